Background: an optimization exercise with open tools, aiming at small area, a short achievable clock period and few clock cycles. Do not read the settings as production practice.
Only simulation tests tie the RTL to the original design; equivalence was not proved.
The runs stand in the order in which they began. Some may have run side by side, so a run need not build on the results above it, and the first need not be the original design.
Not every run is shown, and edits may drop behaviour that the tests do not exercise.
No activity file was given, so power comes from the tool's default toggle rates.

==> flow/design.v <==
module ea_divider (
    input  wire        clk,
    input  wire        rst,
    input  wire        start,
    input  wire [47:0] dividend,
    input  wire [31:0] divisor,
    output reg  [47:0] quotient,
    output reg  [31:0] remainder,
    output reg         done
);
    reg        running;
    reg [5:0]  count;
    reg [31:0] divisor_q;
    wire [32:0] shifted = {remainder, quotient[47]};
    wire        fits    = shifted >= {1'b0, divisor_q};
    wire [32:0] reduced = shifted - {1'b0, divisor_q};
    always @(posedge clk) begin
        if (rst) begin
            running   <= 1'b0;
            count     <= 6'd0;
            done      <= 1'b0;
            quotient  <= 48'd0;
            remainder <= 32'd0;
            divisor_q <= 32'd0;
        end else begin
            done <= 1'b0;
            if (start) begin
                running   <= 1'b1;
                count     <= 6'd0;
                quotient  <= dividend;
                remainder <= 32'd0;
                divisor_q <= divisor;
            end else if (running) begin
                remainder <= fits ? reduced[31:0] : shifted[31:0];
                quotient  <= {quotient[46:0], fits};
                count     <= count + 6'd1;
                if (count == 6'd47) begin
                    running <= 1'b0;
                    done    <= 1'b1;
                end
            end
        end
    end
endmodule
module ea_engine (
    input  wire        clk,
    input  wire        rst,
    input  wire        req,
    input  wire        we,
    input  wire [1:0]  space,
    input  wire [7:0]  addr,
    input  wire [31:0] wdata,
    output reg  [31:0] rdata,
    output wire        busy
);
    localparam RX_CAP = 21;
    localparam SP_REG = 2'd0;
    localparam SP_PAY = 2'd1;
    localparam SP_TX  = 2'd2;
    localparam SP_RX  = 2'd3;
    localparam R_CMD       = 8'h00;
    localparam R_STATUS    = 8'h01;
    localparam R_FAULT     = 8'h02;
    localparam R_CSACC     = 8'h03;
    localparam R_CS_IN     = 8'h04;
    localparam R_TX_NODE   = 8'h05;
    localparam R_TX_OBJ    = 8'h06;
    localparam R_PAY_LEN   = 8'h07;
    localparam R_TX_LEN    = 8'h08;
    localparam R_TX_CS     = 8'h09;
    localparam R_RX_LEN    = 8'h0A;
    localparam R_RX_PLEN   = 8'h0B;
    localparam R_RX_CSCALC = 8'h0C;
    localparam R_RX_CSRECV = 8'h0D;
    localparam R_FLD_OFF   = 8'h0E;
    localparam R_RAW16     = 8'h0F;
    localparam R_FLD_W32   = 8'h10;
    localparam R_PHYS      = 8'h11;
    localparam R_CAL_V     = 8'h12;
    localparam R_CAL_I     = 8'h13;
    localparam C_NOP     = 8'h00;
    localparam C_CLRERR  = 8'h01;
    localparam C_CSCLR   = 8'h10;
    localparam C_CSADD   = 8'h11;
    localparam C_ENC_Q   = 8'h20;
    localparam C_ENC_S   = 8'h21;
    localparam C_DEC     = 8'h30;
    localparam C_UNPK16  = 8'h40;
    localparam C_PK16    = 8'h41;
    localparam C_F32BITS = 8'h42;
    localparam C_SCUP_V  = 8'h50;
    localparam C_SCUP_I  = 8'h51;
    localparam C_SCDN_V  = 8'h52;
    localparam C_SCDN_I  = 8'h53;
    localparam C_CALLOCK = 8'h60;
    localparam E_OK          = 4'd0;
    localparam E_ILLEGAL_CMD = 4'd1;
    localparam E_ENC_LENGTH  = 4'd2;
    localparam E_OVERRUN     = 4'd3;
    localparam E_TRUNCATED   = 4'd4;
    localparam E_CHECKSUM    = 4'd5;
    localparam E_DEV_FAULT   = 4'd6;
    localparam E_FIELD_RANGE = 4'd7;
    localparam E_NOT_CAL     = 4'd8;
    localparam E_CAL_INVALID = 4'd9;
    localparam E_RANGE       = 4'd10;
    localparam S_IDLE = 2'd0;
    localparam S_ENC  = 2'd1;
    localparam S_DEC  = 2'd2;
    localparam S_DIV  = 2'd3;
    reg [7:0]  cmd;
    reg [3:0]  err;
    reg        sticky;
    reg        rx_valid;
    reg        rx_ack;
    reg        cal_lock;
    reg [3:0]  fault_kind;
    reg [7:0]  fault_code;
    reg [15:0] csacc;
    reg [7:0]  cs_in;
    reg [7:0]  tx_node;
    reg [7:0]  tx_obj;
    reg [4:0]  pay_len;
    reg [4:0]  tx_len;
    reg [15:0] tx_cs;
    reg [7:0]  rx_len;
    reg [7:0]  rx_plen;
    reg [15:0] rx_cscalc;
    reg [15:0] rx_csrecv;
    reg [7:0]  fld_off;
    reg [15:0] raw16;
    reg [31:0] fld_w32;
    reg [31:0] phys;
    reg [31:0] cal_v;
    reg [31:0] cal_i;
    reg [7:0]  pay [0:15];
    reg [7:0]  tx  [0:20];
    reg [7:0]  rx  [0:RX_CAP-1];
    reg [1:0]  state;
    reg [4:0]  idx;         
    reg [4:0]  enc_n;       
    reg        enc_send;    
    reg [15:0] sum;         
    reg        scl_down;    
    reg        scl_ch;      
    reg        scl_neg;     
    assign busy = (state != S_IDLE);
    wire acc      = req && !busy;
    wire hw       = acc && we;
    wire hw_reg   = hw && (space == SP_REG);
    wire hw_pay   = hw && (space == SP_PAY) && (addr < 8'd16);
    wire hw_rx    = hw && (space == SP_RX) && (addr < RX_CAP);
    wire cmd_go   = hw_reg && (addr == R_CMD);
    wire [7:0] c  = wdata[7:0];
    wire        c_is_scale = (c[7:2] == 6'b010100);     
    wire        c_down     = c[1];
    wire [31:0] c_nominal  = c[0] ? cal_i : cal_v;
    wire        phys_neg   = phys[31];
    wire [31:0] phys_mag   = phys_neg ? (~phys + 32'd1) : phys;
    wire [31:0] mul_a      = c_down ? c_nominal : phys_mag;
    wire [15:0] mul_b      = c_down ? raw16 : 16'd25600;
    wire [47:0] product    = mul_a * mul_b;
    wire [31:0] c_divisor  = c_down ? 32'd25600 : c_nominal;
    wire        div_start  = cmd_go && c_is_scale && cal_lock;
    wire [47:0] quotient;
    wire [31:0] remainder;
    wire        div_done;
    ea_divider u_div (
        .clk       (clk),
        .rst       (rst),
        .start     (div_start),
        .dividend  (product),
        .divisor   (c_divisor),
        .quotient  (quotient),
        .remainder (remainder),
        .done      (div_done)
    );
    wire [31:0] scl_divisor = scl_down ? 32'd25600 : (scl_ch ? cal_i : cal_v);
    wire [32:0] rem_x2      = {remainder, 1'b0};
    wire        round_up    = (rem_x2 > {1'b0, scl_divisor}) ||
                              ((rem_x2 == {1'b0, scl_divisor}) && quotient[0]);
    wire [47:0] q_round     = quotient + {47'd0, round_up};
    wire        up_fits     = scl_neg ? (q_round <= 48'd32768) : (q_round <= 48'd32767);
    wire [15:0] up_raw      = scl_neg ? (~q_round[15:0] + 16'd1) : q_round[15:0];
    wire        down_fits   = (q_round <= 48'h0000_7FFF_FFFF);
    wire [8:0]  fld_end    = {1'b0, fld_off} + 9'd1;
    wire        fld_oob    = fld_end >= {1'b0, rx_len};
    wire [4:0]  fld_i      = fld_off[4:0];
    wire [4:0]  fld_i1     = fld_off[4:0] + 5'd1;
    wire [7:0] enc_sd   = {enc_send, 3'b111, (enc_n == 5'd0) ? 4'd0 : enc_n[3:0] - 4'd1};
    wire [4:0] enc_pi   = idx - 5'd3;
    reg  [7:0] enc_byte;
    always @(*) begin
        if (idx == 5'd0)
            enc_byte = enc_sd;
        else if (idx == 5'd1)
            enc_byte = tx_node;
        else if (idx == 5'd2)
            enc_byte = tx_obj;
        else if (idx < enc_n + 5'd3)
            enc_byte = pay[enc_pi[3:0]];
        else if (idx == enc_n + 5'd3)
            enc_byte = sum[15:8];
        else
            enc_byte = sum[7:0];
    end
    wire enc_in_body = (idx < enc_n + 5'd3);
    wire enc_last    = (idx == enc_n + 5'd4);
    wire [4:0]  dec_end  = rx_len[4:0] - 5'd2;           
    wire        dec_sumd = (idx == dec_end);
    wire [15:0] dec_recv = {rx[dec_end], rx[rx_len[4:0] - 5'd1]};
    wire [7:0]  dec_s    = rx[2];
    wire [7:0]  dec_e    = rx[3];
    reg  [3:0]  dec_kind;
    always @(*) begin
        if (dec_s != 8'hFF)
            dec_kind = 4'd0;
        else begin
            case (dec_e)
                8'h00:   dec_kind = 4'd0;
                8'h03:   dec_kind = 4'd1;
                8'h04:   dec_kind = 4'd2;
                8'h05:   dec_kind = 4'd3;
                8'h07:   dec_kind = 4'd4;
                8'h08:   dec_kind = 4'd5;
                8'h09:   dec_kind = 4'd6;
                8'h0F:   dec_kind = 4'd7;
                8'h30:   dec_kind = 4'd8;
                8'h31:   dec_kind = 4'd9;
                default: dec_kind = 4'd10;
            endcase
        end
    end
    wire pk16_go = cmd_go && (c == C_PK16);
    always @(posedge clk) begin
        if (hw_pay)
            pay[addr[3:0]] <= wdata[7:0];
        if (pk16_go) begin
            pay[0] <= raw16[15:8];
            pay[1] <= raw16[7:0];
        end
        if (hw_rx)
            rx[addr[4:0]] <= wdata[7:0];
        if (!rst && state == S_ENC)
            tx[idx] <= enc_byte;
    end
    always @(posedge clk) begin
        if (rst) begin
            cmd        <= 8'h00;
            err        <= E_OK;
            sticky     <= 1'b0;
            rx_valid   <= 1'b0;
            rx_ack     <= 1'b0;
            cal_lock   <= 1'b0;
            fault_kind <= 4'd0;
            fault_code <= 8'h00;
            csacc      <= 16'h0000;
            cs_in      <= 8'h00;
            tx_node    <= 8'h00;
            tx_obj     <= 8'h00;
            pay_len    <= 5'd0;
            tx_len     <= 5'd0;
            tx_cs      <= 16'h0000;
            rx_len     <= 8'h00;
            rx_plen    <= 8'h00;
            rx_cscalc  <= 16'h0000;
            rx_csrecv  <= 16'h0000;
            fld_off    <= 8'h00;
            raw16      <= 16'h0000;
            fld_w32    <= 32'h0;
            phys       <= 32'h0;
            cal_v      <= 32'h0;
            cal_i      <= 32'h0;
            state      <= S_IDLE;
            idx        <= 5'd0;
            enc_n      <= 5'd0;
            enc_send   <= 1'b0;
            sum        <= 16'h0000;
            scl_down   <= 1'b0;
            scl_ch     <= 1'b0;
            scl_neg    <= 1'b0;
        end else begin
            if (hw_rx) begin
                rx_valid <= 1'b0;
                rx_ack   <= 1'b0;
            end
            if (hw_reg) begin
                case (addr)
                    R_CSACC:   csacc   <= wdata[15:0];
                    R_CS_IN:   cs_in   <= wdata[7:0];
                    R_TX_NODE: tx_node <= wdata[7:0];
                    R_TX_OBJ:  tx_obj  <= wdata[7:0];
                    R_PAY_LEN: pay_len <= wdata[4:0];
                    R_RX_LEN: begin
                        rx_len   <= wdata[7:0];
                        rx_valid <= 1'b0;
                        rx_ack   <= 1'b0;
                    end
                    R_FLD_OFF: fld_off <= wdata[7:0];
                    R_RAW16:   raw16   <= wdata[15:0];
                    R_PHYS:    phys    <= wdata;
                    R_CAL_V:   if (!cal_lock) cal_v <= wdata;
                    R_CAL_I:   if (!cal_lock) cal_i <= wdata;
                    default: ;
                endcase
            end
            if (cmd_go) begin
                cmd <= c;
                err <= E_OK;
                case (c)
                    C_NOP: ;
                    C_CLRERR: sticky <= 1'b0;
                    C_CSCLR: csacc <= 16'h0000;
                    C_CSADD: csacc <= csacc + {8'h00, cs_in};
                    C_ENC_Q, C_ENC_S: begin
                        if (pay_len > 5'd16) begin
                            tx_len <= 5'd0;
                            tx_cs  <= 16'h0000;
                            err    <= E_ENC_LENGTH;
                            sticky <= 1'b1;
                        end else begin
                            state    <= S_ENC;
                            idx      <= 5'd0;
                            sum      <= 16'h0000;
                            enc_n    <= pay_len;
                            enc_send <= c[0];
                        end
                    end
                    C_DEC: begin
                        rx_valid   <= 1'b0;
                        rx_ack     <= 1'b0;
                        fault_kind <= 4'd0;
                        fault_code <= 8'h00;
                        rx_plen    <= 8'h00;
                        if (rx_len > RX_CAP) begin
                            rx_cscalc <= 16'h0000;
                            rx_csrecv <= 16'h0000;
                            err       <= E_OVERRUN;
                            sticky    <= 1'b1;
                        end else if (rx_len < 8'd5) begin
                            rx_cscalc <= 16'h0000;
                            rx_csrecv <= 16'h0000;
                            err       <= E_TRUNCATED;
                            sticky    <= 1'b1;
                        end else begin
                            state <= S_DEC;
                            idx   <= 5'd0;
                            sum   <= 16'h0000;
                        end
                    end
                    C_UNPK16: begin
                        if (rx_len > RX_CAP) begin
                            err    <= E_OVERRUN;
                            sticky <= 1'b1;
                        end else if (fld_oob) begin
                            err    <= E_FIELD_RANGE;
                            sticky <= 1'b1;
                        end else
                            raw16 <= {rx[fld_i], rx[fld_i1]};
                    end
                    C_PK16: pay_len <= 5'd2;
                    C_F32BITS: begin
                        if (rx_len > RX_CAP) begin
                            err    <= E_OVERRUN;
                            sticky <= 1'b1;
                        end else if (rx_len != 8'd9) begin
                            err    <= E_FIELD_RANGE;
                            sticky <= 1'b1;
                        end else
                            fld_w32 <= {rx[6], rx[5], rx[4], rx[3]};
                    end
                    C_SCUP_V, C_SCUP_I, C_SCDN_V, C_SCDN_I: begin
                        if (!cal_lock) begin
                            err    <= E_NOT_CAL;
                            sticky <= 1'b1;
                        end else begin
                            state    <= S_DIV;
                            scl_down <= c_down;
                            scl_ch   <= c[0];
                            scl_neg  <= !c_down && phys_neg;
                        end
                    end
                    C_CALLOCK: begin
                        if (!cal_lock) begin
                            if (cal_v == 32'd0 || cal_i == 32'd0) begin
                                err    <= E_CAL_INVALID;
                                sticky <= 1'b1;
                            end else
                                cal_lock <= 1'b1;
                        end
                    end
                    default: begin
                        err    <= E_ILLEGAL_CMD;
                        sticky <= 1'b1;
                    end
                endcase
            end
            case (state)
                S_ENC: begin
                    if (enc_in_body)
                        sum <= sum + {8'h00, enc_byte};
                    idx <= idx + 5'd1;
                    if (enc_last) begin
                        tx_len <= enc_n + 5'd5;
                        tx_cs  <= sum;
                        state  <= S_IDLE;
                    end
                end
                S_DEC: begin
                    if (!dec_sumd) begin
                        sum <= sum + {8'h00, rx[idx]};
                        idx <= idx + 5'd1;
                    end else begin
                        rx_cscalc <= sum;
                        rx_csrecv <= dec_recv;
                        state     <= S_IDLE;
                        if (sum != dec_recv) begin
                            err    <= E_CHECKSUM;
                            sticky <= 1'b1;
                        end else begin
                            rx_valid <= 1'b1;
                            rx_plen  <= rx_len - 8'd5;
                            rx_ack   <= (dec_s == 8'hFF) && (dec_e == 8'h00);
                            if (dec_kind != 4'd0) begin
                                fault_kind <= dec_kind;
                                fault_code <= dec_e;
                                err        <= E_DEV_FAULT;
                                sticky     <= 1'b1;
                            end
                        end
                    end
                end
                S_DIV: begin
                    if (div_done) begin
                        state <= S_IDLE;
                        if (scl_down) begin
                            if (down_fits)
                                phys <= q_round[31:0];
                            else begin
                                err    <= E_RANGE;
                                sticky <= 1'b1;
                            end
                        end else begin
                            if (up_fits)
                                raw16 <= up_raw;
                            else begin
                                err    <= E_RANGE;
                                sticky <= 1'b1;
                            end
                        end
                    end
                end
                default: ;
            endcase
        end
    end
    always @(*) begin
        rdata = 32'h0;
        case (space)
            SP_REG: begin
                case (addr)
                    R_CMD:       rdata = {24'h0, cmd};
                    R_STATUS:    rdata = {24'h0, cal_lock, rx_ack, rx_valid, sticky, err};
                    R_FAULT:     rdata = {16'h0, fault_code, 4'h0, fault_kind};
                    R_CSACC:     rdata = {16'h0, csacc};
                    R_CS_IN:     rdata = {24'h0, cs_in};
                    R_TX_NODE:   rdata = {24'h0, tx_node};
                    R_TX_OBJ:    rdata = {24'h0, tx_obj};
                    R_PAY_LEN:   rdata = {27'h0, pay_len};
                    R_TX_LEN:    rdata = {27'h0, tx_len};
                    R_TX_CS:     rdata = {16'h0, tx_cs};
                    R_RX_LEN:    rdata = {24'h0, rx_len};
                    R_RX_PLEN:   rdata = {24'h0, rx_plen};
                    R_RX_CSCALC: rdata = {16'h0, rx_cscalc};
                    R_RX_CSRECV: rdata = {16'h0, rx_csrecv};
                    R_FLD_OFF:   rdata = {24'h0, fld_off};
                    R_RAW16:     rdata = {16'h0, raw16};
                    R_FLD_W32:   rdata = fld_w32;
                    R_PHYS:      rdata = phys;
                    R_CAL_V:     rdata = cal_v;
                    R_CAL_I:     rdata = cal_i;
                    default:     rdata = 32'h0;
                endcase
            end
            SP_PAY: if (addr < 8'd16)  rdata = {24'h0, pay[addr[3:0]]};
            SP_TX:  if (addr < 8'd21)  rdata = {24'h0, tx[addr[4:0]]};
            SP_RX:  if (addr < RX_CAP) rdata = {24'h0, rx[addr[4:0]]};
        endcase
    end
endmodule
==> flow/run.sh <==
#!/bin/bash
# synth_recipe.tcl (not shown) runs the flow's synth.tcl, then flattens the netlist and writes it again
# the make line also repeats each setting of config.mk as NAME=value (left out here)
make -C /OpenROAD-flow-scripts/flow DESIGN_CONFIG=/design/flow/config.mk WORK_HOME=/design/flow/orfs CLKGATE_MAP_FILE= SYNTH_SCRIPT=/design/flow/synth_recipe.tcl finish
==> flow/config.mk <==
export PLATFORM = sky130hd
export DESIGN_NAME = ea_engine
export DESIGN_NICKNAME = ea_engine
export VERILOG_FILES = /design/flow/design.v
export SDC_FILE = /design/flow/constraint.sdc
export NUM_CORES = 4
export LEC_CHECK = 0
export CAP_MARGIN = 20
export CORE_MARGIN = 2
export CORE_UTILIZATION = 40
export SLEW_MARGIN = 20
==> flow/constraint.sdc <==
create_clock -name core_clock -period 12.0 [get_ports {clk}]
set_input_delay 2.4000 -clock core_clock [delete_from_list [all_inputs] [get_ports {clk}]]
set_output_delay 2.4000 -clock core_clock [all_outputs]
set_load 0.01 [all_outputs]
==> results of run 1 <==
==> state kept, by name, indices dropped and copies added (netlist names), 32 cells and up, named ones only <==
name and flops:
u_div.divisor_q 32, phys 32, rx 192, pay 128, fld_w32 32, tx 168, u_div.remainder 32, cal_i 32
cal_v 32, u_div.quotient 48
==> per-layer routing <==
metal,track usage,share of wire,up-vias
li1,-,-,25070
met1,0.3811,0.38,29330
met2,0.4612,0.45,3510
met3,0.06060,0.097,789
met4,0.1855,0.075,16
met5,0,0.00037,-
==> cell families after synthesis <==
logic type | synth area share
xor gates and xnor gates | 0.02486
other | 0.00005195
muxes | 0.1847
AOI/OAI and AO/OA | 0.1198
and+or+nand+nor | 0.1283
adders and majority gates | 0.1600
DFF | 0.3281
buffers and inverters | 0.05408
==> final cells by class <==
class	count	area (sq um)	share of cell area
multi-input combinational	5080	44940	0.5665
timing repair buffer	241	2024	0.02552
tap	2355	2947	0.03715
antenna	1	2.502	0.00003155
clock buffer	134	2955	0.03726
clock inverter	61	684.4	0.008628
inverter	550	2064	0.02603
sequential	939	23710	0.2989
==> worst max-delay path, stage by stage <==
cell and delay (ps):
buf_6 430, nand2_1 870, nor2_1 370, fa_1 450, inv_1 100, fa_1 420
fa_1 520, inv_1 50, fa_1 490, fa_1 570, inv_1 60, fa_1 530
inv_1 40, ha_1 390, and3_1 190, o2111ai_1 120, o211ai_1 440, a31oi_1 190
o41ai_1 840, a211oi_1 300, o21ai_0 280, nor3_1 70, a2111oi_0 490
==> final timing paths <==
path,slack (ps),cells after the start,to,startpoint
hold / removal,460,2,fld_w32[4]$_SDFFE_PP0P_,fld_w32[4]$_SDFFE_PP0P_
hold reg to reg,460,2,fld_w32[4]$_SDFFE_PP0P_,fld_w32[4]$_SDFFE_PP0P_
setup reg to reg,2530,26,u_div.quotient[46]$_SDFFE_PP0P_,phys[3]$_SDFF_PP0_
setup / recovery,1730,23,u_div.quotient[37]$_SDFFE_PP0P_,wdata[1]
==> cells in the mapped netlist (140+ instances only) <==
cell type  instances
o21ai_0          190
edfxtp_1         488
clkbuf_1         363
fa_1             422
inv_1            549
dfxtp_1          451
ha_1             248
nand2_1          879
mux4_2           450
a21oi_1          387
nor2_1           606
a22oi_1          140
mux2i_1          232
==> power by group through the flow <==
| stage | combinational (W) | sequential (W) | clock [W] |
|---|---|---|---|
| global placement | 0.000446 | 0.00345 | 0 |
| floorplan | 0.000270 | 0.00345 | 0 |
| finish | 0.000455 | 0.00338 | 0.00343 |
| CTS | 0.000450 | 0.00338 | 0.00346 |
| detailed placement | 0.000449 | 0.00345 | 0 |
| global route | 0.000482 | 0.00338 | 0.00357 |
==> placed cells by master (no fill, tap or decap), types with 65 or more instances in the layout <==
cell type / instances
clkbuf_16: 112
mux2i_1: 232
o21ai_0: 185
a21o_1: 88
buf_4: 159
nand2_1: 878
dfxtp_1: 441
a22oi_1: 140
xor2_1: 78
mux2_2: 78
a21oi_1: 385
a211oi_1: 136
ha_1: 246
nand3_1: 133
clkdlybuf4s50_1: 65
nor3_1: 72
mux4_2: 450
edfxtp_1: 488
inv_1: 549
fa_1: 422
nor2_1: 588
xnor2_1: 121
==> through the flow <==
step	setup WS [ps]	area, sq um	hold slack, ps	std cells	util
finish	1727	79320	458.2	9361	0.4436
global route	1196	79320	480.7	9360	0.4436
CTS	1842	79300	454.0	9359	0.4435
detailed placement	1115	75660	447.2	9164	0.4232
global placement	1257	75660	442.9	9164	0.4232
floorplan	1851	72270	429.1	7027	-
==> results.toml, run 1 <==
[outcome]
status = "complete, no violations"

[logic_synthesis]
synthCells = 7004
synth_ff_type = "edfxtp_1"
ys_types = 91
ys_seq_area_frac = 0.3281
syn_area_per_cell_sq_um = 10.31
ys_top_cells_by_area = "edfxtp_1 (20%), mux4_2 (14%), dfxtp_1 (13%)"
synth_edf_count = 488
ys_ff_latch = 939
yosys_warnings = 2
synth-async-reset-ratio = 0
yosys.area.top_type = "edfxtp_1"
synth_area_sq_mm = 0.07218
synth_top_cell_area_share = 0.2030

[clocking]
cts_hold_buf = 0
postCtsSetupRepairBufs = 0
cts_resized = 0
cts_made_buffers = 105
path_clk_slew_ps = 60
htree_levels = 3
clock_path_buffers = 3
cts_root_buf = "clkbuf_16"
cts_tree = "built"
clock-sinks = 939
clkLatencyLatePin_ps = 800

[timing]
period_share = 0.8561
fin_worst_skew_ps = 99.70
setup_viol = 0
slew-limit-headroom = 0.1228
worst_slew_pin_slew_ps = 1302
finalHoldViolCount = 0
finalCriticalPeriod_ps = 10270
fmax_ghz = 0.09734
rsz0062_at_grt = "no"
tns_ps = 0
drv_slew = 0

[hold_path]
hp-class = "flip-flop to flip-flop"

[layout]
fin_nets = 7633
fillCellCount = 16900
area_delta_synth_final_pct = 9.892
drive_above_1_share = 0.1405

[pwr]
switching_share = 0.2477
power_frac_clock = 0.472
comb_power_share = 0.063
p_leak_nw = 28.86
power.internal_w = 0.005461
power_density_mw_per_mm2 = 91.51
power.switching_w = 0.001798
irDropWorstVdd_mv = 0.1240
power_frac_seq = 0.465
p_total_w = 0.007259

[place]
hpwl_um = 204400
place_congestion = 1.006
numPortBuffers = 78

[grt]
grt_start_max_net_pins = 123
grt_pass1_wl_um = 404800
grt_pass1_vias = 57890
track_usage = 0.2973
antenna_found_initial = 11
grt_overflow = 0

[route]
ant_nets = 0
first_pass_iters = 6
route.detailed.drc = 0
vias_per_cell = 6.273
wl_um = 277600
vias = 58720
wl_per_cell_um = 29.65
drt-initial-drc-count = 7199

[die]
io_pins = 79
die_h_um = 428.8
initial_core_util = 0.4037
core-area_sq_mm = 0.1788
die_x_um = 428.8
fp.dieArea_sq_mm = 0.1839
rows = 155

[worst_setup_path]
start_kind = "primary input"
crit_path_end_kind = "flip-flop"
path_class = "primary input to flip-flop"
cp.required_ps = 12540
cp.arrival_ps = 10810
cp_max_fo = 84

[run]
maxCapViolations = 0
Testbench counts, summed over its fixed seeds: cycles 33,631.
==> run 2: changes to the inputs <==
==> flow/design.v (replaced) <==
module ea_engine (
    input  wire        clk,
    input  wire        rst,
    input  wire        req,
    input  wire        we,
    input  wire [1:0]  space,
    input  wire [7:0]  addr,
    input  wire [31:0] wdata,
    output reg  [31:0] rdata,
    output wire        busy
);
    localparam RX_CAP = 21;
    localparam SP_REG = 2'd0;
    localparam SP_PAY = 2'd1;
    localparam SP_TX  = 2'd2;
    localparam SP_RX  = 2'd3;
    localparam R_CMD       = 8'h00;
    localparam R_STATUS    = 8'h01;
    localparam R_FAULT     = 8'h02;
    localparam R_CSACC     = 8'h03;
    localparam R_CS_IN     = 8'h04;
    localparam R_TX_NODE   = 8'h05;
    localparam R_TX_OBJ    = 8'h06;
    localparam R_PAY_LEN   = 8'h07;
    localparam R_TX_LEN    = 8'h08;
    localparam R_TX_CS     = 8'h09;
    localparam R_RX_LEN    = 8'h0A;
    localparam R_RX_PLEN   = 8'h0B;
    localparam R_RX_CSCALC = 8'h0C;
    localparam R_RX_CSRECV = 8'h0D;
    localparam R_FLD_OFF   = 8'h0E;
    localparam R_RAW16     = 8'h0F;
    localparam R_FLD_W32   = 8'h10;
    localparam R_PHYS      = 8'h11;
    localparam R_CAL_V     = 8'h12;
    localparam R_CAL_I     = 8'h13;
    localparam C_NOP     = 8'h00;
    localparam C_CLRERR  = 8'h01;
    localparam C_CSCLR   = 8'h10;
    localparam C_CSADD   = 8'h11;
    localparam C_ENC_Q   = 8'h20;
    localparam C_ENC_S   = 8'h21;
    localparam C_DEC     = 8'h30;
    localparam C_UNPK16  = 8'h40;
    localparam C_PK16    = 8'h41;
    localparam C_F32BITS = 8'h42;
    localparam C_SCUP_V  = 8'h50;
    localparam C_SCUP_I  = 8'h51;
    localparam C_SCDN_V  = 8'h52;
    localparam C_SCDN_I  = 8'h53;
    localparam C_CALLOCK = 8'h60;
    localparam E_OK          = 4'd0;
    localparam E_ILLEGAL_CMD = 4'd1;
    localparam E_ENC_LENGTH  = 4'd2;
    localparam E_OVERRUN     = 4'd3;
    localparam E_TRUNCATED   = 4'd4;
    localparam E_CHECKSUM    = 4'd5;
    localparam E_DEV_FAULT   = 4'd6;
    localparam E_FIELD_RANGE = 4'd7;
    localparam E_NOT_CAL     = 4'd8;
    localparam E_CAL_INVALID = 4'd9;
    localparam E_RANGE       = 4'd10;
    localparam S_IDLE = 2'd0;
    localparam S_UP   = 2'd1;      
    localparam S_DN   = 2'd2;      
    localparam S_LOCK = 2'd3;      
    reg [7:0]  cmd;
    reg [3:0]  err;
    reg        sticky;
    reg        rx_valid;
    reg        rx_ack;
    reg        cal_lock;
    reg [3:0]  fault_kind;
    reg [7:0]  fault_code;
    reg [15:0] csacc;
    reg [7:0]  cs_in;
    reg [7:0]  tx_node;
    reg [7:0]  tx_obj;
    reg [4:0]  pay_len;
    reg [4:0]  tx_len;
    reg [15:0] tx_cs;
    reg [7:0]  rx_len;
    reg [4:0]  rx_plen;
    reg [12:0] rx_cscalc;
    reg [15:0] rx_csrecv;
    reg [7:0]  fld_off;
    reg [15:0] raw16;
    reg [31:0] fld_w32;
    reg [31:0] phys;
    reg [31:0] cal_v;
    reg [31:0] cal_i;
    reg [127:0] pay;
    reg [167:0] tx;
    reg [167:0] rx;
    reg [17:0] a_v, a_i;
    reg [4:0]  b25_v, b25_i;
    reg [1:0]  state;
    reg [3:0]  step;
    reg        sc_ch;       
    reg        sc_neg;      
    reg        sc_ovf;      
    reg [32:0] sc_rem;      
    reg [6:0]  sc_dl;       
    reg [15:0] sc_q;        
    reg [33:0] dn_q;        
    reg [4:0]  dn_r25;      
    reg [9:0]  dn_lo;       
    reg [18:0] dn_pb;       
    reg [4:0]  dn_c;        
    assign busy = (state != S_IDLE);
    wire acc      = req && !busy;
    wire hw       = acc && we;
    wire hw_reg   = hw && (space == SP_REG);
    wire hw_pay   = hw && (space == SP_PAY) && (addr < 8'd16);
    wire hw_rx    = hw && (space == SP_RX) && (addr < RX_CAP);
    wire cmd_go   = hw_reg && (addr == R_CMD);
    wire [7:0] c  = wdata[7:0];
    function [9:0] div25;             
        input [9:0] x;
        reg   [15:0] m;
        reg   [4:0]  q;
        begin
            m = {1'b0, x, 5'd0} + {3'd0, x, 3'd0} + {6'd0, x};
            q = m[14:10];
            div25 = {q, x[4:0] - ({q[0], 4'd0} + {q[1:0], 3'd0} + q)};
        end
    endfunction
    wire [4:0]  enc_n   = pay_len;
    wire        enc_bad = (pay_len > 5'd16);
    wire [3:0]  enc_nm1 = (enc_n == 5'd0) ? 4'd0 : (enc_n[3:0] - 4'd1);
    reg  [12:0] enc_base;            
    integer ei;
    always @(*) begin
        enc_base = {5'd0, 4'b0111, enc_nm1} + {5'd0, tx_node} + {5'd0, tx_obj};
        for (ei = 0; ei < 16; ei = ei + 1)
            enc_base = enc_base + ((ei < enc_n) ? {5'd0, pay[8*ei +: 8]} : 13'd0);
    end
    wire [15:0] enc_cs  = {3'd0, enc_base} + (c[0] ? 16'h0080 : 16'h0000);
    wire [7:0]  enc_sd  = {c[0], 3'b111, enc_nm1};
    wire [4:0]  dec_l    = rx_len[4:0];
    wire        dec_ovr  = (rx_len > RX_CAP);
    wire        dec_trn  = (rx_len < 8'd5);
    reg  [12:0] dec_op [0:52];
    reg  [12:0] dec_ss, dec_sc;
    integer di;
    always @(*) begin
        for (di = 0; di < 19; di = di + 1)
            dec_op[di] = (di + 2 < dec_l) ? {5'd0, rx[8*di +: 8]} : 13'd0;
        for (di = 0; di < 17; di = di + 1) begin
            dec_op[19+2*di] = dec_op[3*di] ^ dec_op[3*di+1] ^ dec_op[3*di+2];
            dec_op[20+2*di] = {(dec_op[3*di] & dec_op[3*di+1]) |
                               (dec_op[3*di] & dec_op[3*di+2]) |
                               (dec_op[3*di+1] & dec_op[3*di+2]), 1'b0};
        end
        dec_ss = dec_op[51];
        dec_sc = dec_op[52];
    end
    wire [12:0] dec_sum = dec_ss + dec_sc;
    wire [4:0]  win_k = c[6] ? fld_off[4:0] : (dec_l - 5'd2);
    reg  [15:0] win;
    integer wi;
    always @(*) begin
        win = 16'd0;
        for (wi = 0; wi < 20; wi = wi + 1)
            if (win_k == wi)
                win = {rx[8*wi +: 8], rx[8*wi+8 +: 8]};
    end
    wire [7:0]  dec_s    = rx[23:16];
    wire [7:0]  dec_e    = rx[31:24];
    reg  [3:0]  dec_kind;
    always @(*) begin
        if (dec_s != 8'hFF)
            dec_kind = 4'd0;
        else begin
            case (dec_e)
                8'h00:   dec_kind = 4'd0;
                8'h03:   dec_kind = 4'd1;
                8'h04:   dec_kind = 4'd2;
                8'h05:   dec_kind = 4'd3;
                8'h07:   dec_kind = 4'd4;
                8'h08:   dec_kind = 4'd5;
                8'h09:   dec_kind = 4'd6;
                8'h0F:   dec_kind = 4'd7;
                8'h30:   dec_kind = 4'd8;
                8'h31:   dec_kind = 4'd9;
                default: dec_kind = 4'd10;
            endcase
        end
    end
    wire [15:0] dec_ka  = {3'd0, dec_ss};
    wire [15:0] dec_kb  = {3'd0, dec_sc};
    wire [15:0] dec_kx  = dec_ka ^ dec_kb ^ win;
    wire [15:0] dec_ky  = {((dec_ka[14:0] & dec_kb[14:0]) |
                            ((dec_ka[14:0] | dec_kb[14:0]) & ~win[14:0])), 1'b0};
    wire dec_csok = (dec_kx == dec_ky);
    wire fld_oob = ({1'b0, fld_off} + 9'd1) >= {1'b0, rx_len};
    wire        p_neg    = phys[31];
    wire [31:0] p_x      = phys ^ {32{p_neg}};
    wire [35:0] up_m     = {p_x, 4'd0} + {1'b0, p_x, 3'd0} + {4'd0, p_x} +
                           {31'd0, p_neg, p_neg, 2'b00, p_neg};
    wire [31:0] sc_nom   = sc_ch ? cal_i : cal_v;
    wire        up_ch    = busy ? sc_ch : c[0];
    wire [31:0] up_nom   = up_ch ? cal_i : cal_v;
    wire [33:0] up_t1    = {sc_rem, sc_dl[6]};
    wire [34:0] up_d1    = {1'b0, up_t1} - {3'd0, sc_nom};
    wire        up_b1    = !up_d1[34];
    wire [32:0] up_r1    = up_b1 ? up_d1[32:0] : up_t1[32:0];
    wire [33:0] up_t2    = busy ? {up_r1, sc_dl[5]} : {4'd0, up_m[35:6]};
    wire [34:0] up_d2    = {1'b0, up_t2} - {3'd0, up_nom};
    wire        up_b2    = !up_d2[34];
    wire [32:0] up_r2    = up_b2 ? up_d2[32:0] : up_t2[32:0];
    wire [15:0] up_q     = sc_q;
    wire        up_tie   = ({sc_rem, 1'b0} == {2'd0, sc_nom});
    wire        up_rup   = up_b1 && (!up_tie || sc_q[0]);
    wire        up_fits  = !sc_ovf && !up_q[15] &&
                           !(up_q[14:0] == 15'h7FFF && up_rup);
    wire        up_fits_n = !sc_ovf && (!up_q[15] || (up_q == 16'h8000 && !up_rup));
    wire [15:0] up_base  = up_q ^ {16{sc_neg}};
    wire [15:0] up_inc   = up_base + 16'd1;
    wire [15:0] up_raw   = (up_rup ^ sc_neg) ? up_inc : up_base;
    wire [17:0] dn_a     = sc_ch ? a_i : a_v;
    wire [14:0] dn_b     = sc_ch ? {b25_i, cal_i[9:0]} : {b25_v, cal_v[9:0]};
    reg  [3:0]  dn_dig, dn_nxt;
    always @(*) begin
        case (step[1:0])
            2'd0: begin dn_dig = raw16[15:12]; dn_nxt = raw16[11:8]; end
            2'd1: begin dn_dig = raw16[11:8];  dn_nxt = raw16[7:4];  end
            2'd2: begin dn_dig = raw16[7:4];   dn_nxt = raw16[3:0];  end
            default: begin dn_dig = raw16[3:0]; dn_nxt = 4'd0; end
        endcase
    end
    wire [19:0] dn_t     = {1'b0, dn_r25, dn_lo, 4'd0} + {1'b0, dn_pb};
    wire [9:0]  dn_div   = div25(dn_t[19:10]);
    wire [33:0] dn_qn    = {dn_q[29:0], 4'd0} + {25'd0, dn_c, 4'd0} + dn_dig * dn_a;
    wire        dn_gt    = (dn_r25 > 5'd12) ||
                           ((dn_r25 == 5'd12) && (dn_lo > 10'd512));
    wire        dn_eq    = (dn_r25 == 5'd12) && (dn_lo == 10'd512);
    wire        dn_rup   = dn_gt || (dn_eq && (dn_q[0] ^ dn_c[0]));
    wire [33:0] dn_p     = dn_q + {29'd0, dn_c} + {33'd0, dn_rup};
    wire        dn_fits  = (dn_p[33:31] == 3'd0);
    wire        pb_ch    = busy ? sc_ch : c[0];
    wire [14:0] pb_b     = pb_ch ? {b25_i, cal_i[9:0]} : {b25_v, cal_v[9:0]};
    wire [3:0]  pb_dig   = busy ? dn_nxt : raw16[15:12];
    wire [18:0] dn_pbv   = pb_dig * pb_b;
    wire        lk_ch    = (step >= 4'd5);
    wire [2:0]  lk_i     = lk_ch ? (step[2:0] - 3'd5) : step[2:0];
    wire [31:0] lk_nom   = lk_ch ? cal_i : cal_v;
    reg  [4:0]  lk_dig;
    always @(*) begin
        case (lk_i)
            3'd0: lk_dig = {3'd0, lk_nom[31:30]};
            3'd1: lk_dig = lk_nom[29:25];
            3'd2: lk_dig = lk_nom[24:20];
            3'd3: lk_dig = lk_nom[19:15];
            default: lk_dig = lk_nom[14:10];
        endcase
    end
    wire [9:0]  lk_div   = div25({(lk_i == 3'd0) ? 5'd0 : dn_r25, lk_dig});
    wire pk16_go = cmd_go && (c == C_PK16);
    wire enc_go  = cmd_go && (c[7:1] == 7'b0010000) && !enc_bad;
    integer bi;
    always @(posedge clk) begin
        for (bi = 0; bi < 16; bi = bi + 1) begin
            if (pk16_go && bi < 2)
                pay[8*bi +: 8] <= (bi == 0) ? raw16[15:8] : raw16[7:0];
            else if (hw_pay && addr[3:0] == bi)
                pay[8*bi +: 8] <= wdata[7:0];
        end
        for (bi = 0; bi < RX_CAP; bi = bi + 1)
            if (hw_rx && addr[4:0] == bi)
                rx[8*bi +: 8] <= wdata[7:0];
        if (enc_go) begin
            tx[7:0]   <= enc_sd;
            tx[15:8]  <= tx_node;
            tx[23:16] <= tx_obj;
            for (bi = 0; bi < 18; bi = bi + 1) begin
                if (bi < enc_n)
                    tx[8*bi+24 +: 8] <= pay[8*(bi < 16 ? bi : 0) +: 8];
                else if (bi == enc_n)
                    tx[8*bi+24 +: 8] <= enc_cs[15:8];
                else if (bi == enc_n + 1)
                    tx[8*bi+24 +: 8] <= enc_cs[7:0];
            end
        end
    end
    always @(posedge clk) begin
        if (rst) begin
            cmd        <= 8'h00;
            err        <= E_OK;
            sticky     <= 1'b0;
            rx_valid   <= 1'b0;
            rx_ack     <= 1'b0;
            cal_lock   <= 1'b0;
            fault_kind <= 4'd0;
            fault_code <= 8'h00;
            csacc      <= 16'h0000;
            cs_in      <= 8'h00;
            tx_node    <= 8'h00;
            tx_obj     <= 8'h00;
            pay_len    <= 5'd0;
            tx_len     <= 5'd0;
            tx_cs      <= 16'h0000;
            rx_len     <= 8'h00;
            rx_plen    <= 5'd0;
            rx_cscalc  <= 13'h0000;
            rx_csrecv  <= 16'h0000;
            fld_off    <= 8'h00;
            raw16      <= 16'h0000;
            fld_w32    <= 32'h0;
            phys       <= 32'h0;
            cal_v      <= 32'h0;
            cal_i      <= 32'h0;
            state      <= S_IDLE;
        end else begin
            if (hw_rx) begin
                rx_valid <= 1'b0;
                rx_ack   <= 1'b0;
            end
            if (hw_reg) begin
                case (addr)
                    R_CSACC:   csacc   <= wdata[15:0];
                    R_CS_IN:   cs_in   <= wdata[7:0];
                    R_TX_NODE: tx_node <= wdata[7:0];
                    R_TX_OBJ:  tx_obj  <= wdata[7:0];
                    R_PAY_LEN: pay_len <= wdata[4:0];
                    R_RX_LEN: begin
                        rx_len   <= wdata[7:0];
                        rx_valid <= 1'b0;
                        rx_ack   <= 1'b0;
                    end
                    R_FLD_OFF: fld_off <= wdata[7:0];
                    R_RAW16:   raw16   <= wdata[15:0];
                    R_PHYS:    phys    <= wdata;
                    R_CAL_V:   if (!cal_lock) cal_v <= wdata;
                    R_CAL_I:   if (!cal_lock) cal_i <= wdata;
                    default: ;
                endcase
            end
            if (cmd_go) begin
                cmd <= c;
                err <= E_OK;
                case (c)
                    C_NOP: ;
                    C_CLRERR: sticky <= 1'b0;
                    C_CSCLR: csacc <= 16'h0000;
                    C_CSADD: csacc <= csacc + {8'h00, cs_in};
                    C_ENC_Q, C_ENC_S: begin
                        if (enc_bad) begin
                            tx_len <= 5'd0;
                            tx_cs  <= 16'h0000;
                            err    <= E_ENC_LENGTH;
                            sticky <= 1'b1;
                        end else begin
                            tx_len <= enc_n + 5'd5;
                            tx_cs  <= enc_cs;
                        end
                    end
                    C_DEC: begin
                        rx_valid   <= 1'b0;
                        rx_ack     <= 1'b0;
                        fault_kind <= 4'd0;
                        fault_code <= 8'h00;
                        rx_plen    <= 5'd0;
                        if (dec_ovr) begin
                            rx_cscalc <= 13'h0000;
                            rx_csrecv <= 16'h0000;
                            err       <= E_OVERRUN;
                            sticky    <= 1'b1;
                        end else if (dec_trn) begin
                            rx_cscalc <= 13'h0000;
                            rx_csrecv <= 16'h0000;
                            err       <= E_TRUNCATED;
                            sticky    <= 1'b1;
                        end else begin
                            rx_cscalc <= dec_sum;
                            rx_csrecv <= win;
                            if (!dec_csok) begin
                                err    <= E_CHECKSUM;
                                sticky <= 1'b1;
                            end else begin
                                rx_valid <= 1'b1;
                                rx_plen  <= dec_l - 5'd5;
                                rx_ack   <= (dec_s == 8'hFF) && (dec_e == 8'h00);
                                if (dec_kind != 4'd0) begin
                                    fault_kind <= dec_kind;
                                    fault_code <= dec_e;
                                    err        <= E_DEV_FAULT;
                                    sticky     <= 1'b1;
                                end
                            end
                        end
                    end
                    C_UNPK16: begin
                        if (dec_ovr) begin
                            err    <= E_OVERRUN;
                            sticky <= 1'b1;
                        end else if (fld_oob) begin
                            err    <= E_FIELD_RANGE;
                            sticky <= 1'b1;
                        end else
                            raw16 <= win;
                    end
                    C_PK16: pay_len <= 5'd2;
                    C_F32BITS: begin
                        if (dec_ovr) begin
                            err    <= E_OVERRUN;
                            sticky <= 1'b1;
                        end else if (rx_len != 8'd9) begin
                            err    <= E_FIELD_RANGE;
                            sticky <= 1'b1;
                        end else
                            fld_w32 <= {rx[55:48], rx[47:40], rx[39:32], rx[31:24]};
                    end
                    C_SCUP_V, C_SCUP_I: begin
                        if (!cal_lock) begin
                            err    <= E_NOT_CAL;
                            sticky <= 1'b1;
                        end else
                            state <= S_UP;
                    end
                    C_SCDN_V, C_SCDN_I: begin
                        if (!cal_lock) begin
                            err    <= E_NOT_CAL;
                            sticky <= 1'b1;
                        end else
                            state <= S_DN;
                    end
                    C_CALLOCK: begin
                        if (!cal_lock) begin
                            if (cal_v == 32'd0 || cal_i == 32'd0) begin
                                err    <= E_CAL_INVALID;
                                sticky <= 1'b1;
                            end else
                                state <= S_LOCK;
                        end
                    end
                    default: begin
                        err    <= E_ILLEGAL_CMD;
                        sticky <= 1'b1;
                    end
                endcase
            end
            case (state)
                S_UP: begin
                    if (step == 4'd8) begin
                        state <= S_IDLE;
                        if (sc_neg ? up_fits_n : up_fits)
                            raw16 <= up_raw;
                        else begin
                            err    <= E_RANGE;
                            sticky <= 1'b1;
                        end
                    end
                end
                S_DN: begin
                    if (step == 4'd4) begin
                        state <= S_IDLE;
                        if (dn_fits)
                            phys <= dn_p[31:0];
                        else begin
                            err    <= E_RANGE;
                            sticky <= 1'b1;
                        end
                    end
                end
                S_LOCK: begin
                    if (step == 4'd9) begin
                        state    <= S_IDLE;
                        cal_lock <= 1'b1;
                    end
                end
                default: ;
            endcase
        end
    end
    always @(posedge clk) begin
        dn_pb <= dn_pbv;
        if (!busy) begin
            step   <= 4'd0;
            sc_ch  <= c[0];
            sc_neg <= p_neg;
            sc_rem <= up_r2;
            sc_dl  <= {up_m[5:0], 1'b0};
            sc_ovf <= up_b2;
            dn_q   <= 34'd0;
            dn_c   <= 5'd0;
            dn_r25 <= 5'd0;
            dn_lo  <= 10'd0;
        end else begin
            step <= step + 4'd1;
            case (state)
                S_UP: begin
                    sc_rem <= up_r2;
                    sc_dl  <= {sc_dl[4:0], 2'b00};
                    sc_q   <= {sc_q[13:0], up_b1, up_b2};
                end
                S_DN: begin
                    dn_q   <= dn_qn;
                    dn_c   <= dn_div[9:5];
                    dn_r25 <= dn_div[4:0];
                    dn_lo  <= dn_t[9:0];
                end
                S_LOCK: begin
                    dn_r25 <= lk_div[4:0];
                    if (lk_ch) begin
                        a_i   <= {a_i[12:0], lk_div[9:5]};
                        b25_i <= lk_div[4:0];
                    end else begin
                        a_v   <= {a_v[12:0], lk_div[9:5]};
                        b25_v <= lk_div[4:0];
                    end
                end
                default: ;
            endcase
        end
    end
    integer ri;
    always @(*) begin
        rdata = 32'h0;
        case (space)
            SP_REG: begin
                case (addr)
                    R_CMD:       rdata = {24'h0, cmd};
                    R_STATUS:    rdata = {24'h0, cal_lock, rx_ack, rx_valid, sticky, err};
                    R_FAULT:     rdata = {16'h0, fault_code, 4'h0, fault_kind};
                    R_CSACC:     rdata = {16'h0, csacc};
                    R_CS_IN:     rdata = {24'h0, cs_in};
                    R_TX_NODE:   rdata = {24'h0, tx_node};
                    R_TX_OBJ:    rdata = {24'h0, tx_obj};
                    R_PAY_LEN:   rdata = {27'h0, pay_len};
                    R_TX_LEN:    rdata = {27'h0, tx_len};
                    R_TX_CS:     rdata = {16'h0, tx_cs};
                    R_RX_LEN:    rdata = {24'h0, rx_len};
                    R_RX_PLEN:   rdata = {27'h0, rx_plen};
                    R_RX_CSCALC: rdata = {19'h0, rx_cscalc};
                    R_RX_CSRECV: rdata = {16'h0, rx_csrecv};
                    R_FLD_OFF:   rdata = {24'h0, fld_off};
                    R_RAW16:     rdata = {16'h0, raw16};
                    R_FLD_W32:   rdata = fld_w32;
                    R_PHYS:      rdata = phys;
                    R_CAL_V:     rdata = cal_v;
                    R_CAL_I:     rdata = cal_i;
                    default:     rdata = 32'h0;
                endcase
            end
            SP_PAY: for (ri = 0; ri < 16; ri = ri + 1)
                        if (addr == ri) rdata = {24'h0, pay[8*ri +: 8]};
            SP_TX:  for (ri = 0; ri < 21; ri = ri + 1)
                        if (addr == ri) rdata = {24'h0, tx[8*ri +: 8]};
            SP_RX:  for (ri = 0; ri < RX_CAP; ri = ri + 1)
                        if (addr == ri) rdata = {24'h0, rx[8*ri +: 8]};
        endcase
    end
endmodule
==> results.toml, run 2 <==
[outcome]
status = "complete, no violations"

[route]
route.detailed.drc = 0
wl_met3_um = 34690
vias = 63380
route.met2.wl_um = 139900
ant_nets = 0
drt-initial-drc-count = 9454
top_layer = "met5"
first_pass_iters = 10
wl_um = 328400
wl_per_cell_um = 33.45
vias_per_cell = 6.455
wl_met1_um = 121500

[logic_synthesis]
synth_top_cell_area_share = 0.2456
synth.most_common_cell = "nand2_1"
synth_ff_type = "edfxtp_1"
synth-async-reset-ratio = 0
ys_top_cells_by_area = "edfxtp_1 (25%), fa_1 (11%), dfxtp_1 (11%)"
synth_area_sq_mm = 0.06896
synth_edf_count = 564
synthTopCellsByCount = "nand2_1 (1022), edfxtp_1 (564), nor2_1 (563), a21oi_1 (534), inv_1 (508)"
synthCells = 7447
syn_area_per_cell_sq_um = 9.260
ys_seq_area_frac = 0.3516
yosys.area.top_type = "edfxtp_1"
ys_types = 114
yosys_warnings = 2
ys_ff_latch = 929

[grt]
antenna_found_initial = 19
grt_pass1_wl_um = 458700
track_usage = 0.3673
grt_pass1_vias = 60420
grt_start_max_net_pins = 121
grt_overflow = 0

[clocking]
htree_levels = 3
cts_hold_buf = 0
clock_path_buffers = 3
clock-sinks = 929
cts_root_buf = "clkbuf_16"
cts_resized = 0
postCtsSetupRepairBufs = 0
cts_tree = "built"
cts_made_buffers = 108
path_clk_slew_ps = 50
clkLatencyLatePin_ps = 800

[layout]
mostFrequentLayoutCells = "nand2_1 (1021), edfxtp_1 (564), nor2_1 (548), a21oi_1 (527), inv_1 (508)"
layout_commonest_cell = "nand2_1"
stdcell_count = 9819
area_delta_synth_final_pct = 10.81
largest_register_ffs = 168
fin_nets = 8182
fin_util = 0.4459
drive_above_1_share = 0.07592

[die]
io_pins = 79
core-area_sq_mm = 0.1714
die_x_um = 419.2
initial_core_util = 0.4024
fp.dieArea_sq_mm = 0.1757
rows = 152
die_h_um = 419.2

[worst_setup_path]
cp_max_fo = 13
reg2reg_depth = 27
crit_path_end_kind = "primary output"
start_kind = "primary input"
r2r_end = "tx[148]$_DFFE_PP_"
cp.arrival_ps = 8020
path_class = "primary input to primary output"
rr_startpoint = "pay_len[1]$_SDFF_PP0_"
cp.required_ps = 9600
rrSetupSlack_ps = 2270

[hold_path]
worstHoldEndpoint = "a_v[15]$_DFFE_PP_"
hp-class = "flip-flop to flip-flop"
worstHoldStart = "a_v[10]$_DFFE_PP_"
hold_depth = 0

[pwr]
p_total_w = 0.007358
power_density_mw_per_mm2 = 96.29
irDropWorstVdd_mv = 0.1273
p_leak_nw = 29.88

[timing]
fin_ws_ps = 1579
setup_viol = 0
drv_slew = 0
finalCriticalPeriod_ps = 10420
rsz0062_at_grt = "no"
fmax_ghz = 0.09596
fin_worst_skew_ps = 55.05
slew-limit-headroom = 0.2145
finalHoldViolCount = 0
tns_ps = 0
worst_slew_pin_slew_ps = 1160
period_share = 0.8684

[place]
place_congestion = 1.051
dpl.cell_count = 9603
numPortBuffers = 78
hpwl_um = 249200
dp_slack_ps = 1788

[run]
maxCapViolations = 0
run 2: cell type report:
type / count / area [sq um]
Tap cell: 2310 / 2890
Fill cell: 16640 / 94940
Clock buffer: 131 / 2968
Sequential cell: 929 / 24250
Multi-Input combinational cell: 5602 / 41540
Timing Repair Buffer: 246 / 2024
Antenna cell: 14 / 35.03
Clock inverter: 70 / 774.5
Inverter: 517 / 1941
run 2: worst max-delay path by stage:
stage                     depth (start not counted)          endpoint             startpoint
after global routing                             14          rdata[6]                addr[4]
after CTS                                        13          rdata[4]                addr[4]
after global placement                           13          rdata[4]                addr[4]
final                                            14          rdata[6]                addr[4]
after detailed placement                         13          rdata[4]                addr[4]
after floorplan                                  31  tx[34]$_DFFE_PP_  pay_len[1]$_SDFF_PP0_
run 2: critical path, cell delays in order:
cell and delay, ps:
clkdlybuf4s50_1 700, nor4_2 990, nand2_1 670, nor2_1 450, buf_4 270, a221oi_1 90
o21ai_0 120, mux2i_1 170, nand3_1 120, o221ai_1 150, o21ai_0 190, a21oi_1 100
o41ai_1 880, clkdlybuf4s50_1 710
run 2: metrics by stage:
| step | area [sq um] | hold slack, ps |
|---|---|---|
| 2_1_floorplan | 68960 | 420.4 |
| 5_1_grt | 76380 | 449.9 |
| 3_5_place_dp | 72580 | 429.9 |
| 3_3_place_gp | 72550 | 424.7 |
| 6_report | 76410 | 441.2 |
| 4_1_cts | 76320 | 438.9 |
run 2: kinds of logic after synthesis:
kind of cell | count (synthesis) | share of synthesized area
AND/OR/NAND/NOR | 2372 | 0.1554
AO/OA/AOI/OAI | 1918 | 0.1866
flip-flops | 929 | 0.3516
buffers and inverters | 916 | 0.05142
adder cells (fa/ha/maj) | 734 | 0.1733
XOR/XNOR | 309 | 0.03986
multiplexers | 269 | 0.04193
run 2: where the power goes:
group / leakage (nW) / switching, W / internal (W) / total (W)
clock: 1.82 / 0.00152 / 0.00201 / 0.00354
combinational: 19.9 / 0.000329 / 0.000122 / 0.000450
sequential: 8.19 / 0.00000478 / 0.00337 / 0.00337
total: 29.9 / 0.00186 / 0.00550 / 0.00736
run 2: routing by layer:
layer / up-vias / GRT usage
li1: 26680 / -
met5: - / 0
met3: 1199 / 0.09065
met4: 14 / 0.2887
met2: 4263 / 0.5498
met1: 31230 / 0.4520
Testbench counts for the RTL of run 2, summed over its fixed seeds: cycles 12,607.
==> run 3: changes to the inputs <==
--- a/flow/config.mk
+++ b/flow/config.mk
@@ -7,5 +7,6 @@
 export LEC_CHECK = 0
 export CAP_MARGIN = 20
 export CORE_MARGIN = 2
-export CORE_UTILIZATION = 40
+export CORE_UTILIZATION = 45
+export SETUP_SLACK_MARGIN = 5
 export SLEW_MARGIN = 20
==> results.toml, run 3 <==
[grt]
grt_overflow = 0
busiest_layer = "met2"
track_usage = 0.4361
met1_usage = 0.5401
grt_use_met3 = 0.1353
use_met2 = 0.6394
grt_start_max_net_pins = 171
grt_pass1_wl_um = 485400
grt_pass1_vias = 63510
antenna_found_initial = 26

[timing]
rsz0062_at_grt = "yes"
period_share = 0.6372
setup_viol = 0
fmax_ghz = 0.1308
drv_slew = 0
finalCriticalPeriod_ps = 7647
slew-limit-headroom = 0.1227
finalHoldViolCount = 0
tns_ps = 0
worst_slew_pin_slew_ps = 1309
fin_worst_skew_ps = 45.51

[route]
first_pass_iters = 13
route.detailed.drc = 0
drt-initial-drc-count = 9581
ant_nets = 0
wl_um = 353900
vias_per_cell = 6.709
vias = 66650
wl_per_cell_um = 35.62

[logic_synthesis]
synth_top_cell_area_share = 0.2456
yosys_warnings = 2
synth_ff_type = "edfxtp_1"
ys_seq_area_frac = 0.3516
synth-async-reset-ratio = 0
synth_edf_count = 564
ys_top_cells_by_area = "edfxtp_1 (25%), fa_1 (11%), dfxtp_1 (11%)"
yosys.area.top_type = "edfxtp_1"
synthCells = 7447
synth.most_common_cell = "nand2_1"
ys_ff_latch = 929
synth_area_sq_mm = 0.06896
ys_types = 114
synthTopCellsByCount = "nand2_1 (1022), edfxtp_1 (564), nor2_1 (563), a21oi_1 (534), inv_1 (508)"
syn_area_per_cell_sq_um = 9.260

[layout]
drive_above_1_share = 0.1891
layout_commonest_cell = "nand2_1"
area_delta_synth_final_pct = 21.34
fin_util = 0.5502
fin_nets = 8579
stdcell_count = 9934
mostFrequentLayoutCells = "nand2_1 (969), edfxtp_1 (564), nor2_1 (512), inv_1 (479), a21oi_1 (472)"
largest_register_ffs = 168

[run]
maxCapViolations = 0

[worst_setup_path]
cp.arrival_ps = 5250
start_kind = "primary input"
path_cells = "buf_16, buf_16, or4_4, buf_6, nor2_4, buf_12, buf_12, buf_4, a222oi_1, nand4_1, nor2_4, o22ai_1, nor2_1, o211ai_1, buf_2"
path_class = "primary input to primary output"
cp_slowest_stage_delay_ps = 500
cp.required_ps = 9600
cp_slowest_cell = "a222oi_1"
cp_max_fo = 13
crit_path_end_kind = "primary output"

[die]
die_x_um = 395.5
rows = 143
die_h_um = 395.5
io_pins = 79
fp.dieArea_sq_mm = 0.1564
initial_core_util = 0.4534
core-area_sq_mm = 0.1521

[hold_path]
hp-class = "flip-flop to flip-flop"

[clocking]
path_clk_slew_ps = 60
cts_made_buffers = 108
htree_levels = 3
cts_tree = "built"
clock-sinks = 929
cts_root_buf = "clkbuf_16"
clkLatencyLatePin_ps = 770
clock_path_buffers = 3
cts_hold_buf = 0

[place]
hpwl_um = 253000
place_congestion = 1.068
dpl.cell_count = 9317
numPortBuffers = 78

[pwr]
irDropWorstVdd_mv = 0.1179
p_leak_nw = 33.28
power_density_mw_per_mm2 = 90.53

[outcome]
status = "complete, no violations"
[run 3: metrics by stage]
step / instance area, sq um / hold WS (ps) / power, W / setup WS (ps)
2_1_floorplan: 69260 / 420.4 / 0.003672 / 4992
3_3_place_gp: 72320 / 425.4 / 0.003876 / 2045
3_5_place_dp: 72360 / 429.3 / 0.003875 / 1911
4_1_cts: 81450 / 443.7 / 0.007524 / 4476
5_1_grt: 83650 / 449.0 / 0.007689 / 4373
6_report: 83670 / 442.5 / 0.007575 / 4353
[run 3: logic make-up (layout without fill, tap and decap cells)]
kind of cell | count (synthesis) | in the layout | share of synthesized area
compound gates | 1918 | 1920 | 0.1866
simple gates | 2372 | 2377 | 0.1554
buf+inv | 916 | 1357 | 0.05142
other cells | 0 | 9 | 0
flops | 929 | 929 | 0.3516
fa+ha+maj | 734 | 734 | 0.1733
mux | 269 | 269 | 0.04193
xor+xnor | 309 | 309 | 0.03986
[run 3: final timing paths]
path / cells after the start / start / endpoint / slack (ps)
worst max-delay path: 15 / addr[1] / rdata[7] / 4350
worst min-delay path: 0 / a_i[10]$_DFFE_PP_ / a_i[15]$_DFFE_PP_ / 440
worst max register to register: 23 / rx_len[1]$_SDFFE_PP0P_ / err[1]$_SDFF_PP0_ / 4700
worst min register to register: 0 / a_i[10]$_DFFE_PP_ / a_i[15]$_DFFE_PP_ / 440
[run 3: critical path, delay by kind of cell]
| family | cells | cell delay, ps |
|---|---|---|
| simple gates | 5 | 1050 |
| compound gates | 3 | 760 |
| buf+inv | 7 | 1040 |
[run 3: area by class of cell]
type                    instances  area (sq um)
diodes                          9         22.52
repair buffers                635          6416
fillers                     13560         68410
inverters                     517          2012
well taps                    2030          2540
flip-flops and latches        929         24310
clock buffers                 137          3030
repair inverters                1         8.758
clock inverters                67         792.0
multi-input cells            5609         44540
[run 3: what timing repair did]
action	in CTS	in global routing
gates resized for setup	682	369
setup buffers	282	94
pin swaps	220	218
gates cloned	22	6
endpoints found under the setup margin	279	181
[run 3: report_power, final]
part / switching [W] / total [W] / internal, W
clock: 0.00155 / 0.00365 / 0.00210
combinational: 0.000377 / 0.000557 / 0.000180
sequential: 0.00000270 / 0.00337 / 0.00336
[run 3: metal layers]
metal	routed length, um	up-vias	share of wire
met5	214	-	0.00060
met4	33540	22	0.095
met3	45050	1481	0.13
met2	146700	4922	0.41
met1	128400	32700	0.36
li1	-	27520	-
==> run 4: changes to the inputs <==
--- a/flow/design.v
+++ b/flow/design.v
@@ -107,7 +107,11 @@
     reg [9:0]  dn_lo;       
     reg [18:0] dn_pb;       
     reg [4:0]  dn_c;        
-    assign busy = (state != S_IDLE);
+    reg        sm;
+    reg        retry;
+    reg [15:0] pay_mask;
+    reg [18:0] rx_mask;
+    assign busy = (state != S_IDLE) || retry;
     wire acc      = req && !busy;
     wire hw       = acc && we;
     wire hw_reg   = hw && (space == SP_REG);
@@ -125,38 +129,50 @@
             div25 = {q, x[4:0] - ({q[0], 4'd0} + {q[1:0], 3'd0} + q)};
         end
     endfunction
+    wire        c_enc   = (c[7:1] == 7'b0010000);       
+    wire        c_dec   = (c == C_DEC);
+    wire        k_enc   = (cmd[7:1] == 7'b0010000);     
     wire [4:0]  enc_n   = pay_len;
     wire        enc_bad = (pay_len > 5'd16);
-    wire [3:0]  enc_nm1 = (enc_n == 5'd0) ? 4'd0 : (enc_n[3:0] - 4'd1);
-    reg  [12:0] enc_base;            
-    integer ei;
-    always @(*) begin
-        enc_base = {5'd0, 4'b0111, enc_nm1} + {5'd0, tx_node} + {5'd0, tx_obj};
-        for (ei = 0; ei < 16; ei = ei + 1)
-            enc_base = enc_base + ((ei < enc_n) ? {5'd0, pay[8*ei +: 8]} : 13'd0);
-    end
-    wire [15:0] enc_cs  = {3'd0, enc_base} + (c[0] ? 16'h0080 : 16'h0000);
-    wire [7:0]  enc_sd  = {c[0], 3'b111, enc_nm1};
+    reg  [3:0]  enc_nm1;                 
     wire [4:0]  dec_l    = rx_len[4:0];
     wire        dec_ovr  = (rx_len > RX_CAP);
     wire        dec_trn  = (rx_len < 8'd5);
-    reg  [12:0] dec_op [0:52];
-    reg  [12:0] dec_ss, dec_sc;
+    wire        enc_send = retry ? cmd[0] : c[0];     
+    reg  [12:0] sum_op [0:52];
+    reg  [12:0] sum_ss, sum_sc;
     integer di;
     always @(*) begin
-        for (di = 0; di < 19; di = di + 1)
-            dec_op[di] = (di + 2 < dec_l) ? {5'd0, rx[8*di +: 8]} : 13'd0;
+        for (di = 0; di < 19; di = di + 1) begin
+            if (sm)
+                sum_op[di] = rx_mask[di] ? {5'd0, rx[8*di +: 8]} : 13'd0;
+            else if (di == 0)
+                sum_op[di] = {5'd0, 4'b0111, enc_nm1};
+            else if (di == 1)
+                sum_op[di] = {5'd0, tx_node};
+            else if (di == 2)
+                sum_op[di] = {5'd0, tx_obj};
+            else
+                sum_op[di] = pay_mask[di-3] ? {5'd0, pay[8*(di-3) +: 8]} : 13'd0;
+        end
         for (di = 0; di < 17; di = di + 1) begin
-            dec_op[19+2*di] = dec_op[3*di] ^ dec_op[3*di+1] ^ dec_op[3*di+2];
-            dec_op[20+2*di] = {(dec_op[3*di] & dec_op[3*di+1]) |
-                               (dec_op[3*di] & dec_op[3*di+2]) |
-                               (dec_op[3*di+1] & dec_op[3*di+2]), 1'b0};
+            sum_op[19+2*di] = sum_op[3*di] ^ sum_op[3*di+1] ^ sum_op[3*di+2];
+            sum_op[20+2*di] = {(sum_op[3*di] & sum_op[3*di+1]) |
+                               (sum_op[3*di] & sum_op[3*di+2]) |
+                               (sum_op[3*di+1] & sum_op[3*di+2]), 1'b0};
         end
-        dec_ss = dec_op[51];
-        dec_sc = dec_op[52];
+        sum_ss = sum_op[51];
+        sum_sc = sum_op[52];
     end
-    wire [12:0] dec_sum = dec_ss + dec_sc;
-    wire [4:0]  win_k = c[6] ? fld_off[4:0] : (dec_l - 5'd2);
+    wire [12:0] sum_cs  = sum_ss + sum_sc + {5'd0, enc_send, 7'd0};
+    wire [15:0] enc_cs  = {3'd0, sum_cs};
+    wire [7:0]  enc_sd  = {enc_send, 3'b111, enc_nm1};
+    wire enc_now  = cmd_go && c_enc && !enc_bad;
+    wire dec_now  = cmd_go && c_dec && !dec_ovr && !dec_trn;
+    wire enc_go   = (enc_now && !sm) || (retry && k_enc);
+    wire dec_go   = (dec_now && sm) || (retry && !k_enc);
+    wire do_retry = (enc_now && sm) || (dec_now && !sm);
+    wire [4:0]  win_k = (c[6] && !busy) ? fld_off[4:0] : (dec_l - 5'd2);
     reg  [15:0] win;
     integer wi;
     always @(*) begin
@@ -187,8 +203,8 @@
             endcase
         end
     end
-    wire [15:0] dec_ka  = {3'd0, dec_ss};
-    wire [15:0] dec_kb  = {3'd0, dec_sc};
+    wire [15:0] dec_ka  = {3'd0, sum_ss};
+    wire [15:0] dec_kb  = {3'd0, sum_sc};
     wire [15:0] dec_kx  = dec_ka ^ dec_kb ^ win;
     wire [15:0] dec_ky  = {((dec_ka[14:0] & dec_kb[14:0]) |
                             ((dec_ka[14:0] | dec_kb[14:0]) & ~win[14:0])), 1'b0};
@@ -236,28 +252,29 @@
                            ((dn_r25 == 5'd12) && (dn_lo > 10'd512));
     wire        dn_eq    = (dn_r25 == 5'd12) && (dn_lo == 10'd512);
     wire        dn_rup   = dn_gt || (dn_eq && (dn_q[0] ^ dn_c[0]));
-    wire [33:0] dn_p     = dn_q + {29'd0, dn_c} + {33'd0, dn_rup};
+    wire [6:0]  dn_plo   = {1'b0, dn_q[5:0]} + {2'd0, dn_c} + {6'd0, dn_rup};
+    wire [27:0] dn_phi   = dn_q[33:6] + {27'd0, dn_plo[6]};
+    wire [33:0] dn_p     = {dn_phi, dn_plo[5:0]};
     wire        dn_fits  = (dn_p[33:31] == 3'd0);
     wire        pb_ch    = busy ? sc_ch : c[0];
     wire [14:0] pb_b     = pb_ch ? {b25_i, cal_i[9:0]} : {b25_v, cal_v[9:0]};
     wire [3:0]  pb_dig   = busy ? dn_nxt : raw16[15:12];
-    wire [18:0] dn_pbv   = pb_dig * pb_b;
-    wire        lk_ch    = (step >= 4'd5);
-    wire [2:0]  lk_i     = lk_ch ? (step[2:0] - 3'd5) : step[2:0];
+    wire [18:0] dn_pbv   = (state == S_LOCK) ? 19'd0 : pb_dig * pb_b;
+    wire        lk_ch    = (step >= 4'd7);
+    wire [3:0]  lk_k     = lk_ch ? (step - 4'd7) : step;
     wire [31:0] lk_nom   = lk_ch ? cal_i : cal_v;
-    reg  [4:0]  lk_dig;
+    reg  [3:0]  lk_dig;                      
     always @(*) begin
-        case (lk_i)
-            3'd0: lk_dig = {3'd0, lk_nom[31:30]};
-            3'd1: lk_dig = lk_nom[29:25];
-            3'd2: lk_dig = lk_nom[24:20];
-            3'd3: lk_dig = lk_nom[19:15];
-            default: lk_dig = lk_nom[14:10];
+        case (lk_k[2:0])
+            3'd0: lk_dig = {2'd0, lk_nom[31:30]};
+            3'd1: lk_dig = lk_nom[29:26];
+            3'd2: lk_dig = lk_nom[25:22];
+            3'd3: lk_dig = lk_nom[21:18];
+            3'd4: lk_dig = lk_nom[17:14];
+            default: lk_dig = lk_nom[13:10];
         endcase
     end
-    wire [9:0]  lk_div   = div25({(lk_i == 3'd0) ? 5'd0 : dn_r25, lk_dig});
     wire pk16_go = cmd_go && (c == C_PK16);
-    wire enc_go  = cmd_go && (c[7:1] == 7'b0010000) && !enc_bad;
     integer bi;
     always @(posedge clk) begin
         for (bi = 0; bi < 16; bi = bi + 1) begin
@@ -283,6 +300,7 @@
             end
         end
     end
+    integer mi;
     always @(posedge clk) begin
         if (rst) begin
             cmd        <= 8'h00;
@@ -311,6 +329,11 @@
             cal_v      <= 32'h0;
             cal_i      <= 32'h0;
             state      <= S_IDLE;
+            sm         <= 1'b0;
+            retry      <= 1'b0;
+            pay_mask   <= 16'd0;
+            enc_nm1    <= 4'd0;
+            rx_mask    <= 19'd0;
         end else begin
             if (hw_rx) begin
                 rx_valid <= 1'b0;
@@ -322,9 +345,16 @@
                     R_CS_IN:   cs_in   <= wdata[7:0];
                     R_TX_NODE: tx_node <= wdata[7:0];
                     R_TX_OBJ:  tx_obj  <= wdata[7:0];
-                    R_PAY_LEN: pay_len <= wdata[4:0];
+                    R_PAY_LEN: begin
+                        pay_len <= wdata[4:0];
+                        enc_nm1 <= (wdata[4:0] == 5'd0) ? 4'd0 : (wdata[3:0] - 4'd1);
+                        for (mi = 0; mi < 16; mi = mi + 1)
+                            pay_mask[mi] <= (mi < wdata[4:0]);
+                    end
                     R_RX_LEN: begin
                         rx_len   <= wdata[7:0];
+                        for (mi = 0; mi < 19; mi = mi + 1)
+                            rx_mask[mi] <= (mi + 2 < wdata[7:0]);
                         rx_valid <= 1'b0;
                         rx_ack   <= 1'b0;
                     end
@@ -350,9 +380,6 @@
                             tx_cs  <= 16'h0000;
                             err    <= E_ENC_LENGTH;
                             sticky <= 1'b1;
-                        end else begin
-                            tx_len <= enc_n + 5'd5;
-                            tx_cs  <= enc_cs;
                         end
                     end
                     C_DEC: begin
@@ -371,23 +398,6 @@
                             rx_csrecv <= 16'h0000;
                             err       <= E_TRUNCATED;
                             sticky    <= 1'b1;
-                        end else begin
-                            rx_cscalc <= dec_sum;
-                            rx_csrecv <= win;
-                            if (!dec_csok) begin
-                                err    <= E_CHECKSUM;
-                                sticky <= 1'b1;
-                            end else begin
-                                rx_valid <= 1'b1;
-                                rx_plen  <= dec_l - 5'd5;
-                                rx_ack   <= (dec_s == 8'hFF) && (dec_e == 8'h00);
-                                if (dec_kind != 4'd0) begin
-                                    fault_kind <= dec_kind;
-                                    fault_code <= dec_e;
-                                    err        <= E_DEV_FAULT;
-                                    sticky     <= 1'b1;
-                                end
-                            end
                         end
                     end
                     C_UNPK16: begin
@@ -400,7 +410,11 @@
                         end else
                             raw16 <= win;
                     end
-                    C_PK16: pay_len <= 5'd2;
+                    C_PK16: begin
+                        pay_len  <= 5'd2;
+                        enc_nm1  <= 4'd1;
+                        pay_mask <= 16'h0003;
+                    end
                     C_F32BITS: begin
                         if (dec_ovr) begin
                             err    <= E_OVERRUN;
@@ -440,6 +454,36 @@
                     end
                 endcase
             end
+            if (enc_go) begin
+                tx_len <= enc_n + 5'd5;
+                tx_cs  <= enc_cs;
+            end
+            if (dec_go) begin
+                rx_cscalc <= sum_cs;
+                rx_csrecv <= win;
+                if (!dec_csok) begin
+                    err    <= E_CHECKSUM;
+                    sticky <= 1'b1;
+                end else begin
+                    rx_valid <= 1'b1;
+                    rx_plen  <= dec_l - 5'd5;
+                    rx_ack   <= (dec_s == 8'hFF) && (dec_e == 8'h00);
+                    if (dec_kind != 4'd0) begin
+                        fault_kind <= dec_kind;
+                        fault_code <= dec_e;
+                        err        <= E_DEV_FAULT;
+                        sticky     <= 1'b1;
+                    end
+                end
+            end
+            retry <= do_retry;
+            if (do_retry)
+                sm <= !sm;
+            else if (hw_rx || (hw_reg && addr == R_RX_LEN))
+                sm <= 1'b1;
+            else if (hw_pay || (hw_reg && (addr == R_PAY_LEN || addr == R_TX_NODE ||
+                                          addr == R_TX_OBJ)))
+                sm <= 1'b0;
             case (state)
                 S_UP: begin
                     if (step == 4'd8) begin
@@ -464,7 +508,7 @@
                     end
                 end
                 S_LOCK: begin
-                    if (step == 4'd9) begin
+                    if (step == 4'd13) begin
                         state    <= S_IDLE;
                         cal_lock <= 1'b1;
                     end
@@ -501,54 +545,67 @@
                     dn_lo  <= dn_t[9:0];
                 end
                 S_LOCK: begin
-                    dn_r25 <= lk_div[4:0];
-                    if (lk_ch) begin
-                        a_i   <= {a_i[12:0], lk_div[9:5]};
-                        b25_i <= lk_div[4:0];
-                    end else begin
-                        a_v   <= {a_v[12:0], lk_div[9:5]};
-                        b25_v <= lk_div[4:0];
+                    dn_lo  <= {lk_dig, 6'd0};
+                    if (lk_k == 4'd0)
+                        dn_r25 <= 5'd0;
+                    else begin
+                        dn_r25 <= dn_div[4:0];
+                        if (lk_ch) begin
+                            a_i   <= {a_i[13:0], dn_div[8:5]};
+                            b25_i <= dn_div[4:0];
+                        end else begin
+                            a_v   <= {a_v[13:0], dn_div[8:5]};
+                            b25_v <= dn_div[4:0];
+                        end
                     end
                 end
                 default: ;
             endcase
         end
     end
+    wire [31:0] reg_v [0:19];
+    assign reg_v[0]  = {24'h0, cmd};
+    assign reg_v[1]  = {24'h0, cal_lock, rx_ack, rx_valid, sticky, err};
+    assign reg_v[2]  = {16'h0, fault_code, 4'h0, fault_kind};
+    assign reg_v[3]  = {16'h0, csacc};
+    assign reg_v[4]  = {24'h0, cs_in};
+    assign reg_v[5]  = {24'h0, tx_node};
+    assign reg_v[6]  = {24'h0, tx_obj};
+    assign reg_v[7]  = {27'h0, pay_len};
+    assign reg_v[8]  = {27'h0, tx_len};
+    assign reg_v[9]  = {16'h0, tx_cs};
+    assign reg_v[10] = {24'h0, rx_len};
+    assign reg_v[11] = {27'h0, rx_plen};
+    assign reg_v[12] = {19'h0, rx_cscalc};
+    assign reg_v[13] = {16'h0, rx_csrecv};
+    assign reg_v[14] = {24'h0, fld_off};
+    assign reg_v[15] = {16'h0, raw16};
+    assign reg_v[16] = fld_w32;
+    assign reg_v[17] = phys;
+    assign reg_v[18] = cal_v;
+    assign reg_v[19] = cal_i;
+    wire        a_hi0 = (addr[7:5] == 3'd0);
+    wire [31:0] a_dec;                   
+    genvar gi;
+    generate
+        for (gi = 0; gi < 32; gi = gi + 1) begin : g_dec
+            assign a_dec[gi] = a_hi0 && (addr[4:0] == gi);
+        end
+    endgenerate
+    wire s_reg = (space == SP_REG);
+    wire s_pay = (space == SP_PAY);
+    wire s_tx  = (space == SP_TX);
+    wire s_rx  = (space == SP_RX);
     integer ri;
     always @(*) begin
         rdata = 32'h0;
-        case (space)
-            SP_REG: begin
-                case (addr)
-                    R_CMD:       rdata = {24'h0, cmd};
-                    R_STATUS:    rdata = {24'h0, cal_lock, rx_ack, rx_valid, sticky, err};
-                    R_FAULT:     rdata = {16'h0, fault_code, 4'h0, fault_kind};
-                    R_CSACC:     rdata = {16'h0, csacc};
-                    R_CS_IN:     rdata = {24'h0, cs_in};
-                    R_TX_NODE:   rdata = {24'h0, tx_node};
-                    R_TX_OBJ:    rdata = {24'h0, tx_obj};
-                    R_PAY_LEN:   rdata = {27'h0, pay_len};
-                    R_TX_LEN:    rdata = {27'h0, tx_len};
-                    R_TX_CS:     rdata = {16'h0, tx_cs};
-                    R_RX_LEN:    rdata = {24'h0, rx_len};
-                    R_RX_PLEN:   rdata = {27'h0, rx_plen};
-                    R_RX_CSCALC: rdata = {19'h0, rx_cscalc};
-                    R_RX_CSRECV: rdata = {16'h0, rx_csrecv};
-                    R_FLD_OFF:   rdata = {24'h0, fld_off};
-                    R_RAW16:     rdata = {16'h0, raw16};
-                    R_FLD_W32:   rdata = fld_w32;
-                    R_PHYS:      rdata = phys;
-                    R_CAL_V:     rdata = cal_v;
-                    R_CAL_I:     rdata = cal_i;
-                    default:     rdata = 32'h0;
-                endcase
-            end
-            SP_PAY: for (ri = 0; ri < 16; ri = ri + 1)
-                        if (addr == ri) rdata = {24'h0, pay[8*ri +: 8]};
-            SP_TX:  for (ri = 0; ri < 21; ri = ri + 1)
-                        if (addr == ri) rdata = {24'h0, tx[8*ri +: 8]};
-            SP_RX:  for (ri = 0; ri < RX_CAP; ri = ri + 1)
-                        if (addr == ri) rdata = {24'h0, rx[8*ri +: 8]};
-        endcase
+        for (ri = 0; ri < 20; ri = ri + 1)
+            rdata = rdata | (reg_v[ri] & {32{s_reg && a_dec[ri]}});
+        for (ri = 0; ri < 16; ri = ri + 1)
+            rdata[7:0] = rdata[7:0] | (pay[8*ri +: 8] & {8{s_pay && a_dec[ri]}});
+        for (ri = 0; ri < 21; ri = ri + 1)
+            rdata[7:0] = rdata[7:0] | (tx[8*ri +: 8] & {8{s_tx && a_dec[ri]}});
+        for (ri = 0; ri < RX_CAP; ri = ri + 1)
+            rdata[7:0] = rdata[7:0] | (rx[8*ri +: 8] & {8{s_rx && a_dec[ri]}});
     end
 endmodule
--- a/flow/config.mk
+++ b/flow/config.mk
@@ -5,8 +5,9 @@
 export SDC_FILE = /design/flow/constraint.sdc
 export NUM_CORES = 4
 export LEC_CHECK = 0
+export ABC_AREA = 1
 export CAP_MARGIN = 20
 export CORE_MARGIN = 2
 export CORE_UTILIZATION = 45
-export SETUP_SLACK_MARGIN = 5
+export SETUP_SLACK_MARGIN = 4.6
 export SLEW_MARGIN = 20
==> results.toml, run 4 <==
[outcome]
status = "complete, no violations"

[pwr]
irDropWorstVdd_mv = 0.1354
power_density_mw_per_mm2 = 95.61
p_total_w = 0.007663
p_leak_nw = 33.68

[layout]
drive_above_1_share = 0.1579
fin_nets = 9184
area_delta_synth_final_pct = 21.43
mostFrequentLayoutCells = "nand2_1 (1452), inv_1 (1166), nor2_1 (618), o21ai_0 (571), a21oi_1 (567)"
stdcell_count = 10620
layout_commonest_cell = "nand2_1"
fillCellCount = 13150
stdcell_area_sq_mm = 0.08015
largest_register_ffs = 168

[place]
hpwl_um = 328100
place_congestion = 1.272
dp_slack_ps = 1741
dpl.cell_count = 10120
place_area_sq_mm = 0.06972
numPortBuffers = 78

[route]
route.detailed.drc = 0
vias_per_cell = 6.848
ant_nets = 0
wl_per_cell_um = 40.53
wl_um = 430400
vias = 72720
drt-initial-drc-count = 13420
first_pass_iters = 10

[logic_synthesis]
synth_ff_type = "edfxtp_1"
ys_types = 75
yosys.area.top_type = "edfxtp_1"
synth.most_common_cell = "nand2_1"
synthTopCellsByCount = "nand2_1 (1554), inv_1 (1274), nor2_1 (704), o21ai_0 (658), a21oi_1 (593)"
synth_edf_count = 564
synth-async-reset-ratio = 0
synth_top_cell_area_share = 0.2566
yosys_warnings = 2
synth_area_sq_mm = 0.06600
ys_seq_area_frac = 0.3797
syn_area_per_cell_sq_um = 8.045
ys_top_cells_by_area = "edfxtp_1 (26%), dfxtp_1 (12%), nand2_1 (8.8%)"
synthCells = 8204
ys_ff_latch = 970

[clocking]
htree_levels = 3
clock_path_buffers = 3
clock-sinks = 970
cts_root_buf = "clkbuf_16"
path_clk_slew_ps = 70
cts_tree = "built"
clkLatencyLatePin_ps = 800
cts_made_buffers = 114
cts_hold_buf = 0

[hold_path]
hp-class = "flip-flop to flip-flop"

[grt]
grt_pass1_vias = 67530
track_usage = 0.5569
grt_start_max_net_pins = 93
grt_pass1_wl_um = 571100
antenna_found_initial = 40
grt_overflow = 0

[timing]
finalHoldViolCount = 0
worst_slew_pin_slew_ps = 1358
fin_worst_skew_ps = 49.78
slew-limit-headroom = 0.09156
finalCriticalPeriod_ps = 7843
fmax_ghz = 0.1275
period_share = 0.6536
rsz0062_at_grt = "yes"
tns_ps = 0
setup_viol = 0
drv_slew = 0
fin_ws_ps = 4157

[worst_setup_path]
cp.required_ps = 9600
cp.arrival_ps = 5440
start_kind = "primary input"
path_class = "primary input to primary output"
crit_path_end_kind = "primary output"
cp_max_fo = 7

[die]
die_x_um = 387.0
rows = 140
io_pins = 79
core-area_sq_mm = 0.1456
fp.dieArea_sq_mm = 0.1498
die_h_um = 387.0
initial_core_util = 0.4534

[run]
maxCapViolations = 0
## run 4: changes by cell type after synthesis, sizes merged, moves of 147 or more
cell / previous run / this run
a22oi: 209 / 44
inv: 509 / 1285
mux2i: 173 / 7
nand2: 1023 / 1565
nor2: 570 / 717
o21ai: 303 / 682
o22ai: 57 / 210
## run 4: timing repair
| action | 4_1_cts | 5_1_grt |
|---|---|---|
| setup endpoints to repair | 264 | 243 |
| pin swaps | 97 | 108 |
| gates cloned | 6 | 2 |
| endpoints found under the hold margin | 0 | 0 |
| gates resized for setup | 770 | 360 |
| setup buffers | 151 | 89 |
## run 4: metal layers
layer / up-vias / global-route usage / part of all wire
met5: - / 0.01372 / 0.0013
met3: 2457 / 0.2507 / 0.15
met4: 30 / 0.5585 / 0.13
met1: 34440 / 0.6042 / 0.32
met2: 7116 / 0.7892 / 0.40
li1: 28680 / - / -
## run 4: cell type report
| type | count | area (sq um) | area share |
|---|---|---|---|
| Timing Repair Buffer | 522 | 5210 | 0.06500 |
| Multi-Input combinational cell | 5651 | 38430 | 0.4794 |
| Clock buffer | 146 | 3139 | 0.03917 |
| Inverter | 1309 | 5151 | 0.06427 |
| Antenna cell | 32 | 80.08 | 0.0009991 |
| Timing Repair inverter | 1 | 5.005 | 0.00006244 |
| Clock inverter | 70 | 660.6 | 0.008243 |
| Sequential cell | 970 | 25080 | 0.3129 |
| Tap cell | 1917 | 2399 | 0.02993 |
## run 4: stage by stage
step                  util  hold WS, ps
floorplan                -        408.2
global placement    0.4782        410.2
detailed placement  0.4790        416.6
CTS                 0.5338        395.3
global route        0.5502        395.5
finish              0.5506        388.7
## run 4: final timing paths
check             slack (ps)               end             startpoint  depth (start not counted)
setup / recovery        4160          rdata[1]                addr[7]                         18
hold / removal           390   tx[0]$_DFFE_PP_  enc_nm1[0]$_SDFF_PP0_                          0
setup reg to reg        4280  tx[43]$_DFFE_PP_       pay[1]$_DFFE_PP_                         26
hold reg to reg          390   tx[0]$_DFFE_PP_  enc_nm1[0]$_SDFF_PP0_                          0
## run 4: report_power, final
group / internal [W] / leakage, nW / switching, W
Clock: 0.00203 / 1.85 / 0.00166
Sequential: 0.00350 / 8.50 / 0.00000195
Combinational: 0.000116 / 23.3 / 0.000356
Total: 0.00565 / 33.7 / 0.00202
## run 4: cells by family (layout without fill, tap and decap cells)
logic type      count (synthesis)  count (layout)  share of synthesized area
compound gates               2026            2026                     0.1829
mux                             9               9                   0.001403
simple gates                 2840            2841                     0.1797
fa+ha+maj                     569             569                     0.1377
other cells                     0              32                          0
flops                         970             970                     0.3797
buf+inv                      1584            2048                    0.09124
xor+xnor                      206             206                    0.02733
## run 4: critical path, cell delays in order
cell and delay (ps):
buf_8 70, nor3_4 30, inv_2 110, nor2_4 60
inv_4 70, buf_12 160, nor2_4 70, inv_4 70
buf_12 110, nor2_4 70, nand2_1 230, nand2_1 120
a21oi_2 410, nand4_1 380, nor3_4 420, nand4_1 270
buf_4 240, buf_6 110
Testbench counts for the RTL of run 4, summed over its fixed seeds: cycles 12,639.
==> run 5: changes to the inputs <==
--- a/flow/config.mk
+++ b/flow/config.mk
@@ -8,6 +8,6 @@
 export ABC_AREA = 1
 export CAP_MARGIN = 20
 export CORE_MARGIN = 2
-export CORE_UTILIZATION = 45
+export CORE_UTILIZATION = 60
 export SETUP_SLACK_MARGIN = 4.6
 export SLEW_MARGIN = 20
==> results.toml, run 5 <==
[grt]
track_usage = 0.7862
grt_start_max_net_pins = 81
grt_pass1_vias = 78900
grt_pass1_wl_um = 637400
grt_overflow = 656

[logic_synthesis]
synthTopCellsByCount = "nand2_1 (1554), inv_1 (1274), nor2_1 (704), o21ai_0 (658), a21oi_1 (593)"
synthCells = 8204
yosys.area.top_type = "edfxtp_1"
synth_ff_type = "edfxtp_1"
synth_edf_count = 564
ys_types = 75
ys_top_cells_by_area = "edfxtp_1 (26%), dfxtp_1 (12%), nand2_1 (8.8%)"
syn_area_per_cell_sq_um = 8.045
synth_area_sq_mm = 0.06600
synth-async-reset-ratio = 0
ys_seq_area_frac = 0.3797
synth.most_common_cell = "nand2_1"
ys_ff_latch = 970
yosys_warnings = 2
synth_top_cell_area_share = 0.2566

[place]
hpwl_um = 286400
numPortBuffers = 78
place_congestion = 1.341

[die]
rows = 121
io_pins = 79
die_x_um = 335.7
initial_core_util = 0.6055
die_h_um = 335.7

[clocking]
clock-sinks = 970
cts_made_buffers = 104
htree_levels = 3
cts_root_buf = "clkbuf_16"
cts_hold_buf = 0
clock_path_buffers = 3

[outcome]
error = "[ERROR GRT-0116] Global routing finished with congestion. Check the congestion regions in the DRC Viewer."
stop_stage = "5_1_grt"
status = "aborted with a tool error"
-- run 5: kinds of logic after synthesis --
group,Yosys count,share of synthesized area
flops,970,0.3797
mux,9,0.001403
buf+inv,1584,0.09124
simple gates,2840,0.1797
compound gates,2026,0.1829
xor+xnor,206,0.02733
fa+ha+maj,569,0.1377
-- run 5: through the flow --
step,instances,total power (W),area [sq um],setup slack (ps),hold slack (ps)
2_1_floorplan,8204,0.003760,66000,4795,408.2
3_3_place_gp,9565,0.003926,68590,1617,414.8
3_5_place_dp,9567,0.003934,68650,1607,419.8
4_1_cts,9929,0.007344,76110,4308,412.9
-- run 5: how the worst min path moves through the flow --
stage	start	end	slack, ps	cells after the start
after floorplan	enc_nm1[0]$_SDFF_PP0_	tx[0]$_DFFE_PP_	410	0
after global placement	tx_node[3]$_SDFFE_PP0P_	tx[11]$_DFFE_PP_	410	0
after detailed placement	tx_obj[0]$_SDFFE_PP0P_	tx[16]$_DFFE_PP_	420	0
after CTS	enc_nm1[2]$_SDFF_PP0_	tx[2]$_DFFE_PP_	410	0
-- run 5: routing by layer --
| metal | track usage | overflow |
|---|---|---|
| met4 | 0.7552 | 284 |
| met5 | 0.3178 | 2 |
| met3 | 0.6534 | 16 |
| met2 | 0.9247 | 343 |
| met1 | 0.8070 | 11 |
-- run 5: what timing repair did --
| action | 4_1_cts |
|---|---|
| setup buffers | 155 |
| pin swaps | 105 |
| hold endpoints to repair | 0 |
| endpoints found under the setup margin | 288 |
| cloned | 11 |
| resized for setup | 671 |
-- run 5: power groups by stage --
| stage | clock, W | combinational (W) | sequential [W] |
|---|---|---|---|
| 2_1_floorplan | 0 | 0.000185 | 0.00357 |
| 3_3_place_gp | 0 | 0.000347 | 0.00358 |
| 3_5_place_dp | 0 | 0.000354 | 0.00358 |
| 4_1_cts | 0.00345 | 0.000388 | 0.00350 |
==> run 6: changes to the inputs <==
--- a/flow/design.v
+++ b/flow/design.v
@@ -139,32 +139,14 @@
     wire        dec_ovr  = (rx_len > RX_CAP);
     wire        dec_trn  = (rx_len < 8'd5);
     wire        enc_send = retry ? cmd[0] : c[0];     
-    reg  [12:0] sum_op [0:52];
-    reg  [12:0] sum_ss, sum_sc;
-    integer di;
-    always @(*) begin
-        for (di = 0; di < 19; di = di + 1) begin
-            if (sm)
-                sum_op[di] = rx_mask[di] ? {5'd0, rx[8*di +: 8]} : 13'd0;
-            else if (di == 0)
-                sum_op[di] = {5'd0, 4'b0111, enc_nm1};
-            else if (di == 1)
-                sum_op[di] = {5'd0, tx_node};
-            else if (di == 2)
-                sum_op[di] = {5'd0, tx_obj};
-            else
-                sum_op[di] = pay_mask[di-3] ? {5'd0, pay[8*(di-3) +: 8]} : 13'd0;
-        end
-        for (di = 0; di < 17; di = di + 1) begin
-            sum_op[19+2*di] = sum_op[3*di] ^ sum_op[3*di+1] ^ sum_op[3*di+2];
-            sum_op[20+2*di] = {(sum_op[3*di] & sum_op[3*di+1]) |
-                               (sum_op[3*di] & sum_op[3*di+2]) |
-                               (sum_op[3*di+1] & sum_op[3*di+2]), 1'b0};
-        end
-        sum_ss = sum_op[51];
-        sum_sc = sum_op[52];
-    end
-    wire [12:0] sum_cs  = sum_ss + sum_sc + {5'd0, enc_send, 7'd0};
+    wire [12:0] sum_cs;
+    wire        dec_csok;
+    ea_csum u_cs (
+        .sm (sm), .rx (rx[151:0]), .rx_mask (rx_mask), .pay (pay),
+        .pay_mask (pay_mask), .nm1 (enc_nm1), .tx_node (tx_node),
+        .tx_obj (tx_obj), .send (enc_send), .win (win),
+        .sum (sum_cs), .csok (dec_csok)
+    );
     wire [15:0] enc_cs  = {3'd0, sum_cs};
     wire [7:0]  enc_sd  = {enc_send, 3'b111, enc_nm1};
     wire enc_now  = cmd_go && c_enc && !enc_bad;
@@ -203,12 +185,6 @@
             endcase
         end
     end
-    wire [15:0] dec_ka  = {3'd0, sum_ss};
-    wire [15:0] dec_kb  = {3'd0, sum_sc};
-    wire [15:0] dec_kx  = dec_ka ^ dec_kb ^ win;
-    wire [15:0] dec_ky  = {((dec_ka[14:0] & dec_kb[14:0]) |
-                            ((dec_ka[14:0] | dec_kb[14:0]) & ~win[14:0])), 1'b0};
-    wire dec_csok = (dec_kx == dec_ky);
     wire fld_oob = ({1'b0, fld_off} + 9'd1) >= {1'b0, rx_len};
     wire        p_neg    = phys[31];
     wire [31:0] p_x      = phys ^ {32{p_neg}};
@@ -256,10 +232,13 @@
     wire [27:0] dn_phi   = dn_q[33:6] + {27'd0, dn_plo[6]};
     wire [33:0] dn_p     = {dn_phi, dn_plo[5:0]};
     wire        dn_fits  = (dn_p[33:31] == 3'd0);
-    wire        pb_ch    = busy ? sc_ch : c[0];
-    wire [14:0] pb_b     = pb_ch ? {b25_i, cal_i[9:0]} : {b25_v, cal_v[9:0]};
-    wire [3:0]  pb_dig   = busy ? dn_nxt : raw16[15:12];
-    wire [18:0] dn_pbv   = (state == S_LOCK) ? 19'd0 : pb_dig * pb_b;
+    wire [18:0] dn_pbv;
+    ea_pbmul u_pb (
+        .busy (busy), .c0 (c[0]), .sc_ch (sc_ch), .lock (state == S_LOCK),
+        .nxt (dn_nxt), .r_hi (raw16[15:12]),
+        .b_v ({b25_v, cal_v[9:0]}), .b_i ({b25_i, cal_i[9:0]}),
+        .pb (dn_pbv)
+    );
     wire        lk_ch    = (step >= 4'd7);
     wire [3:0]  lk_k     = lk_ch ? (step - 4'd7) : step;
     wire [31:0] lk_nom   = lk_ch ? cal_i : cal_v;
@@ -517,56 +496,80 @@
             endcase
         end
     end
+    wire lk_first = (state == S_LOCK) && (lk_k == 4'd0);
     always @(posedge clk) begin
-        dn_pb <= dn_pbv;
+        dn_pb  <= dn_pbv;
+        step   <= busy ? step + 4'd1 : 4'd0;
+        sc_rem <= up_r2;
+        sc_dl  <= busy ? {sc_dl[4:0], 2'b00} : {up_m[5:0], 1'b0};
+        sc_q   <= {sc_q[13:0], up_b1, up_b2};
+        dn_q   <= busy ? dn_qn : 34'd0;
+        dn_c   <= busy ? dn_div[9:5] : 5'd0;
+        dn_r25 <= (busy && !lk_first) ? dn_div[4:0] : 5'd0;
+        dn_lo  <= !busy ? 10'd0 : ((state == S_LOCK) ? {lk_dig, 6'd0} : dn_t[9:0]);
         if (!busy) begin
-            step   <= 4'd0;
             sc_ch  <= c[0];
             sc_neg <= p_neg;
-            sc_rem <= up_r2;
-            sc_dl  <= {up_m[5:0], 1'b0};
             sc_ovf <= up_b2;
-            dn_q   <= 34'd0;
-            dn_c   <= 5'd0;
-            dn_r25 <= 5'd0;
-            dn_lo  <= 10'd0;
-        end else begin
-            step <= step + 4'd1;
-            case (state)
-                S_UP: begin
-                    sc_rem <= up_r2;
-                    sc_dl  <= {sc_dl[4:0], 2'b00};
-                    sc_q   <= {sc_q[13:0], up_b1, up_b2};
-                end
-                S_DN: begin
-                    dn_q   <= dn_qn;
-                    dn_c   <= dn_div[9:5];
-                    dn_r25 <= dn_div[4:0];
-                    dn_lo  <= dn_t[9:0];
-                end
-                S_LOCK: begin
-                    dn_lo  <= {lk_dig, 6'd0};
-                    if (lk_k == 4'd0)
-                        dn_r25 <= 5'd0;
-                    else begin
-                        dn_r25 <= dn_div[4:0];
-                        if (lk_ch) begin
-                            a_i   <= {a_i[13:0], dn_div[8:5]};
-                            b25_i <= dn_div[4:0];
-                        end else begin
-                            a_v   <= {a_v[13:0], dn_div[8:5]};
-                            b25_v <= dn_div[4:0];
-                        end
-                    end
-                end
-                default: ;
-            endcase
+        end
+        if (state == S_LOCK && !lk_first) begin
+            if (lk_ch) begin
+                a_i   <= {a_i[13:0], dn_div[8:5]};
+                b25_i <= dn_div[4:0];
+            end else begin
+                a_v   <= {a_v[13:0], dn_div[8:5]};
+                b25_v <= dn_div[4:0];
+            end
         end
     end
+    wire [31:0] rd_w;
+    ea_rdmux u_rd (
+        .space (space),     .addr (addr),
+        .cmd (cmd),         .status ({cal_lock, rx_ack, rx_valid, sticky, err}),
+        .fault ({fault_code, fault_kind}),
+        .csacc (csacc),     .cs_in (cs_in),     .tx_node (tx_node),
+        .tx_obj (tx_obj),   .pay_len (pay_len), .tx_len (tx_len),
+        .tx_cs (tx_cs),     .rx_len (rx_len),   .rx_plen (rx_plen),
+        .rx_cscalc (rx_cscalc), .rx_csrecv (rx_csrecv),
+        .fld_off (fld_off), .raw16 (raw16),     .fld_w32 (fld_w32),
+        .phys (phys),       .cal_v (cal_v),     .cal_i (cal_i),
+        .pay (pay),         .tx (tx),           .rx (rx),
+        .rdata (rd_w)
+    );
+    always @(*) rdata = rd_w;
+endmodule
+module ea_rdmux (
+    input  wire [1:0]   space,
+    input  wire [7:0]   addr,
+    input  wire [7:0]   cmd,
+    input  wire [7:0]   status,
+    input  wire [11:0]  fault,
+    input  wire [15:0]  csacc,
+    input  wire [7:0]   cs_in,
+    input  wire [7:0]   tx_node,
+    input  wire [7:0]   tx_obj,
+    input  wire [4:0]   pay_len,
+    input  wire [4:0]   tx_len,
+    input  wire [15:0]  tx_cs,
+    input  wire [7:0]   rx_len,
+    input  wire [4:0]   rx_plen,
+    input  wire [12:0]  rx_cscalc,
+    input  wire [15:0]  rx_csrecv,
+    input  wire [7:0]   fld_off,
+    input  wire [15:0]  raw16,
+    input  wire [31:0]  fld_w32,
+    input  wire [31:0]  phys,
+    input  wire [31:0]  cal_v,
+    input  wire [31:0]  cal_i,
+    input  wire [127:0] pay,
+    input  wire [167:0] tx,
+    input  wire [167:0] rx,
+    output reg  [31:0]  rdata
+);
     wire [31:0] reg_v [0:19];
     assign reg_v[0]  = {24'h0, cmd};
-    assign reg_v[1]  = {24'h0, cal_lock, rx_ack, rx_valid, sticky, err};
-    assign reg_v[2]  = {16'h0, fault_code, 4'h0, fault_kind};
+    assign reg_v[1]  = {24'h0, status};
+    assign reg_v[2]  = {16'h0, fault[11:4], 4'h0, fault[3:0]};
     assign reg_v[3]  = {16'h0, csacc};
     assign reg_v[4]  = {24'h0, cs_in};
     assign reg_v[5]  = {24'h0, tx_node};
@@ -592,10 +595,10 @@
             assign a_dec[gi] = a_hi0 && (addr[4:0] == gi);
         end
     endgenerate
-    wire s_reg = (space == SP_REG);
-    wire s_pay = (space == SP_PAY);
-    wire s_tx  = (space == SP_TX);
-    wire s_rx  = (space == SP_RX);
+    wire s_reg = (space == 2'd0);
+    wire s_pay = (space == 2'd1);
+    wire s_tx  = (space == 2'd2);
+    wire s_rx  = (space == 2'd3);
     integer ri;
     always @(*) begin
         rdata = 32'h0;
@@ -605,7 +608,69 @@
             rdata[7:0] = rdata[7:0] | (pay[8*ri +: 8] & {8{s_pay && a_dec[ri]}});
         for (ri = 0; ri < 21; ri = ri + 1)
             rdata[7:0] = rdata[7:0] | (tx[8*ri +: 8] & {8{s_tx && a_dec[ri]}});
-        for (ri = 0; ri < RX_CAP; ri = ri + 1)
+        for (ri = 0; ri < 21; ri = ri + 1)
             rdata[7:0] = rdata[7:0] | (rx[8*ri +: 8] & {8{s_rx && a_dec[ri]}});
     end
 endmodule
+module ea_csum (
+    input  wire         sm,
+    input  wire [151:0] rx,
+    input  wire [18:0]  rx_mask,
+    input  wire [127:0] pay,
+    input  wire [15:0]  pay_mask,
+    input  wire [3:0]   nm1,
+    input  wire [7:0]   tx_node,
+    input  wire [7:0]   tx_obj,
+    input  wire         send,
+    input  wire [15:0]  win,
+    output wire [12:0]  sum,
+    output wire         csok
+);
+    reg  [12:0] op [0:52];
+    reg  [12:0] ss, sc;
+    integer di;
+    always @(*) begin
+        for (di = 0; di < 19; di = di + 1) begin
+            if (sm)
+                op[di] = rx_mask[di] ? {5'd0, rx[8*di +: 8]} : 13'd0;
+            else if (di == 0)
+                op[di] = {5'd0, 4'b0111, nm1};
+            else if (di == 1)
+                op[di] = {5'd0, tx_node};
+            else if (di == 2)
+                op[di] = {5'd0, tx_obj};
+            else
+                op[di] = pay_mask[di-3] ? {5'd0, pay[8*(di-3) +: 8]} : 13'd0;
+        end
+        for (di = 0; di < 17; di = di + 1) begin
+            op[19+2*di] = op[3*di] ^ op[3*di+1] ^ op[3*di+2];
+            op[20+2*di] = {(op[3*di] & op[3*di+1]) |
+                           (op[3*di] & op[3*di+2]) |
+                           (op[3*di+1] & op[3*di+2]), 1'b0};
+        end
+        ss = op[51];
+        sc = op[52];
+    end
+    assign sum = ss + sc + {5'd0, send, 7'd0};
+    wire [15:0] ka = {3'd0, ss};
+    wire [15:0] kb = {3'd0, sc};
+    wire [15:0] kx = ka ^ kb ^ win;
+    wire [15:0] ky = {((ka[14:0] & kb[14:0]) | ((ka[14:0] | kb[14:0]) & ~win[14:0])), 1'b0};
+    assign csok = (kx == ky);
+endmodule
+module ea_pbmul (
+    input  wire        busy,
+    input  wire        c0,
+    input  wire        sc_ch,
+    input  wire        lock,
+    input  wire [3:0]  nxt,
+    input  wire [3:0]  r_hi,
+    input  wire [14:0] b_v,
+    input  wire [14:0] b_i,
+    output wire [18:0] pb
+);
+    wire        ch  = busy ? sc_ch : c0;
+    wire [14:0] b   = ch ? b_i : b_v;
+    wire [3:0]  dig = busy ? nxt : r_hi;
+    assign pb = lock ? 19'd0 : dig * b;
+endmodule
--- a/flow/config.mk
+++ b/flow/config.mk
@@ -8,6 +8,7 @@
 export ABC_AREA = 1
 export CAP_MARGIN = 20
 export CORE_MARGIN = 2
-export CORE_UTILIZATION = 60
-export SETUP_SLACK_MARGIN = 4.6
+export CORE_UTILIZATION = 45
+export SETUP_SLACK_MARGIN = 5
 export SLEW_MARGIN = 20
+export SYNTH_HIERARCHICAL = 1
==> results.toml, run 6 <==
[route]
first_pass_iters = 12
wl_um = 445100
vias = 78260
route.detailed.drc = 0
drt-initial-drc-count = 13820
wl_per_cell_um = 38.19
ant_nets = 0
vias_per_cell = 6.714

[logic_synthesis]
synth_top_cell_area_share = 0.2192
ys_types = 78
synth_edf_count = 509
synthMuxAreaShare = 0.001041
synth.most_common_cell = "nand2_1"
synth-async-reset-ratio = 0
synthXorXnorAreaFrac = 0.02798
ys_seq_area_frac = 0.3516
synth_comb_area_leader = "simple AND/OR/NAND/NOR gates"
synth_area_sq_mm = 0.06972
synthCells = 9246
synthTopCellsByCount = "nand2_1 (2200), inv_1 (1074), nor2_1 (892), o21ai_0 (638), a21oi_1 (565)"
ys_ff_latch = 970
yosys.area.top_type = "edfxtp_1"
ys_top_cells_by_area = "edfxtp_1 (22%), dfxtp_1 (13%), nand2_1 (12%)"
syn_area_per_cell_sq_um = 7.540
synth_ff_type = "edfxtp_1"
synth_compound_area_frac = 0.1401
synth_adder_area_share = 0.1266
synthSimpleGateAreaFrac = 0.2656
yosys_warnings = 10

[clocking]
clkLatencyLatePin_ps = 810
cts_hold_buf = 0
cts_made_buffers = 111
path_clk_slew_ps = 60
cts_tree = "built"
htree_levels = 3
clock_path_buffers = 3
cts_root_buf = "clkbuf_16"
clock-sinks = 970

[worst_setup_path]
cp_slowest_stage_delay_ps = 830
cp_slowest_cell = "fa_2"
rrSetupSlack_ps = 4640
cp_max_fo = 8
cp.required_ps = 12560
path_class = "flip-flop to flip-flop"
cp.arrival_ps = 7920
cpMostUsedCell = "fa_1"
crit_path_end_kind = "flip-flop"
start_kind = "flip-flop"

[layout]
ff_latch_area_sq_mm = 0.02453
fillCellCount = 14440
multi_input_area_sq_mm = 0.04147
layout_commonest_cell = "nand2_1"
area_delta_synth_final_pct = 19.27
fin_util = 0.5398
mostFrequentLayoutCells = "nand2_1 (2068), inv_1 (1016), nor2_1 (745), a21oi_1 (549), o21ai_0 (527)"
stdcell_area_sq_mm = 0.08315
fin_nets = 10090
largest_register_ffs = 168
drive_above_1_share = 0.1431

[pwr]
power_density_mw_per_mm2 = 95.49
irDropWorstVdd_mv = 0.1440
p_leak_nw = 36.57

[timing]
finalHoldViolCount = 0
period_share = 0.6133
fin_worst_skew_ps = 57.19
tns_ps = 0
fin_ws_ps = 4641
setup_viol = 0
hold_ws_ps = 398.3
rsz0062_at_grt = "yes"
slew-limit-headroom = 0.1024
drv_slew = 0
fmax_ghz = 0.1359
worst_slew_pin_slew_ps = 1334
finalCriticalPeriod_ps = 7359

[die]
rows = 144
core-area_sq_mm = 0.1540
io_pins = 79
die_x_um = 397.6
initial_core_util = 0.4526
fp.dieArea_sq_mm = 0.1581
die_h_um = 397.6

[outcome]
status = "complete, no violations"

[place]
place_area_sq_mm = 0.07266
place_congestion = 1.147
hpwl_um = 326000
dp_slack_ps = 2604
numPortBuffers = 78

[grt]
grt_overflow = 0
grt_pass1_wl_um = 575300
track_usage = 0.5357
grt_start_max_net_pins = 84
grt_pass1_vias = 68370
antenna_found_initial = 66

[hold_path]
hp-class = "flip-flop to flip-flop"

[run]
maxCapViolations = 0
run 6: final timing paths:
check        cells after the start             from           endpoint
max reg2reg                     29  sm$_SDFFE_PP0P_  tx[105]$_DFFE_PP_
min reg2reg                      0  sc_q[4]$_DFF_P_    sc_q[6]$_DFF_P_
min                              0  sc_q[4]$_DFF_P_    sc_q[6]$_DFF_P_
max                             29  sm$_SDFFE_PP0P_  tx[105]$_DFFE_PP_
run 6: cell type report:
class                           instances  area share
Inverter                             1133     0.05406
Timing Repair inverter                  4   0.0004364
Tap cell                             2044     0.03076
Timing Repair Buffer                  503     0.07039
Clock inverter                         73     0.01186
Antenna cell                           44    0.001324
Sequential cell                       970      0.2950
Multi-Input combinational cell       6752      0.4987
Clock buffer                          133     0.03745
run 6: report_power, final:
group / internal [W] / switching (W) / total [W] / leakage (nW)
registers: 0.00348 / 0.00000449 / 0.00348 / 8.32
clock network: 0.00222 / 0.00166 / 0.00388 / 1.97
logic: 0.000148 / 0.000433 / 0.000581 / 26.3
total: 0.00584 / 0.00210 / 0.00794 / 36.6
run 6: per-stage QoR:
step | instances | power [W]
global placement | 11130 | 0.003991
global route | 11620 | 0.008014
detailed placement | 11130 | 0.003993
floorplan | 9250 | 0.003778
CTS | 11490 | 0.007841
finish | 11660 | 0.007940
run 6: modules after synthesis, one instance, submodules excluded:
| module | copies in the design | area (sq um) |
|---|---|---|
| ea_pbmul | 1 | 2420 |
| ea_rdmux | 1 | 7610 |
| ea_csum | 1 | 6058 |
| ea_engine | 1 | 53630 |
run 6: kinds of logic (layout without fill, tap and decap cells):
family,Yosys count,in the layout
buffers and inverters,1533,1846
DFF,970,970
adders and majority gates,564,564
xor gates and xnor gates,221,221
other,2,50
and+or+nand+nor,4272,4277
muxes,7,7
AOI/OAI and AO/OA,1677,1677
run 6: timing repair:
action	in CTS	in global routing
setup buffers	130	98
pin swaps	116	233
gates resized for setup	542	507
setup endpoints to repair	403	391
gates cloned	30	20
run 6: critical path: cells and delay by family (launching register included):
family / cells / cell delay (ps)
fa+ha+maj: 9 / 4420
buf+inv: 9 / 960
simple gates: 8 / 720
compound gates: 3 / 530
flops: 1 / 380
run 6: layer usage:
metal	part of all wire	vias up	GRT usage
li1	-	31560	-
met1	0.37	37570	0.6875
met2	0.36	7279	0.6732
met3	0.19	1784	0.3215
met4	0.081	62	0.3102
met5	0.0031	-	0.03117
Testbench counts for the RTL of run 6, summed over its fixed seeds: cycles 12,639.
==> run 7: changes to the inputs <==
--- a/flow/config.mk
+++ b/flow/config.mk
@@ -12,3 +12,4 @@
 export SETUP_SLACK_MARGIN = 5
 export SLEW_MARGIN = 20
 export SYNTH_HIERARCHICAL = 1
+export TNS_END_PERCENT = 0
==> results.toml, run 7 <==
[hold_path]
hp-class = "flip-flop to flip-flop"
hold_depth = 0
worstHoldEndpoint = "sc_q[2]$_DFF_P_"
worstHoldStart = "sc_q[0]$_DFF_P_"

[pwr]
p_leak_nw = 35.22
p_total_w = 0.007906
irDropWorstVdd_mv = 0.1443
power_density_mw_per_mm2 = 98.64

[logic_synthesis]
synth_ff_type = "edfxtp_1"
synth_area_sq_mm = 0.06972
synthCells = 9246
ys_seq_area_frac = 0.3516
synth-async-reset-ratio = 0
ys_top_cells_by_area = "edfxtp_1 (22%), dfxtp_1 (13%), nand2_1 (12%)"
synthTopCellsByCount = "nand2_1 (2200), inv_1 (1074), nor2_1 (892), o21ai_0 (638), a21oi_1 (565)"
synth.most_common_cell = "nand2_1"
ys_ff_latch = 970
synth_edf_count = 509
syn_area_per_cell_sq_um = 7.540
yosys.area.top_type = "edfxtp_1"
synth_top_cell_area_share = 0.2192
ys_types = 78
yosys_warnings = 10

[grt]
grt_overflow = 0
track_usage = 0.5310
grt_start_max_net_pins = 102
antenna_found_initial = 73
grt_pass1_wl_um = 570400
grt_pass1_vias = 67820

[timing]
worst_slew_pin_slew_ps = 1286
setup_viol = 0
hold_ws_ps = 398.1
rsz0062_at_grt = "yes"
drv_slew = 0
slew-limit-headroom = 0.1430
fmax_ghz = 0.1331
finalHoldViolCount = 0
finalCriticalPeriod_ps = 7512
fin_worst_skew_ps = 59.86
tns_ps = 0
period_share = 0.6260

[layout]
layout_commonest_cell = "nand2_1"
largest_register_ffs = 168
mostFrequentLayoutCells = "nand2_1 (2149), inv_1 (1044), nor2_1 (784), o21ai_0 (624), a21oi_1 (561)"
fin_nets = 9960
stdcell_count = 11530
area_delta_synth_final_pct = 14.96
drive_above_1_share = 0.1041
fillCellCount = 14700

[worst_setup_path]
cp_slowest_cell = "nand4_1"
crit_path_end_kind = "primary output"
path_class = "primary input to primary output"
path_delay_family = "simple AND/OR/NAND/NOR gates"
r2r_end = "tx[24]$_DFFE_PP_"
cpMostUsedCell = "buf_12"
cp.arrival_ps = 5110
reg2reg_depth = 27
path_cells = "buf_2, clkinvlp_4, buf_12, nand2_8, nor2_4, buf_12, buf_12, buf_16, buf_4, nand4_1, nand4_1, nor2_1, nand2_1, nor2_1, nand2_2, buf_2"
cp_max_fo = 7
critPathBufInv = 8
start_kind = "primary input"
cp_slowest_stage_delay_ps = 610
cp.depth = 16
cp.required_ps = 9600
crit_start = "addr[7]"
rr_startpoint = "sm$_SDFFE_PP0P_"
rrSetupSlack_ps = 4550

[clocking]
htree_levels = 3
clock-sinks = 970
clkLatencyLatePin_ps = 810
cts_tree = "built"
clock_path_buffers = 3
cts_hold_buf = 0
path_clk_slew_ps = 60
cts_root_buf = "clkbuf_16"
cts_made_buffers = 111

[place]
dpl.cell_count = 11130
hpwl_um = 326000
place_congestion = 1.147
numPortBuffers = 78

[die]
rows = 144
fp.dieArea_sq_mm = 0.1581
io_pins = 79
die_h_um = 397.6
initial_core_util = 0.4526
die_x_um = 397.6
core-area_sq_mm = 0.1540

[route]
wl_per_cell_um = 37.76
drt-initial-drc-count = 14280
wl_um = 435300
vias = 76740
first_pass_iters = 14
ant_nets = 0
vias_per_cell = 6.657
route.detailed.drc = 0

[outcome]
status = "complete, no violations"

[run]
maxCapViolations = 0
run 7: cell count changes in the layout (fill, tap and decap cells not counted), moves of 19 or more:
| cell | change |
|---|---|
| buf_12 | -19 |
| buf_4 | -53 |
| buf_6 | -31 |
| inv_1 | +28 |
| inv_2 | -19 |
| nand2_1 | +81 |
| nand2_2 | -58 |
| nand2_4 | -19 |
| nor2_1 | +39 |
| nor2_4 | -41 |
| o21ai_0 | +97 |
| o21ai_1 | -57 |
| o21ai_2 | -35 |
run 7: what timing repair did:
action,4_1_cts,5_1_grt
cloned,24,7
setup endpoints to repair,403,437
gates resized for setup,360,106
pin swaps,47,42
setup buffers,81,40
endpoints found under the hold margin,0,0
run 7: area by class of cell:
cell class,instances,area (sq um),share of cell area
Timing Repair inverter,3,33.78,0.0004215
Timing Repair Buffer,380,4202,0.05242
Clock buffer,133,3114,0.03886
Inverter,1133,4423,0.05519
Antenna cell,40,100.1,0.001249
Tap cell,2044,2557,0.03191
Sequential cell,970,24530,0.3061
Clock inverter,73,985.9,0.01230
Multi-Input combinational cell,6751,40200,0.5016
run 7: worst max path at each step:
stage | end | slack, ps
final | rdata[7] | 4490
after global routing | tx[24]$_DFFE_PP_ | 4610
after CTS | tx[51]$_DFFE_PP_ | 4690
after detailed placement | rdata[7] | 2600
after global placement | rdata[7] | 2620
after floorplan | tx[124]$_DFFE_PP_ | 5720
run 7: logic make-up after synthesis:
logic type               after synthesis  synth area share
AO/OA/AOI/OAI                       1677            0.1401
flip-flops                           970            0.3516
XOR/XNOR                             221           0.02798
adder cells (fa/ha/maj)              564            0.1266
buffers and inverters               1533           0.08695
multiplexers                           7          0.001041
other                                  2         0.0001077
AND/OR/NAND/NOR                     4272            0.2656
run 7: per-layer routing:
metal	track usage	up-vias	wire length, um	share of wire
li1	-	31290	-	-
met1	0.6838	36820	162500	0.37
met2	0.6666	6934	156200	0.36
met3	0.3129	1641	81770	0.19
met4	0.3132	62	33640	0.077
met5	0.02815	-	1243	0.0029
run 7: through the flow:
step,setup WS (ps),utilization,cell area [sq um]
2_1_floorplan,5715,-,69730
3_3_place_gp,2624,0.4715,72630
3_5_place_dp,2604,0.4716,72660
4_1_cts,4694,0.5136,79110
5_1_grt,4614,0.5197,80060
6_report,4488,0.5203,80150
run 7: per-module statistics from Yosys (local to each module, per instance):
| module | cell area (sq um) | flops+latches | times used | cells |
|---|---|---|---|---|
| ea_engine | 53630 | 970 | 1 | 6471 |
| ea_csum | 6058 | 0 | 1 | 705 |
| ea_pbmul | 2420 | 0 | 1 | 428 |
| ea_rdmux | 7610 | 0 | 1 | 1642 |
run 7: report_power, final:
group / internal, W / switching [W] / total (W)
sequential: 0.00348 / 0.00000441 / 0.00348
combinational: 0.000129 / 0.000415 / 0.000544
clock: 0.00222 / 0.00166 / 0.00388
total: 0.00582 / 0.00208 / 0.00791
==> run 8: changes to the inputs <==
--- a/flow/config.mk
+++ b/flow/config.mk
@@ -9,6 +9,7 @@
 export CAP_MARGIN = 20
 export CORE_MARGIN = 2
 export CORE_UTILIZATION = 45
+export CTS_BUF_LIST = sky130_fd_sc_hd__clkbuf_8
 export SETUP_SLACK_MARGIN = 5
 export SLEW_MARGIN = 20
 export SYNTH_HIERARCHICAL = 1
==> results.toml, run 8 <==
[die]
core-area_sq_mm = 0.1540
fp.dieArea_sq_mm = 0.1581
io_pins = 79
initial_core_util = 0.4526
rows = 144
die_x_um = 397.6
die_h_um = 397.6

[worst_setup_path]
critPathBufInv = 4
cp.arrival_ps = 5180
r2r_end = "tx[91]$_DFFE_PP_"
rr_startpoint = "sm$_SDFFE_PP0P_"
cp_max_fo = 15
crit_path_end = "rdata[3]"
crit_path_end_kind = "primary output"
cp_slowest_stage_delay_ps = 620
path_cells = "buf_4, nor2_4, nand2_1, nor2_4, buf_12, buf_16, nand4_1, nand2_1, nor2_2, nand2_1, nor2_4, nand2_2, nor2_1, nand2_2, clkdlybuf4s15_1"
cp_slowest_cell = "nand4_1"
path_class = "primary input to primary output"
path_delay_family = "simple AND/OR/NAND/NOR gates"
cp.required_ps = 9600
rrSetupSlack_ps = 4540
crit_start = "addr[1]"
reg2reg_depth = 25
start_kind = "primary input"
cp.depth = 15

[timing]
finalCriticalPeriod_ps = 7580
drv_slew = 0
finalHoldViolCount = 0
rsz0062_at_grt = "yes"
period_share = 0.6316
tns_ps = 0
worst_slew_pin_slew_ps = 1322
setup_viol = 0
fin_worst_skew_ps = 85.88
fmax_ghz = 0.1319
slew-limit-headroom = 0.1165

[logic_synthesis]
yosys_warnings = 10
ys_top_cells_by_area = "edfxtp_1 (22%), dfxtp_1 (13%), nand2_1 (12%)"
ys_seq_area_frac = 0.3516
synth_ff_type = "edfxtp_1"
yosys.area.top_type = "edfxtp_1"
synth-async-reset-ratio = 0
synth.most_common_cell = "nand2_1"
synthTopCellsByCount = "nand2_1 (2200), inv_1 (1074), nor2_1 (892), o21ai_0 (638), a21oi_1 (565)"
synth_top_cell_area_share = 0.2192
synth_area_sq_mm = 0.06972
ys_types = 78
synth_edf_count = 509
ys_ff_latch = 970
synthCells = 9246
syn_area_per_cell_sq_um = 7.540

[grt]
antenna_found_initial = 59
grt_start_max_net_pins = 102
track_usage = 0.5324
grt_overflow = 0
grt_pass1_vias = 68240
grt_pass1_wl_um = 571800

[run]
maxCapViolations = 0

[pwr]
power.internal_w = 0.005418
comb_power_share = 0.072
power_density_mw_per_mm2 = 94.13
power_frac_seq = 0.464
power_frac_clock = 0.464
p_total_w = 0.007503
irDropWorstVdd_mv = 0.1094
switching_share = 0.2779
p_leak_nw = 35.30
power.switching_w = 0.002085

[route]
wl_per_cell_um = 37.41
vias_per_cell = 6.619
ant_nets = 0
route.detailed.drc = 0
drt-initial-drc-count = 13990
wl_um = 434900
first_pass_iters = 13
vias = 76930

[layout]
stdcell_count = 11620
drive_above_1_share = 0.1092
layout_commonest_cell = "nand2_1"
area_delta_synth_final_pct = 14.34
fillCellCount = 14900
fin_nets = 10010
largest_register_ffs = 168
mostFrequentLayoutCells = "nand2_1 (2152), inv_1 (1093), nor2_1 (781), o21ai_0 (620), a21oi_1 (561)"

[place]
hpwl_um = 326000
dpl.cell_count = 11130
numPortBuffers = 78
place_congestion = 1.147

[clocking]
clock-sinks = 970
clock_path_buffers = 3
htree_levels = 4
cts_root_buf = "clkbuf_8"
path_clk_slew_ps = 60
clkLatencyLatePin_ps = 1020
cts_made_buffers = 178
cts_hold_buf = 0
cts_tree = "built"

[hold_path]
hp-class = "flip-flop to flip-flop"

[outcome]
status = "complete, no violations"
## run 8: cell counts after synthesis
No cell type changed its count.
## run 8: cell families after synthesis
logic type,after synthesis,share of synthesized area
muxes,7,0.001041
buffers and inverters,1533,0.08695
xor gates and xnor gates,221,0.02798
adders and majority gates,564,0.1266
other,2,0.0001077
AOI/OAI and AO/OA,1677,0.1401
and+or+nand+nor,4272,0.2656
DFF,970,0.3516
## run 8: timing repair
action / CTS / global route
resized for setup: 395 / 95
endpoints found under the setup margin: 335 / 429
cloned: 25 / 3
setup buffers: 88 / 16
pin swaps: 54 / 46
## run 8: modules after synthesis, one instance, submodules excluded
module,flip-flops and latches,cells,cell area [sq um]
ea_engine,970,6471,53630
ea_rdmux,0,1642,7610
ea_csum,0,705,6058
ea_pbmul,0,428,2420
## run 8: how the worst min path moves through the flow
stage,start,depth (start not counted),to,slack [ps]
4_1_cts,sc_q[5]$_DFF_P_,0,sc_q[7]$_DFF_P_,390
3_5_place_dp,sc_q[0]$_DFF_P_,0,sc_q[2]$_DFF_P_,380
2_1_floorplan,sc_q[0]$_DFF_P_,0,sc_q[2]$_DFF_P_,360
6_report,sc_q[5]$_DFF_P_,0,sc_q[7]$_DFF_P_,400
3_3_place_gp,sc_q[0]$_DFF_P_,0,sc_q[2]$_DFF_P_,380
5_1_grt,sc_q[0]$_DFF_P_,0,sc_q[2]$_DFF_P_,410
## run 8: cell type report
type                       count  area [sq um]  area share
clock buffer                 210          2890     0.03626
clock inverter               116         884.6     0.01110
antenna                       37         92.59    0.001161
multi-input combinational   6751         40280      0.5053
timing repair buffer         361          4039     0.05067
timing repair inverter         1         11.26   0.0001413
inverter                    1133          4431     0.05558
tap                         2044          2557     0.03208
sequential                   970         24530      0.3077
## run 8: routing by layer
| metal | part of all wire | wire (um) | global-route usage |
|---|---|---|---|
| met5 | 0.0011 | 460 | 0.006053 |
| met1 | 0.37 | 161600 | 0.6878 |
| met2 | 0.37 | 158900 | 0.6762 |
| met4 | 0.071 | 30780 | 0.2968 |
| met3 | 0.19 | 83070 | 0.3133 |
## run 8: through the flow
stage / instance area (sq um) / worst slack (ps) / util / hold slack (ps)
global placement: 72630 / 2624 / 0.4715 / 375.2
finish: 79720 / 4420 / 0.5175 / 395.3
CTS: 78990 / 4786 / 0.5128 / 393.9
global route: 79630 / 4526 / 0.5169 / 406.6
detailed placement: 72660 / 2604 / 0.4716 / 384.3
floorplan: 69730 / 5715 / - / 364.4
## run 8: power groups by stage
stage               Clock (W)  Sequential [W]  Combinational (W)
floorplan                   0         0.00355           0.000228
global placement            0         0.00355           0.000437
detailed placement          0         0.00355           0.000438
CTS                   0.00345         0.00348           0.000494
global route          0.00359         0.00348           0.000540
finish                0.00348         0.00348           0.000543
==> run 9: changes to the inputs <==
--- a/flow/config.mk
+++ b/flow/config.mk
@@ -9,8 +9,7 @@
 export CAP_MARGIN = 20
 export CORE_MARGIN = 2
 export CORE_UTILIZATION = 45
-export CTS_BUF_LIST = sky130_fd_sc_hd__clkbuf_8
-export SETUP_SLACK_MARGIN = 5
+export SETUP_SLACK_MARGIN = 4.6
 export SLEW_MARGIN = 20
 export SYNTH_HIERARCHICAL = 1
 export TNS_END_PERCENT = 0
==> results.toml, run 9 <==
[grt]
busiest_layer = "met1"
grt_pass1_vias = 67550
grt_overflow = 0
use_met2 = 0.6661
antenna_found_initial = 63
track_usage = 0.5279
grt_use_met3 = 0.3005
met1_usage = 0.6873
grt_start_max_net_pins = 102
grt_pass1_wl_um = 567200

[die]
rows = 144
io_pins = 79
core-area_sq_mm = 0.1540
initial_core_util = 0.4526
die_h_um = 397.6
die_x_um = 397.6
fp.dieArea_sq_mm = 0.1581

[timing]
setup_viol = 0
drv_slew = 0
finalHoldViolCount = 0
rsz0062_at_grt = "yes"
fin_worst_skew_ps = 63.01
period_share = 0.6688
finalCriticalPeriod_ps = 8025
slew-limit-headroom = 0.1204
tns_ps = 0
fmax_ghz = 0.1246
worst_slew_pin_slew_ps = 1317

[route]
vias = 76170
first_pass_iters = 7
vias_per_cell = 6.640
ant_nets = 0
wl_per_cell_um = 37.60
drt-initial-drc-count = 13660
route.detailed.drc = 0
wl_um = 431400

[logic_synthesis]
synth_area_sq_mm = 0.06972
ys_seq_area_frac = 0.3516
synth.most_common_cell = "nand2_1"
syn_area_per_cell_sq_um = 7.540
synth_top_cell_area_share = 0.2192
synthTopCellsByCount = "nand2_1 (2200), inv_1 (1074), nor2_1 (892), o21ai_0 (638), a21oi_1 (565)"
yosys.area.top_type = "edfxtp_1"
ys_types = 78
yosys_warnings = 10
ys_ff_latch = 970
synthCells = 9246
ys_top_cells_by_area = "edfxtp_1 (22%), dfxtp_1 (13%), nand2_1 (12%)"
synth_edf_count = 509
synth-async-reset-ratio = 0
synth_ff_type = "edfxtp_1"

[worst_setup_path]
reg2reg_depth = 24
cp.required_ps = 12390
cp.arrival_ps = 8420
rr_startpoint = "sm$_SDFFE_PP0P_"
path_class = "primary input to flip-flop"
rrSetupSlack_ps = 4240
start_kind = "primary input"
r2r_end = "tx[80]$_DFFE_PP_"
cp_max_fo = 21
crit_path_end_kind = "flip-flop"

[outcome]
status = "complete, no violations"

[layout]
layout_commonest_cell = "nand2_1"
area_delta_synth_final_pct = 13.45
drive_above_1_share = 0.09028
mostFrequentLayoutCells = "nand2_1 (2173), inv_1 (1055), nor2_1 (802), o21ai_0 (628), a21oi_1 (562)"
ff_latch_area_sq_mm = 0.02453
fin_nets = 9910
stdcell_area_sq_mm = 0.07910
largest_register_ffs = 168
fillCellCount = 14790
multi_input_area_sq_mm = 0.03992

[pwr]
irDropWorstVdd_mv = 0.1441
power_density_mw_per_mm2 = 99.71
p_leak_nw = 34.85
p_total_w = 0.007887

[run]
maxCapViolations = 0

[clocking]
cts_tree = "built"
cts_root_buf = "clkbuf_16"
cts_made_buffers = 111
clock-sinks = 970
path_clk_slew_ps = 60
clock_path_buffers = 3
clkLatencyLatePin_ps = 820
cts_hold_buf = 0
htree_levels = 3

[place]
place_congestion = 1.147
numPortBuffers = 78
hpwl_um = 326000
place_area_sq_mm = 0.07266

[hold_path]
hold_depth = 0
worstHoldStart = "sc_q[0]$_DFF_P_"
hp-class = "flip-flop to flip-flop"
worstHoldEndpoint = "sc_q[2]$_DFF_P_"
run 9: power breakdown:
group	switching [W]	total, W	internal (W)
Sequential	0.00000440	0.00348	0.00348
Clock	0.00166	0.00388	0.00222
Combinational	0.000407	0.000529	0.000122
run 9: Yosys stat by module (local to each module, per instance):
module	cells	copies in the design	flops+latches	area (sq um)
ea_csum	705	1	0	6058
ea_engine	6471	1	970	53630
ea_pbmul	428	1	0	2420
ea_rdmux	1642	1	0	7610
run 9: area by class of cell:
| cell class | count | share of cell area |
|---|---|---|
| timing repair buffer | 333 | 0.04474 |
| tap | 2044 | 0.03233 |
| multi-input combinational | 6751 | 0.5047 |
| antenna | 35 | 0.001107 |
| inverter | 1133 | 0.05518 |
| clock inverter | 73 | 0.01247 |
| clock buffer | 133 | 0.03937 |
| sequential | 970 | 0.3101 |
run 9: worst max path at each step:
stage	startpoint	to	slack (ps)	depth (start not counted)
2_1_floorplan	sm$_SDFFE_PP0P_	tx[124]$_DFFE_PP_	5720	26
3_3_place_gp	space[1]	rdata[7]	2620	13
3_5_place_dp	space[1]	rdata[7]	2600	13
4_1_cts	sm$_SDFFE_PP0P_	tx[103]$_DFFE_PP_	4330	23
5_1_grt	sm$_SDFFE_PP0P_	tx[27]$_DFFE_PP_	4260	27
6_report	addr[6]	tx[72]$_DFFE_PP_	3970	15
run 9: repair_timing:
item	CTS	global route
pin swaps	30	12
endpoints found under the setup margin	237	376
gates cloned	20	3
gates resized for setup	244	49
setup buffers	68	11
run 9: per-stage QoR:
step                worst slack [ps]  utilization  std cells  hold WS (ps)
global route                    4255       0.5129      11440         407.2
floorplan                       5715            -       9250         364.4
CTS                             4330       0.5106      11420         393.4
detailed placement              2604       0.4716      11130         384.3
finish                          3975       0.5135      11470         393.9
global placement                2624       0.4715      11130         375.2
run 9: cells by family after synthesis:
kind of cell	share of synthesized area
other	0.0001077
AO/OA/AOI/OAI	0.1401
AND/OR/NAND/NOR	0.2656
adder cells (fa/ha/maj)	0.1266
multiplexers	0.001041
flip-flops	0.3516
XOR/XNOR	0.02798
buffers and inverters	0.08695
run 9: per-layer routing:
layer | vias to the layer above | share of wire | routed length, um
met5 | - | 0.0020 | 862
met4 | 56 | 0.075 | 32260
met2 | 6799 | 0.36 | 155900
li1 | 31200 | - | -
met1 | 36590 | 0.37 | 161600
met3 | 1534 | 0.19 | 80780
run 9: critical path, cell delays in order:
cell,delay (ps)
dlygate4sd2_1,270
nor2_1,110
inv_1,50
nor2_2,710
inv_1,130
nor2_1,120
inv_1,220
nor2_2,590
inv_2,240
nor2_4,510
nand4_1,300
nand2_2,110
buf_4,470
clkinv_1,890
nor2_1,1200
==> run 10: changes to the inputs <==
--- a/flow/design.v
+++ b/flow/design.v
@@ -587,29 +587,23 @@
     assign reg_v[17] = phys;
     assign reg_v[18] = cal_v;
     assign reg_v[19] = cal_i;
-    wire        a_hi0 = (addr[7:5] == 3'd0);
-    wire [31:0] a_dec;                   
-    genvar gi;
-    generate
-        for (gi = 0; gi < 32; gi = gi + 1) begin : g_dec
-            assign a_dec[gi] = a_hi0 && (addr[4:0] == gi);
-        end
-    endgenerate
-    wire s_reg = (space == 2'd0);
-    wire s_pay = (space == 2'd1);
-    wire s_tx  = (space == 2'd2);
-    wire s_rx  = (space == 2'd3);
+    reg [7:0] cand [0:31];
     integer ri;
     always @(*) begin
-        rdata = 32'h0;
-        for (ri = 0; ri < 20; ri = ri + 1)
-            rdata = rdata | (reg_v[ri] & {32{s_reg && a_dec[ri]}});
-        for (ri = 0; ri < 16; ri = ri + 1)
-            rdata[7:0] = rdata[7:0] | (pay[8*ri +: 8] & {8{s_pay && a_dec[ri]}});
-        for (ri = 0; ri < 21; ri = ri + 1)
-            rdata[7:0] = rdata[7:0] | (tx[8*ri +: 8] & {8{s_tx && a_dec[ri]}});
-        for (ri = 0; ri < 21; ri = ri + 1)
-            rdata[7:0] = rdata[7:0] | (rx[8*ri +: 8] & {8{s_rx && a_dec[ri]}});
+        for (ri = 0; ri < 32; ri = ri + 1) begin
+            case (space)
+                2'd0: cand[ri] = (ri < 20) ? reg_v[ri < 20 ? ri : 0][7:0] : 8'd0;
+                2'd1: cand[ri] = (ri < 16) ? pay[8*(ri < 16 ? ri : 0) +: 8] : 8'd0;
+                2'd2: cand[ri] = (ri < 21) ? tx[8*(ri < 21 ? ri : 0) +: 8] : 8'd0;
+                default: cand[ri] = (ri < 21) ? rx[8*(ri < 21 ? ri : 0) +: 8] : 8'd0;
+            endcase
+        end
+        rdata = 32'd0;
+        if (addr[7:5] == 3'd0) begin
+            rdata[7:0] = cand[addr[4:0]];
+            if (space == 2'd0 && addr[4:0] < 5'd20)
+                rdata[31:8] = reg_v[addr[4:0] < 5'd20 ? addr[4:0] : 5'd0][31:8];
+        end
     end
 endmodule
 module ea_csum (
--- a/flow/config.mk
+++ b/flow/config.mk
@@ -9,7 +9,7 @@
 export CAP_MARGIN = 20
 export CORE_MARGIN = 2
 export CORE_UTILIZATION = 45
-export SETUP_SLACK_MARGIN = 4.6
+export SETUP_SLACK_MARGIN = 5
 export SLEW_MARGIN = 20
 export SYNTH_HIERARCHICAL = 1
 export TNS_END_PERCENT = 0
==> results.toml, run 10 <==
[worst_setup_path]
crit_start = "tx_obj[6]$_SDFFE_PP0P_"
rrSetupSlack_ps = 4480
cp.required_ps = 12590
crit_path_end = "tx[84]$_DFFE_PP_"
start_kind = "flip-flop"
rr_startpoint = "tx_obj[6]$_SDFFE_PP0P_"
reg2reg_depth = 24
path_class = "flip-flop to flip-flop"
crit_path_end_kind = "flip-flop"
r2r_end = "tx[84]$_DFFE_PP_"
cp.arrival_ps = 8120
cp_max_fo = 19

[timing]
worst_slew_pin_slew_ps = 1333
finalCriticalPeriod_ps = 7525
drv_slew = 0
tns_ps = 0
setup_viol = 0
hold_ws_ps = 393.7
rsz0062_at_grt = "yes"
fmax_ghz = 0.1329
period_share = 0.6270
slew-limit-headroom = 0.1114
fin_worst_skew_ps = 41.53
finalHoldViolCount = 0

[run]
maxCapViolations = 0

[logic_synthesis]
ys_ff_latch = 970
yosys.area.top_type = "edfxtp_1"
yosys_warnings = 11
syn_area_per_cell_sq_um = 7.597
synth.most_common_cell = "nand2_1"
synthCells = 9031
synth_ff_type = "edfxtp_1"
ys_top_cells_by_area = "edfxtp_1 (22%), dfxtp_1 (13%), nand2_1 (13%)"
synthTopCellsByCount = "nand2_1 (2440), inv_1 (1007), nor2_1 (774), o21ai_0 (620), a21oi_1 (614)"
synth_edf_count = 509
ys_types = 80
synth_area_sq_mm = 0.06860
ys_seq_area_frac = 0.3573
synth_top_cell_area_share = 0.2228
synth-async-reset-ratio = 0

[pwr]
p_leak_nw = 34.50
irDropWorstVdd_mv = 0.1098
power_density_mw_per_mm2 = 98.63
p_total_w = 0.007865

[die]
fp.dieArea_sq_mm = 0.1556
initial_core_util = 0.4522
die_h_um = 394.5
io_pins = 79
die_x_um = 394.5
core-area_sq_mm = 0.1517
rows = 143

[layout]
largest_register_ffs = 168
layout_commonest_cell = "nand2_1"
drive_above_1_share = 0.1139
fillCellCount = 14550
stdcell_area_sq_mm = 0.07974
mostFrequentLayoutCells = "nand2_1 (2363), inv_1 (978), nor2_1 (734), a21oi_1 (598), o21ai_0 (590)"
stdcell_count = 11380
fin_nets = 9823
area_delta_synth_final_pct = 16.24

[place]
place_area_sq_mm = 0.07144
numPortBuffers = 78
place_congestion = 1.225
hpwl_um = 312500
dpl.cell_count = 10920

[route]
route.met2.wl_um = 154400
wl_um = 424900
wl_met3_um = 79650
top_layer = "met5"
vias_per_cell = 6.621
ant_nets = 0
drt-initial-drc-count = 14060
wl_met1_um = 154400
vias = 75320
route.detailed.drc = 0
first_pass_iters = 17
wl_per_cell_um = 37.35

[hold_path]
hp-class = "flip-flop to flip-flop"
worstHoldStart = "sc_q[2]$_DFF_P_"

[clocking]
cts_root_buf = "clkbuf_16"
cts_made_buffers = 110
clock_path_buffers = 3
clock-sinks = 970
clkLatencyLatePin_ps = 800
htree_levels = 3
cts_tree = "built"
cts_hold_buf = 0
path_clk_slew_ps = 60

[grt]
grt_pass1_wl_um = 559700
track_usage = 0.5254
antenna_found_initial = 60
grt_overflow = 0
grt_start_max_net_pins = 104
grt_pass1_vias = 66920

[outcome]
status = "complete, no violations"
run 10: per-stage QoR:
stage	util	worst slack (ps)
finish	0.5256	4475
global route	0.5250	4544
CTS	0.5216	4907
detailed placement	0.4708	2789
global placement	0.4706	2798
floorplan	-	5432
run 10: what timing repair did:
item | CTS | global route
gates cloned | 37 | 0
setup endpoints to repair | 255 | 284
resized for setup | 471 | 51
setup buffers | 146 | 25
pin swaps | 102 | 29
run 10: report_power, final:
part | switching, W | internal [W] | total, W
registers | 0.00000455 | 0.00348 | 0.00348
logic | 0.000538 | 0.000188 | 0.000726
clock network | 0.00161 | 0.00205 | 0.00366
run 10: worst min-delay path by stage:
| stage | to | slack [ps] | cells after the start |
|---|---|---|---|
| final | sc_q[4]$_DFF_P_ | 390 | 0 |
| after global routing | sc_q[4]$_DFF_P_ | 400 | 0 |
| after CTS | sc_q[4]$_DFF_P_ | 390 | 0 |
| after detailed placement | sc_q[4]$_DFF_P_ | 380 | 0 |
| after global placement | sc_q[4]$_DFF_P_ | 390 | 0 |
| after floorplan | sc_q[4]$_DFF_P_ | 370 | 0 |
run 10: cell families after synthesis:
family,Yosys count,synth area share
buffers and inverters,1451,0.08382
xor gates and xnor gates,191,0.02458
DFF,970,0.3573
other,2,0.0001095
adders and majority gates,568,0.1323
and+or+nand+nor,4094,0.2527
AOI/OAI and AO/OA,1746,0.1478
muxes,9,0.001350
run 10: critical path, cell delays in order, from the launching register on:
cell	delay [ps]
dfxtp_1	920
a22o_1	260
inv_1	50
fa_1	530
clkinvlp_4	320
fa_1	610
inv_1	100
fa_1	520
fa_1	560
inv_1	60
fa_1	450
fa_1	510
inv_2	60
fa_1	500
inv_1	70
ha_4	290
nand2_1	70
nand2_1	140
inv_1	90
nand2_1	120
nand2_1	80
nand3_2	80
buf_8	360
inv_1	310
o221ai_1	260
run 10: modules after synthesis (local to each module, per instance):
module     flip-flops and latches  cells inside  copies in the design  cell area (sq um)
ea_pbmul                        0           428                     1               2420
ea_engine                     970          6397                     1              53670
ea_csum                         0           687                     1               5948
ea_rdmux                        0          1519                     1               6571
run 10: per-layer routing:
metal,vias up,GRT usage
met3,1779,0.3184
li1,30400,-
met4,58,0.3199
met1,36090,0.6570
met5,-,0.01601
met2,6993,0.6732
run 10: final cells by class:
| type | instances | area, sq um | area share |
|---|---|---|---|
| inverter | 1097 | 4298 | 0.05390 |
| multi-input combinational | 6625 | 39880 | 0.5000 |
| sequential | 970 | 24530 | 0.3076 |
| timing repair buffer | 401 | 4527 | 0.05677 |
| timing repair inverter | 4 | 50.05 | 0.0006276 |
| clock buffer | 156 | 3206 | 0.04020 |
| clock inverter | 52 | 618.1 | 0.007751 |
| tap | 2030 | 2540 | 0.03185 |
| antenna | 41 | 102.6 | 0.001287 |
Testbench counts for the RTL of run 10, summed over its fixed seeds: cycles 12,639.
==> run 11: changes to the inputs <==
--- a/flow/config.mk
+++ b/flow/config.mk
@@ -12,4 +12,4 @@
 export SETUP_SLACK_MARGIN = 5
 export SLEW_MARGIN = 20
 export SYNTH_HIERARCHICAL = 1
-export TNS_END_PERCENT = 0
+export TNS_END_PERCENT = 10
==> results.toml, run 11 <==
[logic_synthesis]
synth_area_sq_mm = 0.06860
synth-async-reset-ratio = 0
synth_compound_area_frac = 0.1478
synth.most_common_cell = "nand2_1"
synthXorXnorAreaFrac = 0.02458
synthCells = 9031
synthTopCellsByCount = "nand2_1 (2440), inv_1 (1007), nor2_1 (774), o21ai_0 (620), a21oi_1 (614)"
yosys_warnings = 11
syn_area_per_cell_sq_um = 7.597
ys_ff_latch = 970
synth_adder_area_share = 0.1323
yosys.area.top_type = "edfxtp_1"
synth_edf_count = 509
synthSimpleGateAreaFrac = 0.2527
ys_types = 80
synth_ff_type = "edfxtp_1"
synth_top_cell_area_share = 0.2228
ys_seq_area_frac = 0.3573
ys_top_cells_by_area = "edfxtp_1 (22%), dfxtp_1 (13%), nand2_1 (13%)"
synth_comb_area_leader = "simple AND/OR/NAND/NOR gates"
synthMuxAreaShare = 0.001350

[worst_setup_path]
path_class = "flip-flop to flip-flop"
cp_max_fo = 13
cp.required_ps = 12490
cp.arrival_ps = 8010
crit_path_end_kind = "flip-flop"
start_kind = "flip-flop"
rrSetupSlack_ps = 4480

[clocking]
cts_hold_buf = 0
cts_made_buffers = 110
cts_tree = "built"
htree_levels = 3
clock-sinks = 970
clkLatencyLatePin_ps = 800
cts_root_buf = "clkbuf_16"
path_clk_slew_ps = 70
clock_path_buffers = 3

[layout]
drive_above_1_share = 0.1197
fin_nets = 9852
fillCellCount = 14460
stdcell_area_sq_mm = 0.08029
mostFrequentLayoutCells = "nand2_1 (2356), inv_1 (973), nor2_1 (733), a21oi_1 (597), o21ai_0 (590)"
layout_commonest_cell = "nand2_1"
fin_util = 0.5292
largest_register_ffs = 168
area_delta_synth_final_pct = 17.04

[timing]
finalHoldViolCount = 0
tns_ps = 0
worst_slew_pin_slew_ps = 1409
drv_slew = 0
fin_worst_skew_ps = 47.91
finalCriticalPeriod_ps = 7519
period_share = 0.6266
fmax_ghz = 0.1330
rsz0062_at_grt = "yes"
slew-limit-headroom = 0.06077
setup_viol = 0
fin_ws_ps = 4481

[route]
first_pass_iters = 14
top_layer = "met5"
route.detailed.drc = 0
vias = 75940
ant_nets = 0
drt-initial-drc-count = 13710
wl_met1_um = 155900
wl_um = 428200
wl_per_cell_um = 37.53
route.met2.wl_um = 155500
wl_met3_um = 79990
vias_per_cell = 6.655

[place]
numPortBuffers = 78
dp_slack_ps = 2789
hpwl_um = 312500
place_area_sq_mm = 0.07144
place_congestion = 1.225

[pwr]
irDropWorstVdd_mv = 0.1101
p_leak_nw = 34.78
power_density_mw_per_mm2 = 98.17

[hold_path]
hp-class = "flip-flop to flip-flop"

[die]
die_h_um = 394.5
core-area_sq_mm = 0.1517
fp.dieArea_sq_mm = 0.1556
rows = 143
io_pins = 79
die_x_um = 394.5
initial_core_util = 0.4522

[grt]
antenna_found_initial = 63
track_usage = 0.5273
grt_overflow = 0
grt_start_max_net_pins = 104
grt_pass1_vias = 67290
grt_pass1_wl_um = 561900

[run]
maxCapViolations = 0

[outcome]
status = "complete, no violations"
## run 11: cell counts after synthesis
No cell type changed its count.
## run 11: timing repair
item	in CTS	in global routing
pin swaps	127	29
setup endpoints to repair	255	278
resized for setup	526	70
gates cloned	40	3
setup buffers	163	31
## run 11: cell families after synthesis
family / after synthesis
AO/OA/AOI/OAI: 1746
XOR/XNOR: 191
adder cells (fa/ha/maj): 568
buffers and inverters: 1451
flip-flops: 970
multiplexers: 9
other: 2
AND/OR/NAND/NOR: 4094
## run 11: per-module statistics from Yosys, one instance, submodules excluded
module	cell area, sq um	times used
ea_pbmul	2420	1
ea_engine	53670	1
ea_csum	5948	1
ea_rdmux	6571	1
## run 11: stage by stage
step	power, W	instances	hold slack, ps
global placement	0.004099	10920	385.3
CTS	0.007779	11330	392.0
detailed placement	0.004097	10920	382.8
global route	0.007956	11370	402.2
finish	0.007883	11410	394.5
floorplan	0.003831	9035	370.9
## run 11: critical path, cell delays in order, from the launching register on
cell	delay, ps
dfxtp_4	390
buf_4	160
buf_16	140
nand2_1	80
inv_2	120
a22oi_1	630
fa_1	570
fa_1	600
fa_2	560
fa_1	530
inv_1	60
fa_1	560
fa_2	470
ha_1	340
ha_1	200
inv_1	70
fa_2	390
buf_12	150
xnor2_4	120
buf_12	140
clkinv_2	130
buf_4	470
o21ai_0	270
## run 11: report_power, final
group	total [W]	internal, W	switching [W]
clock network	0.00366	0.00205	0.00161
logic	0.000743	0.000197	0.000546
registers	0.00348	0.00348	0.00000453
total	0.00788	0.00572	0.00216
## run 11: layout make-up
| class | instances | area [sq um] | share of cell area |
|---|---|---|---|
| Timing Repair Buffer | 428 | 4875 | 0.06071 |
| Clock buffer | 156 | 3206 | 0.03992 |
| Antenna cell | 47 | 117.6 | 0.001465 |
| Tap cell | 2030 | 2540 | 0.03163 |
| Inverter | 1097 | 4310 | 0.05368 |
| Multi-Input combinational cell | 6626 | 40020 | 0.4985 |
| Timing Repair inverter | 5 | 75.07 | 0.0009350 |
| Clock inverter | 52 | 618.1 | 0.007698 |
| Sequential cell | 970 | 24530 | 0.3055 |
## run 11: final timing paths
path,from,to,depth (start not counted)
worst min register to register,sc_q[2]$_DFF_P_,sc_q[4]$_DFF_P_,0
worst min-delay path,sc_q[2]$_DFF_P_,sc_q[4]$_DFF_P_,0
worst max register to register,sm$_SDFFE_PP0P_,tx[125]$_DFFE_PP_,22
worst max-delay path,sm$_SDFFE_PP0P_,tx[125]$_DFFE_PP_,22
## run 11: metal layers
layer | vias to the layer above | global-route usage
li1 | 30460 | -
met4 | 44 | 0.3179
met2 | 7164 | 0.6758
met3 | 1874 | 0.3171
met5 | - | 0.02925
met1 | 36390 | 0.6610
==> run 12: changes to the inputs <==
--- a/flow/design.v
+++ b/flow/design.v
@@ -111,6 +111,9 @@
     reg        retry;
     reg [15:0] pay_mask;
     reg [18:0] rx_mask;
+    reg [18:0] rxm_e;
+    reg [15:0] pym_e;
+    reg        enc_e;
     assign busy = (state != S_IDLE) || retry;
     wire acc      = req && !busy;
     wire hw       = acc && we;
@@ -142,8 +145,8 @@
     wire [12:0] sum_cs;
     wire        dec_csok;
     ea_csum u_cs (
-        .sm (sm), .rx (rx[151:0]), .rx_mask (rx_mask), .pay (pay),
-        .pay_mask (pay_mask), .nm1 (enc_nm1), .tx_node (tx_node),
+        .enc_e (enc_e), .rx (rx[151:0]), .rx_mask (rxm_e), .pay (pay),
+        .pay_mask (pym_e), .nm1 (enc_nm1), .tx_node (tx_node),
         .tx_obj (tx_obj), .send (enc_send), .win (win),
         .sum (sum_cs), .csok (dec_csok)
     );
@@ -496,6 +499,40 @@
             endcase
         end
     end
+    reg        sm_n;
+    reg [18:0] rx_mask_n;
+    reg [15:0] pay_mask_n;
+    integer ni;
+    always @(*) begin
+        sm_n       = sm;
+        rx_mask_n  = rx_mask;
+        pay_mask_n = pay_mask;
+        if (do_retry)
+            sm_n = !sm;
+        else if (hw_rx || (hw_reg && addr == R_RX_LEN))
+            sm_n = 1'b1;
+        else if (hw_pay || (hw_reg && (addr == R_PAY_LEN || addr == R_TX_NODE ||
+                                      addr == R_TX_OBJ)))
+            sm_n = 1'b0;
+        if (hw_reg && addr == R_RX_LEN)
+            for (ni = 0; ni < 19; ni = ni + 1)
+                rx_mask_n[ni] = (ni + 2 < wdata[7:0]);
+        if (hw_reg && addr == R_PAY_LEN)
+            for (ni = 0; ni < 16; ni = ni + 1)
+                pay_mask_n[ni] = (ni < wdata[4:0]);
+        else if (pk16_go)
+            pay_mask_n = 16'h0003;
+        if (rst) begin
+            sm_n       = 1'b0;
+            rx_mask_n  = 19'd0;
+            pay_mask_n = 16'd0;
+        end
+    end
+    always @(posedge clk) begin
+        rxm_e <= rx_mask_n & {19{sm_n}};
+        pym_e <= pay_mask_n & {16{!sm_n}};
+        enc_e <= !sm_n;
+    end
     wire lk_first = (state == S_LOCK) && (lk_k == 4'd0);
     always @(posedge clk) begin
         dn_pb  <= dn_pbv;
@@ -607,7 +644,7 @@
     end
 endmodule
 module ea_csum (
-    input  wire         sm,
+    input  wire         enc_e,
     input  wire [151:0] rx,
     input  wire [18:0]  rx_mask,
     input  wire [127:0] pay,
@@ -625,16 +662,15 @@
     integer di;
     always @(*) begin
         for (di = 0; di < 19; di = di + 1) begin
-            if (sm)
-                op[di] = rx_mask[di] ? {5'd0, rx[8*di +: 8]} : 13'd0;
-            else if (di == 0)
-                op[di] = {5'd0, 4'b0111, nm1};
+            op[di] = rx_mask[di] ? {5'd0, rx[8*di +: 8]} : 13'd0;
+            if (di == 0)
+                op[di] = op[di] | (enc_e ? {5'd0, 4'b0111, nm1} : 13'd0);
             else if (di == 1)
-                op[di] = {5'd0, tx_node};
+                op[di] = op[di] | (enc_e ? {5'd0, tx_node} : 13'd0);
             else if (di == 2)
-                op[di] = {5'd0, tx_obj};
+                op[di] = op[di] | (enc_e ? {5'd0, tx_obj} : 13'd0);
             else
-                op[di] = pay_mask[di-3] ? {5'd0, pay[8*(di-3) +: 8]} : 13'd0;
+                op[di] = op[di] | (pay_mask[di-3] ? {5'd0, pay[8*(di-3) +: 8]} : 13'd0);
         end
         for (di = 0; di < 17; di = di + 1) begin
             op[19+2*di] = op[3*di] ^ op[3*di+1] ^ op[3*di+2];
--- a/flow/config.mk
+++ b/flow/config.mk
@@ -12,4 +12,4 @@
 export SETUP_SLACK_MARGIN = 5
 export SLEW_MARGIN = 20
 export SYNTH_HIERARCHICAL = 1
-export TNS_END_PERCENT = 10
+export TNS_END_PERCENT = 0
==> results.toml, run 12 <==
[worst_setup_path]
cp_slowest_cell = "clkdlybuf4s15_2"
cp.required_ps = 9600
cp_max_fo = 23
critPathBufInv = 6
path_class = "primary input to primary output"
reg2reg_depth = 22
path_cells = "buf_4, buf_12, buf_16, nor2_4, buf_6, buf_16, nand2_1, nand4_1, nand2_1, nand4_1, nor2_1, a21oi_2, clkdlybuf4s15_2"
cp.depth = 13
crit_start = "space[1]"
rr_startpoint = "rx[57]$_DFFE_PP_"
start_kind = "primary input"
cp_slowest_stage_delay_ps = 270
path_delay_family = "buffers and inverters"
crit_path_end_kind = "primary output"
cp.arrival_ps = 5000

[route]
drt-initial-drc-count = 12740
wl_um = 392300
wl_per_cell_um = 34.48
ant_nets = 0
route.detailed.drc = 0
vias_per_cell = 6.278
vias = 71440
first_pass_iters = 7

[logic_synthesis]
synth_ff_type = "edfxtp_1"
synthTopCellsByCount = "nand2_1 (2392), inv_1 (1103), nor2_1 (912), a21oi_1 (571), o21ai_0 (524)"
synth_area_sq_mm = 0.06967
synth_top_cell_area_share = 0.2194
ys_top_cells_by_area = "edfxtp_1 (22%), dfxtp_1 (14%), nand2_1 (13%)"
synth_edf_count = 509
synthCells = 9133
synth-async-reset-ratio = 0
syn_area_per_cell_sq_um = 7.628
ys_types = 79
ys_ff_latch = 1006
synth.most_common_cell = "nand2_1"
yosys_warnings = 11
yosys.area.top_type = "edfxtp_1"
ys_seq_area_frac = 0.3622

[die]
io_pins = 79
die_x_um = 397.5
die_h_um = 397.5
core-area_sq_mm = 0.1539
fp.dieArea_sq_mm = 0.1580
initial_core_util = 0.4528
rows = 144

[place]
place_area_sq_mm = 0.07242
hpwl_um = 296400
dpl.cell_count = 10990
numPortBuffers = 78
dp_slack_ps = 2609
place_congestion = 1.162

[clocking]
cts_made_buffers = 113
clkLatencyLatePin_ps = 790
cts_tree = "built"
cts_root_buf = "clkbuf_16"
path_clk_slew_ps = 50
clock_path_buffers = 3
htree_levels = 3
clock-sinks = 1006
cts_hold_buf = 0

[grt]
antenna_found_initial = 39
grt_overflow = 0
grt_pass1_vias = 64320
track_usage = 0.4826
grt_start_max_net_pins = 102
grt_pass1_wl_um = 522900

[layout]
layout_commonest_cell = "nand2_1"
mostFrequentLayoutCells = "nand2_1 (2315), inv_1 (1091), nor2_1 (879), a21oi_1 (557), o21ai_0 (517)"
fin_util = 0.5168
fin_nets = 9836
drive_above_1_share = 0.09869
fillCellCount = 15040
stdcell_area_sq_mm = 0.07951
area_delta_synth_final_pct = 14.13
largest_register_ffs = 168
stdcell_count = 11380

[timing]
slew-limit-headroom = 0.04617
worst_slew_pin_slew_ps = 1425
drv_slew = 0
finalCriticalPeriod_ps = 7397
fmax_ghz = 0.1352
fin_worst_skew_ps = 49.92
period_share = 0.6164
rsz0062_at_grt = "yes"
setup_viol = 0
finalHoldViolCount = 0
fin_ws_ps = 4603
tns_ps = 0

[pwr]
irDropWorstVdd_mv = 0.1122
power_density_mw_per_mm2 = 99.81
p_leak_nw = 34.38

[outcome]
status = "complete, no violations"

[run]
maxCapViolations = 0

[hold_path]
hp-class = "flip-flop to flip-flop"
hold_depth = 0
worstHoldStart = "sc_q[3]$_DFF_P_"
-- run 12: cell type report --
class | instances | area, sq um | area share
multi-input combinational | 6593 | 39490 | 0.4967
sequential | 1006 | 25280 | 0.3180
inverter | 1166 | 4498 | 0.05657
timing repair buffer | 340 | 3797 | 0.04776
clock buffer | 151 | 3134 | 0.03942
tap | 2044 | 2557 | 0.03216
clock inverter | 64 | 681.9 | 0.008576
antenna | 14 | 35.03 | 0.0004406
timing repair inverter | 2 | 32.53 | 0.0004091
-- run 12: per-module statistics from Yosys, one instance, submodules excluded --
| module | flip-flops and latches | cells | cell area, sq um |
|---|---|---|---|
| ea_csum | 0 | 695 | 6058 |
| ea_engine | 1006 | 6491 | 54620 |
| ea_pbmul | 0 | 428 | 2417 |
| ea_rdmux | 0 | 1519 | 6571 |
-- run 12: routing by layer --
metal / part of all wire / wire length (um) / GRT usage
met4: 0.070 / 27660 / 0.2687
met5: 0.00037 / 146 / 0
met3: 0.17 / 65460 / 0.2331
met2: 0.37 / 145400 / 0.6213
met1: 0.39 / 153700 / 0.6502
-- run 12: path summary, 6_finish.rpt --
kind | to | slack [ps]
hold / removal | sc_q[5]$_DFF_P_ | 400
setup reg to reg | tx[47]$_DFFE_PP_ | 4640
hold reg to reg | sc_q[5]$_DFF_P_ | 400
setup / recovery | rdata[4] | 4600
-- run 12: cells by family (layout without fill, tap and decap cells) --
kind of cell               count (synthesis)  count (layout)  share of synthesized area
adders and majority gates                568             568                     0.1302
other                                      2              20                  0.0001078
DFF                                     1006            1006                     0.3622
buffers and inverters                   1546            1723                    0.08641
AOI/OAI and AO/OA                       1689            1691                     0.1457
and+or+nand+nor                         4114            4120                     0.2485
xor gates and xnor gates                 188             188                    0.02385
muxes                                     20              20                   0.002927
-- run 12: report_power, final --
group	leakage (nW)	total, W	switching [W]	internal (W)
clock	1.86	0.00364	0.00162	0.00203
combinational	23.9	0.000693	0.000509	0.000184
sequential	8.65	0.00360	0.00000405	0.00359
-- run 12: what timing repair did --
item	CTS	global route
resized for setup	334	78
pin swaps	44	19
gates cloned	29	0
setup buffers	86	42
setup endpoints to repair	243	266
-- run 12: metrics by stage --
step | total power, W | hold slack, ps
floorplan | 0.003957 | 375.0
global route | 0.008052 | 417.6
detailed placement | 0.004212 | 392.5
finish | 0.007936 | 401.2
CTS | 0.007877 | 400.9
global placement | 0.004210 | 385.4
Testbench counts for the RTL of run 12, summed over its fixed seeds: cycles 12,639.
==> run 13: changes to the inputs <==
--- a/flow/config.mk
+++ b/flow/config.mk
@@ -12,4 +12,4 @@
 export SETUP_SLACK_MARGIN = 5
 export SLEW_MARGIN = 20
 export SYNTH_HIERARCHICAL = 1
-export TNS_END_PERCENT = 0
+export TNS_END_PERCENT = 10
==> results.toml, run 13 <==
[logic_synthesis]
synth_edf_count = 509
synth.most_common_cell = "nand2_1"
ys_seq_area_frac = 0.3622
ys_top_cells_by_area = "edfxtp_1 (22%), dfxtp_1 (14%), nand2_1 (13%)"
yosys_warnings = 11
syn_area_per_cell_sq_um = 7.628
synthTopCellsByCount = "nand2_1 (2392), inv_1 (1103), nor2_1 (912), a21oi_1 (571), o21ai_0 (524)"
synth_top_cell_area_share = 0.2194
synthCells = 9133
synth_ff_type = "edfxtp_1"
synth_area_sq_mm = 0.06967
synth-async-reset-ratio = 0
ys_ff_latch = 1006
yosys.area.top_type = "edfxtp_1"
ys_types = 79

[timing]
rsz0062_at_grt = "yes"
tns_ps = 0
period_share = 0.6056
finalHoldViolCount = 0
fin_ws_ps = 4733
worst_slew_pin_slew_ps = 1250
fin_worst_skew_ps = 46.76
fmax_ghz = 0.1376
setup_viol = 0
slew-limit-headroom = 0.1636
drv_slew = 0
finalCriticalPeriod_ps = 7267

[hold_path]
hp-class = "flip-flop to flip-flop"

[clocking]
path_clk_slew_ps = 60
clock-sinks = 1006
cts_root_buf = "clkbuf_16"
cts_tree = "built"
cts_made_buffers = 113
clock_path_buffers = 3
clkLatencyLatePin_ps = 790
htree_levels = 3

[outcome]
status = "complete, no violations"

[worst_setup_path]
start_kind = "primary input"
path_class = "primary input to primary output"
cp_max_fo = 23
cp.arrival_ps = 4870
crit_path_end_kind = "primary output"
cp.required_ps = 9600

[die]
die_h_um = 397.5
die_x_um = 397.5
fp.dieArea_sq_mm = 0.1580
io_pins = 79
core-area_sq_mm = 0.1539
rows = 144
initial_core_util = 0.4528

[place]
hpwl_um = 296400
dpl.cell_count = 10990
numPortBuffers = 78
place_congestion = 1.162
place_area_sq_mm = 0.07242
dp_slack_ps = 2609

[layout]
fillCellCount = 14950
stdcell_count = 11420
layout_commonest_cell = "nand2_1"
fin_nets = 9875
stdcell_area_sq_mm = 0.08040
largest_register_ffs = 168
drive_above_1_share = 0.1096
mostFrequentLayoutCells = "nand2_1 (2291), inv_1 (1090), nor2_1 (864), a21oi_1 (555), o21ai_0 (514)"
area_delta_synth_final_pct = 15.40

[pwr]
comb_power_share = 0.090
p_total_w = 0.007970
power_frac_seq = 0.452
power_frac_clock = 0.458
power.switching_w = 0.002151
power_density_mw_per_mm2 = 99.13
switching_share = 0.2699
power.internal_w = 0.005819
irDropWorstVdd_mv = 0.1120
p_leak_nw = 34.77

[route]
first_pass_iters = 9
wl_per_cell_um = 34.65
ant_nets = 0
vias_per_cell = 6.304
wl_um = 395800
vias = 72010
drt-initial-drc-count = 12860
route.detailed.drc = 0

[grt]
grt_pass1_vias = 64650
use_met2 = 0.6225
grt_overflow = 0
antenna_found_initial = 44
met1_usage = 0.6515
track_usage = 0.4861
grt_pass1_wl_um = 526500
grt_use_met3 = 0.2403
grt_start_max_net_pins = 102
busiest_layer = "met1"

[run]
maxCapViolations = 0
==> run 13: cell counts after synthesis <==
Identical to the previous run, type by type.
==> run 13: final cells by class <==
type | instances | area (sq um) | area share
Antenna cell | 18 | 45.04 | 0.0005603
Clock buffer | 151 | 3134 | 0.03899
Clock inverter | 64 | 681.9 | 0.008482
Inverter | 1166 | 4503 | 0.05601
Multi-Input combinational cell | 6595 | 39820 | 0.4953
Sequential cell | 1006 | 25290 | 0.3145
Tap cell | 2044 | 2557 | 0.03181
Timing Repair Buffer | 376 | 4328 | 0.05383
Timing Repair inverter | 3 | 41.29 | 0.0005136
==> run 13: cell families after synthesis <==
logic type / after synthesis / synth area share
AND/OR/NAND/NOR: 4114 / 0.2485
flip-flops: 1006 / 0.3622
XOR/XNOR: 188 / 0.02385
other: 2 / 0.0001078
AO/OA/AOI/OAI: 1689 / 0.1457
adder cells (fa/ha/maj): 568 / 0.1302
multiplexers: 20 / 0.002927
buffers and inverters: 1546 / 0.08641
==> run 13: through the flow <==
step	hold slack, ps	utilization
after floorplan	375.0	-
after global placement	385.4	0.4703
after detailed placement	392.5	0.4707
after CTS	400.9	0.5168
after global routing	417.6	0.5222
final	401.4	0.5225
==> run 13: per-layer routing <==
metal,wire length (um),part of all wire
met1,153400,0.39
met2,146400,0.37
met3,67200,0.17
met4,28400,0.072
met5,425,0.0011
==> run 13: repair_timing <==
action,CTS,global route
endpoints found under the setup margin,243,261
setup buffers,111,49
hold buffers,0,0
pin swaps,71,13
gates resized for setup,443,98
cloned,34,2
==> run 13: critical path, stage by stage <==
cell and delay [ps]:
buf_12 120, buf_12 150, buf_16 150, nor2_4 220
buf_8 200, buf_16 230, nand2_1 230, nand3_1 160
nand2_1 70, nand2_1 170, nor2_1 90, nand3_1 130
nor2_4 90, nor2_1 170, clkdlybuf4s15_2 260
==> run 13: power groups by stage <==
stage | Clock [W] | Sequential, W | Combinational [W]
2_1_floorplan | 0 | 0.00367 | 0.000285
3_3_place_gp | 0 | 0.00368 | 0.000534
3_5_place_dp | 0 | 0.00368 | 0.000535
4_1_cts | 0.00364 | 0.00360 | 0.000665
5_1_grt | 0.00376 | 0.00360 | 0.000721
6_report | 0.00365 | 0.00360 | 0.000719
==> run 13: path summary, 6_finish.rpt <==
check / startpoint / to / slack (ps) / depth (start not counted)
min: sc_q[3]$_DFF_P_ / sc_q[5]$_DFF_P_ / 400 / 0
max reg2reg: pym_e[8]$_DFF_P_ / tx[47]$_DFFE_PP_ / 4820 / 22
min reg2reg: sc_q[3]$_DFF_P_ / sc_q[5]$_DFF_P_ / 400 / 0
max: space[1] / rdata[7] / 4730 / 15
==> run 13: per-module statistics from Yosys, one instance, submodules excluded <==
module | cells inside | times used | area [sq um] | flip-flops and latches
ea_pbmul | 428 | 1 | 2417 | 0
ea_rdmux | 1519 | 1 | 6571 | 0
ea_csum | 695 | 1 | 6058 | 0
ea_engine | 6491 | 1 | 54620 | 1006

## static timing again, ports no longer ideal
In the flow no input, the clock included, has a driving cell. The finished layouts below were timed again as built, in two steps. Step 1, drivers: a clkbuf_16 drives clk and a buf_2 each remaining input, both assumed. Step 2 moves the port delays by t, midway between the first and last clock arrival at a register: inputs arrive t later, outputs are due t later. That takes back most of the time a late clock gives input paths. Three values: no drivers, after step 1, after step 2; two values: the first two.
run | t (ns) | setup slack, ns | pins driven straight from the clock port
run 1 | 0.835 | 1.727 / 1.774 / 0.939 | 1
run 2 | 0.859 | 1.579 / 1.556 / 1.556 | 1
run 3 | 0.833 | 4.353 / 4.074 / 3.775 | 1
run 4 | 0.866 | 4.157 / 4.101 / 3.448 | 1
run 6 | 0.876 | 4.641 / 4.612 / 4.055 | 1
run 7 | 0.873 | 4.488 / 4.467 / 3.797 | 1
run 8 | 1.071 | 4.420 / 4.358 / 3.782 | 1
run 9 | 0.881 | 3.975 / 4.048 / 3.167 | 1
run 10 | 0.873 | 4.475 / 4.475 / 3.742 | 1
run 11 | 0.879 | 4.481 / 4.481 / 3.780 | 1
run 12 | 0.851 | 4.603 / 4.577 / 4.025 | 1
run 13 | 0.851 | 4.733 / 4.684 / 4.061 | 1
After both steps every run listed still meets setup and hold. The setup slack of run 9, which loses most, moves by +0.073 ns with the drivers and by -0.808 ns with both steps.
